What follows belongs to an exercise in optimizing a design on an open flow for small area, a short achievable clock period and few clock cycles; a production flow would make more cautious choices. RTL that was checked went through simulation tests only; none was proved equivalent to the original. The runs stand in the order in which they began. Some may have run side by side, so a run need not build on the results above it, and the first need not be the original design. The series may have gaps, and a smaller design here may also do less where the tests do not look. Only the layout flow was run in run 2; the RTL was not checked for function there. Power is estimated from default activity; no workload was simulated.

==> flow/design.v <==
module rs32_codec (
    input  wire        clk,
    input  wire        rst,
    input  wire        h_valid,
    input  wire        h_write,
    input  wire [7:0]  h_idx,
    input  wire [63:0] h_wdata,
    output wire        h_ready,
    output reg         h_rvalid,
    output reg  [63:0] h_rdata
);
    localparam [4:0] OP_NOP     = 5'h00, OP_GFADD   = 5'h01, OP_GFMUL  = 5'h02,
                     OP_GFEXP   = 5'h03, OP_GFLOG   = 5'h04, OP_SYMCH  = 5'h05,
                     OP_CHSYM   = 5'h06, OP_PERMRD  = 5'h07, OP_IDTODEC = 5'h08,
                     OP_DECTOID = 5'h09, OP_B10TO32 = 5'h0A, OP_B32TO10 = 5'h0B,
                     OP_RSPAR   = 5'h0C, OP_RSCHK   = 5'h0D, OP_FMT    = 5'h0E,
                     OP_PBEGIN  = 5'h0F, OP_PUTC    = 5'h10, OP_PEND   = 5'h11,
                     OP_ENCODE  = 5'h12, OP_DECODE  = 5'h13, OP_DECODED = 5'h14,
                     OP_CLRST   = 5'h15;
    localparam [3:0] S_IDLE = 4'd0,   
                     S_DD   = 4'd1,   
                     S_NORM = 4'd2,   
                     S_B10I = 4'd3,   
                     S_B10  = 4'd4,   
                     S_B32I = 4'd5,   
                     S_B32  = 4'd6,   
                     S_DTOI = 4'd7,   
                     S_PAR  = 4'd8,   
                     S_SYN  = 4'd9,   
                     S_FMT  = 4'd10;  
    function [4:0] antilog;
        input [4:0] n;
        case (n)
            5'd0:  antilog = 5'd1;   5'd1:  antilog = 5'd2;   5'd2:  antilog = 5'd4;
            5'd3:  antilog = 5'd8;   5'd4:  antilog = 5'd16;  5'd5:  antilog = 5'd5;
            5'd6:  antilog = 5'd10;  5'd7:  antilog = 5'd20;  5'd8:  antilog = 5'd13;
            5'd9:  antilog = 5'd26;  5'd10: antilog = 5'd17;  5'd11: antilog = 5'd7;
            5'd12: antilog = 5'd14;  5'd13: antilog = 5'd28;  5'd14: antilog = 5'd29;
            5'd15: antilog = 5'd31;  5'd16: antilog = 5'd27;  5'd17: antilog = 5'd19;
            5'd18: antilog = 5'd3;   5'd19: antilog = 5'd6;   5'd20: antilog = 5'd12;
            5'd21: antilog = 5'd24;  5'd22: antilog = 5'd21;  5'd23: antilog = 5'd15;
            5'd24: antilog = 5'd30;  5'd25: antilog = 5'd25;  5'd26: antilog = 5'd23;
            5'd27: antilog = 5'd11;  5'd28: antilog = 5'd22;  5'd29: antilog = 5'd9;
            5'd30: antilog = 5'd18;  default: antilog = 5'd1;
        endcase
    endfunction
    function [4:0] gflog;   
        input [4:0] a;
        case (a)
            5'd1:  gflog = 5'd0;   5'd2:  gflog = 5'd1;   5'd3:  gflog = 5'd18;
            5'd4:  gflog = 5'd2;   5'd5:  gflog = 5'd5;   5'd6:  gflog = 5'd19;
            5'd7:  gflog = 5'd11;  5'd8:  gflog = 5'd3;   5'd9:  gflog = 5'd29;
            5'd10: gflog = 5'd6;   5'd11: gflog = 5'd27;  5'd12: gflog = 5'd20;
            5'd13: gflog = 5'd8;   5'd14: gflog = 5'd12;  5'd15: gflog = 5'd23;
            5'd16: gflog = 5'd4;   5'd17: gflog = 5'd10;  5'd18: gflog = 5'd30;
            5'd19: gflog = 5'd17;  5'd20: gflog = 5'd7;   5'd21: gflog = 5'd22;
            5'd22: gflog = 5'd28;  5'd23: gflog = 5'd26;  5'd24: gflog = 5'd21;
            5'd25: gflog = 5'd25;  5'd26: gflog = 5'd9;   5'd27: gflog = 5'd16;
            5'd28: gflog = 5'd13;  5'd29: gflog = 5'd14;  5'd30: gflog = 5'd24;
            5'd31: gflog = 5'd15;  default: gflog = 5'd0;
        endcase
    endfunction
    function [4:0] gmul;
        input [4:0] a;
        input [4:0] b;
        reg   [5:0] s;
        begin
            s = {1'b0, gflog(a)} + {1'b0, gflog(b)};
            if (s >= 6'd31) s = s - 6'd31;
            if (a == 5'd0 || b == 5'd0) gmul = 5'd0;
            else                        gmul = antilog(s[4:0]);
        end
    endfunction
    function [7:0] alpha;
        input [4:0] s;
        if (s < 5'd8)       alpha = 8'h32 + {3'b0, s};
        else if (s < 5'd16) alpha = 8'h41 + {3'b0, s} - 8'd8;
        else if (s < 5'd21) alpha = 8'h4A + {3'b0, s} - 8'd16;
        else                alpha = 8'h50 + {3'b0, s} - 8'd21;
    endfunction
    function [5:0] index_of;
        input [7:0] c;
        reg   [7:0] s;
        begin
            s = 8'd0;
            index_of = 6'd0;
            if (c >= 8'h32 && c <= 8'h39)      s = c - 8'h32;
            else if (c >= 8'h41 && c <= 8'h48) s = c - 8'h41 + 8'd8;
            else if (c >= 8'h4A && c <= 8'h4E) s = c - 8'h4A + 8'd16;
            else if (c >= 8'h50 && c <= 8'h5A) s = c - 8'h50 + 8'd21;
            else                               s = 8'hFF;
            if (s != 8'hFF) index_of = {1'b1, s[4:0]};
        end
    endfunction
    function [4:0] perm;
        input [4:0] d;
        case (d)
            5'd0:  perm = 5'd3;   5'd1:  perm = 5'd2;   5'd2:  perm = 5'd1;
            5'd3:  perm = 5'd0;   5'd4:  perm = 5'd7;   5'd5:  perm = 5'd6;
            5'd6:  perm = 5'd5;   5'd7:  perm = 5'd4;   5'd8:  perm = 5'd13;
            5'd9:  perm = 5'd14;  5'd10: perm = 5'd15;  5'd11: perm = 5'd16;
            5'd12: perm = 5'd12;  5'd13: perm = 5'd8;   5'd14: perm = 5'd9;
            5'd15: perm = 5'd10;  5'd16: perm = 5'd11;  default: perm = 5'd0;
        endcase
    endfunction
    function [4:0] synw;
        input [2:0] i;
        input [4:0] k;
        reg   [4:0] pw;
        reg   [7:0] e;
        begin
            pw   = (k <= 5'd12) ? k : k + 5'd14;
            e    = {5'b0, i} * {3'b0, pw};
            e    = e % 8'd31;
            synw = antilog(e[4:0]);
        end
    endfunction
    reg [15:0]  cmd_q;
    reg [1:0]   tag_q;
    reg         valid_q;
    reg         ovf_q;
    reg [1:0]   fault_q;
    reg [4:0]   cnt_q;
    reg [7:0]   res_q;
    reg [63:0]  id_q;
    reg [63:0]  dflt_q;
    reg [4:0]   declen_q;
    reg [79:0]  dec_q;     
    reg [3:0]   b32len_q;
    reg [84:0]  cw_q;      
    reg [19:0]  p_q;       
    reg [19:0]  syn_q;     
    reg [159:0] str_q;     
    reg [3:0]   st_q;
    reg [4:0]   op_q;      
    reg [99:0]  wk_q;      
    reg [4:0]   len_q;     
    reg [4:0]   i_q;       
    reg [4:0]   m_q;       
    reg [8:0]   acc_q;     
    reg [4:0]   n_q;       
    reg [79:0]  t_q;       
    reg [64:0]  d_q;       
    reg [66:0]  v_q;       
    reg [6:0]   k_q;       
    wire [15:0] status = {3'b000, cnt_q, 1'b0, fault_q, 1'b0, ovf_q, valid_q, tag_q};
    assign h_ready = (st_q == S_IDLE);
    wire acc_wr  = h_valid && h_ready &&  h_write;
    wire acc_rd  = h_valid && h_ready && !h_write;
    reg [63:0] rd_val;
    reg        rd_ok;      
    always @(*) begin
        rd_val = 64'd0;
        rd_ok  = 1'b1;
        if (h_idx == 8'h00)      rd_val = {48'd0, cmd_q};
        else if (h_idx == 8'h01) rd_val = {48'd0, status};
        else if (h_idx == 8'h02) rd_val = {56'd0, res_q};
        else if (h_idx == 8'h03) rd_val = id_q;
        else if (h_idx == 8'h04) rd_val = dflt_q;
        else if (h_idx == 8'h05) rd_val = {59'd0, declen_q};
        else if (h_idx == 8'h06) rd_val = {60'd0, b32len_q};
        else if (h_idx >= 8'h08 && h_idx <= 8'h0B) rd_val = {59'd0, p_q[5*(h_idx-8'h08) +: 5]};
        else if (h_idx >= 8'h0C && h_idx <= 8'h0F) rd_val = {59'd0, syn_q[5*(h_idx-8'h0C) +: 5]};
        else if (h_idx >= 8'h10 && h_idx <= 8'h23) rd_val = {60'd0, dec_q[4*(h_idx-8'h10) +: 4]};
        else if (h_idx >= 8'h30 && h_idx <= 8'h40) rd_val = {59'd0, cw_q[5*(h_idx-8'h30) +: 5]};
        else if (h_idx >= 8'h50 && h_idx <= 8'h63) rd_val = {56'd0, str_q[8*(h_idx-8'h50) +: 8]};
        else rd_ok = 1'b0;
    end
    wire wr_rw = (h_idx == 8'h00) || (h_idx == 8'h03) || (h_idx == 8'h04) || (h_idx == 8'h05) ||
                 (h_idx >= 8'h10 && h_idx <= 8'h23) || (h_idx >= 8'h30 && h_idx <= 8'h40);
    wire [4:0] w_op = h_wdata[15:11];
    wire [4:0] w_a  = h_wdata[9:5];
    wire [4:0] w_b  = h_wdata[4:0];
    wire [4:0] w_a1 = h_wdata[4:0];    
    wire [7:0] w_c  = h_wdata[7:0];
    reg w_legal;
    always @(*) begin
        case (w_op)
            OP_GFADD, OP_GFMUL:                      w_legal = (h_wdata[10] == 1'b0);
            OP_GFEXP, OP_GFLOG, OP_SYMCH, OP_PERMRD: w_legal = (h_wdata[10:5] == 6'd0);
            OP_CHSYM, OP_PUTC:                       w_legal = (h_wdata[10:8] == 3'd0);
            default: w_legal = (w_op <= 5'h15) && (h_wdata[10:0] == 11'd0);
        endcase
    end
    reg dec_bad;
    integer q;
    always @(*) begin
        dec_bad = (declen_q == 5'd0) || (declen_q > 5'd20);
        for (q = 0; q < 20; q = q + 1)
            if (q < declen_q && dec_q[4*q +: 4] > 4'd9) dec_bad = 1'b1;
    end
    wire [5:0] w_sym = index_of(w_c);
    wire       b10  = (st_q == S_B10);
    wire [4:0] wk_i = wk_q[5*i_q +: 5];
    wire [8:0] acc_n = b10 ? (acc_q * 9'd10 + {4'd0, wk_i}) : ({acc_q[3:0], 5'd0} + {4'd0, wk_i});
    wire       div_ge = b10 ? (acc_n >= 9'd32) : (acc_n >= 9'd10);
    wire [8:0] div10  = acc_n / 9'd10;
    wire [4:0] div_q  = b10 ? {1'b0, acc_n[8:5]} : div10[4:0];
    wire [8:0] div_r  = b10 ? {4'd0, acc_n[4:0]} : (acc_n % 9'd10);
    wire [8:0] acc_nx = div_ge ? div_r : acc_n;
    wire [4:0] m_nx   = (div_ge || m_q != 5'd0) ? m_q + 5'd1 : m_q;
    wire       pass_end = (i_q == len_q - 5'd1);
    reg [79:0] dd_adj;
    integer j;
    always @(*) begin
        for (j = 0; j < 20; j = j + 1)
            dd_adj[4*j +: 4] = (t_q[4*j +: 4] >= 4'd5) ? t_q[4*j +: 4] + 4'd3 : t_q[4*j +: 4];
    end
    wire [79:0] dd_next = {dd_adj[78:0], v_q[63]};
    reg [4:0] t_len;
    integer g;
    always @(*) begin
        t_len = 5'd1;
        for (g = 0; g < 20; g = g + 1)
            if (t_q[4*g +: 4] != 4'd0) t_len = g + 1;
    end
    wire [4:0] par_fb = cw_q[5*i_q +: 5] ^ p_q[19:15];
    wire [19:0] par_nx = {p_q[14:10] ^ gmul(5'd30, par_fb),
                          p_q[9:5]   ^ gmul(5'd6,  par_fb),
                          p_q[4:0]   ^ gmul(5'd9,  par_fb),
                                       gmul(5'd17, par_fb)};
    wire [4:0] syn_sym = cw_q[5*i_q +: 5];
    wire [19:0] syn_nx = {syn_q[19:15] ^ gmul(syn_sym, synw(3'd4, i_q)),
                          syn_q[14:10] ^ gmul(syn_sym, synw(3'd3, i_q)),
                          syn_q[9:5]   ^ gmul(syn_sym, synw(3'd2, i_q)),
                          syn_q[4:0]   ^ gmul(syn_sym, synw(3'd1, i_q))};
    wire syn_ok = (syn_nx == 20'd0);
    wire [66:0] v_nx = (v_q << 3) + (v_q << 1) + {63'd0, dec_q[4*i_q +: 4]};
    wire [4:0] fmt_pos = (i_q == 5'd16) ? 5'd19 : i_q + {3'b0, i_q[4:2]};
    integer x;
    always @(posedge clk) begin
        if (rst) begin
            st_q     <= S_IDLE;
            cmd_q    <= 16'd0;
            tag_q    <= 2'd0;
            valid_q  <= 1'b0;
            ovf_q    <= 1'b0;
            fault_q  <= 2'd0;
            cnt_q    <= 5'd0;
            h_rvalid <= 1'b0;
        end else begin
            h_rvalid <= 1'b0;
            case (st_q)
            S_IDLE: begin
                if (acc_rd) begin
                    h_rvalid <= 1'b1;
                    h_rdata  <= rd_val;
                    if (!rd_ok && fault_q == 2'd0) fault_q <= 2'd3;
                end else if (acc_wr && fault_q == 2'd0) begin
                    if (!wr_rw) begin
                        fault_q <= 2'd3;
                    end else if (h_idx == 8'h03) begin
                        id_q <= h_wdata;
                    end else if (h_idx == 8'h04) begin
                        dflt_q <= h_wdata;
                    end else if (h_idx == 8'h05) begin
                        declen_q <= h_wdata[4:0];
                    end else if (h_idx >= 8'h10 && h_idx <= 8'h23) begin
                        dec_q[4*(h_idx-8'h10) +: 4] <= h_wdata[3:0];
                    end else if (h_idx >= 8'h30 && h_idx <= 8'h40) begin
                        cw_q[5*(h_idx-8'h30) +: 5] <= h_wdata[4:0];
                    end else begin
                        cmd_q <= h_wdata[15:0];
                        op_q  <= w_op;
                        if (!w_legal) begin
                            fault_q <= 2'd1;
                        end else begin
                            case (w_op)
                            OP_GFADD:  res_q <= {3'b0, w_a ^ w_b};
                            OP_GFMUL:  res_q <= {3'b0, gmul(w_a, w_b)};
                            OP_GFEXP:  res_q <= {3'b0, antilog(w_a1)};
                            OP_GFLOG:  if (w_a1 == 5'd0) fault_q <= 2'd2;
                                       else res_q <= {3'b0, gflog(w_a1)};
                            OP_SYMCH:  res_q <= alpha(w_a1);
                            OP_CHSYM:  res_q <= w_sym[5] ? {3'b0, w_sym[4:0]} : 8'hFF;
                            OP_PERMRD: if (w_a1 > 5'd16) fault_q <= 2'd2;
                                       else res_q <= {3'b0, perm(w_a1)};
                            OP_IDTODEC, OP_ENCODE: begin
                                t_q <= 80'd0;
                                v_q <= {3'b0, id_q};
                                k_q <= 7'd0;
                                st_q <= S_DD;
                            end
                            OP_DECTOID: begin
                                if (dec_bad) fault_q <= 2'd2;
                                else begin
                                    v_q  <= 67'd0;
                                    i_q  <= 5'd0;
                                    st_q <= S_DTOI;
                                end
                            end
                            OP_B10TO32: begin
                                if (dec_bad) fault_q <= 2'd2;
                                else st_q <= S_B10I;
                            end
                            OP_B32TO10: st_q <= S_B32I;
                            OP_RSPAR: begin
                                p_q  <= 20'd0;
                                i_q  <= 5'd12;
                                st_q <= S_PAR;
                            end
                            OP_RSCHK: begin
                                syn_q <= 20'd0;
                                i_q   <= 5'd0;
                                st_q  <= S_SYN;
                            end
                            OP_FMT: begin
                                i_q  <= 5'd0;
                                st_q <= S_FMT;
                            end
                            OP_PBEGIN: begin
                                cnt_q <= 5'd0;
                                tag_q <= 2'd0;
                                cw_q  <= 85'd0;
                            end
                            OP_PUTC: begin
                                if (tag_q == 2'd0 && w_sym[5]) begin
                                    if (cnt_q == 5'd17) tag_q <= 2'd1;
                                    else begin
                                        cw_q[5*perm(cnt_q) +: 5] <= w_sym[4:0];
                                        cnt_q <= cnt_q + 5'd1;
                                    end
                                end
                            end
                            OP_PEND, OP_DECODE, OP_DECODED: begin
                                if (tag_q != 2'd0) begin
                                    if (w_op == OP_DECODED) begin
                                        id_q  <= dflt_q;
                                        tag_q <= 2'd0;
                                    end
                                end else if (cnt_q != 5'd17) begin
                                    if (w_op == OP_DECODED) id_q <= dflt_q;
                                    else tag_q <= 2'd2;
                                end else begin
                                    syn_q <= 20'd0;
                                    i_q   <= 5'd0;
                                    st_q  <= S_SYN;
                                end
                            end
                            OP_CLRST: begin
                                tag_q <= 2'd0;
                                ovf_q <= 1'b0;
                            end
                            default: ;
                            endcase
                        end
                    end
                end
            end
            S_DD: begin
                t_q <= dd_next;
                v_q <= {v_q[66:64], v_q[62:0], 1'b0};
                k_q <= k_q + 7'd1;
                if (k_q == 7'd63) st_q <= S_NORM;
            end
            S_NORM: begin
                if (op_q == OP_IDTODEC || op_q == OP_ENCODE) begin
                    declen_q <= t_len;
                    for (x = 0; x < 20; x = x + 1)
                        dec_q[4*x +: 4] <= (x < t_len) ? t_q[4*(t_len-1-x) +: 4] : 4'd0;
                end else begin
                    declen_q <= n_q;
                    for (x = 0; x < 20; x = x + 1)
                        dec_q[4*x +: 4] <= (x < n_q) ? t_q[4*(n_q-1-x) +: 4] : 4'd0;
                end
                if (op_q == OP_ENCODE) begin
                    st_q <= S_B10I;
                end else if (op_q == OP_DECODE || op_q == OP_DECODED) begin
                    v_q  <= 67'd0;
                    i_q  <= 5'd0;
                    st_q <= S_DTOI;
                end else begin
                    st_q <= S_IDLE;
                end
            end
            S_B10I: begin
                for (x = 0; x < 20; x = x + 1)
                    wk_q[5*x +: 5] <= {1'b0, dec_q[4*x +: 4]};
                len_q <= declen_q;
                i_q   <= 5'd0;
                m_q   <= 5'd0;
                acc_q <= 9'd0;
                n_q   <= 5'd0;
                st_q  <= S_B10;
            end
            S_B10, S_B32: begin
                if (div_ge)               wk_q[5*m_q +: 5] <= div_q;
                else if (m_q != 5'd0)     wk_q[5*m_q +: 5] <= 5'd0;
                acc_q <= acc_nx;
                i_q   <= i_q + 5'd1;
                m_q   <= m_nx;
                if (pass_end) begin
                    n_q   <= n_q + 5'd1;
                    i_q   <= 5'd0;
                    m_q   <= 5'd0;
                    acc_q <= 9'd0;
                    len_q <= m_nx;
                    if (b10) begin
                        if (n_q == 5'd13) begin
                            fault_q <= 2'd2;
                            st_q    <= S_IDLE;
                        end else begin
                            d_q[5*n_q +: 5] <= acc_nx[4:0];
                            if (m_nx == 5'd0) begin
                                for (x = 0; x < 13; x = x + 1)
                                    cw_q[5*x +: 5] <= (x < n_q) ? d_q[5*x +: 5] :
                                                      (x == n_q) ? acc_nx[4:0] : 5'd0;
                                b32len_q <= n_q[3:0] + 4'd1;
                                if (op_q == OP_ENCODE) begin
                                    p_q  <= 20'd0;
                                    i_q  <= 5'd12;
                                    st_q <= S_PAR;
                                end else begin
                                    st_q <= S_IDLE;
                                end
                            end
                        end
                    end else begin
                        t_q[4*n_q +: 4] <= acc_nx[3:0];
                        if (m_nx == 5'd0) st_q <= S_NORM;
                    end
                end
            end
            S_B32I: begin
                for (x = 0; x < 13; x = x + 1)
                    wk_q[5*x +: 5] <= cw_q[5*(12-x) +: 5];
                len_q <= 5'd13;
                i_q   <= 5'd0;
                m_q   <= 5'd0;
                acc_q <= 9'd0;
                n_q   <= 5'd0;
                st_q  <= S_B32;
            end
            S_DTOI: begin
                v_q <= v_nx;
                i_q <= i_q + 5'd1;
                if (i_q == declen_q - 5'd1) begin
                    id_q  <= v_nx[63:0];
                    ovf_q <= (v_nx[66:64] != 3'd0);
                    st_q  <= S_IDLE;
                end
            end
            S_PAR: begin
                p_q <= par_nx;
                i_q <= i_q - 5'd1;
                if (i_q == 5'd0) begin
                    cw_q[84:65] <= par_nx;
                    if (op_q == OP_ENCODE) begin
                        i_q  <= 5'd0;
                        st_q <= S_FMT;
                    end else begin
                        st_q <= S_IDLE;
                    end
                end
            end
            S_SYN: begin
                syn_q <= syn_nx;
                i_q   <= i_q + 5'd1;
                if (i_q == 5'd16) begin
                    valid_q <= syn_ok;
                    if (op_q == OP_RSCHK) begin
                        st_q <= S_IDLE;
                    end else if (!syn_ok) begin
                        if (op_q == OP_DECODED) id_q <= dflt_q;
                        else tag_q <= 2'd2;
                        st_q <= S_IDLE;
                    end else if (op_q == OP_PEND) begin
                        st_q <= S_IDLE;
                    end else begin
                        st_q <= S_B32I;
                    end
                end
            end
            S_FMT: begin
                str_q[8*fmt_pos +: 8] <= alpha(cw_q[5*perm(i_q) +: 5]);
                if (i_q == 5'd0) begin
                    str_q[8*4  +: 8] <= 8'h2D;
                    str_q[8*9  +: 8] <= 8'h2D;
                    str_q[8*14 +: 8] <= 8'h2D;
                end
                i_q <= i_q + 5'd1;
                if (i_q == 5'd16) st_q <= S_IDLE;
            end
            default: st_q <= S_IDLE;
            endcase
        end
    end
endmodule
==> flow/run.sh <==
#!/bin/bash
# synth_recipe.tcl (not shown) runs the flow's synth.tcl, then flattens the netlist and writes it again
# the make line also repeats each setting of config.mk as NAME=value (left out here)
make -C /OpenROAD-flow-scripts/flow DESIGN_CONFIG=/design/flow/config.mk WORK_HOME=/design/flow/orfs CLKGATE_MAP_FILE= SYNTH_SCRIPT=/design/flow/synth_recipe.tcl finish
==> flow/config.mk <==
export PLATFORM = sky130hd
export DESIGN_NAME = rs32_codec
export DESIGN_NICKNAME = rs32_codec
export VERILOG_FILES = /design/flow/design.v
export SDC_FILE = /design/flow/constraint.sdc
export NUM_CORES = 4
export LEC_CHECK = 0
export CAP_MARGIN = 20
export CORE_MARGIN = 2
export CORE_UTILIZATION = 40
export SLEW_MARGIN = 20
==> flow/constraint.sdc <==
create_clock -name core_clock -period 13.0 [get_ports {clk}]
set_input_delay 2.6000 -clock core_clock [delete_from_list [all_inputs] [get_ports {clk}]]
set_output_delay 2.6000 -clock core_clock [all_outputs]
set_load 0.01 [all_outputs]
==> results by group, run 1 <==
Power
  – Clock share of power: 0.436
  – Switching Power: between 2 and 2.5 mW
  – Max VDD drop: 116.3 µV
  – Leakage dissipation: 38.83 nW
  – Power, Total: 7.815 mW
  – Logic pwr share: 0.131
  – Total internal power: 5.624 mW
  – Switching power as a share of total power: 0.2804
  – Sequential share of power: 0.433
  – Total power divided by cell area: 73.86 nW/µm²

Synth
  – Synthesized area per cell: ~8.6 µm²
  – Netlist Area Pre-Place: 96210 µm²
  – Sequential cell area fraction in the yosys report: 0.2974
  – EDFF count, synth: 925
  – Gate count of the mapped netlist: 11250
  – Yosys warnings: 5
  – Proportion of register bits with asynchronous set or reset after synthesis: 0
  – Mapped Nets: 11860
  – Primary FF master, synth: edfxtp_1
  – Register bit total from synthesis: 967
  – Distinct cell type count of the synthesized netlist: 126

Cells and area
  – Fillers: ~24000
  – Area occupied by registers: 28620 µm²
  – Fraction of final layout cells with drive strength greater than 1: 0.1104
  – Core occupancy in the finished layout: 0.4411
  – Layout-stage area growth over the synthesis result: 9.977%
  – Multi-input gate area in the final layout: 63790 µm²
  – Commonest cells after routing, fill and taps aside: nand2_1, nor2_1, o21ai_0, edfxtp_1, a21oi_1
  – Count of nets after finishing: 11670
  – Most common cell after layout, fill and taps aside: nand2_1
  – Post-Layout Cell Count: around 14000

Placement
  – Placed Cells: 14100
  – Routability cong.: 1.070
  – Number of buffers inserted by port buffering: 141
  – Detailed placer's ending HPWL: 318800 µm

STA
  – Share of the cycle needed by the critical path after routing: 0.9437
  – Tmin final: 12.27 ns
  – Final setup viols: 0
  – Slew HR: 0.1351
  – Count of final max-slew check failures: 0
  – Clock Skew: 0.1117 ns
  – Slew at the pin closest to its max-slew limit: 1.297 ns
  – Maximum clock rate: 0.08151 GHz
  – Final hold violations: 0
  – Hold_ws: 0.4555 ns

Worst hold path
  – Number of stages on the worst hold path: 2
  – Hold path endpoint: cmd_q[5]
  – Tightest Hold Check Type: register to register
  – Hold Crit Start: cmd_q[5]

Worst setup path
  – Sort of element at the start of the critical path: register
  – Reg2Reg Capture Point: id_q[4]
  – R2r worst-path depth: 58
  – Source of the worst register-to-register timing path: i_q[1]
  – R2R Setup Slk: ~0.73 ns
  – Highest fanout seen on the critical path: 9
  – Largest stage delay, worst path: 0.44 ns
  – Worst EP arrival: 12.80 ns
  – Crit. End Element: register
  – CP Data Required Time: approximately 14 ns
  – Slowest cell on crit path: fa_2
  – Kind of critical path: register to register

Clock tree
  – Number of buffers inserted during clock tree synthesis: 113
  – Clock sinks: between 900 and 1000
  – Count of H-tree levels built during CTS: 3
  – CTS tree: built
  – CTS root buf: clkbuf_16
  – Largest buffer count on any clock path: 3
  – Clock-pin slew on the worst setup and hold paths: 0.06 ns
  – Insertion delay to the later sink of the worst-skew pair: 0.84 ns

Die
  – Boundary Pins: 142
  – Number of placement rows: 180
  – Core outline area: 239900 µm²
  – Y dimension of the die: 494.4 µm
  – Initial core utilization: 0.4011
  – Die width: 494.4 µm
  – Die area: 244500 µm²

Status
  – Outcome: finished clean

Drt
  – Max Used Layer: met5
  – Number of vias after detailed routing: 96700
  – Wire length per cell after detailed routing: 29.93 µm
  – Number of nets with antenna violations after routing: 0
  – Post-route DRC: 0
  – Metal1 wirelength: 172600 µm
  – Wire length on met3: 52400 µm
  – Routed vias/inst: 6.739
  – Metal2 WL: 179000 µm
  – Final Routed Wirelength: 429400 µm
  – Violation count after the first detailed-routing iteration: around 14000
  – Count of TritonRoute iterations in the first routing pass: 9

GRT
  – Pin count of the biggest net entering global routing: around 140
  – Number of antenna violations at the first check in global routing: 36
  – First-pass GRT wire length: between 600000 and 700000 µm
  – All-Layer GR Usage: 0.3357
  – Number of global-route vias before repair: 89440
  – Total congestion overflow after global routing: 0

Flow run
  – Maximum capacitance violations: 0
## synthesized netlist by cell type, types with 73 or more instances
master | number | area (µm²)
nand2_1 | 1414 | 5308
nor2_1 | 1038 | 3896
o21ai_0 | 941 | 4710
edfxtp_1 | 925 | 27780
a21oi_1 | 885 | 4429
clkbuf_1 | 636 | 2387
ha_1 | 518 | 6481
mux2i_1 | 457 | 4574
inv_1 | 332 | 1246
mux4_2 | 306 | 6892
a22oi_1 | 254 | 1907
nand3_1 | 252 | 1261
nor3_1 | 248 | 1241
xnor2_1 | 235 | 2058
a31oi_1 | 162 | 1013
o22ai_1 | 146 | 913.4
a211oi_1 | 132 | 991.0
a21o_1 | 123 | 923.4
mux2_2 | 121 | 1363
a221oi_1 | 114 | 998.5
o211ai_1 | 107 | 803.3
xor2_1 | 104 | 910.9
buf_1 | 96 | 360.4
nor2b_1 | 96 | 600.6
a221o_1 | 87 | 870.8
and2_1 | 86 | 538.0
and3_1 | 81 | 506.7
nor4_1 | 79 | 494.2
a22o_1 | 77 | 674.4
nand2b_1 | 73 | 456.7
## power groups by stage
stage / registers [mW] / logic [mW] / clock network [mW]
global route: 3.39 / 1.07 / 3.55
global placement: 3.45 / 0.959 / 0
finish: 3.39 / 1.02 / 3.41
floorplan: 3.45 / 0.636 / 0
detailed placement: 3.45 / 0.969 / 0
CTS: 3.39 / 0.974 / 3.44
## sequential cells by signal, indices dropped and copies added, names as in the netlist, 5 cells and up, named ones only
name,flops
m_q,5
id_q,64
n_q,5
op_q,5
declen_q,5
syn_q,20
cw_q,85
dec_q,80
str_q,160
v_q,65
i_q,5
k_q,7
h_rdata,64
cmd_q,16
wk_q,100
p_q,20
acc_q,8
res_q,8
d_q,65
t_q,80
dflt_q,64
cnt_q,5
len_q,5
## worst max-delay path by stage
stage	start	to	slack, ns	cells past startpoint
floorplan	i_q[1]	id_q[0]	0.0007	65
global placement	i_q[1]	id_q[38]	-0.04	55
detailed placement	i_q[1]	id_q[38]	0.20	54
CTS	i_q[1]	id_q[60]	0.17	54
global route	i_q[1]	id_q[2]	-0.03	59
finish	i_q[1]	id_q[4]	0.73	58
## layer usage
layer  vias up  track usage
met2      6240       0.4911
met1     46990       0.4538
met3      1178      0.09238
li1      42260            -
met5         -    0.0005871
met4        26       0.1660
## worst max-delay path: cells and delay by family (launching register included)
family | cells | cell delay (ns)
XOR/XNOR | 4 | 0.64
multiplexers | 4 | 1.22
AND/OR/NAND/NOR | 13 | 2.04
flip-flops | 1 | 0.39
AO/OA/AOI/OAI | 16 | 3.56
adder cells (fa/ha/maj) | 10 | 2.85
buffers and inverters | 11 | 1.27
## cell type report
type                    count  share of cell area
clock buffers             132             0.02759
repair buffers            499             0.03935
diodes                      8           0.0001892
inverters                 357             0.01271
multi-input cells        9119              0.6029
flip-flops and latches    967              0.2705
clock inverters            81            0.009176
well taps                3185             0.03766
## cells by family after synthesis
logic type               count (synthesis)  synth area share
multiplexers                           890            0.1342
XOR/XNOR                               343           0.03160
buffers and inverters                 1165           0.04715
adder cells (fa/ha/maj)                535           0.07059
AO/OA/AOI/OAI                         3714            0.2502
AND/OR/NAND/NOR                       3636            0.1687
flip-flops                             967            0.2974
## repair_timing
action | in CTS | in global routing
setup buffers | 0 | 19
setup endpoints to repair | 0 | 64
hold buffers | 0 | 0
gates resized for setup | 0 | 24
## metrics by stage
step | setup slack, ns | setup TNS (ns) | area, µm²
global placement | -0.04015 | -1.135 | 101500
global route | -0.03143 | -0.07632 | 105800
CTS | 0.1720 | 0 | 105400
floorplan | 0.0006741 | 0 | 96410
detailed placement | 0.1954 | 0 | 101500
finish | 0.7319 | 0 | 105800
Testbench counts, summed over its fixed seeds: cycles 73,560.
==> inputs of run 2 (changes only) <==
==> flow/design.v (replaced) <==
module rs32_codec (
    input  wire        clk,
    input  wire        rst,
    input  wire        h_valid,
    input  wire        h_write,
    input  wire [7:0]  h_idx,
    input  wire [63:0] h_wdata,
    output wire        h_ready,
    output reg         h_rvalid,
    output reg  [63:0] h_rdata
);
    localparam [4:0] OP_NOP     = 5'h00, OP_GFADD   = 5'h01, OP_GFMUL  = 5'h02,
                     OP_GFEXP   = 5'h03, OP_GFLOG   = 5'h04, OP_SYMCH  = 5'h05,
                     OP_CHSYM   = 5'h06, OP_PERMRD  = 5'h07, OP_IDTODEC = 5'h08,
                     OP_DECTOID = 5'h09, OP_B10TO32 = 5'h0A, OP_B32TO10 = 5'h0B,
                     OP_RSPAR   = 5'h0C, OP_RSCHK   = 5'h0D, OP_FMT    = 5'h0E,
                     OP_PBEGIN  = 5'h0F, OP_PUTC    = 5'h10, OP_PEND   = 5'h11,
                     OP_ENCODE  = 5'h12, OP_DECODE  = 5'h13, OP_DECODED = 5'h14,
                     OP_CLRST   = 5'h15;
    localparam [2:0] B_IDLE = 3'd0,   
                     B_PRE  = 3'd1,   
                     B_INIT = 3'd2,   
                     B_CALC = 3'd3,   
                     B_FIN  = 3'd4,   
                     B_SWP  = 3'd5,   
                     B_SEV  = 3'd6;   
    function [4:0] xt;   
        input [4:0] x;
        xt = {x[3:0], 1'b0} ^ (x[4] ? 5'h05 : 5'h00);
    endfunction
    function [4:0] gmul;
        input [4:0] a;
        input [4:0] b;
        reg   [4:0] x;
        integer j;
        begin
            gmul = 5'd0;
            x = a;
            for (j = 0; j < 5; j = j + 1) begin
                if (b[j]) gmul = gmul ^ x;
                x = xt(x);
            end
        end
    endfunction
    function [4:0] antilog;
        input [4:0] n;
        case (n)
            5'd0:  antilog = 5'd1;   5'd1:  antilog = 5'd2;   5'd2:  antilog = 5'd4;
            5'd3:  antilog = 5'd8;   5'd4:  antilog = 5'd16;  5'd5:  antilog = 5'd5;
            5'd6:  antilog = 5'd10;  5'd7:  antilog = 5'd20;  5'd8:  antilog = 5'd13;
            5'd9:  antilog = 5'd26;  5'd10: antilog = 5'd17;  5'd11: antilog = 5'd7;
            5'd12: antilog = 5'd14;  5'd13: antilog = 5'd28;  5'd14: antilog = 5'd29;
            5'd15: antilog = 5'd31;  5'd16: antilog = 5'd27;  5'd17: antilog = 5'd19;
            5'd18: antilog = 5'd3;   5'd19: antilog = 5'd6;   5'd20: antilog = 5'd12;
            5'd21: antilog = 5'd24;  5'd22: antilog = 5'd21;  5'd23: antilog = 5'd15;
            5'd24: antilog = 5'd30;  5'd25: antilog = 5'd25;  5'd26: antilog = 5'd23;
            5'd27: antilog = 5'd11;  5'd28: antilog = 5'd22;  5'd29: antilog = 5'd9;
            5'd30: antilog = 5'd18;  default: antilog = 5'd1;
        endcase
    endfunction
    function [4:0] gflog;
        input [4:0] a;
        case (a)
            5'd1:  gflog = 5'd0;   5'd2:  gflog = 5'd1;   5'd3:  gflog = 5'd18;
            5'd4:  gflog = 5'd2;   5'd5:  gflog = 5'd5;   5'd6:  gflog = 5'd19;
            5'd7:  gflog = 5'd11;  5'd8:  gflog = 5'd3;   5'd9:  gflog = 5'd29;
            5'd10: gflog = 5'd6;   5'd11: gflog = 5'd27;  5'd12: gflog = 5'd20;
            5'd13: gflog = 5'd8;   5'd14: gflog = 5'd12;  5'd15: gflog = 5'd23;
            5'd16: gflog = 5'd4;   5'd17: gflog = 5'd10;  5'd18: gflog = 5'd30;
            5'd19: gflog = 5'd17;  5'd20: gflog = 5'd7;   5'd21: gflog = 5'd22;
            5'd22: gflog = 5'd28;  5'd23: gflog = 5'd26;  5'd24: gflog = 5'd21;
            5'd25: gflog = 5'd25;  5'd26: gflog = 5'd9;   5'd27: gflog = 5'd16;
            5'd28: gflog = 5'd13;  5'd29: gflog = 5'd14;  5'd30: gflog = 5'd24;
            5'd31: gflog = 5'd15;  default: gflog = 5'd0;
        endcase
    endfunction
    function [7:0] alpha;
        input [4:0] s;
        if (s < 5'd8)       alpha = 8'h32 + {3'b0, s};
        else if (s < 5'd16) alpha = 8'h41 + {3'b0, s} - 8'd8;
        else if (s < 5'd21) alpha = 8'h4A + {3'b0, s} - 8'd16;
        else                alpha = 8'h50 + {3'b0, s} - 8'd21;
    endfunction
    function [5:0] index_of;
        input [7:0] c;
        begin
            if (c >= 8'h32 && c <= 8'h39)      index_of = {1'b1, c[4:0] - 5'h12};
            else if (c >= 8'h41 && c <= 8'h48) index_of = {1'b1, c[4:0] + 5'd7};
            else if (c >= 8'h4A && c <= 8'h4E) index_of = {1'b1, c[4:0] + 5'd6};
            else if (c >= 8'h50 && c <= 8'h5A) index_of = {1'b1, c[4:0] + 5'd5};
            else                               index_of = 6'd0;
        end
    endfunction
    function [4:0] perm;
        input [4:0] d;
        case (d)
            5'd0:  perm = 5'd3;   5'd1:  perm = 5'd2;   5'd2:  perm = 5'd1;
            5'd3:  perm = 5'd0;   5'd4:  perm = 5'd7;   5'd5:  perm = 5'd6;
            5'd6:  perm = 5'd5;   5'd7:  perm = 5'd4;   5'd8:  perm = 5'd13;
            5'd9:  perm = 5'd14;  5'd10: perm = 5'd15;  5'd11: perm = 5'd16;
            5'd12: perm = 5'd12;  5'd13: perm = 5'd8;   5'd14: perm = 5'd9;
            5'd15: perm = 5'd10;  5'd16: perm = 5'd11;  default: perm = 5'd0;
        endcase
    endfunction
    function [19:0] synw;
        input [4:0] k;
        case (k)
            5'd0: synw = {5'd1, 5'd1, 5'd1, 5'd1};
            5'd1: synw = {5'd16, 5'd8, 5'd4, 5'd2};
            5'd2: synw = {5'd13, 5'd10, 5'd16, 5'd4};
            5'd3: synw = {5'd14, 5'd26, 5'd10, 5'd8};
            5'd4: synw = {5'd27, 5'd14, 5'd13, 5'd16};
            5'd5: synw = {5'd12, 5'd31, 5'd17, 5'd5};
            5'd6: synw = {5'd30, 5'd3, 5'd14, 5'd10};
            5'd7: synw = {5'd22, 5'd24, 5'd29, 5'd20};
            5'd8: synw = {5'd2, 5'd30, 5'd27, 5'd13};
            5'd9: synw = {5'd5, 5'd11, 5'd3, 5'd26};
            5'd10: synw = {5'd26, 5'd18, 5'd12, 5'd17};
            5'd11: synw = {5'd28, 5'd4, 5'd21, 5'd7};
            5'd12: synw = {5'd19, 5'd5, 5'd30, 5'd14};
            5'd13: synw = {5'd31, 5'd6, 5'd15, 5'd11};
            5'd14: synw = {5'd6, 5'd21, 5'd25, 5'd22};
            5'd15: synw = {5'd15, 5'd25, 5'd11, 5'd9};
            5'd16: synw = {5'd11, 5'd22, 5'd9, 5'd18};
            default: synw = 20'd0;
        endcase
    endfunction
    function [3:0] kdig;
        input [4:0] i;
        case (i)
            5'd0: kdig = 4'd3;  5'd1: kdig = 4'd6;  5'd2: kdig = 4'd8;  5'd3: kdig = 4'd9;
            5'd4: kdig = 4'd3;  5'd5: kdig = 4'd4;  5'd6: kdig = 4'd8;  5'd7: kdig = 4'd8;
            5'd8: kdig = 4'd1;  5'd9: kdig = 4'd4;  5'd10: kdig = 4'd7; 5'd11: kdig = 4'd4;
            5'd12: kdig = 4'd1; 5'd13: kdig = 4'd9; 5'd14: kdig = 4'd1; 5'd15: kdig = 4'd0;
            5'd16: kdig = 4'd3; 5'd17: kdig = 4'd2; 5'd18: kdig = 4'd3; default: kdig = 4'd2;
        endcase
    endfunction
    function [19:0] lfsr;
        input [19:0] p;
        input [4:0]  s;
        reg   [4:0]  fb;
        begin
            fb   = s ^ p[19:15];
            lfsr = {p[14:10] ^ gmul(fb, 5'd30), p[9:5] ^ gmul(fb, 5'd6),
                    p[4:0] ^ gmul(fb, 5'd9), gmul(fb, 5'd17)};
        end
    endfunction
    function [79:0] dd1;
        input [79:0] a;
        input        b;
        reg   [79:0] t;
        integer j;
        begin
            for (j = 0; j < 20; j = j + 1)
                t[4*j +: 4] = (a[4*j +: 4] >= 4'd5) ? a[4*j +: 4] + 4'd3 : a[4*j +: 4];
            dd1 = {t[78:0], b};
        end
    endfunction
    function [4:0] dcount;
        input [79:0] a;
        integer g;
        begin
            dcount = 5'd1;
            for (g = 1; g < 20; g = g + 1)
                if (a[4*g +: 4] != 4'd0) dcount = g + 1;
        end
    endfunction
    function [3:0] scount;
        input [64:0] c;
        integer g;
        begin
            scount = 4'd1;
            for (g = 1; g < 13; g = g + 1)
                if (c[5*g +: 5] != 5'd0) scount = g + 1;
        end
    endfunction
    reg [15:0]  cmd_q;
    reg [1:0]   tag_q;
    reg         valid_q;
    reg         ovf_q;
    reg [1:0]   fault_q;
    reg [4:0]   cnt_q;
    reg [7:0]   res_q;
    reg [63:0]  id_q;
    reg [63:0]  dflt_q;
    reg [4:0]   declen_q;
    reg [79:0]  dig_q;     
    reg [4:0]   dec_off;   
    reg [3:0]   b32len_q;
    reg [84:0]  cw_q;      
    reg [19:0]  p_q;       
    reg [19:0]  syn_q;     
    reg [84:0]  str_q;     
    wire [15:0] status = {3'b000, cnt_q, 1'b0, fault_q, 1'b0, ovf_q, valid_q, tag_q};
    reg         conv_busy, conv_fin, conv_cw;
    reg [5:0]   conv_r;
    reg         par_busy, par_enc;
    reg [2:0]   par_s;
    reg [2:0]   bst;
    reg [4:0]   bop;
    reg [4:0]   e_i;
    reg [4:0]   e_k;
    reg [3:0]   e_c;
    reg [1:0]   e_h;
    reg         cmp_eq, cmp_gt;
    reg         sv64;
    reg [19:0]  t_q;       
    reg         t_ok;      
    wire busy = (bst != B_IDLE);
    reg         s1_v, s1_wr;
    reg [7:0]   s1_idx;
    reg [63:0]  s1_wd;
    reg         s1_cdec, s1_cid, s1_ccw, s1_cpar;
    wire [4:0] in_op  = h_wdata[15:11];
    wire       in_cmd = h_write && (h_idx == 8'h00);
    wire       in_cw  = (h_idx >= 8'h30 && h_idx <= 8'h40);
    wire in_cdec = (h_idx == 8'h05) || (h_idx >= 8'h10 && h_idx <= 8'h23) ||
                   (in_cmd && (in_op == OP_DECTOID || in_op == OP_B10TO32));
    wire in_cid  = (h_write && h_idx == 8'h03) || (in_cmd && in_op == OP_DECODED);
    wire in_ccw  = (h_write && in_cw) || (in_cmd && (in_op == OP_PBEGIN || in_op == OP_PUTC));
    wire in_cpar = (h_idx == 8'h06) || (h_idx >= 8'h08 && h_idx <= 8'h0B) || in_cw ||
                   (h_idx >= 8'h5A && h_idx <= 8'h5D) ||
                   (in_cmd && in_op >= OP_DECTOID && in_op <= OP_DECODED);
    wire stall = busy || (par_busy && s1_cpar) ||
                 (conv_busy && (s1_cdec || (conv_cw ? s1_ccw : s1_cid)));
    assign h_ready = !(s1_v && stall);
    always @(posedge clk) begin
        if (rst)          s1_v <= 1'b0;
        else if (h_ready) s1_v <= h_valid;
        if (h_ready) begin
            s1_wr   <= h_write;
            s1_idx  <= h_idx;
            s1_wd   <= h_wdata;
            s1_cdec <= in_cdec;
            s1_cid  <= in_cid;
            s1_ccw  <= in_ccw;
            s1_cpar <= in_cpar;
        end
    end
    wire ex    = s1_v && !stall;
    wire ex_rd = ex && !s1_wr;
    wire ex_wr = ex && s1_wr && (fault_q == 2'd0);
    wire [4:0] op   = s1_wd[15:11];
    wire [4:0] w_a  = s1_wd[9:5];
    wire [4:0] w_b  = s1_wd[4:0];
    wire [7:0] w_c  = s1_wd[7:0];
    reg w_legal;
    always @(*) begin
        case (op)
            OP_GFADD, OP_GFMUL:                      w_legal = (s1_wd[10] == 1'b0);
            OP_GFEXP, OP_GFLOG, OP_SYMCH, OP_PERMRD: w_legal = (s1_wd[10:5] == 6'd0);
            OP_CHSYM, OP_PUTC:                       w_legal = (s1_wd[10:8] == 3'd0);
            default: w_legal = (op <= 5'h15) && (s1_wd[10:0] == 11'd0);
        endcase
    end
    wire wr_rw = (s1_idx == 8'h00) || (s1_idx == 8'h03) || (s1_idx == 8'h04) || (s1_idx == 8'h05) ||
                 (s1_idx >= 8'h10 && s1_idx <= 8'h23) || (s1_idx >= 8'h30 && s1_idx <= 8'h40);
    wire ex_cmd = ex_wr && (s1_idx == 8'h00);
    wire do_c   = ex_cmd && w_legal;
    wire c_dectoid = do_c && op == OP_DECTOID;
    wire c_b10     = do_c && op == OP_B10TO32;
    wire c_pend    = do_c && (op == OP_PEND || op == OP_DECODE || op == OP_DECODED);
    wire c_rschk   = do_c && op == OP_RSCHK;
    wire c_putc    = do_c && op == OP_PUTC;
    wire [5:0] w_sym = index_of(w_c);
    wire [4:0] host_k = {s1_idx == 8'h40, s1_idx[3:0]};
    reg  [4:0] port_k;
    always @(*) begin
        if (par_busy)  port_k = {3'd6 - par_s, 1'b0};
        else if (busy) port_k = e_k;
        else           port_k = host_k;
    end
    wire [89:0] cw_pad   = {5'd0, cw_q};
    wire [3:0]  port_j   = port_k[4:1];
    wire [4:0]  odd_sym  = cw_pad[10*port_j + 5 +: 5];
    wire [4:0]  even_sym = cw_pad[10*port_j +: 5];
    wire [4:0]  sel_sym  = port_k[0] ? odd_sym : even_sym;
    wire [4:0] host_i = s1_idx[4:0] - 5'h10;
    wire [4:0] dp_i   = busy ? e_i : host_i;
    wire [5:0] dsub   = {1'b0, dec_off} - {1'b0, dp_i};
    wire [4:0] dp_j   = dsub[5] ? dsub[4:0] + 5'd20 : dsub[4:0];
    wire [3:0] dp_dig = dig_q[4*dp_j +: 4];
    reg [63:0] rd_val;
    reg        rd_ok;
    reg [4:0]  str_d;
    always @(*) begin
        rd_val = 64'd0;
        rd_ok  = 1'b1;
        str_d  = 5'd0;
        if (s1_idx == 8'h00)      rd_val = {48'd0, cmd_q};
        else if (s1_idx == 8'h01) rd_val = {48'd0, status};
        else if (s1_idx == 8'h02) rd_val = {56'd0, res_q};
        else if (s1_idx == 8'h03) rd_val = id_q;
        else if (s1_idx == 8'h04) rd_val = dflt_q;
        else if (s1_idx == 8'h05) rd_val = {59'd0, declen_q};
        else if (s1_idx == 8'h06) rd_val = {60'd0, b32len_q};
        else if (s1_idx >= 8'h08 && s1_idx <= 8'h0B) rd_val = {59'd0, p_q[5*s1_idx[1:0] +: 5]};
        else if (s1_idx >= 8'h0C && s1_idx <= 8'h0F) rd_val = {59'd0, syn_q[5*s1_idx[1:0] +: 5]};
        else if (s1_idx >= 8'h10 && s1_idx <= 8'h23) rd_val = {60'd0, dp_dig};
        else if (s1_idx >= 8'h30 && s1_idx <= 8'h40) rd_val = {59'd0, sel_sym};
        else if (s1_idx >= 8'h50 && s1_idx <= 8'h63) begin
            if (s1_idx == 8'h54 || s1_idx == 8'h59 || s1_idx == 8'h5E) rd_val = 64'h2D;
            else begin
                if (s1_idx < 8'h54)      str_d = s1_idx[4:0] - 5'h10;
                else if (s1_idx < 8'h59) str_d = s1_idx[4:0] - 5'h11;
                else if (s1_idx < 8'h5E) str_d = s1_idx[4:0] - 5'h12;
                else                     str_d = s1_idx[4:0] - 5'h13;
                rd_val = {56'd0, alpha(str_q[5*str_d +: 5])};
            end
        end
        else rd_ok = 1'b0;
    end
    wire [4:0]  m_sym = busy ? sel_sym : w_sym[4:0];
    wire [19:0] m_w   = synw(busy ? e_k : perm(cnt_q));
    wire [19:0] m_v   = {gmul(m_sym, m_w[19:15]), gmul(m_sym, m_w[14:10]),
                         gmul(m_sym, m_w[9:5]),   gmul(m_sym, m_w[4:0])};
    wire [19:0] p_base = (par_s == 3'd0) ? 20'd0 : p_q;
    wire [4:0]  p_odd  = (par_s == 3'd0) ? 5'd0 : odd_sym;
    wire [19:0] p_n    = lfsr(lfsr(p_base, p_odd), even_sym);
    wire        par_end = par_busy && (par_s == 3'd6);
    wire [65:0] csrc  = conv_cw ? {1'b0, cw_q[64:0]} : {2'b00, id_q};
    wire [1:0]  cpair = csrc[2*conv_r +: 2];
    wire [79:0] a_base = (conv_r == 6'd32) ? 80'd0 : dig_q;
    wire [79:0] a_dd   = dd1(dd1(a_base, cpair[1]), cpair[0]);
    wire [4:0]  a_n    = dcount(dig_q);
    wire [8:0]  e_t    = {1'b0, sel_sym, 3'b000} + {3'b000, sel_sym, 1'b0} +
                         {5'd0, (e_k == 5'd0) ? dp_dig : e_c};
    wire        e_last_k = (e_k == 5'd12);
    wire        e_last_i = (e_i == declen_q - 5'd1);
    wire [3:0]  kd     = kdig(e_i);
    wire        nx_eq  = cmp_eq && (dp_dig == kd);
    wire        nx_gt  = cmp_gt || (cmp_eq && dp_dig > kd);
    wire        sev    = (bst == B_SEV);
    wire [19:0] ev_s   = sev ? syn_q : t_q;
    wire        ev_ok  = (ev_s == 20'd0);
    wire [4:0]  ev_op  = sev ? bop : op;
    wire        t_use  = t_ok && (cnt_q == 5'd17);
    wire        ev_now = (c_pend && tag_q == 2'd0 && cnt_q == 5'd17 && t_use) ||
                         (c_rschk && t_use);
    wire        ev     = ev_now || sev;
    wire        ev_id  = ev && ev_ok && ev_op != OP_PEND && ev_op != OP_RSCHK;
    wire        declen_bad = (declen_q == 5'd0) || (declen_q > 5'd20);
    reg  [84:0] cw_n;
    reg         cw_we;
    reg  [4:0]  cw_wk;
    reg  [4:0]  cw_wd;
    wire        putc_w = c_putc && tag_q == 2'd0 && w_sym[5] && cnt_q != 5'd17;
    wire        c_encode = do_c && op == OP_ENCODE;
    wire        c_pbegin = do_c && op == OP_PBEGIN;
    wire        cw_load  = c_encode || (bst == B_FIN && bop == OP_DECTOID);
    wire        cw_clr   = (bst == B_INIT);
    always @(*) begin
        cw_we = 1'b0;
        cw_wk = host_k;
        cw_wd = s1_wd[4:0];
        if (ex_wr && s1_idx >= 8'h30 && s1_idx <= 8'h40) cw_we = 1'b1;
        if (putc_w) begin
            cw_we = 1'b1;
            cw_wk = perm(cnt_q);
            cw_wd = w_sym[4:0];
        end
        if (bst == B_CALC) begin
            cw_we = 1'b1;
            cw_wk = e_k;
            cw_wd = e_t[4:0];
        end
        cw_n = cw_q;
        if (c_pbegin) cw_n = 85'd0;
        if (cw_load)  cw_n[64:0] = {(c_encode ? 1'b0 : sv64), id_q};
        if (cw_clr)   cw_n[64:0] = 65'd0;
        if (par_end)  cw_n[84:65] = p_n;
        if (cw_we)    cw_n[5*cw_wk +: 5] = cw_wd;
    end
    wire str_dat = c_encode || (do_c && op == OP_FMT);
    wire str_par = (do_c && op == OP_FMT) || (par_end && par_enc);
    integer x;
    always @(posedge clk) begin
        cw_q    <= cw_n;
        h_rdata <= rd_val;
        for (x = 0; x < 17; x = x + 1)
            if ((perm(x) < 5'd13) ? str_dat : str_par)
                str_q[5*x +: 5] <= cw_n[5*perm(x) +: 5];
        if (rst) begin
            cmd_q     <= 16'd0;
            tag_q     <= 2'd0;
            valid_q   <= 1'b0;
            ovf_q     <= 1'b0;
            fault_q   <= 2'd0;
            cnt_q     <= 5'd0;
            h_rvalid  <= 1'b0;
            dec_off   <= 5'd0;
            conv_busy <= 1'b0;
            conv_fin  <= 1'b0;
            par_busy  <= 1'b0;
            bst       <= B_IDLE;
            t_q       <= 20'd0;
            t_ok      <= 1'b1;
        end else begin
            h_rvalid <= ex_rd;
            if (conv_busy) begin
                if (conv_fin) begin
                    declen_q  <= a_n;
                    dec_off   <= a_n - 5'd1;
                    conv_busy <= 1'b0;
                    conv_fin  <= 1'b0;
                end else begin
                    dig_q  <= a_dd;
                    conv_r <= conv_r - 6'd1;
                    if (conv_r == 6'd0) conv_fin <= 1'b1;
                end
            end
            if (par_busy) begin
                p_q   <= p_n;
                par_s <= par_s + 3'd1;
                if (par_s == 3'd0 && par_enc) b32len_q <= scount(cw_q[64:0]);
                if (par_end) par_busy <= 1'b0;
            end
            if (ex_rd && !rd_ok && fault_q == 2'd0) fault_q <= 2'd3;
            if (ex_wr) begin
                if (!wr_rw) begin
                    fault_q <= 2'd3;
                end else if (s1_idx == 8'h03) begin
                    id_q <= s1_wd;
                end else if (s1_idx == 8'h04) begin
                    dflt_q <= s1_wd;
                end else if (s1_idx == 8'h05) begin
                    declen_q <= s1_wd[4:0];
                end else if (s1_idx >= 8'h10 && s1_idx <= 8'h23) begin
                    dig_q[4*dp_j +: 4] <= s1_wd[3:0];
                end else if (s1_idx >= 8'h30 && s1_idx <= 8'h40) begin
                    t_ok <= 1'b0;
                end else begin
                    cmd_q <= s1_wd[15:0];
                    if (!w_legal) begin
                        fault_q <= 2'd1;
                    end else begin
                        case (op)
                        OP_GFADD:  res_q <= {3'b0, w_a ^ w_b};
                        OP_GFMUL:  res_q <= {3'b0, gmul(w_a, w_b)};
                        OP_GFEXP:  res_q <= {3'b0, antilog(w_b)};
                        OP_GFLOG:  if (w_b == 5'd0) fault_q <= 2'd2;
                                   else res_q <= {3'b0, gflog(w_b)};
                        OP_SYMCH:  res_q <= alpha(w_b);
                        OP_CHSYM:  res_q <= w_sym[5] ? {3'b0, w_sym[4:0]} : 8'hFF;
                        OP_PERMRD: if (w_b > 5'd16) fault_q <= 2'd2;
                                   else res_q <= {3'b0, perm(w_b)};
                        OP_IDTODEC, OP_ENCODE, OP_B32TO10: begin
                            conv_busy <= 1'b1;
                            conv_fin  <= 1'b0;
                            conv_r    <= 6'd32;
                            conv_cw   <= (op == OP_B32TO10);
                            if (op == OP_ENCODE) begin
                                par_busy <= 1'b1;
                                par_enc  <= 1'b1;
                                par_s    <= 3'd0;
                                t_ok     <= 1'b0;
                            end
                        end
                        OP_DECTOID, OP_B10TO32: begin
                            if (declen_bad) fault_q <= 2'd2;
                            else begin
                                bst    <= B_PRE;
                                bop    <= op;
                                e_i    <= 5'd0;
                                cmp_eq <= 1'b1;
                                cmp_gt <= 1'b0;
                            end
                        end
                        OP_RSPAR: begin
                            par_busy <= 1'b1;
                            par_enc  <= 1'b0;
                            par_s    <= 3'd0;
                            t_ok     <= 1'b0;
                        end
                        OP_RSCHK: begin
                            if (!t_use) begin
                                bst <= B_SWP;
                                bop <= op;
                                e_k <= 5'd0;
                            end
                        end
                        OP_PBEGIN: begin
                            cnt_q <= 5'd0;
                            tag_q <= 2'd0;
                            t_q   <= 20'd0;
                            t_ok  <= 1'b1;
                        end
                        OP_PUTC: begin
                            if (tag_q == 2'd0 && w_sym[5]) begin
                                if (cnt_q == 5'd17) tag_q <= 2'd1;
                                else begin
                                    cnt_q <= cnt_q + 5'd1;
                                    t_q   <= t_q ^ m_v;
                                end
                            end
                        end
                        OP_PEND, OP_DECODE, OP_DECODED: begin
                            if (tag_q != 2'd0) begin
                                if (op == OP_DECODED) begin
                                    id_q  <= dflt_q;
                                    tag_q <= 2'd0;
                                end
                            end else if (cnt_q != 5'd17) begin
                                if (op == OP_DECODED) id_q <= dflt_q;
                                else tag_q <= 2'd2;
                            end else if (!t_use) begin
                                bst <= B_SWP;
                                bop <= op;
                                e_k <= 5'd0;
                            end
                        end
                        OP_CLRST: begin
                            tag_q <= 2'd0;
                            ovf_q <= 1'b0;
                        end
                        default: ;
                        endcase
                    end
                end
            end
            if (ev) begin
                syn_q   <= ev_s;
                valid_q <= ev_ok;
                if (ev_op != OP_RSCHK) begin
                    if (!ev_ok) begin
                        if (ev_op == OP_DECODED) id_q <= dflt_q;
                        else tag_q <= 2'd2;
                    end else if (ev_op != OP_PEND) begin
                        id_q      <= cw_q[63:0];
                        ovf_q     <= cw_q[64];
                        conv_busy <= 1'b1;
                        conv_fin  <= 1'b0;
                        conv_r    <= 6'd32;
                        conv_cw   <= 1'b1;
                    end
                end
            end
            case (bst)
            B_IDLE: ;
            B_PRE: begin
                if (dp_dig > 4'd9) begin
                    fault_q <= 2'd2;
                    bst     <= B_IDLE;
                end else begin
                    if (bop == OP_B10TO32 && declen_q == 5'd20) begin
                        cmp_eq <= nx_eq;
                        cmp_gt <= nx_gt;
                    end
                    e_i <= e_i + 5'd1;
                    if (e_last_i) begin
                        if (bop == OP_B10TO32 && declen_q == 5'd20 && (nx_eq || nx_gt)) begin
                            fault_q <= 2'd2;
                            bst     <= B_IDLE;
                        end else begin
                            bst <= B_INIT;
                        end
                    end
                end
            end
            B_INIT: begin
                if (bop == OP_DECTOID) begin
                    id_q <= cw_q[63:0];
                    sv64 <= cw_q[64];
                end
                t_ok <= 1'b0;
                e_i  <= 5'd0;
                e_k  <= 5'd0;
                e_c  <= 4'd0;
                e_h  <= 2'd0;
                bst  <= B_CALC;
            end
            B_CALC: begin
                e_c <= e_t[8:5];
                if (e_last_k) begin
                    e_h <= {e_h[0], 1'b0} + {e_h, 3'b000} + e_t[6:5];
                    e_k <= 5'd0;
                    e_i <= e_i + 5'd1;
                    if (e_last_i) bst <= B_FIN;
                end else begin
                    e_k <= e_k + 5'd1;
                end
            end
            B_FIN: begin
                if (bop == OP_DECTOID) begin
                    id_q  <= cw_q[63:0];
                    ovf_q <= cw_q[64] || (e_h != 2'd0);
                end else begin
                    b32len_q <= scount(cw_q[64:0]);
                end
                bst <= B_IDLE;
            end
            B_SWP: begin
                syn_q <= ((e_k == 5'd0) ? 20'd0 : syn_q) ^ m_v;
                e_k   <= e_k + 5'd1;
                if (e_k == 5'd16) bst <= B_SEV;
            end
            B_SEV: begin
                bst <= B_IDLE;
            end
            default: bst <= B_IDLE;
            endcase
        end
    end
endmodule
==> run 2 against run 1 <==
Against the previous run:
- still clean
- clock skew fell by 0.057 ns
- fmax increased by 40%
- global-route usage down 4.1 points
- non-clock buffer count decreased by 239
- register-to-register slack improved by 3.5 ns
- power shrank 15%
- sequential cell count fell by 271
- first-iteration DRC count is 59% lower
- count of clock-buffer cells in the layout decreased by 13
- combinational power rose by 57%
- die area down 48%
==> results by group, run 2 <==
Worst setup path
  – Family with the most delay on the worst path: adder cells
  – CP Data Required Time: 13.41 ns (-0.12 ns)
  – Highest fanout seen on the critical path: 19 (+10)
  – Source of the worst register-to-register timing path: s1_idx[2]
  – CP bufs+invs: 5 (-6)
  – Largest stage delay, worst path: 0.80 ns (+0.36 ns)
  – Slowest cell on crit path: edfxtp_1
  – Worst EP arrival: 9.16 ns (-3.64 ns)
  – Kind of critical path: register to register
  – Crit. End Element: register
  – CP startpoint: s1_idx[2]
  – Sort of element at the start of the critical path: register

Clock tree
  – CTS root buf: clkbuf_16
  – CTS tree: built
  – Clock sinks: 696 (-28%)
  – Post-cts resize count: 0 (unchanged)
  – Post CTS Setup Buffer Count: 0 (unchanged)
  – Count of H-tree levels built during CTS: 3 (unchanged)
  – Number of buffers inserted during clock tree synthesis: 83 (-27%)
  – Largest buffer count on any clock path: 3 (unchanged)
  – Clock-pin slew on the worst setup and hold paths: 0.06 ns (about the same)
  – Insertion delay to the later sink of the worst-skew pair: 0.69 ns (-0.15 ns)
  – Hold buffer count at CTS: 0 (unchanged)

Status
  – Outcome: finished clean

Drt
  – Final Routed Wirelength: 192200 µm (-55%)
  – Routed vias/inst: 6.357 (-5.7%)
  – Violation count after the first detailed-routing iteration: 5873 (-59%)
  – Number of vias after detailed routing: 46070 (-52%)
  – Wire length per cell after detailed routing: 26.52 µm (-11%)
  – Post-route DRC: 0 (unchanged)
  – Count of TritonRoute iterations in the first routing pass: 6 (-3)
  – Number of nets with antenna violations after routing: 0 (unchanged)

STA
  – Share of the cycle needed by the critical path after routing: 0.6738 (-0.2699)
  – Clock Skew: 0.05435 ns (-0.05730 ns)
  – Slew at the pin closest to its max-slew limit: 1.182 ns (-0.1150 ns)
  – Maximum clock rate: 0.1142 GHz (+40%)
  – Total Neg Setup Slack: 0 ns (unchanged)
  – Tmin final: 8.759 ns (-3.509 ns)
  – Final hold violations: 0 (unchanged)
  – Final setup viols: 0 (unchanged)
  – Slew HR: 0.2117 (+0.07667)
  – Setup slack after layout: 4.241 ns (+3.509 ns)
  – Unrepaired setup endpoints after global routing: no
  – Count of final max-slew check failures: 0 (unchanged)
  – Hold_ws: 0.4395 ns (-0.01601 ns)

Cells and area
  – Layout-stage area growth over the synthesis result: 12.29%
  – Commonest cells after routing, fill and taps aside: nand2_1, a21oi_1, edfxtp_1, nor2_1, o21ai_0
  – Count of nets after finishing: 5796 (-50%)
  – Fraction of final layout cells with drive strength greater than 1: 0.09337 (-0.01707)
  – Biggest regs: cw_q (85), str_q (85), dig_q (80)
  – Final Instance Area: 55350 µm² (-48%)
  – Most common cell after layout, fill and taps aside: nand2_1

Flow run
  – Maximum capacitance violations: 0 (unchanged)

Synth
  – Leading cell types by total area after synthesis: edfxtp_1, dfxtp_1, a21oi_1
  – Cell types with the highest counts after synthesis: nand2_1, a21oi_1, edfxtp_1, nor2_1, o21ai_0
  – Area fraction of the dominant cell type after synthesis: 0.2814 (-0.007252)
  – Proportion of register bits with asynchronous set or reset after synthesis: 0 (unchanged)
  – Netlist Area Pre-Place: 49290 µm² (-49%)
  – Register bit total from synthesis: 696 (-28%)
  – Sequential cell area fraction in the yosys report: 0.3765 (+0.07904)
  – Primary FF master, synth: edfxtp_1
  – Library cell with the highest instance count after synthesis: nand2_1
  – Gate count of the mapped netlist: 5539 (-51%)
  – EDFF count, synth: 462 (-50%)
  – Yosys warnings: 1 (-4)
  – Yosys top cell by area: edfxtp_1
  – Synthesized area per cell: 8.899 µm² (+4.1%)
  – Distinct cell type count of the synthesized netlist: 121 (-4.0%)
  – Mapped Nets: 5794 (-51%)

Power
  – Max VDD drop: 98.84 µV (-15%)
  – Leakage dissipation: 20.13 nW (-48%)
  – Total power divided by cell area: 119.6 nW/µm² (+62%)

Placement
  – Number of buffers inserted by port buffering: 141 (unchanged)
  – Routability cong.: 1.016 (-5.0%)
  – Placed Instance Area: 52430 µm² (-48%)
  – Detailed placer's ending HPWL: 139800 µm (-56%)
  – Worst setup slack after placement: 4.516 ns (+4.320 ns)

GRT
  – All-Layer GR Usage: 0.2951 (-0.04060)
  – Number of global-route vias before repair: 43370 (-52%)
  – Pin count of the biggest net entering global routing: 82 (-43%)
  – Number of antenna violations at the first check in global routing: 9 (-75%)
  – Total congestion overflow after global routing: 0 (unchanged)
  – First-pass GRT wire length: 283900 µm (-54%)

Worst hold path
  – Hold Crit Start: s1_wd[37]
  – Tightest Hold Check Type: register to register

Die
  – Y dimension of the die: 355.0 µm (-28%)
  – Core outline area: 122000 µm² (-49%)
  – Number of placement rows: 128 (-29%)
  – Die area: 126100 µm² (-48%)
  – Die width: 355.0 µm (-28%)
  – Boundary Pins: 142 (unchanged)
  – Initial core utilization: 0.4039 (+0.002786)
[run 2: changes by cell type after synthesis, sizes merged, moves of 348 or more]
cell,change
nor2,-587
o21ai,-534
mux2i,-348
nand2,-723
edfxtp,-463
clkbuf,-380
[run 2: report_power, final]
part	switching [mW]	total, mW	internal [mW]
sequential	0.105	2.58	2.47
combinational	0.977	1.60	0.624
clock	1.02	2.44	1.42
[run 2: worst reg2reg max path: cells and delay by family (launching register included)]
family	cells	cell delay [ns]
buf+inv	5	1.07
fa+ha+maj	6	2.45
xor+xnor	1	0.20
flops	1	0.80
compound gates	7	1.92
simple gates	9	2.08
[run 2: final cells by class]
cell class / instances / area, µm²
diodes: 10 / 25.02
clock buffers: 119 / 2385
fillers: 11910 / 66690
flip-flops and latches: 696 / 18560
inverters: 181 / 685.7
well taps: 1625 / 2033
repair buffers: 260 / 2298
multi-input cells: 4319 / 28890
clock inverters: 37 / 471.7
[run 2: final timing paths]
| kind | endpoint | cells past startpoint | slack [ns] |
|---|---|---|---|
| worst max-delay path | str_q[44] | 28 | 4.24 |
| worst min-delay path | dflt_q[37] | 0 | 0.44 |
| worst max register to register | str_q[44] | 28 | 4.24 |
| worst min register to register | dflt_q[37] | 0 | 0.44 |
[run 2: layer usage]
layer | wire, µm | up-vias | global-route usage
li1 | - | 20760 | -
met1 | 76860 | 22370 | 0.3853
met2 | 88080 | 2470 | 0.4734
met3 | 16070 | 472 | 0.04241
met4 | 11150 | 2 | 0.1579
met5 | 7 | - | 0
[run 2: cells by family after synthesis]
logic type / synth area share
flops: 0.3765
fa+ha+maj: 0.04605
buf+inv: 0.04224
xor+xnor: 0.05051
simple gates: 0.1778
mux: 0.07686
compound gates: 0.2301
[run 2: through the flow]
stage               power [mW]    util  cells
global route             6.844  0.4535   7243
detailed placement       4.188  0.4297   7077
CTS                      6.619  0.4531   7233
finish                   6.620  0.4535   7247
global placement         4.169  0.4295   7077
floorplan                3.683       -   5539
==> inputs of run 3 (changes only) <==
==> flow/design.v (replaced) <==
module rs32_codec (
    input  wire        clk,
    input  wire        rst,
    input  wire        h_valid,
    input  wire        h_write,
    input  wire [7:0]  h_idx,
    input  wire [63:0] h_wdata,
    output wire        h_ready,
    output reg         h_rvalid,
    output reg  [63:0] h_rdata
);
    localparam [4:0] OP_NOP     = 5'h00, OP_GFADD   = 5'h01, OP_GFMUL  = 5'h02,
                     OP_GFEXP   = 5'h03, OP_GFLOG   = 5'h04, OP_SYMCH  = 5'h05,
                     OP_CHSYM   = 5'h06, OP_PERMRD  = 5'h07, OP_IDTODEC = 5'h08,
                     OP_DECTOID = 5'h09, OP_B10TO32 = 5'h0A, OP_B32TO10 = 5'h0B,
                     OP_RSPAR   = 5'h0C, OP_RSCHK   = 5'h0D, OP_FMT    = 5'h0E,
                     OP_PBEGIN  = 5'h0F, OP_PUTC    = 5'h10, OP_PEND   = 5'h11,
                     OP_ENCODE  = 5'h12, OP_DECODE  = 5'h13, OP_DECODED = 5'h14,
                     OP_CLRST   = 5'h15;
    localparam [2:0] B_IDLE = 3'd0,   
                     B_PRE  = 3'd1,   
                     B_INIT = 3'd2,   
                     B_CALC = 3'd3,   
                     B_FIN  = 3'd4,   
                     B_SWP  = 3'd5,   
                     B_SEV  = 3'd6;   
    function [4:0] xt;   
        input [4:0] x;
        xt = {x[3:0], 1'b0} ^ (x[4] ? 5'h05 : 5'h00);
    endfunction
    function [4:0] gmul;
        input [4:0] a;
        input [4:0] b;
        reg   [4:0] x;
        integer j;
        begin
            gmul = 5'd0;
            x = a;
            for (j = 0; j < 5; j = j + 1) begin
                if (b[j]) gmul = gmul ^ x;
                x = xt(x);
            end
        end
    endfunction
    function [4:0] antilog;
        input [4:0] n;
        case (n)
            5'd0:  antilog = 5'd1;   5'd1:  antilog = 5'd2;   5'd2:  antilog = 5'd4;
            5'd3:  antilog = 5'd8;   5'd4:  antilog = 5'd16;  5'd5:  antilog = 5'd5;
            5'd6:  antilog = 5'd10;  5'd7:  antilog = 5'd20;  5'd8:  antilog = 5'd13;
            5'd9:  antilog = 5'd26;  5'd10: antilog = 5'd17;  5'd11: antilog = 5'd7;
            5'd12: antilog = 5'd14;  5'd13: antilog = 5'd28;  5'd14: antilog = 5'd29;
            5'd15: antilog = 5'd31;  5'd16: antilog = 5'd27;  5'd17: antilog = 5'd19;
            5'd18: antilog = 5'd3;   5'd19: antilog = 5'd6;   5'd20: antilog = 5'd12;
            5'd21: antilog = 5'd24;  5'd22: antilog = 5'd21;  5'd23: antilog = 5'd15;
            5'd24: antilog = 5'd30;  5'd25: antilog = 5'd25;  5'd26: antilog = 5'd23;
            5'd27: antilog = 5'd11;  5'd28: antilog = 5'd22;  5'd29: antilog = 5'd9;
            5'd30: antilog = 5'd18;  default: antilog = 5'd1;
        endcase
    endfunction
    function [4:0] gflog;
        input [4:0] a;
        case (a)
            5'd1:  gflog = 5'd0;   5'd2:  gflog = 5'd1;   5'd3:  gflog = 5'd18;
            5'd4:  gflog = 5'd2;   5'd5:  gflog = 5'd5;   5'd6:  gflog = 5'd19;
            5'd7:  gflog = 5'd11;  5'd8:  gflog = 5'd3;   5'd9:  gflog = 5'd29;
            5'd10: gflog = 5'd6;   5'd11: gflog = 5'd27;  5'd12: gflog = 5'd20;
            5'd13: gflog = 5'd8;   5'd14: gflog = 5'd12;  5'd15: gflog = 5'd23;
            5'd16: gflog = 5'd4;   5'd17: gflog = 5'd10;  5'd18: gflog = 5'd30;
            5'd19: gflog = 5'd17;  5'd20: gflog = 5'd7;   5'd21: gflog = 5'd22;
            5'd22: gflog = 5'd28;  5'd23: gflog = 5'd26;  5'd24: gflog = 5'd21;
            5'd25: gflog = 5'd25;  5'd26: gflog = 5'd9;   5'd27: gflog = 5'd16;
            5'd28: gflog = 5'd13;  5'd29: gflog = 5'd14;  5'd30: gflog = 5'd24;
            5'd31: gflog = 5'd15;  default: gflog = 5'd0;
        endcase
    endfunction
    function [7:0] alpha;
        input [4:0] s;
        case (s)
            5'd0: alpha = 8'h32;  5'd1: alpha = 8'h33;  5'd2: alpha = 8'h34;  5'd3: alpha = 8'h35;
            5'd4: alpha = 8'h36;  5'd5: alpha = 8'h37;  5'd6: alpha = 8'h38;  5'd7: alpha = 8'h39;
            5'd8: alpha = 8'h41;  5'd9: alpha = 8'h42;  5'd10: alpha = 8'h43;  5'd11: alpha = 8'h44;
            5'd12: alpha = 8'h45;  5'd13: alpha = 8'h46;  5'd14: alpha = 8'h47;  5'd15: alpha = 8'h48;
            5'd16: alpha = 8'h4A;  5'd17: alpha = 8'h4B;  5'd18: alpha = 8'h4C;  5'd19: alpha = 8'h4D;
            5'd20: alpha = 8'h4E;  5'd21: alpha = 8'h50;  5'd22: alpha = 8'h51;  5'd23: alpha = 8'h52;
            5'd24: alpha = 8'h53;  5'd25: alpha = 8'h54;  5'd26: alpha = 8'h55;  5'd27: alpha = 8'h56;
            5'd28: alpha = 8'h57;  5'd29: alpha = 8'h58;  5'd30: alpha = 8'h59;  5'd31: alpha = 8'h5A;
            default: alpha = 8'h00;
        endcase
    endfunction
    function [5:0] index_of;
        input [7:0] c;
        case (c)
            8'h32: index_of = {1'b1, 5'd0};  8'h33: index_of = {1'b1, 5'd1};  8'h34: index_of = {1'b1, 5'd2};
            8'h35: index_of = {1'b1, 5'd3};  8'h36: index_of = {1'b1, 5'd4};  8'h37: index_of = {1'b1, 5'd5};
            8'h38: index_of = {1'b1, 5'd6};  8'h39: index_of = {1'b1, 5'd7};  8'h41: index_of = {1'b1, 5'd8};
            8'h42: index_of = {1'b1, 5'd9};  8'h43: index_of = {1'b1, 5'd10};  8'h44: index_of = {1'b1, 5'd11};
            8'h45: index_of = {1'b1, 5'd12};  8'h46: index_of = {1'b1, 5'd13};  8'h47: index_of = {1'b1, 5'd14};
            8'h48: index_of = {1'b1, 5'd15};  8'h4A: index_of = {1'b1, 5'd16};  8'h4B: index_of = {1'b1, 5'd17};
            8'h4C: index_of = {1'b1, 5'd18};  8'h4D: index_of = {1'b1, 5'd19};  8'h4E: index_of = {1'b1, 5'd20};
            8'h50: index_of = {1'b1, 5'd21};  8'h51: index_of = {1'b1, 5'd22};  8'h52: index_of = {1'b1, 5'd23};
            8'h53: index_of = {1'b1, 5'd24};  8'h54: index_of = {1'b1, 5'd25};  8'h55: index_of = {1'b1, 5'd26};
            8'h56: index_of = {1'b1, 5'd27};  8'h57: index_of = {1'b1, 5'd28};  8'h58: index_of = {1'b1, 5'd29};
            8'h59: index_of = {1'b1, 5'd30};  8'h5A: index_of = {1'b1, 5'd31};
            default: index_of = 6'd0;
        endcase
    endfunction
    function i_isdec;   
        input [7:0] i;
        casez (i) 8'b0001_????, 8'b0010_00??: i_isdec = 1'b1; default: i_isdec = 1'b0; endcase
    endfunction
    function i_iscw;    
        input [7:0] i;
        casez (i) 8'b0011_????, 8'b0100_0000: i_iscw = 1'b1; default: i_iscw = 1'b0; endcase
    endfunction
    function i_isstr;   
        input [7:0] i;
        casez (i) 8'b0101_????, 8'b0110_00??: i_isstr = 1'b1; default: i_isstr = 1'b0; endcase
    endfunction
    function i_isstrp;  
        input [7:0] i;
        casez (i) 8'b0101_101?, 8'b0101_110?: i_isstrp = 1'b1; default: i_isstrp = 1'b0; endcase
    endfunction
    function i_isps;    
        input [7:0] i;
        i_isps = (i[7:3] == 5'b00001);
    endfunction
    function i_islow;   
        input [7:0] i;
        i_islow = (i[7:3] == 5'b00000) && (i[2:0] != 3'b111);
    endfunction
    function op_heavy;  
        input [4:0] o;
        case (o)
            5'h09, 5'h0A, 5'h0B, 5'h0C, 5'h0D, 5'h0E, 5'h0F, 5'h10, 5'h11, 5'h12, 5'h13, 5'h14:
                op_heavy = 1'b1;
            default: op_heavy = 1'b0;
        endcase
    endfunction
    function [4:0] perm;
        input [4:0] d;
        case (d)
            5'd0:  perm = 5'd3;   5'd1:  perm = 5'd2;   5'd2:  perm = 5'd1;
            5'd3:  perm = 5'd0;   5'd4:  perm = 5'd7;   5'd5:  perm = 5'd6;
            5'd6:  perm = 5'd5;   5'd7:  perm = 5'd4;   5'd8:  perm = 5'd13;
            5'd9:  perm = 5'd14;  5'd10: perm = 5'd15;  5'd11: perm = 5'd16;
            5'd12: perm = 5'd12;  5'd13: perm = 5'd8;   5'd14: perm = 5'd9;
            5'd15: perm = 5'd10;  5'd16: perm = 5'd11;  default: perm = 5'd0;
        endcase
    endfunction
    function [19:0] synw;
        input [4:0] k;
        case (k)
            5'd0: synw = {5'd1, 5'd1, 5'd1, 5'd1};
            5'd1: synw = {5'd16, 5'd8, 5'd4, 5'd2};
            5'd2: synw = {5'd13, 5'd10, 5'd16, 5'd4};
            5'd3: synw = {5'd14, 5'd26, 5'd10, 5'd8};
            5'd4: synw = {5'd27, 5'd14, 5'd13, 5'd16};
            5'd5: synw = {5'd12, 5'd31, 5'd17, 5'd5};
            5'd6: synw = {5'd30, 5'd3, 5'd14, 5'd10};
            5'd7: synw = {5'd22, 5'd24, 5'd29, 5'd20};
            5'd8: synw = {5'd2, 5'd30, 5'd27, 5'd13};
            5'd9: synw = {5'd5, 5'd11, 5'd3, 5'd26};
            5'd10: synw = {5'd26, 5'd18, 5'd12, 5'd17};
            5'd11: synw = {5'd28, 5'd4, 5'd21, 5'd7};
            5'd12: synw = {5'd19, 5'd5, 5'd30, 5'd14};
            5'd13: synw = {5'd31, 5'd6, 5'd15, 5'd11};
            5'd14: synw = {5'd6, 5'd21, 5'd25, 5'd22};
            5'd15: synw = {5'd15, 5'd25, 5'd11, 5'd9};
            5'd16: synw = {5'd11, 5'd22, 5'd9, 5'd18};
            default: synw = 20'd0;
        endcase
    endfunction
    function [3:0] kdig;
        input [4:0] i;
        case (i)
            5'd0: kdig = 4'd3;  5'd1: kdig = 4'd6;  5'd2: kdig = 4'd8;  5'd3: kdig = 4'd9;
            5'd4: kdig = 4'd3;  5'd5: kdig = 4'd4;  5'd6: kdig = 4'd8;  5'd7: kdig = 4'd8;
            5'd8: kdig = 4'd1;  5'd9: kdig = 4'd4;  5'd10: kdig = 4'd7; 5'd11: kdig = 4'd4;
            5'd12: kdig = 4'd1; 5'd13: kdig = 4'd9; 5'd14: kdig = 4'd1; 5'd15: kdig = 4'd0;
            5'd16: kdig = 4'd3; 5'd17: kdig = 4'd2; 5'd18: kdig = 4'd3; default: kdig = 4'd2;
        endcase
    endfunction
    function [19:0] lfsr;
        input [19:0] p;
        input [4:0]  s;
        reg   [4:0]  fb;
        begin
            fb   = s ^ p[19:15];
            lfsr = {p[14:10] ^ gmul(fb, 5'd30), p[9:5] ^ gmul(fb, 5'd6),
                    p[4:0] ^ gmul(fb, 5'd9), gmul(fb, 5'd17)};
        end
    endfunction
    function [3:0] dadj;
        input [3:0] d;
        case (d)
            4'd5: dadj = 4'd8;   4'd6: dadj = 4'd9;   4'd7: dadj = 4'd10;
            4'd8: dadj = 4'd11;  4'd9: dadj = 4'd12;  4'd10: dadj = 4'd13;
            4'd11: dadj = 4'd14; 4'd12: dadj = 4'd15; 4'd13: dadj = 4'd0;
            4'd14: dadj = 4'd1;  4'd15: dadj = 4'd2;  default: dadj = d;
        endcase
    endfunction
    function [79:0] dd1;
        input [79:0] a;
        input        b;
        reg   [79:0] t;
        integer j;
        begin
            for (j = 0; j < 20; j = j + 1)
                t[4*j +: 4] = dadj(a[4*j +: 4]);
            dd1 = {t[78:0], b};
        end
    endfunction
    function [9:0] dcount;
        input [79:0] a;
        integer g, n;
        begin
            dcount = {5'd1, jcode(0)};
            for (g = 1; g < 20; g = g + 1) begin
                n = g + 1;
                if (a[4*g +: 4] != 4'd0) dcount = {n[4:0], jcode(g)};
            end
        end
    endfunction
    function [4:0] jcode;
        input integer j;
        integer m;
        begin
            m = j % 5;
            jcode = {j[1:0], m[2:0]};
        end
    endfunction
    function [4:0] jsub;
        input [4:0] a;
        input [4:0] b;
        integer u, v, m;
        begin
            jsub[4:3] = a[4:3] - b[4:3];
            jsub[2:0] = 3'd0;
            for (u = 0; u < 5; u = u + 1)
                for (v = 0; v < 5; v = v + 1) begin
                    m = (u - v + 5) % 5;
                    if (a[2:0] == u && b[2:0] == v) jsub[2:0] = m[2:0];
                end
        end
    endfunction
    function [3:0] scount;
        input [64:0] c;
        integer g;
        begin
            scount = 4'd1;
            for (g = 1; g < 13; g = g + 1)
                if (c[5*g +: 5] != 5'd0) scount = g + 1;
        end
    endfunction
    reg [15:0]  cmd_q;
    reg [1:0]   tag_q;
    reg         valid_q;
    reg         ovf_q;
    reg [1:0]   fault_q;
    reg [4:0]   cnt_q;
    reg [7:0]   res_q;
    reg [63:0]  id_q;
    reg [63:0]  dflt_q;
    reg [4:0]   declen_q;
    reg [79:0]  dig_q;     
    reg [4:0]   dec_off;   
    reg [3:0]   b32len_q;
    reg [84:0]  cw_q;      
    reg [19:0]  p_q;       
    reg [19:0]  syn_q;     
    reg [84:0]  str_q;     
    wire [15:0] status = {3'b000, cnt_q, 1'b0, fault_q, 1'b0, ovf_q, valid_q, tag_q};
    reg         conv_busy, conv_fin, conv_cw;
    reg [5:0]   conv_r;    
    reg [1:0]   conv_pr;   
    reg         par_busy, par_enc, par_go;
    reg [2:0]   par_s;
    reg [9:0]   par_f;     
    reg [2:0]   bst;
    reg [4:0]   bop;
    reg [4:0]   e_i;
    reg [4:0]   e_j;       
    reg [4:0]   e_k;
    reg [4:0]   e_kw;      
    reg [1:0]   e_ph;      
    reg [8:0]   e_tq;      
    reg         e_lasti;   
    reg         e_swv;     
    reg [4:0]   e_sym;     
    reg [3:0]   e_dig;     
    reg [3:0]   e_c;
    reg [1:0]   e_h;
    reg         cmp_eq, cmp_gt;
    reg         sv64;
    reg         blong;     
    reg [19:0]  t_q;       
    reg         t_ok;      
    wire busy = (bst != B_IDLE);
    reg         s1_v, s1_wr;
    reg [7:0]   s1_idx;
    reg [63:0]  s1_wd;
    reg         s1_cdec, s1_cid, s1_ccw, s1_cpar, s1_clong, s1_cswp, s1_cst, s1_cpst;
    reg         h_ready_q;
    wire [4:0] in_op  = h_wdata[15:11];
    wire       in_cmd = h_write && (h_idx == 8'h00);
    wire       in_cw  = i_iscw(h_idx);
    wire in_cdec = (h_idx == 8'h05) || i_isdec(h_idx) ||
                   (in_cmd && (in_op == OP_DECTOID || in_op == OP_B10TO32));
    wire in_cid  = (h_write && h_idx == 8'h03) || (in_cmd && in_op == OP_DECODED);
    wire in_ccw  = (h_write && in_cw) || (in_cmd && (in_op == OP_PBEGIN || in_op == OP_PUTC));
    wire in_cpar = (h_idx == 8'h06) || (h_idx[7:2] == 6'b000010) || in_cw || i_isstrp(h_idx) ||
                   (in_cmd && op_heavy(in_op));
    wire in_clong = in_cmd && (in_op == OP_DECTOID || in_op == OP_B10TO32);
    wire in_cswp  = in_cmd && (in_op == OP_RSCHK || in_op == OP_PEND || in_op == OP_DECODE ||
                               in_op == OP_DECODED);
    wire in_cst   = in_cmd && (in_op == OP_IDTODEC || in_op == OP_ENCODE || in_op == OP_B32TO10 ||
                               in_op == OP_DECODE || in_op == OP_DECODED);
    wire in_cpst  = in_cmd && (in_op == OP_ENCODE || in_op == OP_RSPAR);
    wire stall = busy || (par_busy && s1_cpar) ||
                 (conv_busy && (s1_cdec || (conv_cw ? s1_ccw : s1_cid)));
    assign h_ready = h_ready_q;
    wire t_use_now = t_ok && (cnt_q == 5'd17);
    wire n_v     = h_ready_q ? h_valid  : (s1_v && stall);
    wire n_cdec  = h_ready_q ? in_cdec  : s1_cdec;
    wire n_cid   = h_ready_q ? in_cid   : s1_cid;
    wire n_ccw   = h_ready_q ? in_ccw   : s1_ccw;
    wire n_cpar  = h_ready_q ? in_cpar  : s1_cpar;
    wire n_clong = h_ready_q ? in_clong : s1_clong;
    wire p_cst   = (s1_v && s1_cst) || (bst == B_SEV);
    wire p_conv  = conv_busy || p_cst;
    wire p_par   = par_busy || (s1_v && s1_cpst);
    wire p_busy  = busy || (s1_v && (s1_clong || (s1_cswp && !t_use_now)));
    wire p_long  = blong || (s1_v && s1_clong);
    wire p_cconf = n_cdec || (p_cst ? (n_ccw || n_cid) : (conv_cw ? n_ccw : n_cid));
    wire ready_n = !p_long && !(n_v && (n_clong || p_busy || (p_par && n_cpar) || (p_conv && p_cconf)));
    always @(posedge clk) begin
        if (rst)            s1_v <= 1'b0;
        else if (h_ready_q) s1_v <= h_valid;
        else if (!stall)    s1_v <= 1'b0;
        h_ready_q <= rst || ready_n;
        if (h_ready_q) begin
            s1_wr   <= h_write;
            s1_idx  <= h_idx;
            s1_wd   <= h_wdata;
            s1_cdec <= in_cdec;
            s1_cid  <= in_cid;
            s1_ccw  <= in_ccw;
            s1_cpar <= in_cpar;
            s1_clong <= in_clong;
            s1_cswp <= in_cswp;
            s1_cst  <= in_cst;
            s1_cpst <= in_cpst;
        end
    end
    wire ex    = s1_v && !stall;
    wire ex_rd = ex && !s1_wr;
    wire ex_wr = ex && s1_wr && (fault_q == 2'd0);
    wire [4:0] op   = s1_wd[15:11];
    wire [4:0] w_a  = s1_wd[9:5];
    wire [4:0] w_b  = s1_wd[4:0];
    wire [7:0] w_c  = s1_wd[7:0];
    reg w_legal;
    always @(*) begin
        case (op)
            OP_GFADD, OP_GFMUL:                      w_legal = (s1_wd[10] == 1'b0);
            OP_GFEXP, OP_GFLOG, OP_SYMCH, OP_PERMRD: w_legal = (s1_wd[10:5] == 6'd0);
            OP_CHSYM, OP_PUTC:                       w_legal = (s1_wd[10:8] == 3'd0);
            default: w_legal = !(op[4] && (op[3] || (op[2] && op[1]))) && (s1_wd[10:0] == 11'd0);
        endcase
    end
    wire i_dec  = i_isdec(s1_idx);
    wire i_cw   = i_iscw(s1_idx);
    wire rd_ok  = i_islow(s1_idx) || i_isps(s1_idx) || i_dec || i_cw || i_isstr(s1_idx);
    wire wr_rw  = (s1_idx == 8'h00) || (s1_idx == 8'h03) || (s1_idx == 8'h04) ||
                  (s1_idx == 8'h05) || i_dec || i_cw;
    wire ex_cmd = ex_wr && (s1_idx == 8'h00);
    wire do_c   = ex_cmd && w_legal;
    wire c_pend    = do_c && (op == OP_PEND || op == OP_DECODE || op == OP_DECODED);
    wire c_rschk   = do_c && op == OP_RSCHK;
    wire c_putc    = do_c && op == OP_PUTC;
    wire c_encode  = do_c && op == OP_ENCODE;
    wire c_pbegin  = do_c && op == OP_PBEGIN;
    wire c_fmt     = do_c && op == OP_FMT;
    wire [5:0] w_sym = index_of(w_c);
    wire [4:0] host_i = s1_idx[5] ? {3'b100, s1_idx[1:0]} : {1'b0, s1_idx[3:0]};
    integer q;
    reg  [4:0] host_ic;
    always @(*) begin
        host_ic = jcode(0);
        for (q = 0; q < 20; q = q + 1)
            if (host_i == q) host_ic = jcode(q);
    end
    wire [4:0] host_j = jsub(dec_off, host_ic);
    reg        rd_v;
    reg [7:0]  rd_idx;
    reg [4:0]  rd_j;
    always @(posedge clk) begin
        rd_idx <= s1_idx;
        rd_j   <= host_j;
        if (rst) begin
            rd_v     <= 1'b0;
            h_rvalid <= 1'b0;
        end else begin
            rd_v     <= ex_rd;
            h_rvalid <= rd_v;
        end
    end
    wire [4:0] port_k = busy ? e_k : {rd_idx == 8'h40, rd_idx[3:0]};
    reg  [4:0] sel_sym;
    always @(*) begin
        sel_sym = 5'd0;
        for (q = 0; q < 17; q = q + 1)
            sel_sym = sel_sym | (cw_q[5*q +: 5] & {5{port_k == q}});
    end
    wire [4:0] port_j = busy ? e_j : rd_j;
    reg  [3:0] dp_dig;
    always @(*) begin
        dp_dig = 4'd0;
        for (q = 0; q < 20; q = q + 1)
            dp_dig = dp_dig | (dig_q[4*q +: 4] & {4{port_j == jcode(q)}});
    end
    reg  [4:0] str_sym;
    always @(*) begin
        case (rd_idx[4:0])
            5'h10: str_sym = str_q[5*0 +: 5];   5'h11: str_sym = str_q[5*1 +: 5];
            5'h12: str_sym = str_q[5*2 +: 5];   5'h13: str_sym = str_q[5*3 +: 5];
            5'h15: str_sym = str_q[5*4 +: 5];   5'h16: str_sym = str_q[5*5 +: 5];
            5'h17: str_sym = str_q[5*6 +: 5];   5'h18: str_sym = str_q[5*7 +: 5];
            5'h1A: str_sym = str_q[5*8 +: 5];   5'h1B: str_sym = str_q[5*9 +: 5];
            5'h1C: str_sym = str_q[5*10 +: 5];  5'h1D: str_sym = str_q[5*11 +: 5];
            5'h1F: str_sym = str_q[5*12 +: 5];  5'h00: str_sym = str_q[5*13 +: 5];
            5'h01: str_sym = str_q[5*14 +: 5];  5'h02: str_sym = str_q[5*15 +: 5];
            5'h03: str_sym = str_q[5*16 +: 5];  default: str_sym = 5'd0;
        endcase
    end
    reg [63:0] rd_val;
    always @(*) begin
        rd_val = 64'd0;
        if (rd_idx == 8'h00)      rd_val[15:0] = cmd_q;
        else if (rd_idx == 8'h01) rd_val[15:0] = status;
        else if (rd_idx == 8'h02) rd_val[7:0] = res_q;
        else if (rd_idx == 8'h03) rd_val = id_q;
        else if (rd_idx == 8'h04) rd_val = dflt_q;
        else if (rd_idx == 8'h05) rd_val[4:0] = declen_q;
        else if (rd_idx == 8'h06) rd_val[3:0] = b32len_q;
        else if (rd_idx[7:2] == 6'b000010) begin
            case (rd_idx[1:0])
                2'd0: rd_val[4:0] = p_q[4:0];   2'd1: rd_val[4:0] = p_q[9:5];
                2'd2: rd_val[4:0] = p_q[14:10]; default: rd_val[4:0] = p_q[19:15];
            endcase
        end
        else if (rd_idx[7:2] == 6'b000011) begin
            case (rd_idx[1:0])
                2'd0: rd_val[4:0] = syn_q[4:0];   2'd1: rd_val[4:0] = syn_q[9:5];
                2'd2: rd_val[4:0] = syn_q[14:10]; default: rd_val[4:0] = syn_q[19:15];
            endcase
        end
        else if (i_isdec(rd_idx)) rd_val[3:0] = dp_dig;
        else if (i_iscw(rd_idx))  rd_val[4:0] = sel_sym;
        else if (rd_idx == 8'h54 || rd_idx == 8'h59 || rd_idx == 8'h5E) rd_val[7:0] = 8'h2D;
        else if (i_isstr(rd_idx)) rd_val[7:0] = alpha(str_sym);
    end
    always @(posedge clk) h_rdata <= rd_val;
    reg  [4:0]  pk;
    always @(*) pk = perm(cnt_q);
    wire [4:0]  m_sym = busy ? e_sym : w_sym[4:0];
    wire [19:0] m_w   = synw(busy ? e_kw : pk);
    wire [19:0] m_v   = {gmul(m_sym, m_w[19:15]), gmul(m_sym, m_w[14:10]),
                         gmul(m_sym, m_w[9:5]),   gmul(m_sym, m_w[4:0])};
    reg [9:0] par_fn;
    always @(*) begin
        par_fn = 10'd0;
        for (q = 0; q < 7; q = q + 1)
            if (par_s == q)
                par_fn = {(q == 0) ? 5'd0 : cw_q[5*(13-2*q) +: 5], cw_q[5*(12-2*q) +: 5]};
    end
    wire [19:0] p_n     = lfsr(lfsr(p_q, par_f[9:5]), par_f[4:0]);
    wire        par_end = par_busy && par_go && (par_s == 3'd7);
    wire [65:0] csrc = conv_cw ? {1'b0, cw_q[64:0]} : {2'b00, id_q};
    reg  [1:0]  cpair_n;
    always @(*) begin
        cpair_n = 2'd0;
        for (q = 0; q < 33; q = q + 1)
            cpair_n = cpair_n | (csrc[2*q +: 2] & {2{conv_r == q + 1}});
    end
    wire [79:0] a_base = (conv_r == 6'd33) ? 80'd0 : dig_q;
    wire [79:0] a_dd   = dd1(dd1(a_base, conv_pr[1]), conv_pr[0]);
    wire [9:0]  d_n    = dcount(dig_q);
    wire [8:0]  e_t    = {1'b0, e_sym, 3'b000} + {3'b000, e_sym, 1'b0} +
                         {5'd0, (e_k == 5'd0) ? e_dig : e_c};
    wire        e_last_k = (e_k == 5'd12);
    wire        e_last_i = e_lasti;
    wire [4:0]  e_jn     = jsub(e_j, jcode(1));
    wire [3:0]  kd     = kdig(e_i);
    wire        nx_eq  = cmp_eq && (e_dig == kd);
    wire        nx_gt  = cmp_gt || (cmp_eq && e_dig > kd);
    wire        sev    = (bst == B_SEV);
    wire [19:0] ev_s   = sev ? syn_q : t_q;
    wire        ev_ok  = (ev_s == 20'd0);
    wire [4:0]  ev_op  = sev ? bop : op;
    wire        t_use  = t_ok && (cnt_q == 5'd17);
    wire        ev_now = (c_pend && tag_q == 2'd0 && cnt_q == 5'd17 && t_use) ||
                         (c_rschk && t_use);
    wire        ev     = ev_now || sev;
    wire        declen_bad = (declen_q == 5'd0) ||
                             (declen_q[4] && (declen_q[3] || (declen_q[2] && (declen_q[1] || declen_q[0]))));
    wire        putc_w  = c_putc && tag_q == 2'd0 && w_sym[5] && cnt_q != 5'd17;
    wire        host_cw = ex_wr && i_cw;
    wire [4:0]  host_k  = {s1_idx == 8'h40, s1_idx[3:0]};
    wire        calc    = (bst == B_CALC) && e_ph[1];
    wire [4:0]  cw_wd   = calc ? e_tq[4:0] : putc_w ? w_sym[4:0] : s1_wd[4:0];
    wire [4:0]  cw_wk   = calc ? e_k : putc_w ? pk : host_k;
    wire        cw_load = c_encode || (bst == B_FIN && bop == OP_DECTOID);
    wire [64:0] cw_ld   = {(c_encode ? 1'b0 : sv64), id_q};
    wire        cw_clr  = (bst == B_INIT);
    integer x;
    always @(posedge clk) begin
        for (x = 0; x < 17; x = x + 1) begin
            if (c_pbegin || (cw_clr && x < 13))
                cw_q[5*x +: 5] <= 5'd0;
            else if (cw_load && x < 13)
                cw_q[5*x +: 5] <= cw_ld[5*x +: 5];
            else if (par_end && x >= 13)
                cw_q[5*x +: 5] <= p_n[5*(x-13) +: 5];
            else if ((calc || putc_w || host_cw) && cw_wk == x)
                cw_q[5*x +: 5] <= cw_wd;
        end
        for (x = 0; x < 17; x = x + 1) begin
            if (perm(x) < 5'd13) begin
                if (c_encode)   str_q[5*x +: 5] <= cw_ld[5*perm(x) +: 5];
                else if (c_fmt) str_q[5*x +: 5] <= cw_q[5*perm(x) +: 5];
            end else begin
                if (par_end && par_enc) str_q[5*x +: 5] <= p_n[5*(perm(x)-13) +: 5];
                else if (c_fmt)         str_q[5*x +: 5] <= cw_q[5*perm(x) +: 5];
            end
        end
    end
    always @(posedge clk) e_lasti <= (e_i == declen_q - 5'd1);
    always @(posedge clk) begin
        if (conv_busy) begin
            if (conv_fin) begin
                declen_q  <= d_n[9:5];
                dec_off   <= d_n[4:0];
                conv_busy <= 1'b0;
            end else begin
                dig_q   <= a_dd;
                conv_pr <= cpair_n;
                conv_r  <= conv_r - 6'd1;
                if (conv_r == 6'd0) conv_fin <= 1'b1;
            end
        end
        if (par_busy) begin
            par_f  <= par_fn;
            par_s  <= par_s + 3'd1;
            par_go <= 1'b1;
            if (par_go) p_q <= p_n;
            else        p_q <= 20'd0;
            if (!par_go && par_enc) b32len_q <= scount(cw_q[64:0]);
            if (par_end) par_busy <= 1'b0;
        end
        if (ex_rd && !rd_ok && fault_q == 2'd0) fault_q <= 2'd3;
        if (ex_wr) begin
            if (!wr_rw) begin
                fault_q <= 2'd3;
            end else if (s1_idx == 8'h03) begin
                id_q <= s1_wd;
            end else if (s1_idx == 8'h04) begin
                dflt_q <= s1_wd;
            end else if (s1_idx == 8'h05) begin
                declen_q <= s1_wd[4:0];
            end else if (i_dec) begin
                for (x = 0; x < 20; x = x + 1)
                    if (host_j == jcode(x)) dig_q[4*x +: 4] <= s1_wd[3:0];
            end else if (i_cw) begin
                t_ok <= 1'b0;
            end else begin
                cmd_q <= s1_wd[15:0];
                if (!w_legal) begin
                    fault_q <= 2'd1;
                end else begin
                    case (op)
                    OP_GFADD:  res_q <= {3'b0, w_a ^ w_b};
                    OP_GFMUL:  res_q <= {3'b0, gmul(w_a, w_b)};
                    OP_GFEXP:  res_q <= {3'b0, antilog(w_b)};
                    OP_GFLOG:  if (w_b == 5'd0) fault_q <= 2'd2;
                               else res_q <= {3'b0, gflog(w_b)};
                    OP_SYMCH:  res_q <= alpha(w_b);
                    OP_CHSYM:  res_q <= w_sym[5] ? {3'b0, w_sym[4:0]} : 8'hFF;
                    OP_PERMRD: if (w_b[4] && w_b[3:0] != 4'd0) fault_q <= 2'd2;
                               else res_q <= {3'b0, perm(w_b)};
                    OP_IDTODEC, OP_ENCODE, OP_B32TO10: begin
                        conv_busy  <= 1'b1;
                        conv_fin   <= 1'b0;
                        conv_r     <= 6'd33;
                        conv_pr    <= 2'd0;
                        conv_cw    <= (op == OP_B32TO10);
                        if (op == OP_ENCODE) begin
                            par_busy <= 1'b1;
                            par_enc  <= 1'b1;
                            par_go   <= 1'b0;
                            par_s    <= 3'd0;
                            t_ok     <= 1'b0;
                        end
                    end
                    OP_DECTOID, OP_B10TO32: begin
                        if (declen_bad) fault_q <= 2'd2;
                        else begin
                            bst    <= B_PRE;
                            e_ph   <= 2'd0;
                            blong  <= 1'b1;
                            bop    <= op;
                            e_i    <= 5'd0;
                            e_j    <= dec_off;
                            cmp_eq <= 1'b1;
                            cmp_gt <= 1'b0;
                        end
                    end
                    OP_RSPAR: begin
                        par_busy <= 1'b1;
                        par_enc  <= 1'b0;
                        par_go   <= 1'b0;
                        par_s    <= 3'd0;
                        t_ok     <= 1'b0;
                    end
                    OP_RSCHK: begin
                        if (!t_use) begin
                            bst   <= B_SWP;
                            bop   <= op;
                            e_k   <= 5'd0;
                            e_swv <= 1'b0;
                        end
                    end
                    OP_PBEGIN: begin
                        cnt_q <= 5'd0;
                        tag_q <= 2'd0;
                        t_q   <= 20'd0;
                        t_ok  <= 1'b1;
                    end
                    OP_PUTC: begin
                        if (tag_q == 2'd0 && w_sym[5]) begin
                            if (cnt_q == 5'd17) tag_q <= 2'd1;
                            else begin
                                cnt_q <= cnt_q + 5'd1;
                                t_q   <= t_q ^ m_v;
                            end
                        end
                    end
                    OP_PEND, OP_DECODE, OP_DECODED: begin
                        if (tag_q != 2'd0) begin
                            if (op == OP_DECODED) begin
                                id_q  <= dflt_q;
                                tag_q <= 2'd0;
                            end
                        end else if (cnt_q != 5'd17) begin
                            if (op == OP_DECODED) id_q <= dflt_q;
                            else tag_q <= 2'd2;
                        end else if (!t_use) begin
                            bst   <= B_SWP;
                            bop   <= op;
                            e_k   <= 5'd0;
                            e_swv <= 1'b0;
                        end
                    end
                    OP_CLRST: begin
                        tag_q <= 2'd0;
                        ovf_q <= 1'b0;
                    end
                    default: ;
                    endcase
                end
            end
        end
        if (ev) begin
            syn_q   <= ev_s;
            valid_q <= ev_ok;
            if (ev_op != OP_RSCHK) begin
                if (!ev_ok) begin
                    if (ev_op == OP_DECODED) id_q <= dflt_q;
                    else tag_q <= 2'd2;
                end else if (ev_op != OP_PEND) begin
                    id_q       <= cw_q[63:0];
                    ovf_q      <= cw_q[64];
                    conv_busy  <= 1'b1;
                    conv_fin   <= 1'b0;
                    conv_r     <= 6'd33;
                    conv_pr    <= 2'd0;
                    conv_cw    <= 1'b1;
                end
            end
        end
        case (bst)
        B_IDLE: ;
        B_PRE: begin
            e_ph  <= {1'b0, !e_ph[0]};
            e_dig <= dp_dig;
            if (e_ph[0]) begin
                if (e_dig[3] && (e_dig[2] || e_dig[1])) begin
                    fault_q <= 2'd2;
                    bst     <= B_IDLE;
                    blong   <= 1'b0;
                end else begin
                    if (bop == OP_B10TO32 && declen_q == 5'd20) begin
                        cmp_eq <= nx_eq;
                        cmp_gt <= nx_gt;
                    end
                    e_i <= e_i + 5'd1;
                    e_j <= e_jn;
                    if (e_last_i) begin
                        if (bop == OP_B10TO32 && declen_q == 5'd20 && (nx_eq || nx_gt)) begin
                            fault_q <= 2'd2;
                            bst     <= B_IDLE;
                            blong   <= 1'b0;
                        end else begin
                            bst <= B_INIT;
                        end
                    end
                end
            end
        end
        B_INIT: begin
            if (bop == OP_DECTOID) begin
                id_q <= cw_q[63:0];
                sv64 <= cw_q[64];
            end
            t_ok <= 1'b0;
            e_i  <= 5'd0;
            e_j  <= dec_off;
            e_k  <= 5'd0;
            e_c  <= 4'd0;
            e_h  <= 2'd0;
            e_ph <= 2'd0;
            bst  <= B_CALC;
        end
        B_CALC: begin
            e_ph  <= e_ph[1] ? 2'd0 : e_ph + 2'd1;
            e_sym <= sel_sym;
            e_dig <= dp_dig;
            e_tq  <= e_t;
            if (e_ph[1]) begin
                e_c <= e_tq[8:5];
                if (e_last_k) begin
                    e_h <= {e_h[0], 1'b0} + e_tq[6:5];
                    e_k <= 5'd0;
                    e_i <= e_i + 5'd1;
                    e_j <= e_jn;
                    if (e_last_i) bst <= B_FIN;
                end else begin
                    e_k <= e_k + 5'd1;
                end
            end
        end
        B_FIN: begin
            if (bop == OP_DECTOID) begin
                id_q  <= cw_q[63:0];
                ovf_q <= cw_q[64] || (e_h != 2'd0);
            end else begin
                b32len_q <= scount(cw_q[64:0]);
            end
            bst   <= B_IDLE;
            blong <= 1'b0;
        end
        B_SWP: begin
            e_sym <= sel_sym;
            e_kw  <= e_k;
            e_swv <= 1'b1;
            e_k   <= e_k + 5'd1;
            if (e_swv) begin
                syn_q <= ((e_kw == 5'd0) ? 20'd0 : syn_q) ^ m_v;
                if (e_kw == 5'd16) bst <= B_SEV;
            end
        end
        B_SEV: begin
            bst <= B_IDLE;
        end
        default: bst <= B_IDLE;
        endcase
        if (rst) begin
            cmd_q     <= 16'd0;
            tag_q     <= 2'd0;
            valid_q   <= 1'b0;
            ovf_q     <= 1'b0;
            fault_q   <= 2'd0;
            cnt_q     <= 5'd0;
            dec_off   <= 5'd0;
            conv_busy <= 1'b0;
            par_busy  <= 1'b0;
            bst       <= B_IDLE;
            blong     <= 1'b0;
            t_q       <= 20'd0;
            t_ok      <= 1'b1;
        end
    end
endmodule
==> run 3 against run 2 <==
Against the previous run:
- still clean
- power shrank 1.7%
- sequential power grew about 10%
- non-clock buffer count shrank 17
- sequential cell count grew 78
- hold slack gained 0.0096 ns
- count of clock-buffer cells in the layout grew 1
- largest cell class unchanged
- highest routed layer unchanged
==> results by group, run 3 <==
Die
  – Die width: 353.8 µm (-0.35%)
  – Die area: 125200 µm² (-0.69%)
  – Core outline area: 121600 µm² (-0.39%)
  – Y dimension of the die: 353.8 µm (-0.35%)
  – Boundary Pins: 142 (unchanged)
  – Initial core utilization: 0.4027 (-0.001255)
  – Number of placement rows: 128 (unchanged)

GRT
  – Number of global-route vias before repair: 41740 (-3.8%)
  – All-Layer GR Usage: 0.2968 (+0.001696)
  – First-pass GRT wire length: 283600 µm (-0.12%)
  – Pin count of the biggest net entering global routing: 104 (+27%)
  – Number of antenna violations at the first check in global routing: 8 (-1)
  – Total congestion overflow after global routing: 0 (unchanged)

Worst setup path
  – Source of the worst register-to-register timing path: bst[1]
  – CP startpoint: bst[1]
  – Worst EP arrival: 5.77 ns (-3.39 ns)
  – Ordered list of cells on the worst path: buf_4, nor2b_1, and2_1, buf_4, mux2i_1, nand4_1, nor3_1, o211ai_1, or2_1, nand2b_4, a22oi_1, o21ai_0
  – Sort of element at the start of the critical path: register
  – Slowest cell on crit path: nor3_1
  – Kind of critical path: register to register
  – Largest stage delay, worst path: 0.96 ns (+0.16 ns)
  – CP Data Required Time: 13.63 ns (+0.22 ns)
  – Crit. End Element: register
  – Critical path's most frequent cell: buf_4
  – Highest fanout seen on the critical path: 63 (+44)

STA
  – Hold_ws: 0.4491 ns (+0.009593 ns)
  – Unrepaired setup endpoints after global routing: no
  – Count of final max-slew check failures: 0 (unchanged)
  – Slew HR: 0.2117 (about the same)
  – Clock Skew: 0.04679 ns (-0.007565 ns)
  – Tmin final: 5.143 ns (-3.617 ns)
  – Final setup viols: 0 (unchanged)
  – Maximum clock rate: 0.1944 GHz (+70%)
  – Total Neg Setup Slack: 0 ns (unchanged)
  – Slew at the pin closest to its max-slew limit: 1.173 ns (-0.008906 ns)
  – Share of the cycle needed by the critical path after routing: 0.3956 (-0.2782)
  – Final hold violations: 0 (unchanged)

Power
  – Total power divided by cell area: 119.0 nW/µm² (-0.49%)
  – Max VDD drop: 93.35 µV (-5.5%)
  – Power, Total: 6.510 mW (-1.7%)
  – Leakage dissipation: 19.61 nW (-2.6%)

Worst hold path
  – Tightest Hold Check Type: register to register
  – Hold Crit Start: s1_wd[35]

Synth
  – Synthesized area per cell: 8.595 µm² (-3.4%)
  – Netlist Area Pre-Place: 48950 µm² (-0.70%)
  – Primary FF master, synth: dfxtp_1
  – Gate count of the mapped netlist: 5695 (+2.8%)
  – Sequential cell area fraction in the yosys report: 0.3781 (+0.001643)
  – EDFF count, synth: 301 (-35%)
  – Yosys warnings: 18 (+17)
  – Area fraction of the dominant cell type after synthesis: 0.1935 (-0.08799)
  – Proportion of register bits with asynchronous set or reset after synthesis: 0 (unchanged)
  – Cell types with the highest counts after synthesis: nand2_1, nor2_1, o21ai_0, dfxtp_1, a21oi_1
  – Mapped Nets: 5847 (+0.91%)
  – Leading cell types by total area after synthesis: dfxtp_1, edfxtp_1, mux2i_1
  – Register bit total from synthesis: 774 (+11%)
  – Library cell with the highest instance count after synthesis: nand2_1
  – Distinct cell type count of the synthesized netlist: 100 (-17%)
  – Yosys top cell by area: dfxtp_1

Clock tree
  – Hold buffer count at CTS: 0 (unchanged)
  – CTS tree: built
  – Post-cts resize count: 0 (unchanged)
  – CTS root buf: clkbuf_16
  – Clock-pin slew on the worst setup and hold paths: 0.06 ns (about the same)
  – Largest buffer count on any clock path: 3 (unchanged)
  – Number of buffers inserted during clock tree synthesis: 90 (+8.4%)
  – Clock sinks: 774 (+11%)
  – Count of H-tree levels built during CTS: 3 (unchanged)
  – Post CTS Setup Buffer Count: 0 (unchanged)
  – Insertion delay to the later sink of the worst-skew pair: 0.71 ns (+0.02 ns)

Cells and area
  – Most common cell after layout, fill and taps aside: nand2_1
  – Biggest regs: cw_q (85), str_q (85), dig_q (80)
  – Layout-stage area growth over the synthesis result: 11.75%
  – Commonest cells after routing, fill and taps aside: nand2_1, nor2_1, o21ai_0, dfxtp_1, a21oi_1
  – Fraction of final layout cells with drive strength greater than 1: 0.09329 (about the same)
  – Count of nets after finishing: 5724 (-1.2%)

Flow run
  – Maximum capacitance violations: 0 (unchanged)

Drt
  – Routed vias/inst: 6.408 (+0.81%)
  – Count of TritonRoute iterations in the first routing pass: 9 (+3)
  – Number of vias after detailed routing: 46630 (+1.2%)
  – Number of nets with antenna violations after routing: 0 (unchanged)
  – Violation count after the first detailed-routing iteration: 6867 (+17%)
  – Post-route DRC: 0 (unchanged)
  – Wire length per cell after detailed routing: 26.67 µm (+0.58%)
  – Final Routed Wirelength: 194100 µm (+0.99%)

Status
  – Outcome: finished clean

Placement
  – Routability cong.: 1.027 (+1.0%)
  – Detailed placer's ending HPWL: 138100 µm (-1.3%)
  – Number of buffers inserted by port buffering: 141 (unchanged)
-- run 3: cell types whose count changed after synthesis, moves of 110 or more --
cell	before	now
dfxtp_1	234	473
nand2_1	690	523
edfxtp_1	462	301
mux2i_1	113	268
mux2_2	27	158
clkbuf_1	259	372
a22o_1	9	120
a22oi_1	86	196
-- run 3: metrics by stage --
stage | worst slack (ns) | util | area [µm²] | instances
2_1_floorplan | 4.325 | - | 48950 | 5695
3_3_place_gp | 7.538 | 0.4237 | 51500 | 7104
3_5_place_dp | 7.648 | 0.4237 | 51510 | 7104
4_1_cts | 7.691 | 0.4497 | 54660 | 7273
5_1_grt | 7.433 | 0.4499 | 54690 | 7274
6_report | 7.857 | 0.4500 | 54700 | 7276
-- run 3: final timing paths --
| check | to | slack [ns] | cells past startpoint |
|---|---|---|---|
| worst max-delay path | id_q[41] | 7.86 | 12 |
| worst min-delay path | dflt_q[35] | 0.45 | 0 |
| worst max register to register | id_q[41] | 7.86 | 12 |
| worst min register to register | dflt_q[35] | 0.45 | 0 |
-- run 3: cells by family after synthesis --
logic type               count (synthesis)  synth area share
AO/OA/AOI/OAI                         1897            0.2520
buffers and inverters                  574           0.04553
multiplexers                           447            0.1008
XOR/XNOR                               191           0.03530
flip-flops                             774            0.3781
AND/OR/NAND/NOR                       1735            0.1683
adder cells (fa/ha/maj)                 77           0.01994
-- run 3: per-layer routing --
layer	vias to the layer above	wire length, µm	GRT usage
met3	393	19930	0.06722
met2	2468	83130	0.4340
met1	22610	84890	0.4334
li1	21140	-	-
met5	-	92	0
met4	12	6025	0.08766
-- run 3: report_power, final --
| group | switching, mW | total, mW | leakage (nW) | internal (mW) |
|---|---|---|---|---|
| registers | 0.240 | 2.85 | 6.69 | 2.61 |
| clock network | 1.13 | 2.70 | 1.56 | 1.57 |
| logic | 0.586 | 0.963 | 11.4 | 0.376 |
| total | 1.96 | 6.51 | 19.6 | 4.55 |
-- run 3: worst max-delay path: cells and delay by family (launching register included) --
kind	cells	cell delay (ns)
muxes	1	0.35
and+or+nand+nor	6	2.90
AOI/OAI and AO/OA	3	0.54
buffers and inverters	2	0.77
DFF	1	0.35
-- run 3: area by class of cell --
| cell class | count | area (µm²) |
|---|---|---|
| clock buffers | 120 | 2611 |
| repair buffers | 243 | 2180 |
| well taps | 1625 | 2033 |
| diodes | 2 | 5.005 |
| clock inverters | 49 | 543.0 |
| fillers | 11820 | 66860 |
| inverters | 116 | 435.4 |
| flip-flops and latches | 774 | 18520 |
| multi-input cells | 4347 | 28370 |
Testbench counts for the RTL of run 3, summed over its fixed seeds: cycles 9,278.
==> inputs of run 4 (changes only) <==
--- a/flow/design.v
+++ b/flow/design.v
@@ -44,66 +44,153 @@
     endfunction
     function [4:0] antilog;
         input [4:0] n;
-        case (n)
-            5'd0:  antilog = 5'd1;   5'd1:  antilog = 5'd2;   5'd2:  antilog = 5'd4;
-            5'd3:  antilog = 5'd8;   5'd4:  antilog = 5'd16;  5'd5:  antilog = 5'd5;
-            5'd6:  antilog = 5'd10;  5'd7:  antilog = 5'd20;  5'd8:  antilog = 5'd13;
-            5'd9:  antilog = 5'd26;  5'd10: antilog = 5'd17;  5'd11: antilog = 5'd7;
-            5'd12: antilog = 5'd14;  5'd13: antilog = 5'd28;  5'd14: antilog = 5'd29;
-            5'd15: antilog = 5'd31;  5'd16: antilog = 5'd27;  5'd17: antilog = 5'd19;
-            5'd18: antilog = 5'd3;   5'd19: antilog = 5'd6;   5'd20: antilog = 5'd12;
-            5'd21: antilog = 5'd24;  5'd22: antilog = 5'd21;  5'd23: antilog = 5'd15;
-            5'd24: antilog = 5'd30;  5'd25: antilog = 5'd25;  5'd26: antilog = 5'd23;
-            5'd27: antilog = 5'd11;  5'd28: antilog = 5'd22;  5'd29: antilog = 5'd9;
-            5'd30: antilog = 5'd18;  default: antilog = 5'd1;
-        endcase
+        begin
+            antilog = 5'd1;
+            if (n == 5'd0) antilog = 5'd1;
+            if (n == 5'd1) antilog = 5'd2;
+            if (n == 5'd2) antilog = 5'd4;
+            if (n == 5'd3) antilog = 5'd8;
+            if (n == 5'd4) antilog = 5'd16;
+            if (n == 5'd5) antilog = 5'd5;
+            if (n == 5'd6) antilog = 5'd10;
+            if (n == 5'd7) antilog = 5'd20;
+            if (n == 5'd8) antilog = 5'd13;
+            if (n == 5'd9) antilog = 5'd26;
+            if (n == 5'd10) antilog = 5'd17;
+            if (n == 5'd11) antilog = 5'd7;
+            if (n == 5'd12) antilog = 5'd14;
+            if (n == 5'd13) antilog = 5'd28;
+            if (n == 5'd14) antilog = 5'd29;
+            if (n == 5'd15) antilog = 5'd31;
+            if (n == 5'd16) antilog = 5'd27;
+            if (n == 5'd17) antilog = 5'd19;
+            if (n == 5'd18) antilog = 5'd3;
+            if (n == 5'd19) antilog = 5'd6;
+            if (n == 5'd20) antilog = 5'd12;
+            if (n == 5'd21) antilog = 5'd24;
+            if (n == 5'd22) antilog = 5'd21;
+            if (n == 5'd23) antilog = 5'd15;
+            if (n == 5'd24) antilog = 5'd30;
+            if (n == 5'd25) antilog = 5'd25;
+            if (n == 5'd26) antilog = 5'd23;
+            if (n == 5'd27) antilog = 5'd11;
+            if (n == 5'd28) antilog = 5'd22;
+            if (n == 5'd29) antilog = 5'd9;
+            if (n == 5'd30) antilog = 5'd18;
+        end
     endfunction
     function [4:0] gflog;
         input [4:0] a;
-        case (a)
-            5'd1:  gflog = 5'd0;   5'd2:  gflog = 5'd1;   5'd3:  gflog = 5'd18;
-            5'd4:  gflog = 5'd2;   5'd5:  gflog = 5'd5;   5'd6:  gflog = 5'd19;
-            5'd7:  gflog = 5'd11;  5'd8:  gflog = 5'd3;   5'd9:  gflog = 5'd29;
-            5'd10: gflog = 5'd6;   5'd11: gflog = 5'd27;  5'd12: gflog = 5'd20;
-            5'd13: gflog = 5'd8;   5'd14: gflog = 5'd12;  5'd15: gflog = 5'd23;
-            5'd16: gflog = 5'd4;   5'd17: gflog = 5'd10;  5'd18: gflog = 5'd30;
-            5'd19: gflog = 5'd17;  5'd20: gflog = 5'd7;   5'd21: gflog = 5'd22;
-            5'd22: gflog = 5'd28;  5'd23: gflog = 5'd26;  5'd24: gflog = 5'd21;
-            5'd25: gflog = 5'd25;  5'd26: gflog = 5'd9;   5'd27: gflog = 5'd16;
-            5'd28: gflog = 5'd13;  5'd29: gflog = 5'd14;  5'd30: gflog = 5'd24;
-            5'd31: gflog = 5'd15;  default: gflog = 5'd0;
-        endcase
+        begin
+            gflog = 5'd0;
+            if (a == 5'd1) gflog = 5'd0;
+            if (a == 5'd2) gflog = 5'd1;
+            if (a == 5'd3) gflog = 5'd18;
+            if (a == 5'd4) gflog = 5'd2;
+            if (a == 5'd5) gflog = 5'd5;
+            if (a == 5'd6) gflog = 5'd19;
+            if (a == 5'd7) gflog = 5'd11;
+            if (a == 5'd8) gflog = 5'd3;
+            if (a == 5'd9) gflog = 5'd29;
+            if (a == 5'd10) gflog = 5'd6;
+            if (a == 5'd11) gflog = 5'd27;
+            if (a == 5'd12) gflog = 5'd20;
+            if (a == 5'd13) gflog = 5'd8;
+            if (a == 5'd14) gflog = 5'd12;
+            if (a == 5'd15) gflog = 5'd23;
+            if (a == 5'd16) gflog = 5'd4;
+            if (a == 5'd17) gflog = 5'd10;
+            if (a == 5'd18) gflog = 5'd30;
+            if (a == 5'd19) gflog = 5'd17;
+            if (a == 5'd20) gflog = 5'd7;
+            if (a == 5'd21) gflog = 5'd22;
+            if (a == 5'd22) gflog = 5'd28;
+            if (a == 5'd23) gflog = 5'd26;
+            if (a == 5'd24) gflog = 5'd21;
+            if (a == 5'd25) gflog = 5'd25;
+            if (a == 5'd26) gflog = 5'd9;
+            if (a == 5'd27) gflog = 5'd16;
+            if (a == 5'd28) gflog = 5'd13;
+            if (a == 5'd29) gflog = 5'd14;
+            if (a == 5'd30) gflog = 5'd24;
+            if (a == 5'd31) gflog = 5'd15;
+        end
     endfunction
     function [7:0] alpha;
         input [4:0] s;
-        case (s)
-            5'd0: alpha = 8'h32;  5'd1: alpha = 8'h33;  5'd2: alpha = 8'h34;  5'd3: alpha = 8'h35;
-            5'd4: alpha = 8'h36;  5'd5: alpha = 8'h37;  5'd6: alpha = 8'h38;  5'd7: alpha = 8'h39;
-            5'd8: alpha = 8'h41;  5'd9: alpha = 8'h42;  5'd10: alpha = 8'h43;  5'd11: alpha = 8'h44;
-            5'd12: alpha = 8'h45;  5'd13: alpha = 8'h46;  5'd14: alpha = 8'h47;  5'd15: alpha = 8'h48;
-            5'd16: alpha = 8'h4A;  5'd17: alpha = 8'h4B;  5'd18: alpha = 8'h4C;  5'd19: alpha = 8'h4D;
-            5'd20: alpha = 8'h4E;  5'd21: alpha = 8'h50;  5'd22: alpha = 8'h51;  5'd23: alpha = 8'h52;
-            5'd24: alpha = 8'h53;  5'd25: alpha = 8'h54;  5'd26: alpha = 8'h55;  5'd27: alpha = 8'h56;
-            5'd28: alpha = 8'h57;  5'd29: alpha = 8'h58;  5'd30: alpha = 8'h59;  5'd31: alpha = 8'h5A;
-            default: alpha = 8'h00;
-        endcase
+        begin
+            alpha = 8'h00;
+            if (s == 5'd0) alpha = 8'h32;
+            if (s == 5'd1) alpha = 8'h33;
+            if (s == 5'd2) alpha = 8'h34;
+            if (s == 5'd3) alpha = 8'h35;
+            if (s == 5'd4) alpha = 8'h36;
+            if (s == 5'd5) alpha = 8'h37;
+            if (s == 5'd6) alpha = 8'h38;
+            if (s == 5'd7) alpha = 8'h39;
+            if (s == 5'd8) alpha = 8'h41;
+            if (s == 5'd9) alpha = 8'h42;
+            if (s == 5'd10) alpha = 8'h43;
+            if (s == 5'd11) alpha = 8'h44;
+            if (s == 5'd12) alpha = 8'h45;
+            if (s == 5'd13) alpha = 8'h46;
+            if (s == 5'd14) alpha = 8'h47;
+            if (s == 5'd15) alpha = 8'h48;
+            if (s == 5'd16) alpha = 8'h4A;
+            if (s == 5'd17) alpha = 8'h4B;
+            if (s == 5'd18) alpha = 8'h4C;
+            if (s == 5'd19) alpha = 8'h4D;
+            if (s == 5'd20) alpha = 8'h4E;
+            if (s == 5'd21) alpha = 8'h50;
+            if (s == 5'd22) alpha = 8'h51;
+            if (s == 5'd23) alpha = 8'h52;
+            if (s == 5'd24) alpha = 8'h53;
+            if (s == 5'd25) alpha = 8'h54;
+            if (s == 5'd26) alpha = 8'h55;
+            if (s == 5'd27) alpha = 8'h56;
+            if (s == 5'd28) alpha = 8'h57;
+            if (s == 5'd29) alpha = 8'h58;
+            if (s == 5'd30) alpha = 8'h59;
+            if (s == 5'd31) alpha = 8'h5A;
+        end
     endfunction
     function [5:0] index_of;
         input [7:0] c;
-        case (c)
-            8'h32: index_of = {1'b1, 5'd0};  8'h33: index_of = {1'b1, 5'd1};  8'h34: index_of = {1'b1, 5'd2};
-            8'h35: index_of = {1'b1, 5'd3};  8'h36: index_of = {1'b1, 5'd4};  8'h37: index_of = {1'b1, 5'd5};
-            8'h38: index_of = {1'b1, 5'd6};  8'h39: index_of = {1'b1, 5'd7};  8'h41: index_of = {1'b1, 5'd8};
-            8'h42: index_of = {1'b1, 5'd9};  8'h43: index_of = {1'b1, 5'd10};  8'h44: index_of = {1'b1, 5'd11};
-            8'h45: index_of = {1'b1, 5'd12};  8'h46: index_of = {1'b1, 5'd13};  8'h47: index_of = {1'b1, 5'd14};
-            8'h48: index_of = {1'b1, 5'd15};  8'h4A: index_of = {1'b1, 5'd16};  8'h4B: index_of = {1'b1, 5'd17};
-            8'h4C: index_of = {1'b1, 5'd18};  8'h4D: index_of = {1'b1, 5'd19};  8'h4E: index_of = {1'b1, 5'd20};
-            8'h50: index_of = {1'b1, 5'd21};  8'h51: index_of = {1'b1, 5'd22};  8'h52: index_of = {1'b1, 5'd23};
-            8'h53: index_of = {1'b1, 5'd24};  8'h54: index_of = {1'b1, 5'd25};  8'h55: index_of = {1'b1, 5'd26};
-            8'h56: index_of = {1'b1, 5'd27};  8'h57: index_of = {1'b1, 5'd28};  8'h58: index_of = {1'b1, 5'd29};
-            8'h59: index_of = {1'b1, 5'd30};  8'h5A: index_of = {1'b1, 5'd31};
-            default: index_of = 6'd0;
-        endcase
+        begin
+            index_of = 6'd0;
+            if (c == 8'h32) index_of = {1'b1, 5'd0};
+            if (c == 8'h33) index_of = {1'b1, 5'd1};
+            if (c == 8'h34) index_of = {1'b1, 5'd2};
+            if (c == 8'h35) index_of = {1'b1, 5'd3};
+            if (c == 8'h36) index_of = {1'b1, 5'd4};
+            if (c == 8'h37) index_of = {1'b1, 5'd5};
+            if (c == 8'h38) index_of = {1'b1, 5'd6};
+            if (c == 8'h39) index_of = {1'b1, 5'd7};
+            if (c == 8'h41) index_of = {1'b1, 5'd8};
+            if (c == 8'h42) index_of = {1'b1, 5'd9};
+            if (c == 8'h43) index_of = {1'b1, 5'd10};
+            if (c == 8'h44) index_of = {1'b1, 5'd11};
+            if (c == 8'h45) index_of = {1'b1, 5'd12};
+            if (c == 8'h46) index_of = {1'b1, 5'd13};
+            if (c == 8'h47) index_of = {1'b1, 5'd14};
+            if (c == 8'h48) index_of = {1'b1, 5'd15};
+            if (c == 8'h4A) index_of = {1'b1, 5'd16};
+            if (c == 8'h4B) index_of = {1'b1, 5'd17};
+            if (c == 8'h4C) index_of = {1'b1, 5'd18};
+            if (c == 8'h4D) index_of = {1'b1, 5'd19};
+            if (c == 8'h4E) index_of = {1'b1, 5'd20};
+            if (c == 8'h50) index_of = {1'b1, 5'd21};
+            if (c == 8'h51) index_of = {1'b1, 5'd22};
+            if (c == 8'h52) index_of = {1'b1, 5'd23};
+            if (c == 8'h53) index_of = {1'b1, 5'd24};
+            if (c == 8'h54) index_of = {1'b1, 5'd25};
+            if (c == 8'h55) index_of = {1'b1, 5'd26};
+            if (c == 8'h56) index_of = {1'b1, 5'd27};
+            if (c == 8'h57) index_of = {1'b1, 5'd28};
+            if (c == 8'h58) index_of = {1'b1, 5'd29};
+            if (c == 8'h59) index_of = {1'b1, 5'd30};
+            if (c == 8'h5A) index_of = {1'b1, 5'd31};
+        end
     endfunction
     function i_isdec;   
         input [7:0] i;
@@ -139,47 +226,97 @@
     endfunction
     function [4:0] perm;
         input [4:0] d;
-        case (d)
-            5'd0:  perm = 5'd3;   5'd1:  perm = 5'd2;   5'd2:  perm = 5'd1;
-            5'd3:  perm = 5'd0;   5'd4:  perm = 5'd7;   5'd5:  perm = 5'd6;
-            5'd6:  perm = 5'd5;   5'd7:  perm = 5'd4;   5'd8:  perm = 5'd13;
-            5'd9:  perm = 5'd14;  5'd10: perm = 5'd15;  5'd11: perm = 5'd16;
-            5'd12: perm = 5'd12;  5'd13: perm = 5'd8;   5'd14: perm = 5'd9;
-            5'd15: perm = 5'd10;  5'd16: perm = 5'd11;  default: perm = 5'd0;
-        endcase
+        begin
+            perm = 5'd0;
+            if (d == 5'd0) perm = 5'd3;
+            if (d == 5'd1) perm = 5'd2;
+            if (d == 5'd2) perm = 5'd1;
+            if (d == 5'd3) perm = 5'd0;
+            if (d == 5'd4) perm = 5'd7;
+            if (d == 5'd5) perm = 5'd6;
+            if (d == 5'd6) perm = 5'd5;
+            if (d == 5'd7) perm = 5'd4;
+            if (d == 5'd8) perm = 5'd13;
+            if (d == 5'd9) perm = 5'd14;
+            if (d == 5'd10) perm = 5'd15;
+            if (d == 5'd11) perm = 5'd16;
+            if (d == 5'd12) perm = 5'd12;
+            if (d == 5'd13) perm = 5'd8;
+            if (d == 5'd14) perm = 5'd9;
+            if (d == 5'd15) perm = 5'd10;
+            if (d == 5'd16) perm = 5'd11;
+        end
     endfunction
     function [19:0] synw;
         input [4:0] k;
-        case (k)
-            5'd0: synw = {5'd1, 5'd1, 5'd1, 5'd1};
-            5'd1: synw = {5'd16, 5'd8, 5'd4, 5'd2};
-            5'd2: synw = {5'd13, 5'd10, 5'd16, 5'd4};
-            5'd3: synw = {5'd14, 5'd26, 5'd10, 5'd8};
-            5'd4: synw = {5'd27, 5'd14, 5'd13, 5'd16};
-            5'd5: synw = {5'd12, 5'd31, 5'd17, 5'd5};
-            5'd6: synw = {5'd30, 5'd3, 5'd14, 5'd10};
-            5'd7: synw = {5'd22, 5'd24, 5'd29, 5'd20};
-            5'd8: synw = {5'd2, 5'd30, 5'd27, 5'd13};
-            5'd9: synw = {5'd5, 5'd11, 5'd3, 5'd26};
-            5'd10: synw = {5'd26, 5'd18, 5'd12, 5'd17};
-            5'd11: synw = {5'd28, 5'd4, 5'd21, 5'd7};
-            5'd12: synw = {5'd19, 5'd5, 5'd30, 5'd14};
-            5'd13: synw = {5'd31, 5'd6, 5'd15, 5'd11};
-            5'd14: synw = {5'd6, 5'd21, 5'd25, 5'd22};
-            5'd15: synw = {5'd15, 5'd25, 5'd11, 5'd9};
-            5'd16: synw = {5'd11, 5'd22, 5'd9, 5'd18};
-            default: synw = 20'd0;
-        endcase
+        begin
+            synw = 20'd0;
+            if (k == 5'd0) synw = {5'd1, 5'd1, 5'd1, 5'd1};
+            if (k == 5'd1) synw = {5'd16, 5'd8, 5'd4, 5'd2};
+            if (k == 5'd2) synw = {5'd13, 5'd10, 5'd16, 5'd4};
+            if (k == 5'd3) synw = {5'd14, 5'd26, 5'd10, 5'd8};
+            if (k == 5'd4) synw = {5'd27, 5'd14, 5'd13, 5'd16};
+            if (k == 5'd5) synw = {5'd12, 5'd31, 5'd17, 5'd5};
+            if (k == 5'd6) synw = {5'd30, 5'd3, 5'd14, 5'd10};
+            if (k == 5'd7) synw = {5'd22, 5'd24, 5'd29, 5'd20};
+            if (k == 5'd8) synw = {5'd2, 5'd30, 5'd27, 5'd13};
+            if (k == 5'd9) synw = {5'd5, 5'd11, 5'd3, 5'd26};
+            if (k == 5'd10) synw = {5'd26, 5'd18, 5'd12, 5'd17};
+            if (k == 5'd11) synw = {5'd28, 5'd4, 5'd21, 5'd7};
+            if (k == 5'd12) synw = {5'd19, 5'd5, 5'd30, 5'd14};
+            if (k == 5'd13) synw = {5'd31, 5'd6, 5'd15, 5'd11};
+            if (k == 5'd14) synw = {5'd6, 5'd21, 5'd25, 5'd22};
+            if (k == 5'd15) synw = {5'd15, 5'd25, 5'd11, 5'd9};
+            if (k == 5'd16) synw = {5'd11, 5'd22, 5'd9, 5'd18};
+        end
+    endfunction
+    function [19:0] wtab;
+        input [4:0] j;
+        begin
+            wtab = 20'd0;
+            if (j == 5'd0) wtab = {5'd14, 5'd26, 5'd10, 5'd8};
+            if (j == 5'd1) wtab = {5'd13, 5'd10, 5'd16, 5'd4};
+            if (j == 5'd2) wtab = {5'd16, 5'd8, 5'd4, 5'd2};
+            if (j == 5'd3) wtab = {5'd1, 5'd1, 5'd1, 5'd1};
+            if (j == 5'd4) wtab = {5'd22, 5'd24, 5'd29, 5'd20};
+            if (j == 5'd5) wtab = {5'd30, 5'd3, 5'd14, 5'd10};
+            if (j == 5'd6) wtab = {5'd12, 5'd31, 5'd17, 5'd5};
+            if (j == 5'd7) wtab = {5'd27, 5'd14, 5'd13, 5'd16};
+            if (j == 5'd8) wtab = {5'd31, 5'd6, 5'd15, 5'd11};
+            if (j == 5'd9) wtab = {5'd6, 5'd21, 5'd25, 5'd22};
+            if (j == 5'd10) wtab = {5'd15, 5'd25, 5'd11, 5'd9};
+            if (j == 5'd11) wtab = {5'd11, 5'd22, 5'd9, 5'd18};
+            if (j == 5'd12) wtab = {5'd19, 5'd5, 5'd30, 5'd14};
+            if (j == 5'd13) wtab = {5'd2, 5'd30, 5'd27, 5'd13};
+            if (j == 5'd14) wtab = {5'd5, 5'd11, 5'd3, 5'd26};
+            if (j == 5'd15) wtab = {5'd26, 5'd18, 5'd12, 5'd17};
+            if (j == 5'd16) wtab = {5'd28, 5'd4, 5'd21, 5'd7};
+        end
     endfunction
     function [3:0] kdig;
         input [4:0] i;
-        case (i)
-            5'd0: kdig = 4'd3;  5'd1: kdig = 4'd6;  5'd2: kdig = 4'd8;  5'd3: kdig = 4'd9;
-            5'd4: kdig = 4'd3;  5'd5: kdig = 4'd4;  5'd6: kdig = 4'd8;  5'd7: kdig = 4'd8;
-            5'd8: kdig = 4'd1;  5'd9: kdig = 4'd4;  5'd10: kdig = 4'd7; 5'd11: kdig = 4'd4;
-            5'd12: kdig = 4'd1; 5'd13: kdig = 4'd9; 5'd14: kdig = 4'd1; 5'd15: kdig = 4'd0;
-            5'd16: kdig = 4'd3; 5'd17: kdig = 4'd2; 5'd18: kdig = 4'd3; default: kdig = 4'd2;
-        endcase
+        begin
+            kdig = 4'd2;
+            if (i == 5'd0) kdig = 4'd3;
+            if (i == 5'd1) kdig = 4'd6;
+            if (i == 5'd2) kdig = 4'd8;
+            if (i == 5'd3) kdig = 4'd9;
+            if (i == 5'd4) kdig = 4'd3;
+            if (i == 5'd5) kdig = 4'd4;
+            if (i == 5'd6) kdig = 4'd8;
+            if (i == 5'd7) kdig = 4'd8;
+            if (i == 5'd8) kdig = 4'd1;
+            if (i == 5'd9) kdig = 4'd4;
+            if (i == 5'd10) kdig = 4'd7;
+            if (i == 5'd11) kdig = 4'd4;
+            if (i == 5'd12) kdig = 4'd1;
+            if (i == 5'd13) kdig = 4'd9;
+            if (i == 5'd14) kdig = 4'd1;
+            if (i == 5'd15) kdig = 4'd0;
+            if (i == 5'd16) kdig = 4'd3;
+            if (i == 5'd17) kdig = 4'd2;
+            if (i == 5'd18) kdig = 4'd3;
+        end
     endfunction
     function [19:0] lfsr;
         input [19:0] p;
@@ -301,6 +438,7 @@
     reg [7:0]   s1_idx;
     reg [63:0]  s1_wd;
     reg         s1_cdec, s1_cid, s1_ccw, s1_cpar, s1_clong, s1_cswp, s1_cst, s1_cpst;
+    reg  [5:0]  s1_sym;    
     reg         h_ready_q;
     wire [4:0] in_op  = h_wdata[15:11];
     wire       in_cmd = h_write && (h_idx == 8'h00);
@@ -321,19 +459,18 @@
                  (conv_busy && (s1_cdec || (conv_cw ? s1_ccw : s1_cid)));
     assign h_ready = h_ready_q;
     wire t_use_now = t_ok && (cnt_q == 5'd17);
-    wire n_v     = h_ready_q ? h_valid  : (s1_v && stall);
-    wire n_cdec  = h_ready_q ? in_cdec  : s1_cdec;
-    wire n_cid   = h_ready_q ? in_cid   : s1_cid;
-    wire n_ccw   = h_ready_q ? in_ccw   : s1_ccw;
-    wire n_cpar  = h_ready_q ? in_cpar  : s1_cpar;
-    wire n_clong = h_ready_q ? in_clong : s1_clong;
     wire p_cst   = (s1_v && s1_cst) || (bst == B_SEV);
     wire p_conv  = conv_busy || p_cst;
     wire p_par   = par_busy || (s1_v && s1_cpst);
     wire p_busy  = busy || (s1_v && (s1_clong || (s1_cswp && !t_use_now)));
     wire p_long  = blong || (s1_v && s1_clong);
-    wire p_cconf = n_cdec || (p_cst ? (n_ccw || n_cid) : (conv_cw ? n_ccw : n_cid));
-    wire ready_n = !p_long && !(n_v && (n_clong || p_busy || (p_par && n_cpar) || (p_conv && p_cconf)));
+    wire k_cw    = p_conv && (p_cst || conv_cw);
+    wire k_id    = p_conv && (p_cst || !conv_cw);
+    wire r_in    = in_clong || p_busy || (p_par && in_cpar) || (p_conv && in_cdec) ||
+                   (k_cw && in_ccw) || (k_id && in_cid);
+    wire r_hold  = s1_clong || p_busy || (p_par && s1_cpar) || (p_conv && s1_cdec) ||
+                   (k_cw && s1_ccw) || (k_id && s1_cid);
+    wire ready_n = !p_long && (h_ready_q ? !(h_valid && r_in) : !(s1_v && stall && r_hold));
     always @(posedge clk) begin
         if (rst)            s1_v <= 1'b0;
         else if (h_ready_q) s1_v <= h_valid;
@@ -351,6 +488,7 @@
             s1_cswp <= in_cswp;
             s1_cst  <= in_cst;
             s1_cpst <= in_cpst;
+            s1_sym  <= index_of(h_wdata[7:0]);
         end
     end
     wire ex    = s1_v && !stall;
@@ -382,7 +520,7 @@
     wire c_encode  = do_c && op == OP_ENCODE;
     wire c_pbegin  = do_c && op == OP_PBEGIN;
     wire c_fmt     = do_c && op == OP_FMT;
-    wire [5:0] w_sym = index_of(w_c);
+    wire [5:0] w_sym = s1_sym;
     wire [4:0] host_i = s1_idx[5] ? {3'b100, s1_idx[1:0]} : {1'b0, s1_idx[3:0]};
     integer q;
     reg  [4:0] host_ic;
@@ -465,7 +603,7 @@
     reg  [4:0]  pk;
     always @(*) pk = perm(cnt_q);
     wire [4:0]  m_sym = busy ? e_sym : w_sym[4:0];
-    wire [19:0] m_w   = synw(busy ? e_kw : pk);
+    wire [19:0] m_w   = busy ? synw(e_kw) : wtab(cnt_q);
     wire [19:0] m_v   = {gmul(m_sym, m_w[19:15]), gmul(m_sym, m_w[14:10]),
                          gmul(m_sym, m_w[9:5]),   gmul(m_sym, m_w[4:0])};
     reg [9:0] par_fn;
==> flow/flow/run.sh (new file) <==
#!/bin/bash
# The standard layout (standard.sh: ORFS from synthesis to the final layout, with the standard flow's
# config.mk and SDC), with two settings changed through the environment:
#  - SETUP_SLACK_MARGIN: ORFS's timing repair is asked to leave 9 ns of setup slack on the
#    13 ns clock, so it also speeds up paths that already meet 13 ns;
#  - BUFFER_PORTS_ARGS: the buffers ORFS puts on every input and output port are buf_4.
# The clock period, SDC, synthesis and all other steps are the standard ones.
set -euo pipefail
export SETUP_SLACK_MARGIN=9
export BUFFER_PORTS_ARGS="-buffer_cell sky130_fd_sc_hd__buf_4"
bash standard.sh > standard.log 2>&1
==> flow/standard.sh (new file) <==
#!/bin/bash
# synth_recipe.tcl (not shown) runs the flow's synth.tcl, then flattens the netlist and writes it again
# the make line also repeats each setting of config.mk as NAME=value (left out here)
make -C /OpenROAD-flow-scripts/flow DESIGN_CONFIG=/design/flow/config.mk WORK_HOME=/design/flow/orfs CLKGATE_MAP_FILE= SYNTH_SCRIPT=/design/flow/synth_recipe.tcl "${@:-finish}"
removed: flow/run.sh
==> run 4 against run 3 <==
Against the previous run:
- still clean on timing, DRC and antenna
- clock power down 6%
- global-route usage rose by 1.6 points
- sequential cell count shrank 31
- core utilization increased by 0.31 points
- first-iteration DRC count is 2.0% lower
- critical path depth decreased by 4
- clock skew up 0.030 ns
- final cell count about the same
- hold slack gained 0.0031 ns
- largest power group unchanged
- highest routed layer unchanged
==> results by group, run 4 <==
Status
  – Outcome: finished clean

STA
  – Final hold violations: 0 (unchanged)
  – Final setup viols: 0 (unchanged)
  – Clock Skew: 0.07675 ns (+0.02997 ns)
  – Unrepaired setup endpoints after global routing: no
  – Slew at the pin closest to its max-slew limit: 1.204 ns (+0.03063 ns)
  – Count of final max-slew check failures: 0 (unchanged)
  – Hold_ws: 0.4523 ns (+0.003149 ns)
  – Slew HR: 0.1956 (-0.01606)
  – Share of the cycle needed by the critical path after routing: 0.3075 (-0.08808)
  – Maximum clock rate: 0.2501 GHz (+29%)
  – Total Neg Setup Slack: 0 ns (unchanged)
  – Tmin final: 3.998 ns (-1.145 ns)

Drt
  – Wire length on met3: 22540 µm (+13%)
  – Wire length per cell after detailed routing: 27.30 µm (+2.4%)
  – Post-route DRC: 0 (unchanged)
  – Max Used Layer: met5
  – Final Routed Wirelength: 198500 µm (+2.3%)
  – Number of vias after detailed routing: 47000 (+0.80%)
  – Routed vias/inst: 6.463 (+0.86%)
  – Violation count after the first detailed-routing iteration: 6728 (-2.0%)
  – Metal1 wirelength: 82490 µm (-2.8%)
  – Number of nets with antenna violations after routing: 0 (unchanged)
  – Count of TritonRoute iterations in the first routing pass: 8 (-1)
  – Metal2 WL: 84090 µm (+1.2%)

Die
  – Number of placement rows: 126 (-1.6%)
  – Initial core utilization: 0.4036 (+0.0009719)
  – Die width: 349.4 µm (-1.2%)
  – Boundary Pins: 142 (unchanged)
  – Y dimension of the die: 349.4 µm (-1.2%)
  – Die area: 122100 µm² (-2.5%)
  – Core outline area: 118200 µm² (-2.7%)

Synth
  – Primary FF master, synth: dfxtp_1
  – Yosys warnings: 18 (unchanged)
  – Proportion of register bits with asynchronous set or reset after synthesis: 0 (unchanged)
  – Cell types with the highest counts after synthesis: nand2_1, nor2_1, a21oi_1, o21ai_0, dfxtp_1
  – Mapped Nets: 5862 (+0.26%)
  – Library cell with the highest instance count after synthesis: nand2_1
  – Gate count of the mapped netlist: 5744 (+0.86%)
  – EDFF count, synth: 312 (+3.7%)
  – Distinct cell type count of the synthesized netlist: 109 (+9.0%)
  – Leading cell types by total area after synthesis: edfxtp_1, dfxtp_1, nand2_1
  – Sequential cell area fraction in the yosys report: 0.3771 (-0.001021)
  – Area fraction of the dominant cell type after synthesis: 0.1963 (+0.002853)
  – Netlist Area Pre-Place: 47720 µm² (-2.5%)
  – Yosys top cell by area: edfxtp_1
  – Synthesized area per cell: 8.309 µm² (-3.3%)
  – Register bit total from synthesis: 743 (-4.0%)

Worst setup path
  – Highest fanout seen on the critical path: 12 (-81%)
  – Critical path's most frequent cell: nor2_1
  – R2R Setup Slk: 9.00 ns (+1.14 ns)
  – Kind of critical path: register to register
  – Slowest cell on crit path: or4_4
  – Worst EP arrival: 4.43 ns (-1.34 ns)
  – Crit. End Element: register
  – R2r worst-path depth: 8 (-4)
  – Ordered list of cells on the worst path: or4_4, nor2_1, a221oi_2, o211ai_4, nand2_1, nor2_1, nand3_1, o21ai_1
  – CP bufs+invs: 0 (-2)
  – Source of the worst register-to-register timing path: s1_wd[5]
  – CP startpoint: s1_wd[5]
  – CP Data Required Time: 13.43 ns (-0.20 ns)
  – Family with the most delay on the worst path: simple AND/OR/NAND/NOR gates
  – Reg2Reg Capture Point: str_q[21]
  – Sort of element at the start of the critical path: register
  – Largest stage delay, worst path: 0.61 ns (-0.35 ns)

GRT
  – All-Layer GR Usage: 0.3128 (+0.01600)
  – Number of global-route vias before repair: 42360 (+1.5%)
  – Total congestion overflow after global routing: 0 (unchanged)
  – First-pass GRT wire length: 288600 µm (+1.8%)
  – Number of antenna violations at the first check in global routing: 12 (+4)
  – Pin count of the biggest net entering global routing: 66 (-37%)

Cells and area
  – Fillers: 11540 (-2.4%)
  – Most common cell after layout, fill and taps aside: nand2_1
  – Biggest regs: cw_q (85), str_q (85), dig_q (80)
  – Final Instance Area: 53570 µm² (-2.1%)
  – Commonest cells after routing, fill and taps aside: nand2_1, nor2_1, a21oi_1, o21ai_0, dfxtp_1
  – Count of nets after finishing: 5774 (+0.87%)
  – Fraction of final layout cells with drive strength greater than 1: 0.1224 (+0.02907)
  – Layout-stage area growth over the synthesis result: 12.24%

Flow run
  – Maximum capacitance violations: 0 (unchanged)

Placement
  – Placed Instance Area: 49820 µm² (-3.3%)
  – Number of buffers inserted by port buffering: 141 (unchanged)
  – Detailed placer's ending HPWL: 141100 µm (+2.2%)
  – Routability cong.: 1.009 (-1.7%)

Power
  – Total internal power: 4.346 mW (-4.5%)
  – Total power divided by cell area: 116.5 nW/µm² (-2.1%)
  – Max VDD drop: 107.3 µV (+15%)
  – Logic pwr share: 0.155 (+0.007)
  – Leakage dissipation: 19.12 nW (-2.5%)
  – Sequential share of power: 0.438 (about the same)
  – Clock share of power: 0.406 (-0.009)
  – Switching power as a share of total power: 0.3036 (+0.002937)
  – Switching Power: 1.894 mW (-3.2%)

Clock tree
  – Clock sinks: 743 (-4.0%)
  – Number of buffers inserted during clock tree synthesis: 86 (-4.4%)
  – Largest buffer count on any clock path: 3 (unchanged)
  – CTS tree: built
  – Count of H-tree levels built during CTS: 3 (unchanged)
  – CTS root buf: clkbuf_16
  – Insertion delay to the later sink of the worst-skew pair: 0.71 ns (about the same)
  – Clock-pin slew on the worst setup and hold paths: 0.06 ns (about the same)

Worst hold path
  – Hold path endpoint: dflt_q[43]
  – Number of stages on the worst hold path: 0 (unchanged)
  – Hold Crit Start: s1_wd[43]
  – Tightest Hold Check Type: register to register
-- run 4: worst max-delay path by stage --
stage,end,slack [ns],cells past startpoint
final,str_q[21],9.00,8
after global routing,cw_q[65],8.99,10
after CTS,str_q[20],8.99,9
after detailed placement,id_q[42],7.66,12
after global placement,id_q[42],7.78,12
after floorplan,h_ready_q,8.82,8
-- run 4: metal layers --
metal	global-route usage	vias up
met5	0	-
met1	0.4339	22630
met3	0.08032	520
met2	0.4621	2686
met4	0.1257	12
li1	-	21150
-- run 4: per-stage QoR --
stage / setup slack [ns] / std cells / utilization / power, mW
3_5_place_dp: 7.661 / 7066 / 0.4214 / 3.704
2_1_floorplan: 8.819 / 5744 / - / 3.396
5_1_grt: 8.994 / 7266 / 0.4529 / 6.464
4_1_cts: 8.995 / 7245 / 0.4498 / 6.217
3_3_place_gp: 7.782 / 7066 / 0.4214 / 3.693
6_report: 9.002 / 7272 / 0.4530 / 6.240
-- run 4: final cells by class --
| type | count | area [µm²] | share of cell area |
|---|---|---|---|
| tap | 1536 | 1922 | 0.03588 |
| inverter | 84 | 322.8 | 0.006026 |
| clock inverter | 34 | 490.5 | 0.009156 |
| clock buffer | 127 | 2397 | 0.04475 |
| multi-input combinational | 4464 | 28160 | 0.5256 |
| timing repair buffer | 277 | 2233 | 0.04169 |
| sequential | 743 | 18030 | 0.3365 |
| antenna | 7 | 17.52 | 0.0003270 |
-- run 4: cell families after synthesis --
| kind of cell | after synthesis | share of synthesized area |
|---|---|---|
| compound gates | 1770 | 0.2396 |
| xor+xnor | 206 | 0.03870 |
| fa+ha+maj | 42 | 0.01133 |
| buf+inv | 543 | 0.04478 |
| flops | 743 | 0.3771 |
| mux | 368 | 0.08463 |
| simple gates | 2072 | 0.2039 |
-- run 4: repair_timing --
item / CTS / global route
endpoints found under the setup margin: 441 / 186
gates resized for setup: 67 / 50
gates cloned: 6 / 1
hold buffers: 0 / 0
setup buffers: 12 / 19
pin swaps: 6 / 6
-- run 4: power by group through the flow --
stage / logic [mW] / registers [mW] / clock network (mW)
after CTS: 0.937 / 2.73 / 2.55
after global routing: 1.07 / 2.75 / 2.65
after global placement: 0.915 / 2.78 / 0
after floorplan: 0.784 / 2.61 / 0
final: 0.969 / 2.74 / 2.54
after detailed placement: 0.924 / 2.78 / 0
-- run 4: worst reg2reg max path: stages (launching register included) --
cell,delay (ns)
edfxtp_1,0.58
or4_4,0.62
nor2_1,0.18
a221oi_2,0.12
o211ai_4,0.27
nand2_1,0.22
nor2_1,0.51
nand3_1,0.62
o21ai_1,0.62
Testbench counts for the RTL of run 4, summed over its fixed seeds: cycles 9,278.
==> inputs of run 5 (changes only) <==
--- a/flow/design.v
+++ b/flow/design.v
@@ -23,7 +23,8 @@
                      B_CALC = 3'd3,   
                      B_FIN  = 3'd4,   
                      B_SWP  = 3'd5,   
-                     B_SEV  = 3'd6;   
+                     B_SEV  = 3'd6,   
+                     B_IDW  = 3'd7;   
     function [4:0] xt;   
         input [4:0] x;
         xt = {x[3:0], 1'b0} ^ (x[4] ? 5'h05 : 5'h00);
@@ -219,7 +220,7 @@
     function op_heavy;  
         input [4:0] o;
         case (o)
-            5'h09, 5'h0A, 5'h0B, 5'h0C, 5'h0D, 5'h0E, 5'h0F, 5'h10, 5'h11, 5'h12, 5'h13, 5'h14:
+            5'h08, 5'h09, 5'h0A, 5'h0B, 5'h0C, 5'h0D, 5'h0E, 5'h0F, 5'h10, 5'h11, 5'h12, 5'h13, 5'h14:
                 op_heavy = 1'b1;
             default: op_heavy = 1'b0;
         endcase
@@ -396,6 +397,7 @@
     reg         ovf_q;
     reg [1:0]   fault_q;
     reg [4:0]   cnt_q;
+    reg         cnt17;     
     reg [7:0]   res_q;
     reg [63:0]  id_q;
     reg [63:0]  dflt_q;
@@ -408,7 +410,7 @@
     reg [19:0]  syn_q;     
     reg [84:0]  str_q;     
     wire [15:0] status = {3'b000, cnt_q, 1'b0, fault_q, 1'b0, ovf_q, valid_q, tag_q};
-    reg         conv_busy, conv_fin, conv_cw;
+    reg         conv_busy, conv_fin, conv_str;
     reg [5:0]   conv_r;    
     reg [1:0]   conv_pr;   
     reg         par_busy, par_enc, par_go;
@@ -433,43 +435,63 @@
     reg         blong;     
     reg [19:0]  t_q;       
     reg         t_ok;      
+    reg         cw_ok;     
     wire busy = (bst != B_IDLE);
     reg         s1_v, s1_wr;
     reg [7:0]   s1_idx;
     reg [63:0]  s1_wd;
-    reg         s1_cdec, s1_cid, s1_ccw, s1_cpar, s1_clong, s1_cswp, s1_cst, s1_cpst;
+    reg         s1_cdec, s1_cstr, s1_ccw, s1_cpar, s1_clong, s1_cswp, s1_cst, s1_cpst;
     reg  [5:0]  s1_sym;    
+    reg         s1_cmd;    
+    reg         s1_legal;  
     reg         h_ready_q;
     wire [4:0] in_op  = h_wdata[15:11];
     wire       in_cmd = h_write && (h_idx == 8'h00);
+    reg in_legal;
+    always @(*) begin
+        case (in_op)
+            OP_GFADD, OP_GFMUL:                      in_legal = (h_wdata[10] == 1'b0);
+            OP_GFEXP, OP_GFLOG, OP_SYMCH, OP_PERMRD: in_legal = (h_wdata[10:5] == 6'd0);
+            OP_CHSYM, OP_PUTC:                       in_legal = (h_wdata[10:8] == 3'd0);
+            default: in_legal = !(in_op[4] && (in_op[3] || (in_op[2] && in_op[1]))) &&
+                                (h_wdata[10:0] == 11'd0);
+        endcase
+    end
+    wire       in_wr  = h_write && (h_idx[2:0] == 3'd0);
     wire       in_cw  = i_iscw(h_idx);
     wire in_cdec = (h_idx == 8'h05) || i_isdec(h_idx) ||
                    (in_cmd && (in_op == OP_DECTOID || in_op == OP_B10TO32));
-    wire in_cid  = (h_write && h_idx == 8'h03) || (in_cmd && in_op == OP_DECODED);
+    wire in_cstr = in_cmd && in_op == OP_FMT;
     wire in_ccw  = (h_write && in_cw) || (in_cmd && (in_op == OP_PBEGIN || in_op == OP_PUTC));
     wire in_cpar = (h_idx == 8'h06) || (h_idx[7:2] == 6'b000010) || in_cw || i_isstrp(h_idx) ||
                    (in_cmd && op_heavy(in_op));
-    wire in_clong = in_cmd && (in_op == OP_DECTOID || in_op == OP_B10TO32);
+    wire in_clong = in_cmd && (in_op == OP_DECTOID || in_op == OP_B10TO32 || in_op == OP_IDTODEC);
     wire in_cswp  = in_cmd && (in_op == OP_RSCHK || in_op == OP_PEND || in_op == OP_DECODE ||
                                in_op == OP_DECODED);
     wire in_cst   = in_cmd && (in_op == OP_IDTODEC || in_op == OP_ENCODE || in_op == OP_B32TO10 ||
                                in_op == OP_DECODE || in_op == OP_DECODED);
     wire in_cpst  = in_cmd && (in_op == OP_ENCODE || in_op == OP_RSPAR);
     wire stall = busy || (par_busy && s1_cpar) ||
-                 (conv_busy && (s1_cdec || (conv_cw ? s1_ccw : s1_cid)));
+                 (conv_busy && (s1_cdec || (conv_str ? s1_cstr : s1_ccw)));
     assign h_ready = h_ready_q;
-    wire t_use_now = t_ok && (cnt_q == 5'd17);
+    wire t_use_now = t_ok && (cnt17);
     wire p_cst   = (s1_v && s1_cst) || (bst == B_SEV);
     wire p_conv  = conv_busy || p_cst;
     wire p_par   = par_busy || (s1_v && s1_cpst);
-    wire p_busy  = busy || (s1_v && (s1_clong || (s1_cswp && !t_use_now)));
+    wire p_busy  = busy || (s1_v && (s1_clong || (s1_cswp && !t_use_now && !cw_ok)));
     wire p_long  = blong || (s1_v && s1_clong);
-    wire k_cw    = p_conv && (p_cst || conv_cw);
-    wire k_id    = p_conv && (p_cst || !conv_cw);
-    wire r_in    = in_clong || p_busy || (p_par && in_cpar) || (p_conv && in_cdec) ||
-                   (k_cw && in_ccw) || (k_id && in_cid);
+    wire k_cw    = p_conv && (p_cst || !conv_str);
+    wire k_str   = p_conv && (p_cst || conv_str);
+    wire x_long  = in_wr && (in_op == OP_DECTOID || in_op == OP_B10TO32 || in_op == OP_IDTODEC);
+    wire x_dec   = (h_idx == 8'h05) || i_isdec(h_idx) || x_long;
+    wire x_str   = in_wr && in_op == OP_FMT;
+    wire x_cw    = (h_write && in_cw) || (in_wr && (in_op == OP_PBEGIN || in_op == OP_PUTC));
+    wire x_par   = (h_idx == 8'h06) || (h_idx[7:2] == 6'b000010) || in_cw || i_isstrp(h_idx) ||
+                   (in_wr && op_heavy(in_op));
+    wire r_in    = x_long || p_busy || (p_par && x_par) || (p_conv && x_dec) ||
+                   (k_cw && x_cw) || (k_str && x_str);
     wire r_hold  = s1_clong || p_busy || (p_par && s1_cpar) || (p_conv && s1_cdec) ||
-                   (k_cw && s1_ccw) || (k_id && s1_cid);
+                   (k_cw && s1_ccw) || (k_str && s1_cstr);
     wire ready_n = !p_long && (h_ready_q ? !(h_valid && r_in) : !(s1_v && stall && r_hold));
     always @(posedge clk) begin
         if (rst)            s1_v <= 1'b0;
@@ -481,7 +503,7 @@
             s1_idx  <= h_idx;
             s1_wd   <= h_wdata;
             s1_cdec <= in_cdec;
-            s1_cid  <= in_cid;
+            s1_cstr <= in_cstr;
             s1_ccw  <= in_ccw;
             s1_cpar <= in_cpar;
             s1_clong <= in_clong;
@@ -489,6 +511,8 @@
             s1_cst  <= in_cst;
             s1_cpst <= in_cpst;
             s1_sym  <= index_of(h_wdata[7:0]);
+            s1_cmd  <= in_cmd;
+            s1_legal <= in_legal;
         end
     end
     wire ex    = s1_v && !stall;
@@ -498,22 +522,14 @@
     wire [4:0] w_a  = s1_wd[9:5];
     wire [4:0] w_b  = s1_wd[4:0];
     wire [7:0] w_c  = s1_wd[7:0];
-    reg w_legal;
-    always @(*) begin
-        case (op)
-            OP_GFADD, OP_GFMUL:                      w_legal = (s1_wd[10] == 1'b0);
-            OP_GFEXP, OP_GFLOG, OP_SYMCH, OP_PERMRD: w_legal = (s1_wd[10:5] == 6'd0);
-            OP_CHSYM, OP_PUTC:                       w_legal = (s1_wd[10:8] == 3'd0);
-            default: w_legal = !(op[4] && (op[3] || (op[2] && op[1]))) && (s1_wd[10:0] == 11'd0);
-        endcase
-    end
     wire i_dec  = i_isdec(s1_idx);
     wire i_cw   = i_iscw(s1_idx);
     wire rd_ok  = i_islow(s1_idx) || i_isps(s1_idx) || i_dec || i_cw || i_isstr(s1_idx);
     wire wr_rw  = (s1_idx == 8'h00) || (s1_idx == 8'h03) || (s1_idx == 8'h04) ||
                   (s1_idx == 8'h05) || i_dec || i_cw;
-    wire ex_cmd = ex_wr && (s1_idx == 8'h00);
-    wire do_c   = ex_cmd && w_legal;
+    wire w_legal = s1_legal;
+    wire ex_cmd = ex_wr && s1_cmd;
+    wire do_c   = ex_cmd && s1_legal;
     wire c_pend    = do_c && (op == OP_PEND || op == OP_DECODE || op == OP_DECODED);
     wire c_rschk   = do_c && op == OP_RSCHK;
     wire c_putc    = do_c && op == OP_PUTC;
@@ -615,7 +631,11 @@
     end
     wire [19:0] p_n     = lfsr(lfsr(p_q, par_f[9:5]), par_f[4:0]);
     wire        par_end = par_busy && par_go && (par_s == 3'd7);
-    wire [65:0] csrc = conv_cw ? {1'b0, cw_q[64:0]} : {2'b00, id_q};
+    reg  [64:0] str_cw;
+    always @(*)
+        for (q = 0; q < 17; q = q + 1)
+            if (perm(q) < 5'd13) str_cw[5*perm(q) +: 5] = str_q[5*q +: 5];
+    wire [65:0] csrc = conv_str ? {2'b00, str_cw[63:0]} : {1'b0, cw_q[64:0]};
     reg  [1:0]  cpair_n;
     always @(*) begin
         cpair_n = 2'd0;
@@ -634,24 +654,32 @@
     wire        nx_eq  = cmp_eq && (e_dig == kd);
     wire        nx_gt  = cmp_gt || (cmp_eq && e_dig > kd);
     wire        sev    = (bst == B_SEV);
-    wire [19:0] ev_s   = sev ? syn_q : t_q;
+    wire [19:0] ev_s   = sev ? syn_q : (t_use ? t_q : 20'd0);
     wire        ev_ok  = (ev_s == 20'd0);
     wire [4:0]  ev_op  = sev ? bop : op;
-    wire        t_use  = t_ok && (cnt_q == 5'd17);
-    wire        ev_now = (c_pend && tag_q == 2'd0 && cnt_q == 5'd17 && t_use) ||
-                         (c_rschk && t_use);
+    wire        t_use  = t_ok && (cnt17);
+    wire        s_now  = t_use || cw_ok;    
+    wire        ev_now = (c_pend && tag_q == 2'd0 && cnt17 && s_now) ||
+                         (c_rschk && s_now);
     wire        ev     = ev_now || sev;
     wire        declen_bad = (declen_q == 5'd0) ||
                              (declen_q[4] && (declen_q[3] || (declen_q[2] && (declen_q[1] || declen_q[0]))));
-    wire        putc_w  = c_putc && tag_q == 2'd0 && w_sym[5] && cnt_q != 5'd17;
+    wire        putc_w  = c_putc && tag_q == 2'd0 && w_sym[5] && !cnt17;
     wire        host_cw = ex_wr && i_cw;
     wire [4:0]  host_k  = {s1_idx == 8'h40, s1_idx[3:0]};
     wire        calc    = (bst == B_CALC) && e_ph[1];
     wire [4:0]  cw_wd   = calc ? e_tq[4:0] : putc_w ? w_sym[4:0] : s1_wd[4:0];
     wire [4:0]  cw_wk   = calc ? e_k : putc_w ? pk : host_k;
-    wire        cw_load = c_encode || (bst == B_FIN && bop == OP_DECTOID);
-    wire [64:0] cw_ld   = {(c_encode ? 1'b0 : sv64), id_q};
+    wire        c_idtodec = do_c && op == OP_IDTODEC;
+    wire        idw_end = (bst == B_IDW) && !conv_busy;
+    wire        cw_load = c_encode || c_idtodec || idw_end || (bst == B_FIN && bop == OP_DECTOID);
+    wire [64:0] cw_ld   = {((c_encode || c_idtodec) ? 1'b0 : sv64), id_q};
     wire        cw_clr  = (bst == B_INIT);
+    reg str_dl, str_pl;
+    always @(posedge clk) begin
+        str_dl <= c_encode;
+        str_pl <= par_end && par_enc;
+    end
     integer x;
     always @(posedge clk) begin
         for (x = 0; x < 17; x = x + 1) begin
@@ -666,11 +694,9 @@
         end
         for (x = 0; x < 17; x = x + 1) begin
             if (perm(x) < 5'd13) begin
-                if (c_encode)   str_q[5*x +: 5] <= cw_ld[5*perm(x) +: 5];
-                else if (c_fmt) str_q[5*x +: 5] <= cw_q[5*perm(x) +: 5];
+                if (c_fmt || str_dl) str_q[5*x +: 5] <= cw_q[5*perm(x) +: 5];
             end else begin
-                if (par_end && par_enc) str_q[5*x +: 5] <= p_n[5*(perm(x)-13) +: 5];
-                else if (c_fmt)         str_q[5*x +: 5] <= cw_q[5*perm(x) +: 5];
+                if (c_fmt || str_pl) str_q[5*x +: 5] <= cw_q[5*perm(x) +: 5];
             end
         end
     end
@@ -732,7 +758,14 @@
                         conv_fin   <= 1'b0;
                         conv_r     <= 6'd33;
                         conv_pr    <= 2'd0;
-                        conv_cw    <= (op == OP_B32TO10);
+                        conv_str   <= (op == OP_ENCODE);
+                        if (op == OP_IDTODEC) begin
+                            id_q  <= cw_q[63:0];
+                            sv64  <= cw_q[64];
+                            t_ok  <= 1'b0;
+                            bst   <= B_IDW;
+                            blong <= 1'b1;
+                        end
                         if (op == OP_ENCODE) begin
                             par_busy <= 1'b1;
                             par_enc  <= 1'b1;
@@ -762,7 +795,7 @@
                         t_ok     <= 1'b0;
                     end
                     OP_RSCHK: begin
-                        if (!t_use) begin
+                        if (!s_now) begin
                             bst   <= B_SWP;
                             bop   <= op;
                             e_k   <= 5'd0;
@@ -771,15 +804,17 @@
                     end
                     OP_PBEGIN: begin
                         cnt_q <= 5'd0;
+                        cnt17 <= 1'b0;
                         tag_q <= 2'd0;
                         t_q   <= 20'd0;
                         t_ok  <= 1'b1;
                     end
                     OP_PUTC: begin
                         if (tag_q == 2'd0 && w_sym[5]) begin
-                            if (cnt_q == 5'd17) tag_q <= 2'd1;
+                            if (cnt17) tag_q <= 2'd1;
                             else begin
                                 cnt_q <= cnt_q + 5'd1;
+                                cnt17 <= (cnt_q == 5'd16);
                                 t_q   <= t_q ^ m_v;
                             end
                         end
@@ -790,10 +825,10 @@
                                 id_q  <= dflt_q;
                                 tag_q <= 2'd0;
                             end
-                        end else if (cnt_q != 5'd17) begin
+                        end else if (!cnt17) begin
                             if (op == OP_DECODED) id_q <= dflt_q;
                             else tag_q <= 2'd2;
-                        end else if (!t_use) begin
+                        end else if (!s_now) begin
                             bst   <= B_SWP;
                             bop   <= op;
                             e_k   <= 5'd0;
@@ -823,7 +858,7 @@
                     conv_fin   <= 1'b0;
                     conv_r     <= 6'd33;
                     conv_pr    <= 2'd0;
-                    conv_cw    <= 1'b1;
+                    conv_str   <= 1'b0;
                 end
             end
         end
@@ -911,8 +946,18 @@
         B_SEV: begin
             bst <= B_IDLE;
         end
+        B_IDW: begin
+            if (!conv_busy) begin
+                id_q  <= cw_q[63:0];
+                bst   <= B_IDLE;
+                blong <= 1'b0;
+            end
+        end
         default: bst <= B_IDLE;
         endcase
+        if (c_pbegin || cw_clr || cw_load || calc || putc_w || host_cw || (do_c && op == OP_RSPAR))
+            cw_ok <= 1'b0;
+        if (par_end) cw_ok <= 1'b1;
         if (rst) begin
             cmd_q     <= 16'd0;
             tag_q     <= 2'd0;
@@ -920,6 +965,7 @@
             ovf_q     <= 1'b0;
             fault_q   <= 2'd0;
             cnt_q     <= 5'd0;
+            cnt17     <= 1'b0;
             dec_off   <= 5'd0;
             conv_busy <= 1'b0;
             par_busy  <= 1'b0;
@@ -927,6 +973,7 @@
             blong     <= 1'b0;
             t_q       <= 20'd0;
             t_ok      <= 1'b1;
+            cw_ok     <= 1'b0;
         end
     end
 endmodule
==> flow/flow/run.sh (replaced) <==
#!/bin/bash
# The standard layout (standard.sh: ORFS from synthesis to the final layout, with the standard flow's
# config.mk and SDC), with two settings changed through the environment:
#  - SETUP_SLACK_MARGIN: ORFS's timing repair is asked to leave 9.5 ns of setup slack on the
#    13 ns clock, so it also speeds up paths that already meet 13 ns;
#  - BUFFER_PORTS_ARGS: the buffers ORFS puts on every input and output port are buf_4.
# The clock period, SDC, synthesis and all other steps are the standard ones.
set -euo pipefail
export SETUP_SLACK_MARGIN=9.5
export BUFFER_PORTS_ARGS="-buffer_cell sky130_fd_sc_hd__buf_4"
bash standard.sh > standard.log 2>&1
==> run 5 against run 4 <==
Against the previous run:
- die area grew 2.7%
- sequential share of layout area is 2.0 points lower
- synthesized area up 2.7%
- setup slack better by 0.12 ns
==> results by group, run 5 <==
Worst setup path
  – Sort of element at the start of the critical path: register
  – Source of the worst register-to-register timing path: rd_idx[0]
  – Family with the most delay on the worst path: flip-flops
  – CP bufs+invs: 1 (+1)
  – Crit. End Element: output port
  – Kind of critical path: register to output port
  – Slowest cell on crit path: dfxtp_4
  – Worst EP arrival: 1.28 ns (-3.15 ns)
  – Ordered list of cells on the worst path: buf_6
  – Largest stage delay, worst path: 0.43 ns (-0.18 ns)
  – CP Data Required Time: 10.40 ns (-3.03 ns)
  – CP startpoint: h_rdata[1]
  – Highest fanout seen on the critical path: 1 (-11)

Synth
  – Gate count of the mapped netlist: 5841 (+1.7%)
  – Mapped Nets: 5959 (+1.7%)
  – Distinct cell type count of the synthesized netlist: 120 (+10%)
  – Proportion of register bits with asynchronous set or reset after synthesis: 0 (unchanged)
  – Sequential cell area fraction in the yosys report: 0.3697 (-0.007364)
  – Leading cell types by total area after synthesis: edfxtp_1, dfxtp_1, a21oi_1
  – Cell types with the highest counts after synthesis: nor2_1, a21oi_1, nand2_1, dfxtp_1, clkbuf_1
  – EDFF count, synth: 313 (+0.32%)
  – Primary FF master, synth: dfxtp_1
  – Area fraction of the dominant cell type after synthesis: 0.1917 (-0.004603)
  – Synthesized area per cell: 8.394 µm² (+1.0%)
  – Yosys warnings: 18 (unchanged)
  – Library cell with the highest instance count after synthesis: nor2_1
  – Yosys top cell by area: edfxtp_1
  – Register bit total from synthesis: 749 (+0.81%)
  – Netlist Area Pre-Place: 49030 µm² (+2.7%)

Placement
  – Worst setup slack after placement: 8.208 ns (+0.5476 ns)
  – Placed Cells: 7225 (+2.3%)
  – Routability cong.: 1.046 (+3.6%)
  – Detailed placer's ending HPWL: 142400 µm (+0.94%)
  – Number of buffers inserted by port buffering: 141 (unchanged)

STA
  – Slew HR: 0.1881 (-0.007532)
  – Setup slack after layout: 9.120 ns (+0.1178 ns)
  – Maximum clock rate: 0.2577 GHz (+3.0%)
  – Hold_ws: 0.4435 ns (-0.008748 ns)
  – Total Neg Setup Slack: 0 ns (unchanged)
  – Share of the cycle needed by the critical path after routing: 0.2985 (-0.009062)
  – Count of final max-slew check failures: 0 (unchanged)
  – Unrepaired setup endpoints after global routing: yes
  – Tmin final: 3.880 ns (-0.1178 ns)
  – Clock Skew: 0.08658 ns (+0.009833 ns)
  – Slew at the pin closest to its max-slew limit: 1.213 ns (+0.009294 ns)
  – Final hold violations: 0 (unchanged)
  – Final setup viols: 0 (unchanged)

Cells and area
  – Multi-input gate area in the final layout: 29960 µm² (+6.4%)
  – Most common cell after layout, fill and taps aside: nor2_1
  – Post-Layout Cell Count: 7579 (+4.2%)
  – Count of nets after finishing: 5990 (+3.7%)
  – Area occupied by registers: 18260 µm² (+1.3%)
  – Biggest regs: cw_q (85), str_q (85), dig_q (80)
  – Fillers: 11670 (+1.2%)
  – Fraction of final layout cells with drive strength greater than 1: 0.1774 (+0.05504)
  – Layout-stage area growth over the synthesis result: 17.66%
  – Commonest cells after routing, fill and taps aside: nor2_1, a21oi_1, nand2_1, dfxtp_1, buf_4

Die
  – Die area: 125400 µm² (+2.7%)
  – Initial core utilization: 0.4028 (-0.0008336)
  – Number of placement rows: 128 (+1.6%)
  – Y dimension of the die: 354.1 µm (+1.3%)
  – Boundary Pins: 142 (unchanged)
  – Core outline area: 121700 µm² (+2.9%)
  – Die width: 354.1 µm (+1.3%)

GRT
  – Number of antenna violations at the first check in global routing: 11 (-1)
  – Number of global-route vias before repair: 44700 (+5.5%)
  – All-Layer GR Usage: 0.3168 (+0.003930)
  – First-pass GRT wire length: 302900 µm (+4.9%)
  – Pin count of the biggest net entering global routing: 77 (+17%)
  – Total congestion overflow after global routing: 0 (unchanged)

Clock tree
  – Clock sinks: 749 (+0.81%)
  – Largest buffer count on any clock path: 3 (unchanged)
  – Insertion delay to the later sink of the worst-skew pair: 0.75 ns (+0.04 ns)
  – Count of H-tree levels built during CTS: 3 (unchanged)
  – Clock-pin slew on the worst setup and hold paths: 0.06 ns (about the same)
  – CTS root buf: clkbuf_16
  – CTS tree: built
  – Number of buffers inserted during clock tree synthesis: 88 (+2.3%)

Power
  – Total power divided by cell area: 124.8 nW/µm² (+7.2%)
  – Power, Total: 7.202 mW (+15%)
  – Max VDD drop: 110.6 µV (+3.0%)
  – Leakage dissipation: 20.83 nW (+8.9%)

Drt
  – Routed vias/inst: 6.656 (+3.0%)
  – Post-route DRC: 0 (unchanged)
  – Final Routed Wirelength: 211500 µm (+6.5%)
  – Number of nets with antenna violations after routing: 0 (unchanged)
  – Violation count after the first detailed-routing iteration: 8228 (+22%)
  – Wire length per cell after detailed routing: 27.91 µm (+2.2%)
  – Number of vias after detailed routing: 50450 (+7.3%)
  – Count of TritonRoute iterations in the first routing pass: 10 (+2)

Worst hold path
  – Hold Crit Start: s1_wd[48]
  – Tightest Hold Check Type: register to register

Status
  – Outcome: finished clean

Flow run
  – Maximum capacitance violations: 0 (unchanged)
==> run 5: cell count changes after synthesis, moves of 57 or more <==
cell | before | now
nand2_1 | 677 | 485
a21oi_1 | 457 | 591
o21ai_0 | 453 | 330
a22oi_1 | 161 | 88
o22a_1 | 5 | 78
a211oi_1 | 47 | 110
mux2_2 | 103 | 42
a2bb2oi_1 | 1 | 58
==> run 5: repair_timing <==
action                                  CTS  global route
gates cloned                              5             8
resized for setup                       297           185
endpoints found under the setup margin  578           372
pin swaps                                34            69
setup buffers                            69            99
hold buffers                              0             0
==> run 5: logic make-up after synthesis <==
family / Yosys count / share of synthesized area
compound gates: 2078 / 0.2847
simple gates: 1851 / 0.1810
flops: 749 / 0.3697
buf+inv: 630 / 0.05163
mux: 278 / 0.06173
xor+xnor: 211 / 0.03984
fa+ha+maj: 44 / 0.01143
==> run 5: worst paths after layout <==
| check | endpoint | depth (start not counted) | slack [ns] |
|---|---|---|---|
| worst min-delay path | dflt_q[48] | 0 | 0.44 |
| worst max register to register | h_rdata[6] | 9 | 9.36 |
| worst min register to register | dflt_q[48] | 0 | 0.44 |
| worst max-delay path | h_rdata[1] | 1 | 9.12 |
==> run 5: final cells by class <==
cell class                      instances  area share
Clock inverter                         57    0.009110
Antenna cell                            7   0.0003037
Timing Repair Buffer                  448     0.06999
Inverter                              118    0.008134
Tap cell                             1625     0.03525
Sequential cell                       749      0.3165
Multi-Input combinational cell       4467      0.5193
Clock buffer                          108     0.04145
==> run 5: power by group <==
| part | internal (mW) | leakage [nW] | switching [mW] |
|---|---|---|---|
| registers | 2.59 | 6.60 | 0.294 |
| clock network | 1.39 | 1.41 | 1.13 |
| logic | 0.709 | 12.8 | 1.09 |
| total | 4.69 | 20.8 | 2.51 |
==> run 5: per-stage QoR <==
stage               instance area [µm²]  utilization
floorplan                         49200            -
global placement                  51270       0.4212
detailed placement                51280       0.4213
CTS                               55930       0.4595
global route                      57670       0.4738
finish                            57690       0.4739
==> run 5: layer usage <==
metal	wire length (µm)	vias to the layer above	GRT usage
met1	87660	24530	0.4548
met5	47	-	0
met4	8339	8	0.1048
met2	86930	3290	0.4472
met3	28520	480	0.09846
li1	-	22150	-
==> run 5: worst register-to-register path, cell delays in order, from the launching register on <==
cell	delay, ns
dfxtp_2	0.33
buf_8	0.35
mux2i_1	0.45
o2bb2ai_1	0.17
a211oi_1	0.35
nor4b_4	0.53
nor2b_1	0.32
nor2_1	0.08
a221oi_1	0.56
a21oi_1	0.32
Testbench counts for the RTL of run 5, summed over its fixed seeds: cycles 8,978.
==> inputs of run 6 (changes only) <==
--- a/flow/config.mk
+++ b/flow/config.mk
@@ -7,5 +7,5 @@
 export LEC_CHECK = 0
 export CAP_MARGIN = 20
 export CORE_MARGIN = 2
-export CORE_UTILIZATION = 40
+export CORE_UTILIZATION = 55
 export SLEW_MARGIN = 20
==> run 6 against run 5 <==
Against the previous run:
- count of clock-buffer cells in the layout up 8
- setup slack better by 0.021 ns
- sequential share of layout area up 0.43 points
- fmax up 0.56%
- final cell count down 6.4%
- power down 0.46%
- via count up 1.2%
- die area down 27%
- register-to-register slack better by 0.07 ns
- first-iteration DRC count up 5.0%
- core utilization up 17 points
- sequential cell count unchanged
==> results by group, run 6 <==
Clock tree
  – Insertion delay to the later sink of the worst-skew pair: 0.71 ns (-0.04 ns)
  – CTS root buf: clkbuf_16
  – Clock sinks: 749 (unchanged)
  – Count of H-tree levels built during CTS: 3 (unchanged)
  – Number of buffers inserted during clock tree synthesis: 85 (-3.4%)
  – Hold buffer count at CTS: 0 (unchanged)
  – Clock-pin slew on the worst setup and hold paths: 0.06 ns (about the same)
  – Largest buffer count on any clock path: 3 (unchanged)
  – CTS tree: built

Worst setup path
  – Crit. path cell count: 1 (unchanged)
  – R2r worst-path depth: 14 (+5)
  – Worst EP arrival: 1.26 ns (-0.02 ns)
  – Kind of critical path: register to output port
  – Crit. End Element: output port
  – Family with the most delay on the worst path: flip-flops
  – Largest stage delay, worst path: 0.43 ns (about the same)
  – Ordered list of cells on the worst path: buf_6
  – CP Data Required Time: 10.40 ns (about the same)
  – Slowest cell on crit path: dfxtp_4
  – CP bufs+invs: 1 (unchanged)
  – Sort of element at the start of the critical path: register
  – Highest fanout seen on the critical path: 2 (+1)

Die
  – Die width: 302.6 µm (-15%)
  – Y dimension of the die: 302.6 µm (-15%)
  – Number of placement rows: 109 (-15%)
  – Core outline area: 88370 µm² (-27%)
  – Initial core utilization: 0.5548 (+0.1520)
  – Die area: 91550 µm² (-27%)
  – Boundary Pins: 142 (unchanged)

Synth
  – Netlist Area Pre-Place: 49030 µm² (unchanged)
  – Library cell with the highest instance count after synthesis: nor2_1
  – EDFF count, synth: 313 (unchanged)
  – Sequential cell area fraction in the yosys report: 0.3697 (unchanged)
  – Primary FF master, synth: dfxtp_1
  – Gate count of the mapped netlist: 5841 (unchanged)
  – Distinct cell type count of the synthesized netlist: 120 (unchanged)
  – Register bit total from synthesis: 749 (unchanged)
  – Yosys top cell by area: edfxtp_1
  – Leading cell types by total area after synthesis: edfxtp_1, dfxtp_1, a21oi_1
  – Area fraction of the dominant cell type after synthesis: 0.1917 (unchanged)
  – Mapped Nets: 5959 (unchanged)
  – Cell types with the highest counts after synthesis: nor2_1, a21oi_1, nand2_1, dfxtp_1, clkbuf_1
  – Proportion of register bits with asynchronous set or reset after synthesis: 0 (unchanged)
  – Yosys warnings: 18 (unchanged)
  – Synthesized area per cell: 8.394 µm² (unchanged)

Power
  – Leakage dissipation: 20.74 nW (-0.40%)
  – Switching power as a share of total power: 0.3476 (-0.0009502)
  – Switching Power: 2.492 mW (-0.73%)
  – Total internal power: 4.677 mW (-0.31%)
  – Logic pwr share: 0.251 (about the same)
  – Sequential share of power: 0.405 (+0.004)
  – Clock share of power: 0.344 (-0.005)
  – Max VDD drop: 110.8 µV (+0.22%)
  – Total power divided by cell area: 126.0 nW/µm² (+0.92%)

Cells and area
  – Biggest regs: cw_q (85), str_q (85), dig_q (80)
  – Most common cell after layout, fill and taps aside: nor2_1
  – Count of nets after finishing: 5964 (-0.43%)
  – Commonest cells after routing, fill and taps aside: nor2_1, a21oi_1, nand2_1, dfxtp_1, o21ai_0
  – Layout-stage area growth over the synthesis result: 16.06%
  – Fraction of final layout cells with drive strength greater than 1: 0.1730 (-0.004369)
  – Fillers: 7496 (-36%)
  – Area occupied by registers: 18250 µm² (about the same)
  – Multi-input gate area in the final layout: 30040 µm² (+0.29%)
  – Core occupancy in the finished layout: 0.6439 (+0.1699)

Placement
  – Number of buffers inserted by port buffering: 141 (unchanged)
  – Routability cong.: 1.124 (+7.5%)
  – Detailed placer's ending HPWL: 141000 µm (-0.97%)

Status
  – Outcome: finished clean

GRT
  – All-Layer GR Usage: 0.4313 (+0.1145)
  – Met3 track utilization from global routing: 0.1515 (+0.05306)
  – GRT busiest layer: met2
  – Number of global-route vias before repair: 44860 (+0.37%)
  – First-pass GRT wire length: 297900 µm (-1.6%)
  – Pin count of the biggest net entering global routing: 112 (+45%)
  – Met2 layer usage reported by global route: 0.6038 (+0.1566)
  – Number of antenna violations at the first check in global routing: 19 (+8)
  – Met1 Usage GRT: 0.5998 (+0.1450)
  – Total congestion overflow after global routing: 0 (unchanged)

Flow run
  – Maximum capacitance violations: 0 (unchanged)

Drt
  – Final Routed Wirelength: 207800 µm (-1.7%)
  – Post-route DRC: 0 (unchanged)
  – Routed vias/inst: 7.196 (+8.1%)
  – Violation count after the first detailed-routing iteration: 8641 (+5.0%)
  – Number of nets with antenna violations after routing: 0 (unchanged)
  – Wire length per cell after detailed routing: 29.30 µm (+5.0%)
  – Count of TritonRoute iterations in the first routing pass: 10 (unchanged)
  – Number of vias after detailed routing: 51050 (+1.2%)

STA
  – Tmin final: 3.859 ns (-0.02145 ns)
  – Hold_ws: 0.4501 ns (+0.006602 ns)
  – Unrepaired setup endpoints after global routing: yes
  – Clock Skew: 0.03535 ns (-0.05123 ns)
  – Count of final max-slew check failures: 0 (unchanged)
  – Slew HR: 0.2033 (+0.01524)
  – Final setup viols: 0 (unchanged)
  – Total Neg Setup Slack: 0 ns (unchanged)
  – Final hold violations: 0 (unchanged)
  – Share of the cycle needed by the critical path after routing: 0.2968 (-0.001650)
  – Maximum clock rate: 0.2592 GHz (+0.56%)
  – Slew at the pin closest to its max-slew limit: 1.195 ns (-0.01838 ns)

Worst hold path
  – Tightest Hold Check Type: register to register
  – Number of stages on the worst hold path: 0 (unchanged)
## run 6: cell counts after synthesis
Identical to the previous run, type by type.
## run 6: power by group through the flow
stage | combinational, mW | clock (mW) | sequential [mW]
floorplan | 1.20 | 0 | 2.74
global placement | 1.53 | 0 | 2.93
detailed placement | 1.54 | 0 | 2.93
CTS | 1.63 | 2.46 | 2.88
global route | 1.92 | 2.55 | 2.91
finish | 1.80 | 2.46 | 2.90
## run 6: kinds of logic after synthesis
kind of cell / synth area share
adders and majority gates: 0.01143
buffers and inverters: 0.05163
xor gates and xnor gates: 0.03984
DFF: 0.3697
and+or+nand+nor: 0.1810
muxes: 0.06173
AOI/OAI and AO/OA: 0.2847
## run 6: stage by stage
step | area [µm²] | total power [mW] | setup WS (ns) | instances
after floorplan | 49200 | 3.938 | 9.184 | 5841
after CTS | 55160 | 6.970 | 9.128 | 6981
after global placement | 50690 | 4.456 | 8.234 | 6765
final | 56900 | 7.169 | 9.141 | 7094
after detailed placement | 50700 | 4.474 | 8.056 | 6765
after global routing | 56880 | 7.381 | 9.135 | 7087
## run 6: final timing paths
kind                            slack, ns      start    endpoint
worst min register to register       0.45  s1_wd[23]  dflt_q[23]
worst min-delay path                 0.45  s1_wd[23]  dflt_q[23]
worst max-delay path                 9.14  h_ready_q     h_ready
worst max register to register       9.43     bst[2]  h_rdata[0]
## run 6: repair_timing
action	CTS	global route
resized for setup	290	198
gates cloned	6	3
setup buffers	51	98
pin swaps	25	72
hold endpoints to repair	0	0
endpoints found under the setup margin	483	383
## run 6: area by class of cell
class / count / share of cell area
inverters: 118 / 0.008224
well taps: 1165 / 0.02562
flip-flops and latches: 749 / 0.3208
repair buffers: 425 / 0.06753
clock inverters: 43 / 0.008026
clock buffers: 116 / 0.04138
multi-input cells: 4467 / 0.5280
diodes: 11 / 0.0004838
## run 6: routing by layer
| layer | vias up | wire length, µm |
|---|---|---|
| li1 | 22100 | - |
| met1 | 24420 | 81230 |
| met2 | 3784 | 84840 |
| met3 | 725 | 31120 |
| met4 | 20 | 10390 |
| met5 | - | 250 |
==> inputs of run 7 (changes only) <==
--- a/flow/config.mk
+++ b/flow/config.mk
@@ -8,4 +8,6 @@
 export CAP_MARGIN = 20
 export CORE_MARGIN = 2
 export CORE_UTILIZATION = 55
+export CTS_CLUSTER_DIAMETER = 80
+export CTS_CLUSTER_SIZE = 25
 export SLEW_MARGIN = 20
==> run 7 against run 6 <==
Against the previous run:
- still clean
- count of clock-buffer cells in the layout is 59 lower
- design area is 2.5% lower
- setup slack better by 0.012 ns
- synthesized area stayed put
- hold slack better by 0.0074 ns
- clock skew is 0.0044 ns higher
- critical path type unchanged
- largest power group unchanged
==> results by group, run 7 <==
Status
  – Outcome: finished clean

STA
  – Share of the cycle needed by the critical path after routing: 0.2959 (-0.0009046)
  – Total Neg Setup Slack: 0 ns (unchanged)
  – Tmin final: 3.847 ns (-0.01176 ns)
  – Final hold violations: 0 (unchanged)
  – Final setup viols: 0 (unchanged)
  – Clock Skew: 0.03977 ns (+0.004418 ns)
  – Count of final max-slew check failures: 0 (unchanged)
  – Unrepaired setup endpoints after global routing: yes
  – Hold_ws: 0.4575 ns (+0.007407 ns)
  – Slew at the pin closest to its max-slew limit: 1.153 ns (-0.04246 ns)
  – Slew HR: 0.2316 (+0.02831)
  – Maximum clock rate: 0.2599 GHz (+0.31%)

Synth
  – Area fraction of the dominant cell type after synthesis: 0.1917 (unchanged)
  – Distinct cell type count of the synthesized netlist: 120 (unchanged)
  – Gate count of the mapped netlist: 5841 (unchanged)
  – Yosys warnings: 18 (unchanged)
  – Mapped Nets: 5959 (unchanged)
  – Netlist Area Pre-Place: 49030 µm² (unchanged)
  – Sequential cell area fraction in the yosys report: 0.3697 (unchanged)
  – Library cell with the highest instance count after synthesis: nor2_1
  – Proportion of register bits with asynchronous set or reset after synthesis: 0 (unchanged)
  – EDFF count, synth: 313 (unchanged)
  – Yosys top cell by area: edfxtp_1
  – Synthesized area per cell: 8.394 µm² (unchanged)
  – Register bit total from synthesis: 749 (unchanged)
  – Cell types with the highest counts after synthesis: nor2_1, a21oi_1, nand2_1, dfxtp_1, clkbuf_1
  – Primary FF master, synth: dfxtp_1
  – Leading cell types by total area after synthesis: edfxtp_1, dfxtp_1, a21oi_1

Worst setup path
  – Largest stage delay, worst path: 0.44 ns (about the same)
  – Family with the most delay on the worst path: flip-flops
  – Sort of element at the start of the critical path: register
  – Crit. path cell count: 1 (unchanged)
  – Highest fanout seen on the critical path: 2 (unchanged)
  – Worst EP arrival: 1.25 ns (about the same)
  – CP bufs+invs: 1 (unchanged)
  – Slowest cell on crit path: dfxtp_4
  – Crit. End Element: output port
  – CP Data Required Time: 10.40 ns (about the same)
  – Kind of critical path: register to output port
  – R2r worst-path depth: 11 (-3)
  – Ordered list of cells on the worst path: buf_6

Cells and area
  – Count of nets after finishing: 5913 (-0.86%)
  – Fraction of final layout cells with drive strength greater than 1: 0.1619 (-0.01114)
  – Fillers: 7627 (+1.7%)
  – Biggest regs: cw_q (85), str_q (85), dig_q (80)
  – Layout-stage area growth over the synthesis result: 13.21%
  – Commonest cells after routing, fill and taps aside: nor2_1, a21oi_1, nand2_1, dfxtp_1, o21ai_0
  – Most common cell after layout, fill and taps aside: nor2_1
  – Post-Layout Cell Count: 7002 (-1.3%)

Die
  – Number of placement rows: 109 (unchanged)
  – Die area: 91550 µm² (unchanged)
  – Die width: 302.6 µm (unchanged)
  – Y dimension of the die: 302.6 µm (unchanged)
  – Boundary Pins: 142 (unchanged)
  – Initial core utilization: 0.5548 (unchanged)
  – Core outline area: 88370 µm² (unchanged)

Clock tree
  – Number of buffers inserted during clock tree synthesis: 44 (-48%)
  – CTS tree: built
  – Count of H-tree levels built during CTS: 2 (-1)
  – Clock-pin slew on the worst setup and hold paths: 0.11 ns (+0.05 ns)
  – Largest buffer count on any clock path: 3 (unchanged)
  – CTS root buf: clkbuf_16
  – Clock sinks: 749 (unchanged)
  – Hold buffer count at CTS: 0 (unchanged)
  – Insertion delay to the later sink of the worst-skew pair: 0.67 ns (-0.04 ns)

Drt
  – Wire length on met3: 30950 µm (-0.53%)
  – Final Routed Wirelength: 206100 µm (-0.84%)
  – Metal2 WL: 84350 µm (-0.58%)
  – Violation count after the first detailed-routing iteration: 8729 (+1.0%)
  – Number of nets with antenna violations after routing: 0 (unchanged)
  – Count of TritonRoute iterations in the first routing pass: 10 (unchanged)
  – Wire length per cell after detailed routing: 29.43 µm (+0.46%)
  – Routed vias/inst: 7.208 (+0.18%)
  – Post-route DRC: 0 (unchanged)
  – Metal1 wirelength: 80820 µm (-0.51%)
  – Number of vias after detailed routing: 50470 (-1.1%)
  – Max Used Layer: met5

Power
  – Power, Total: 6.347 mW (-11%)
  – Total power divided by cell area: 114.4 nW/µm² (-9.2%)
  – Max VDD drop: 143.8 µV (+30%)
  – Leakage dissipation: 20.07 nW (-3.3%)

Placement
  – Placed Cells: 6765 (unchanged)
  – Routability cong.: 1.124 (unchanged)
  – Number of buffers inserted by port buffering: 141 (unchanged)
  – Detailed placer's ending HPWL: 141000 µm (unchanged)

GRT
  – All-Layer GR Usage: 0.4264 (-0.004927)
  – Total congestion overflow after global routing: 0 (unchanged)
  – First-pass GRT wire length: 295400 µm (-0.85%)
  – Number of antenna violations at the first check in global routing: 21 (+2)
  – Number of global-route vias before repair: 44310 (-1.2%)
  – Pin count of the biggest net entering global routing: 112 (unchanged)

Worst hold path
  – Tightest Hold Check Type: register to register
  – Number of stages on the worst hold path: 0 (unchanged)

Flow run
  – Maximum capacitance violations: 0 (unchanged)
==> run 7: path summary, 6_finish.rpt <==
| check | start | endpoint | slack, ns |
|---|---|---|---|
| hold reg to reg | s1_wd[23] | dflt_q[23] | 0.46 |
| hold / removal | s1_wd[23] | dflt_q[23] | 0.46 |
| setup reg to reg | rd_idx[3] | h_rdata[2] | 9.47 |
| setup / recovery | h_ready_q | h_ready | 9.15 |
==> run 7: where the power goes <==
part / internal (mW) / switching, mW / total (mW) / leakage, nW
logic: 0.699 / 1.08 / 1.78 / 12.7
registers: 2.59 / 0.305 / 2.90 / 6.60
clock network: 0.722 / 0.945 / 1.67 / 0.744
total: 4.01 / 2.34 / 6.35 / 20.1
==> run 7: cell families after synthesis <==
kind of cell	Yosys count	share of synthesized area
XOR/XNOR	211	0.03984
buffers and inverters	630	0.05163
multiplexers	278	0.06173
flip-flops	749	0.3697
adder cells (fa/ha/maj)	44	0.01143
AND/OR/NAND/NOR	1851	0.1810
AO/OA/AOI/OAI	2078	0.2847
==> run 7: timing repair <==
item / CTS / global route
setup buffers: 60 / 78
endpoints found under the hold margin: 0 / 0
gates resized for setup: 292 / 179
pin swaps: 31 / 72
gates cloned: 4 / 6
endpoints found under the setup margin: 484 / 389
==> run 7: layout make-up <==
type	count	area, µm²	share of cell area
Antenna cell	6	15.01	0.0002705
Clock buffer	57	1195	0.02153
Clock inverter	25	341.6	0.006154
Inverter	118	466.7	0.008409
Multi-Input combinational cell	4466	29980	0.5401
Sequential cell	749	18250	0.3289
Tap cell	1165	1458	0.02626
Timing Repair Buffer	416	3799	0.06844
==> run 7: routing by layer <==
layer / global-route usage / up-vias
li1: - / 21950
met4: 0.1605 / 24
met5: 0 / -
met1: 0.5963 / 24070
met3: 0.1497 / 692
met2: 0.6021 / 3737
==> run 7: worst register-to-register path, stage by stage (launching register included) <==
cell,delay [ns]
dfxtp_1,0.34
buf_6,0.31
nor2_1,0.28
a222oi_1,0.64
o311a_1,0.22
o2111ai_1,0.25
o21a_1,0.22
nor2_1,0.09
nor2_1,0.06
a221oi_1,0.33
a211oi_1,0.15
o31ai_2,0.51
==> run 7: per-stage QoR <==
step	utilization	area [µm²]	worst slack, ns
4_1_cts	0.6103	53930	9.132
6_report	0.6280	55500	9.153
5_1_grt	0.6279	55490	9.144
3_5_place_dp	0.5737	50700	8.056
2_1_floorplan	-	49200	9.184
3_3_place_gp	0.5736	50690	8.234
==> inputs of run 8 (changes only) <==
--- a/flow/config.mk
+++ b/flow/config.mk
@@ -7,7 +7,7 @@
 export LEC_CHECK = 0
 export CAP_MARGIN = 20
 export CORE_MARGIN = 2
-export CORE_UTILIZATION = 55
+export CORE_UTILIZATION = 62
 export CTS_CLUSTER_DIAMETER = 80
 export CTS_CLUSTER_SIZE = 25
 export SLEW_MARGIN = 20
==> run 8 against run 7 <==
Against the previous run:
- final cell count decreased by 1.5%
- synthesized area unchanged
- setup slack improved by 0.051 ns
- critical path depth unchanged
- first-iteration DRC count increased by 9.5%
- clock power about the same
- sequential power about the same
- synthesized cell count unchanged
- count of clock-buffer cells in the layout unchanged
- fmax increased by 1.3%
- critical endpoint unchanged
- largest cell class unchanged
- highest routed layer unchanged
==> results by group, run 8 <==
Power
  – Switching power as a share of total power: 0.3654 (-0.002588)
  – Power, Total: 6.361 mW (+0.22%)
  – Leakage dissipation: 20.01 nW (-0.29%)
  – Clock share of power: 0.262 (about the same)
  – Max VDD drop: 138.4 µV (-3.8%)
  – Total internal power: 4.037 mW (+0.63%)
  – Total power divided by cell area: 115.1 nW/µm² (+0.64%)
  – Sequential share of power: 0.458 (+0.002)
  – Switching Power: 2.324 mW (-0.49%)
  – Logic pwr share: 0.280 (about the same)

Worst hold path
  – Number of stages on the worst hold path: 2 (+2)
  – Tightest Hold Check Type: register to register
  – Hold Crit Start: cmd_q[11]
  – Hold path endpoint: cmd_q[11]

STA
  – Final hold violations: 0 (unchanged)
  – Count of final max-slew check failures: 0 (unchanged)
  – Total Neg Setup Slack: 0 ns (unchanged)
  – Unrepaired setup endpoints after global routing: yes
  – Slew at the pin closest to its max-slew limit: 1.287 ns (+0.1344 ns)
  – Slew HR: 0.1362 (-0.09539)
  – Maximum clock rate: 0.2634 GHz (+1.3%)
  – Setup slack after layout: 9.204 ns (+0.05060 ns)
  – Tmin final: 3.796 ns (-0.05060 ns)
  – Clock Skew: 0.06059 ns (+0.02082 ns)
  – Share of the cycle needed by the critical path after routing: 0.2920 (-0.003892)
  – Final setup viols: 0 (unchanged)

Die
  – Core outline area: 78610 µm² (-11%)
  – Y dimension of the die: 285.2 µm (-5.7%)
  – Boundary Pins: 142 (unchanged)
  – Die width: 285.2 µm (-5.7%)
  – Initial core utilization: 0.6237 (+0.06889)
  – Die area: 81340 µm² (-11%)
  – Number of placement rows: 103 (-5.5%)

Clock tree
  – Number of buffers inserted during clock tree synthesis: 43 (-2.3%)
  – Clock sinks: 749 (unchanged)
  – Insertion delay to the later sink of the worst-skew pair: 0.68 ns (about the same)
  – Count of H-tree levels built during CTS: 2 (unchanged)
  – CTS root buf: clkbuf_16
  – Largest buffer count on any clock path: 3 (unchanged)
  – Clock-pin slew on the worst setup and hold paths: 0.10 ns (about the same)
  – CTS tree: built
  – Hold buffer count at CTS: 0 (unchanged)

Drt
  – Post-route DRC: 0 (unchanged)
  – Number of nets with antenna violations after routing: 0 (unchanged)
  – Number of vias after detailed routing: 51240 (+1.5%)
  – Wire length per cell after detailed routing: 29.20 µm (-0.77%)
  – Final Routed Wirelength: 201500 µm (-2.2%)
  – Violation count after the first detailed-routing iteration: 9561 (+9.5%)
  – Count of TritonRoute iterations in the first routing pass: 11 (+1)
  – Routed vias/inst: 7.426 (+3.0%)

GRT
  – Number of global-route vias before repair: 44750 (+0.98%)
  – Pin count of the biggest net entering global routing: 118 (+5.4%)
  – First-pass GRT wire length: 287900 µm (-2.5%)
  – All-Layer GR Usage: 0.4617 (+0.03532)
  – Total congestion overflow after global routing: 0 (unchanged)
  – Number of antenna violations at the first check in global routing: 19 (-9.5%)

Worst setup path
  – Crit. End Element: output port
  – Reg2Reg Capture Point: h_rdata[3]
  – Largest stage delay, worst path: 0.43 ns (about the same)
  – Ordered list of cells on the worst path: buf_6
  – Kind of critical path: register to output port
  – CP Data Required Time: 10.40 ns (about the same)
  – Slowest cell on crit path: dfxtp_4
  – Sort of element at the start of the critical path: register
  – R2r worst-path depth: 10 (-1)
  – Family with the most delay on the worst path: flip-flops
  – CP bufs+invs: 1 (unchanged)
  – Crit. path cell count: 1 (unchanged)
  – R2R Setup Slk: 9.38 ns (-0.09 ns)
  – Source of the worst register-to-register timing path: rd_idx[0]
  – Worst EP arrival: 1.20 ns (-0.05 ns)
  – Highest fanout seen on the critical path: 2 (unchanged)

Synth
  – Area fraction of the dominant cell type after synthesis: 0.1917 (unchanged)
  – Yosys warnings: 18 (unchanged)
  – Gate count of the mapped netlist: 5841 (unchanged)
  – Mapped Nets: 5959 (unchanged)
  – Netlist Area Pre-Place: 49030 µm² (unchanged)
  – EDFF count, synth: 313 (unchanged)
  – Synthesized area per cell: 8.394 µm² (unchanged)
  – Leading cell types by total area after synthesis: edfxtp_1, dfxtp_1, a21oi_1
  – Yosys top cell by area: edfxtp_1
  – Sequential cell area fraction in the yosys report: 0.3697 (unchanged)
  – Distinct cell type count of the synthesized netlist: 120 (unchanged)
  – Proportion of register bits with asynchronous set or reset after synthesis: 0 (unchanged)
  – Library cell with the highest instance count after synthesis: nor2_1
  – Cell types with the highest counts after synthesis: nor2_1, a21oi_1, nand2_1, dfxtp_1, clkbuf_1
  – Primary FF master, synth: dfxtp_1
  – Register bit total from synthesis: 749 (unchanged)

Placement
  – Detailed placer's ending HPWL: 134300 µm (-4.8%)
  – Routability cong.: 1.089 (-3.1%)
  – Worst setup slack after placement: 8.167 ns (+0.1103 ns)
  – Number of buffers inserted by port buffering: 141 (unchanged)

Cells and area
  – Area occupied by registers: 18260 µm² (about the same)
  – Fillers: 6293 (-17%)
  – Count of nets after finishing: 5919 (+0.10%)
  – Most common cell after layout, fill and taps aside: nor2_1
  – Biggest regs: cw_q (85), str_q (85), dig_q (80)
  – Multi-input gate area in the final layout: 29880 µm² (-0.31%)
  – Commonest cells after routing, fill and taps aside: nor2_1, a21oi_1, nand2_1, dfxtp_1, o21ai_0
  – Fraction of final layout cells with drive strength greater than 1: 0.1626 (+0.0007180)
  – Layout-stage area growth over the synthesis result: 12.74%

Flow run
  – Maximum capacitance violations: 0 (unchanged)

Status
  – Outcome: finished clean
==> run 8: cell counts after synthesis <==
No cell type changed its count.
==> run 8: worst max path at each step <==
stage	slack, ns	start	to
after global placement	8.33	s1_wd[12]	id_q[13]
after CTS	9.17	h_ready_q	h_ready
after detailed placement	8.17	bst[2]	id_q[13]
after floorplan	9.18	h_idx[4]	h_ready_q
final	9.20	h_ready_q	h_ready
after global routing	9.19	h_ready_q	h_ready
==> run 8: stage by stage <==
step	hold slack [ns]	util	area, µm²	instances
floorplan	0.3427	-	49200	5841
global placement	0.4313	0.6415	50430	6635
detailed placement	0.4352	0.6417	50440	6637
CTS	0.4592	0.6809	53530	6779
global route	0.4679	0.7028	55250	6891
finish	0.4609	0.7031	55270	6900
==> run 8: power by group through the flow <==
stage               logic (mW)  registers [mW]  clock network [mW]
detailed placement        1.51            2.94                   0
global placement          1.48            2.94                   0
finish                    1.78            2.91                1.67
floorplan                 1.20            2.74                   0
global route              1.89            2.92                1.74
CTS                       1.61            2.88                1.66
==> run 8: final cells by class <==
cell class	instances	share of cell area
clock buffer	57	0.02237
antenna	14	0.0006338
timing repair buffer	420	0.06793
clock inverter	23	0.005886
sequential	749	0.3304
inverter	118	0.008398
tap	1050	0.02377
multi-input combinational	4469	0.5406
==> run 8: cells by family (layout without fill, tap and decap cells) <==
kind of cell / count (synthesis) / after routing / synth area share
other: 0 / 14 / 0
XOR/XNOR: 211 / 211 / 0.03984
AND/OR/NAND/NOR: 1851 / 1855 / 0.1810
multiplexers: 278 / 278 / 0.06173
flip-flops: 749 / 749 / 0.3697
buffers and inverters: 630 / 618 / 0.05163
adder cells (fa/ha/maj): 44 / 44 / 0.01143
AO/OA/AOI/OAI: 2078 / 2081 / 0.2847
==> run 8: timing repair <==
item | CTS | global route
endpoints found under the setup margin | 507 | 346
setup buffers | 58 | 98
pin swaps | 26 | 48
gates resized for setup | 269 | 192
gates cloned | 4 | 9
==> run 8: routing by layer <==
metal,track usage,part of all wire,vias up
li1,-,-,21940
met3,0.1652,0.17,843
met4,0.1843,0.054,12
met1,0.6511,0.38,24110
met5,0.01628,0.0014,-
met2,0.6390,0.40,4338

-- what the ideal ports hide --
How much do the figures lean on ideal ports? The routed layouts below were timed once more, with nothing changed but the port constraints.
Step 1 assumes that a clkbuf_16 drives the clock port and a buf_2 every other input.
Step 2 also shifts input and output timing later by t, the mid clock arrival at the registers, as if the neighbouring blocks saw the same clock.
Three values: ideal ports, drivers, drivers and shift; two values: the first two.
run | t (ns) | setup slack, ns | hold slack, ns | clock arrival spread, ns
run 1 | 0.881 | 0.732 / 0.732 / 0.732 | 0.456 / 0.456 / 0.456 | 0.112 / 0.111
run 2 | 0.737 | 4.241 / 4.241 / 4.241 | 0.440 / 0.440 / 0.440 | 0.054 / 0.054
run 3 | 0.767 | 7.857 / 7.857 / 7.566 | 0.449 / 0.449 / 0.449 | 0.049 / 0.048
run 4 | 0.746 | 9.002 / 9.002 / 8.336 | 0.452 / 0.452 / 0.452 | 0.080 / 0.079
run 5 | 0.780 | 9.120 / 9.043 / 8.716 | 0.444 / 0.444 / 0.444 | 0.090 / 0.091
run 6 | 0.759 | 9.141 / 9.071 / 8.730 | 0.450 / 0.450 / 0.450 | 0.036 / 0.036
run 7 | 0.718 | 9.153 / 9.082 / 8.799 | 0.458 / 0.458 / 0.458 | 0.040 / 0.040
run 8 | 0.720 | 9.204 / 9.131 / 8.765 | 0.461 / 0.461 / 0.461 | 0.060 / 0.061
After both steps every run listed still meets setup and hold. The setup slack of run 4, which loses most, moves by 0.000 ns with the drivers and by -0.666 ns with both steps.
